This design comes from an exercise in tuning for small area, a short achievable clock period and few clock cycles on the open sky130 flow, not from production work.
In this exercise RTL edits were held to simulation tests only and were not proved equivalent to the original.
Order is by start time. A run may have started before the one above it ended, and the first run may already hold edits.
Not every run is shown, and edits may drop behaviour that the tests do not exercise.

==> run.sh <==
#!/bin/bash
# synth_recipe.tcl (not shown) runs the flow's synth.tcl, then flattens the netlist and writes it again
# the make line also repeats each setting of config.mk as NAME=value (left out here)
make -C /OpenROAD-flow-scripts/flow DESIGN_CONFIG=/design/flow/config.mk WORK_HOME=/design/flow/orfs CLKGATE_MAP_FILE= SYNTH_SCRIPT=/design/flow/synth_recipe.tcl finish
==> design.v <==
module msync (
    input  wire        clk,
    input  wire        rst,           
    input  wire        cmd_valid,
    output wire        cmd_ready,
    input  wire [31:0] cmd,
    output reg         rsp_valid,
    output reg  [31:0] rsp_data,
    output wire        done,
    output wire        err
);
    localparam NMAX    = 16;
    localparam RAW_CAP = 256;
    localparam MSG_CAP = 32;
    localparam OP_NOP = 4'h0, OP_SRST = 4'h1, OP_WRREG = 4'h2, OP_RDREG = 4'h3,
               OP_START = 4'h4, OP_SAMPLE = 4'h5, OP_SKIP = 4'h6, OP_END = 4'h7,
               OP_CALS = 4'h8, OP_CLRH = 4'h9, OP_RDMSG = 4'hA, OP_RDRAW = 4'hB;
    localparam F_IDLE = 3'd0, F_SEARCH = 3'd1, F_PAYLOAD = 3'd2,
               F_SILENCE = 3'd4, F_DONE = 3'd5, F_UNSYNCED = 3'd6;
    localparam SY_POS = 2'd0, SY_PAT = 2'd1, SY_TONE = 2'd2;
    localparam CL_FIXED = 2'd0, CL_ADAPT = 2'd1, CL_CAL = 2'd2;
    localparam E_ILL = 0, E_ADDR = 1, E_SEQ = 2, E_CFGBUSY = 3, E_CFGVAL = 4,
               E_NOCAL = 5, E_RANGE = 6;
    localparam S_IDLE = 2'd0, S_SCAN = 2'd1, S_EXEC = 2'd2;
    reg [15:0] c_mode, c_pre_start, c_pre_len, c_cap_bits, c_pay_len;
    reg [15:0] c_cls_thr, c_mark_thr, c_glitch, c_win, c_cal_len, c_delta_thr;
    reg [15:0] c_pat, c_pat_len, c_tone_hs, c_tone_f0, c_tone_f1, c_tone_f2;
    reg [15:0] c_tone_f3, c_tone_tol;
    reg [2:0]  fsm;
    reg [31:0] pos, bitcnt, sync_pos, sync_bit;
    reg [31:0] wsum;
    reg [15:0] wcnt;
    reg [15:0] sr;
    reg [7:0]  acc;
    reg [2:0]  bitn;
    reg [5:0]  msg_len;
    reg [8:0]  raw_len;
    reg        nopre, short_f, rawovf, msgovf;
    reg [2:0]  left;
    reg [15:0] glitch_cnt, skip_cnt, drop_cnt, warm_cnt;
    reg [RAW_CAP-1:0]   raw;         
    reg [MSG_CAP*8-1:0] msg;         
    reg [15:0] hist [0:NMAX-1];      
    reg [3:0]  hist_head;
    reg [4:0]  hist_len;
    reg        cal_valid;
    reg [16:0] cal_base2;
    reg [6:0]  errr;
    reg [1:0]  state;
    reg [31:0] creg;                 
    reg        scan_cal;             
    reg        second;               
    assign cmd_ready = (state == S_IDLE);
    assign done = fsm[2];
    assign err  = |errr;
    wire [1:0]  m_sync = c_mode[1:0];
    wire [1:0]  m_cls  = c_mode[5:4];
    wire        m_base = c_mode[8];
    wire [16:0] s_val  = {1'b0, c_pre_start} + {1'b0, c_pre_len};
    wire [15:0] l_val  = (c_pay_len < c_cap_bits) ? c_pay_len : c_cap_bits;
    wire [17:0] sl_val = {1'b0, s_val} + {2'b0, l_val};
    wire        running = (fsm == F_SEARCH) || (fsm == F_PAYLOAD);
    wire        terminal = fsm[2];
    reg  [4:0]  scan_idx;
    reg  signed [20:0] scan_sum;
    reg  signed [15:0] med_a, med_b;
    wire [3:0]  scan_slot = hist_head + scan_idx[3:0];
    wire signed [15:0] scan_x = hist[scan_slot];
    wire [4:0]  t_a = hist_len[0] ? ((hist_len - 5'd1) >> 1) : ((hist_len >> 1) - 5'd1);
    wire [4:0]  t_b = hist_len >> 1;
    reg  [4:0]  rank_lt, rank_le;
    reg  [3:0]  j_rel;
    integer j;
    always @* begin
        rank_lt = 5'd0;
        rank_le = 5'd0;
        for (j = 0; j < NMAX; j = j + 1) begin
            j_rel = j - hist_head;
            if ({1'b0, j_rel} < hist_len) begin
                if ($signed(hist[j]) < scan_x)  rank_lt = rank_lt + 5'd1;
                if ($signed(hist[j]) <= scan_x) rank_le = rank_le + 5'd1;
            end
        end
    end
    wire hit_a = (rank_lt <= t_a) && (t_a < rank_le);
    wire hit_b = (rank_lt <= t_b) && (t_b < rank_le);
    wire scan_last = (scan_idx + 5'd1 == hist_len);
    wire signed [16:0] med2 = med_a + med_b;
    wire [3:0]  op    = creg[31:28];
    wire [7:0]  c_reg = creg[23:16];
    wire [15:0] c_dat = creg[15:0];
    wire signed [15:0] v = c_dat;
    wire glitch_hit = $signed(v) < $signed(c_glitch);
    wire signed [5:0]  n_s      = {1'b0, hist_len};
    wire signed [21:0] n_v      = n_s * v;
    wire signed [21:0] n_dlt    = n_s * $signed(c_delta_thr);
    wire signed [23:0] mean_lhs = n_v - scan_sum;
    wire signed [23:0] mean_rhs = n_dlt;
    wire signed [19:0] med_lhs  = 2 * v - med2;
    wire signed [19:0] cal_lhs  = 2 * v - $signed(cal_base2);
    wire signed [19:0] dlt2     = 2 * $signed(c_delta_thr);
    reg cls_some, cls_bit;
    always @* begin
        cls_some = 1'b0;
        cls_bit  = 1'b0;
        case (m_cls)
            CL_FIXED: begin
                cls_some = 1'b1;
                cls_bit  = $signed(v) > $signed(c_cls_thr);
            end
            CL_ADAPT: begin
                if (hist_len != 5'd0) begin
                    cls_some = 1'b1;
                    cls_bit  = m_base ? (med_lhs >= dlt2) : (mean_lhs >= mean_rhs);
                end
            end
            default: begin
                if (cal_valid) begin
                    cls_some = 1'b1;
                    cls_bit  = cal_lhs >= dlt2;
                end
            end
        endcase
    end
    wire [15:0] f_in = c_dat;
    wire [15:0] d_hs = (f_in > c_tone_hs) ? (f_in - c_tone_hs) : (c_tone_hs - f_in);
    wire [15:0] d_0  = (f_in > c_tone_f0) ? (f_in - c_tone_f0) : (c_tone_f0 - f_in);
    wire [15:0] d_1  = (f_in > c_tone_f1) ? (f_in - c_tone_f1) : (c_tone_f1 - f_in);
    wire [15:0] d_2  = (f_in > c_tone_f2) ? (f_in - c_tone_f2) : (c_tone_f2 - f_in);
    wire [15:0] d_3  = (f_in > c_tone_f3) ? (f_in - c_tone_f3) : (c_tone_f3 - f_in);
    wire tm_hs = d_hs <= c_tone_tol;
    wire tm_0  = d_0 <= c_tone_tol;
    wire tm_1  = d_1 <= c_tone_tol;
    wire tm_2  = d_2 <= c_tone_tol;
    wire tm_3  = d_3 <= c_tone_tol;
    wire       tsym_ok = tm_0 | tm_1 | tm_2 | tm_3;
    wire [1:0] tsym = tm_0 ? 2'd0 : tm_1 ? 2'd1 : tm_2 ? 2'd2 : 2'd3;
    wire cfg_reg = (c_reg <= 8'h0C) || ((c_reg >= 8'h10) && (c_reg <= 8'h15));
    wire sts_reg = (c_reg >= 8'h40) && (c_reg <= 8'h52);
    reg [31:0] rd_reg;
    always @* begin
        case (c_reg)
            8'h00: rd_reg = {16'd0, c_mode};
            8'h01: rd_reg = {16'd0, c_pre_start};
            8'h02: rd_reg = {16'd0, c_pre_len};
            8'h03: rd_reg = {16'd0, c_cap_bits};
            8'h04: rd_reg = {16'd0, c_pay_len};
            8'h05: rd_reg = {16'd0, c_cls_thr};
            8'h06: rd_reg = {16'd0, c_mark_thr};
            8'h07: rd_reg = {16'd0, c_glitch};
            8'h08: rd_reg = {16'd0, c_win};
            8'h09: rd_reg = {16'd0, c_cal_len};
            8'h0A: rd_reg = {16'd0, c_delta_thr};
            8'h0B: rd_reg = {16'd0, c_pat};
            8'h0C: rd_reg = {16'd0, c_pat_len};
            8'h10: rd_reg = {16'd0, c_tone_hs};
            8'h11: rd_reg = {16'd0, c_tone_f0};
            8'h12: rd_reg = {16'd0, c_tone_f1};
            8'h13: rd_reg = {16'd0, c_tone_f2};
            8'h14: rd_reg = {16'd0, c_tone_f3};
            8'h15: rd_reg = {16'd0, c_tone_tol};
            8'h40: rd_reg = {20'd0, left, cal_valid, msgovf, rawovf, short_f, nopre, 1'b0, fsm};
            8'h41: rd_reg = {25'd0, errr};
            8'h42: rd_reg = pos;
            8'h43: rd_reg = {26'd0, msg_len};
            8'h44: rd_reg = {23'd0, raw_len};
            8'h45: rd_reg = sync_pos;
            8'h46: rd_reg = sync_bit;
            8'h47: rd_reg = bitcnt;
            8'h48: rd_reg = {16'd0, glitch_cnt};
            8'h49: rd_reg = {16'd0, skip_cnt};
            8'h4A: rd_reg = {16'd0, drop_cnt};
            8'h4B: rd_reg = {16'd0, warm_cnt};
            8'h4C: rd_reg = {27'd0, hist_len};
            8'h4D: rd_reg = {{15{cal_base2[16]}}, cal_base2};
            8'h4E: rd_reg = wsum;
            8'h4F: rd_reg = {16'd0, wcnt};
            8'h50: rd_reg = NMAX;
            8'h51: rd_reg = RAW_CAP;
            8'h52: rd_reg = MSG_CAP;
            default: rd_reg = 32'd0;
        endcase
    end
    wire       msg_ok = ({10'd0, msg_len} > c_dat);
    reg  [7:0] msg_byte;
    reg  [31:0] raw_sel;
    integer m;
    always @* begin
        msg_byte = 8'd0;
        for (m = 0; m < MSG_CAP; m = m + 1)
            if (c_dat[4:0] == m) msg_byte = msg[8*m +: 8];
        raw_sel = 32'd0;
        for (m = 0; m < RAW_CAP / 32; m = m + 1)
            if (c_dat[2:0] == m) raw_sel = raw[32*m +: 32];
    end
    wire [20:0] raw_base = {c_dat, 5'd0};
    wire        raw_ok = raw_base < {12'd0, raw_len};
    wire [31:0] raw_mask = ({c_dat[2:0]} < raw_len[8:5]) ? 32'hFFFF_FFFF :
                           ({c_dat[2:0]} == raw_len[8:5]) ? ~(32'hFFFF_FFFF >> raw_len[4:0]) :
                           32'd0;
    reg  [31:0] raw_word;
    integer k;
    always @* begin
        for (k = 0; k < 32; k = k + 1)
            raw_word[31-k] = raw_sel[k] & raw_mask[31-k];
    end
    reg wr_legal;
    always @* begin
        case (c_reg)
            8'h00: wr_legal = ((c_dat & 16'hFECC) == 16'd0) && (c_dat[1:0] != 2'd3) &&
                              (c_dat[5:4] != 2'd3);
            8'h08, 8'h09: wr_legal = (c_dat >= 16'd1) && (c_dat <= NMAX);
            8'h0C: wr_legal = (c_dat <= 16'd16);
            default: wr_legal = 1'b1;
        endcase
    end
    reg [2:0]  n_fsm;
    reg [31:0] n_pos, n_bitcnt, n_sync_pos, n_sync_bit, n_wsum;
    reg [15:0] n_wcnt, n_sr;
    reg [7:0]  n_acc;
    reg [2:0]  n_bitn;
    reg [5:0]  n_msg_len;
    reg [8:0]  n_raw_len;
    reg        n_nopre, n_short, n_rawovf, n_msgovf;
    reg [2:0]  n_left;
    reg [15:0] n_glitch_cnt, n_skip_cnt, n_drop_cnt, n_warm_cnt;
    reg        raw_we, msg_we;     
    reg [7:0]  n_acc_full;         
    reg [6:0]  n_err;
    reg        hist_push;          
    reg        hist_clear;         
    reg        cfg_write;          
    reg        start_scan_cal;     
    reg        do_srst;
    reg        rsp_en;
    reg [31:0] rsp_val;
    reg signed [32:0] wcnt_thr;    
    reg        e_en;               
    reg        e_b;                
    reg        need_second;        
    reg        pc_en;              
    always @* begin
        n_fsm = fsm; n_pos = pos; n_bitcnt = bitcnt; n_sync_pos = sync_pos;
        n_sync_bit = sync_bit; n_wsum = wsum; n_wcnt = wcnt; n_sr = sr;
        n_acc = acc; n_bitn = bitn; n_msg_len = msg_len; n_raw_len = raw_len;
        n_nopre = nopre; n_short = short_f; n_rawovf = rawovf; n_msgovf = msgovf;
        n_left = left; n_glitch_cnt = glitch_cnt; n_skip_cnt = skip_cnt;
        n_drop_cnt = drop_cnt; n_warm_cnt = warm_cnt; raw_we = 1'b0; msg_we = 1'b0; n_acc_full = 8'd0;
        n_err = errr;
        hist_push = 1'b0; hist_clear = 1'b0; cfg_write = 1'b0;
        start_scan_cal = 1'b0; do_srst = 1'b0;
        rsp_en = 1'b0; rsp_val = 32'd0;
        e_en = 1'b0; e_b = 1'b0; need_second = 1'b0; pc_en = 1'b0;
        if (second) begin
            e_en = 1'b1;
            e_b  = tsym[0];
        end else case (op)
            OP_NOP: ;
            OP_SRST: do_srst = 1'b1;
            OP_WRREG: begin
                if (running)        n_err[E_CFGBUSY] = 1'b1;
                else if (!cfg_reg)  n_err[E_ADDR] = 1'b1;
                else if (!wr_legal) n_err[E_CFGVAL] = 1'b1;
                else begin
                    cfg_write = 1'b1;
                    if (c_reg == 8'h00 || c_reg == 8'h08 || c_reg == 8'h09)
                        hist_clear = 1'b1;
                end
            end
            OP_RDREG: begin
                rsp_en = 1'b1;
                if (cfg_reg || sts_reg) rsp_val = rd_reg;
                else                    n_err[E_ADDR] = 1'b1;
            end
            OP_START: begin
                if (running) n_err[E_SEQ] = 1'b1;
                else begin
                    n_pos = 32'd0; n_bitcnt = 32'd0; n_sync_pos = 32'd0; n_sync_bit = 32'd0;
                    n_wsum = 32'd0; n_wcnt = 16'd0; n_sr = 16'd0; n_acc = 8'd0; n_bitn = 3'd0;
                    n_msg_len = 6'd0; n_raw_len = 9'd0;
                    n_nopre = 1'b0; n_short = 1'b0; n_rawovf = 1'b0; n_msgovf = 1'b0;
                    n_left = 3'd0;
                    n_glitch_cnt = 16'd0; n_skip_cnt = 16'd0; n_drop_cnt = 16'd0;
                    n_warm_cnt = 16'd0;
                    n_fsm = F_SEARCH;
                    if (m_sync == SY_POS) pc_en = 1'b1;
                    else if (m_sync == SY_PAT && c_pat_len == 16'd0) begin
                        n_fsm = F_PAYLOAD;
                        if (l_val == 16'd0) n_fsm = F_DONE;
                    end
                end
            end
            OP_SAMPLE: begin
                if (fsm == F_IDLE) n_err[E_SEQ] = 1'b1;
                else if (running) begin
                    n_pos = (pos == 32'hFFFF_FFFF) ? pos : pos + 32'd1;
                    if (m_sync == SY_TONE) begin
                        if (fsm == F_SEARCH) begin
                            if (tm_hs) begin
                                n_fsm = F_PAYLOAD;
                                n_sync_pos = n_pos;
                                n_sync_bit = bitcnt;
                            end
                        end else begin
                            if (!tsym_ok) begin
                                if (drop_cnt != 16'hFFFF) n_drop_cnt = drop_cnt + 16'd1;
                            end else begin
                                e_en = 1'b1;
                                e_b  = tsym[1];
                                need_second = 1'b1;
                            end
                        end
                    end else begin
                        if (glitch_hit) begin
                            if (glitch_cnt != 16'hFFFF) n_glitch_cnt = glitch_cnt + 16'd1;
                        end else begin
                            if (m_sync == SY_POS && fsm == F_SEARCH &&
                                {16'd0, c_pre_start} <= pos && pos < {15'd0, s_val}) begin
                                n_wsum = wsum + {{16{v[15]}}, v};
                                n_wcnt = wcnt + 16'd1;
                            end
                            if (m_cls == CL_ADAPT) hist_push = 1'b1;
                            if (!cls_some) begin
                                if (warm_cnt != 16'hFFFF) n_warm_cnt = warm_cnt + 16'd1;
                                if (m_cls == CL_CAL) n_err[E_NOCAL] = 1'b1;
                            end else if (m_sync == SY_PAT || fsm == F_PAYLOAD) begin
                                e_en = 1'b1;
                                e_b  = cls_bit;
                            end
                        end
                        pc_en = 1'b1;
                    end
                end
            end
            OP_SKIP: begin
                if (fsm == F_IDLE) n_err[E_SEQ] = 1'b1;
                else if (running) begin
                    n_pos = (pos == 32'hFFFF_FFFF) ? pos : pos + 32'd1;
                    if (skip_cnt != 16'hFFFF) n_skip_cnt = skip_cnt + 16'd1;
                    pc_en = 1'b1;
                end
            end
            OP_END: begin
                if (fsm == F_IDLE) n_err[E_SEQ] = 1'b1;
                else if (fsm == F_SEARCH) begin
                    if (m_sync == SY_PAT) begin
                        n_nopre = 1'b1;
                        n_fsm = F_UNSYNCED;
                    end else
                        n_fsm = F_SILENCE;
                    n_left = bitn;
                end else if (fsm == F_PAYLOAD) begin
                    if (m_sync != SY_TONE) n_short = 1'b1;
                    n_fsm = F_DONE;
                    n_left = bitn;
                end
            end
            OP_CALS: begin
                if (running || m_cls != CL_CAL) n_err[E_SEQ] = 1'b1;
                else if (glitch_hit) begin
                    if (glitch_cnt != 16'hFFFF) n_glitch_cnt = glitch_cnt + 16'd1;
                end else if (!cal_valid) begin
                    hist_push = 1'b1;
                    if ({11'd0, hist_len} + 16'd1 == c_cal_len) start_scan_cal = 1'b1;
                end
            end
            OP_CLRH: begin
                if (running) n_err[E_SEQ] = 1'b1;
                else hist_clear = 1'b1;
            end
            OP_RDMSG: begin
                rsp_en = 1'b1;
                if (msg_ok) rsp_val = {24'd0, msg_byte};
                else        n_err[E_RANGE] = 1'b1;
            end
            OP_RDRAW: begin
                rsp_en = 1'b1;
                if (raw_ok) rsp_val = raw_word;
                else        n_err[E_RANGE] = 1'b1;
            end
            default: n_err[E_ILL] = 1'b1;
        endcase
        if (e_en) begin
            if (raw_len < RAW_CAP) begin
                raw_we = 1'b1;
                n_raw_len = raw_len + 9'd1;
            end else
                n_rawovf = 1'b1;
            if (bitcnt != 32'hFFFF_FFFF) n_bitcnt = bitcnt + 32'd1;
            if (fsm == F_PAYLOAD) begin
                n_acc = {acc[6:0], e_b};
                n_bitn = bitn + 3'd1;
                n_acc_full = n_acc;
                if (n_bitn == 3'd0) begin
                    if (msg_len < MSG_CAP) begin
                        msg_we = 1'b1;
                        n_msg_len = msg_len + 6'd1;
                    end else
                        n_msgovf = 1'b1;
                    n_acc = 8'd0;
                end
                if (m_sync == SY_PAT && (n_bitcnt - sync_bit) == {16'd0, l_val}) begin
                    n_left = n_bitn;
                    n_fsm = F_DONE;
                end
            end else if (fsm == F_SEARCH) begin
                n_sr = {sr[14:0], e_b};
                if (n_bitcnt >= {16'd0, c_pat_len} &&
                    ((n_sr ^ c_pat) & ~(16'hFFFF << c_pat_len[4:0])) == 16'd0) begin
                    n_fsm = F_PAYLOAD;
                    n_sync_pos = n_pos;
                    n_sync_bit = n_bitcnt;
                    if (l_val == 16'd0) begin
                        n_left = n_bitn;
                        n_fsm = F_DONE;
                    end
                end
            end
        end
        wcnt_thr = $signed({1'b0, n_wcnt}) * $signed(c_mark_thr);
        if (pc_en && m_sync == SY_POS) begin
            if (n_fsm == F_SEARCH && n_pos == {15'd0, s_val}) begin
                if (n_wcnt != 16'd0 && $signed(n_wsum) > wcnt_thr) begin
                    n_fsm = F_PAYLOAD;
                    n_sync_pos = n_pos;
                    n_sync_bit = n_bitcnt;
                    if (l_val == 16'd0) begin
                        n_left = n_bitn;
                        n_fsm = F_DONE;
                    end
                end else begin
                    n_left = n_bitn;
                    n_fsm = F_SILENCE;
                end
            end
            if (n_fsm == F_PAYLOAD && n_pos == {14'd0, sl_val}) begin
                n_left = n_bitn;
                n_fsm = F_DONE;
            end
        end
    end
    wire [31:0] acc_cmd = cmd;
    wire [15:0] acc_v = acc_cmd[15:0];
    wire acc_needs_scan = (acc_cmd[31:28] == OP_SAMPLE) && running && (m_sync != SY_TONE) &&
                          (m_cls == CL_ADAPT) && (hist_len != 5'd0) &&
                          !($signed(acc_v) < $signed(c_glitch));
    integer h;
    always @(posedge clk) begin
        rsp_valid <= 1'b0;
        if (rst) begin
            state <= S_IDLE;
        end else begin
            case (state)
                S_IDLE: begin
                    if (cmd_valid) begin
                        creg     <= cmd;
                        scan_idx <= 5'd0;
                        scan_sum <= 21'sd0;
                        scan_cal <= 1'b0;
                        second   <= 1'b0;
                        state    <= acc_needs_scan ? S_SCAN : S_EXEC;
                    end
                end
                S_SCAN: begin
                    scan_sum <= scan_sum + scan_x;
                    if (hit_a) med_a <= scan_x;
                    if (hit_b) med_b <= scan_x;
                    scan_idx <= scan_idx + 5'd1;
                    if (scan_last) state <= scan_cal ? S_IDLE : S_EXEC;
                end
                default: begin   
                    rsp_valid <= rsp_en;
                    rsp_data  <= rsp_val;
                    second <= need_second;
                    if (start_scan_cal) begin
                        scan_cal <= 1'b1;
                        state    <= S_SCAN;
                    end else if (!need_second)
                        state <= S_IDLE;
                end
            endcase
        end
    end
    always @(posedge clk) begin
        if (rst || (state == S_EXEC && do_srst)) begin
            c_mode <= 16'd0; c_pre_start <= 16'd0; c_pre_len <= 16'd0;
            c_cap_bits <= 16'd0; c_pay_len <= 16'd0; c_cls_thr <= 16'd0;
            c_mark_thr <= 16'd0; c_glitch <= 16'h8000; c_win <= 16'd1;
            c_cal_len <= 16'd1; c_delta_thr <= 16'd0; c_pat <= 16'd0;
            c_pat_len <= 16'd0; c_tone_hs <= 16'd0; c_tone_f0 <= 16'd0;
            c_tone_f1 <= 16'd0; c_tone_f2 <= 16'd0; c_tone_f3 <= 16'd0;
            c_tone_tol <= 16'd0;
            fsm <= F_IDLE; pos <= 32'd0; bitcnt <= 32'd0; sync_pos <= 32'd0;
            sync_bit <= 32'd0; wsum <= 32'd0; wcnt <= 16'd0; sr <= 16'd0;
            acc <= 8'd0; bitn <= 3'd0; msg_len <= 6'd0; raw_len <= 9'd0;
            nopre <= 1'b0; short_f <= 1'b0; rawovf <= 1'b0; msgovf <= 1'b0;
            left <= 3'd0; glitch_cnt <= 16'd0; skip_cnt <= 16'd0;
            drop_cnt <= 16'd0; warm_cnt <= 16'd0;
            hist_head <= 4'd0; hist_len <= 5'd0;
            cal_valid <= 1'b0; cal_base2 <= 17'd0;
            errr <= 7'd0;
        end else if (state == S_EXEC) begin
            fsm <= n_fsm; pos <= n_pos; bitcnt <= n_bitcnt; sync_pos <= n_sync_pos;
            sync_bit <= n_sync_bit; wsum <= n_wsum; wcnt <= n_wcnt; sr <= n_sr;
            acc <= n_acc; bitn <= n_bitn; msg_len <= n_msg_len; raw_len <= n_raw_len;
            nopre <= n_nopre; short_f <= n_short; rawovf <= n_rawovf; msgovf <= n_msgovf;
            left <= n_left; glitch_cnt <= n_glitch_cnt; skip_cnt <= n_skip_cnt;
            drop_cnt <= n_drop_cnt; warm_cnt <= n_warm_cnt;
            errr <= n_err;
            if (cfg_write) begin
                case (c_reg)
                    8'h00: c_mode <= c_dat;
                    8'h01: c_pre_start <= c_dat;
                    8'h02: c_pre_len <= c_dat;
                    8'h03: c_cap_bits <= c_dat;
                    8'h04: c_pay_len <= c_dat;
                    8'h05: c_cls_thr <= c_dat;
                    8'h06: c_mark_thr <= c_dat;
                    8'h07: c_glitch <= c_dat;
                    8'h08: c_win <= c_dat;
                    8'h09: c_cal_len <= c_dat;
                    8'h0A: c_delta_thr <= c_dat;
                    8'h0B: c_pat <= c_dat;
                    8'h0C: c_pat_len <= c_dat;
                    8'h10: c_tone_hs <= c_dat;
                    8'h11: c_tone_f0 <= c_dat;
                    8'h12: c_tone_f1 <= c_dat;
                    8'h13: c_tone_f2 <= c_dat;
                    8'h14: c_tone_f3 <= c_dat;
                    8'h15: c_tone_tol <= c_dat;
                    default: ;
                endcase
            end
            if (hist_clear) begin
                hist_head <= 4'd0; hist_len <= 5'd0;
                cal_valid <= 1'b0; cal_base2 <= 17'd0;
            end else if (hist_push) begin
                if ({11'd0, hist_len} < c_win || m_cls == CL_CAL) begin
                    hist_len <= hist_len + 5'd1;
                end else begin
                    hist_head <= hist_head + 4'd1;
                end
            end
        end else if (state == S_SCAN && scan_cal && scan_last) begin
            cal_base2 <= med2_next;
            cal_valid <= 1'b1;
        end
    end
    wire signed [15:0] med_a_next = hit_a ? scan_x : med_a;
    wire signed [15:0] med_b_next = hit_b ? scan_x : med_b;
    wire signed [16:0] med2_next  = med_a_next + med_b_next;
    wire [15:0] raw_dec_hi = 16'd1 << raw_len[7:4];
    wire [15:0] raw_dec_lo = 16'd1 << raw_len[3:0];
    integer w;
    always @(posedge clk) begin
        if (!rst && state == S_EXEC) begin
            for (w = 0; w < RAW_CAP; w = w + 1)
                if (raw_we && raw_dec_hi[w / 16] && raw_dec_lo[w % 16]) raw[w] <= e_b;
            for (w = 0; w < MSG_CAP; w = w + 1)
                if (msg_we && msg_len == w) msg[8*w +: 8] <= n_acc_full;
        end
    end
    wire [3:0] push_slot = hist_head + hist_len[3:0];
    always @(posedge clk) begin
        if (!rst && state == S_EXEC && !do_srst && !hist_clear && hist_push)
            hist[push_slot] <= c_dat;
    end
endmodule
==> config.mk <==
export PLATFORM = sky130hd
export DESIGN_NAME = msync
export DESIGN_NICKNAME = msync
export VERILOG_FILES = /design/flow/design.v
export SDC_FILE = /design/flow/constraint.sdc
export NUM_CORES = 4
export LEC_CHECK = 0
export CAP_MARGIN = 20
export CORE_MARGIN = 2
export CORE_UTILIZATION = 40
export SLEW_MARGIN = 20
==> constraint.sdc <==
create_clock -name core_clock -period 20.0 [get_ports {clk}]
set_input_delay 4.0000 -clock core_clock [delete_from_list [all_inputs] [get_ports {clk}]]
set_output_delay 4.0000 -clock core_clock [all_outputs]
set_load 0.01 [all_outputs]
==> results of run 1 <==
metal layers:
layer	vias up	GRT usage	wire, µm
met4	8	0.157	28200
met5	-	0	54
met3	1079	0.0496	39600
met1	48600	0.384	178000
li1	45300	-	-
met2	4885	0.453	193000
layout by cell type, fill, tap and decap left out, types with 34 or more instances in the layout:
master           Yosys  final
a211oi_1           142    140
a21o_1             291    290
a21oi_1            925    917
a221oi_1            99     98
a222oi_1            38     38
a22o_1             108    108
a22oi_1            262    262
a31oi_1            110    108
and2_1             226    225
and3_1              69     69
buf_4                2    306
clkbuf_1           546     38
clkbuf_16            0    184
clkdlybuf4s50_1      0     66
clkinv_2             0     34
dfxtp_1            631    627
edfxtp_1           888    888
fa_1               350    349
ha_1              1196   1194
inv_1              938    934
mux2_2              50     50
mux2i_1            161    160
mux4_2             106    106
nand2_1           1377   1375
nand2b_1           101    101
nand3_1            261    261
nand4_1            214    214
nor2_1            1117   1109
nor2b_1            128    124
nor3_1             218    190
nor4_1              80     74
o2111ai_1           35     35
o211ai_1            64     64
o21a_1             102    102
o21ai_0            470    463
o21bai_1           109    108
o22ai_1             66     65
or3_1               41     41
xnor2_1            332    331
xor2_1             160    159
final cells by class:
cell class / instances / area, µm² / share of cell area
Antenna cell: 12 / 30.0 / 0.000235
Sequential cell: 1519 / 39300 / 0.308
Clock inverter: 97 / 1040 / 0.00811
Clock buffer: 235 / 4910 / 0.0384
Inverter: 943 / 3540 / 0.0277
Timing Repair Buffer: 389 / 3270 / 0.0256
Tap cell: 3781 / 4730 / 0.0370
Multi-Input combinational cell: 9503 / 71000 / 0.555
worst paths after layout:
kind                            cells after the start                      start                         end  slack [ns]
worst max-delay path                               90  scan_idx[0]$_SDFFCE_PN0P_  cal_base2[15]$_SDFFE_PP0P_        1.05
worst min-delay path                                1     c_mode[2]$_SDFFE_PP0P_      c_mode[2]$_SDFFE_PP0P_        0.46
worst max register to register                     90  scan_idx[0]$_SDFFCE_PN0P_  cal_base2[15]$_SDFFE_PP0P_        1.05
worst min register to register                      1     c_mode[2]$_SDFFE_PP0P_      c_mode[2]$_SDFFE_PP0P_        0.46
metrics by stage:
stage               instance area [µm²]  hold WS (ns)   util
floorplan                        116000         0.429      -
global placement                 122000         0.442  0.422
detailed placement               122000         0.445  0.422
CTS                              128000         0.462  0.443
global route                     128000         0.475  0.444
finish                           128000         0.458  0.444
registers in the layout, summed over array words and instances (netlist names), 17 cells and up, named ones only:
name,count
rsp_data,32
raw,256
sync_pos,32
cal_base2,17
creg,28
hist,256
wsum,32
pos,32
bitcnt,32
sync_bit,32
msg,256
scan_sum,21
worst register-to-register path: cells and delay by family (launching register included):
family | cells | cell delay (ns)
simple gates | 20 | 3.02
xor+xnor | 3 | 0.56
buf+inv | 8 | 1.01
flops | 1 | 0.43
compound gates | 31 | 5.46
mux | 8 | 2.14
fa+ha+maj | 20 | 6.16
repair_timing:
| item | in CTS | in global routing |
|---|---|---|
| endpoints found under the setup margin | 0 | 9 |
| setup buffers | 0 | 17 |
| gates resized for setup | 0 | 22 |
| hold buffers | 0 | 0 |
kinds of logic after synthesis:
kind of cell / share of synthesized area
AND/OR/NAND/NOR: 0.159
AO/OA/AOI/OAI: 0.179
buffers and inverters: 0.0511
adder cells (fa/ha/maj): 0.190
flip-flops: 0.340
XOR/XNOR: 0.0418
multiplexers: 0.0399
==> results by group, run 1 <==
Clock network
  • Num CTS Buffers: 182
  • CTS tree: built
  • Root buf cell: clkbuf_16
  • Htree depth: 4
  • Skew-Pair Late Insertion Delay: 0.90 ns
  • Clk sinks: 1519
  • Clock Tree Buf Depth: 4
  • Clk pin slew, worst setup/hold paths: 0.06 ns

Floorplan
  • Starting Density: 0.402
  • Die X: 542 µm
  • Die Height: 542 µm
  • Row cnt: 197
  • Io pins: 71
  • Area of the core: 288000 µm²
  • Die area: 294000 µm²

Job
  • Max-cap violations: 0

STA
  • Worst-case clock skew: 0.0610 ns
  • Final setup violation count: 0
  • Period utilisation layout: 0.947
  • Highest Clock Rate: 52.8 MHz
  • Crit path time final: 18.95 ns
  • Max-slew headroom: 0.138
  • Final TNS setup: 0 ns
  • Final Hold Viols: 0
  • Final worst slack: 1.05 ns
  • Slew of the pin with the lowest slew margin: 1.28 ns
  • Slew Limit Fails: 0

Critical path
  • CP peak stage delay: 0.95 ns
  • Crit-path leading delay family: adder cells
  • Crit path top cell by count: ha_1
  • CP bufs+invs: 8
  • CP required: 20.73 ns
  • CP startpoint kind: register
  • Worst setup path category: register to register
  • CP Max Fanout: 8
  • Data arrival, critical path: 19.67 ns
  • Crit path capture type: register
  • Crit path max-delay cell type: fa_4

Global routing
  • Total GRT Usage: 0.291
  • First-pass GRT wire length: 640000 µm
  • Antenna violations before repair: 18
  • Number of global-route vias before repair: 94400
  • Total grt overflow: 0
  • Largest net degree at the start of global routing: 258

Min path
  • HP Class: register to register

Detailed routing
  • WL/cell: 26.6 µm
  • Drt initial violations: 11800
  • DR vias/cell: 6.06
  • Initial DRT Pass Iterations: 7
  • Post-DRT Antenna Nets: 0
  • DR vias: 99900
  • Total wire length: 439000 µm
  • # DRC: 0

Synth
  • Synth warn: 1
  • Netlist cell types: 117
  • Area leader, netlist: edfxtp_1
  • Area contributors post-synth: edfxtp_1 (23%), ha_1 (13%), dfxtp_1 (11%), fa_1 (6.1%), nand2_1 (4.5%)
  • Mapped Area: 116000 µm²
  • Commonest cells post-synth: nand2_1 (1377), ha_1 (1196), nor2_1 (1117)
  • Syn nets: 14200
  • Yosys top cell area share: 0.231
  • Ys async rst share: 0
  • Main synth FF type: edfxtp_1
  • Cells after synthesis: 12600
  • Most common cell in the synthesized netlist: nand2_1
  • Register area share after synthesis: 0.340
  • Avg Cell Area, Syn: 9.19 µm²
  • EDFF count, synth: 888
  • #FFs+latches synth: 1519

Placement
  • Worst slack at placement: 0.371 ns
  • Post-Place Cells: 16100
  • Dpl hpwl: 321000 µm
  • PortBufs: 66
  • GP Congestion: 1.01

Finish
  • Nets@finish: 14100
  • Layout cell share with drive strength beyond 1: 0.0744
  • Area growth, synth to finish: 10.5%
  • Fin cells: 16500
  • # fillers: 27800

Run status
  • Status: no timing/DRC/antenna violations
Testbench counts, summed over its fixed seeds: cycles 50,140.
Power of run 1 is not shown: the default activity estimate is doubtful for this run.
==> run 2, diff against run 1 <==
==> design.v (replaced) <==
module msync (
    input  wire        clk,
    input  wire        rst,           
    input  wire        cmd_valid,
    output wire        cmd_ready,
    input  wire [31:0] cmd,
    output wire        rsp_valid,
    output wire [31:0] rsp_data,
    output wire        done,
    output wire        err
);
    localparam NMAX    = 16;
    localparam RAW_CAP = 256;
    localparam MSG_CAP = 32;
    localparam OP_NOP = 4'h0, OP_SRST = 4'h1, OP_WRREG = 4'h2, OP_RDREG = 4'h3,
               OP_START = 4'h4, OP_SAMPLE = 4'h5, OP_SKIP = 4'h6, OP_END = 4'h7,
               OP_CALS = 4'h8, OP_CLRH = 4'h9, OP_RDMSG = 4'hA, OP_RDRAW = 4'hB;
    localparam F_IDLE = 3'd0, F_SEARCH = 3'd1, F_PAYLOAD = 3'd2,
               F_SILENCE = 3'd4, F_DONE = 3'd5, F_UNSYNCED = 3'd6;
    localparam SY_POS = 2'd0, SY_PAT = 2'd1, SY_TONE = 2'd2;
    localparam CL_FIXED = 2'd0, CL_ADAPT = 2'd1, CL_CAL = 2'd2;
    localparam E_ILL = 0, E_ADDR = 1, E_SEQ = 2, E_CFGBUSY = 3, E_CFGVAL = 4,
               E_NOCAL = 5, E_RANGE = 6;
    reg [15:0] c_pre_start, c_pre_len, c_cap_bits, c_pay_len;
    reg [15:0] c_cls_thr, c_mark_thr, c_glitch, c_delta_thr;
    reg [15:0] c_pat, c_tone_hs, c_tone_f0, c_tone_f1, c_tone_f2;
    reg [4:0]  c_mode_r;             
    reg [4:0]  c_win_r, c_cal_len_r, c_pat_len_r;
    wire [15:0] c_mode    = {7'd0, c_mode_r[4], 2'd0, c_mode_r[3:2], 2'd0, c_mode_r[1:0]};
    wire [15:0] c_win     = {11'd0, c_win_r};
    wire [15:0] c_cal_len = {11'd0, c_cal_len_r};
    wire [15:0] c_pat_len = {11'd0, c_pat_len_r};
    reg [15:0] c_tone_f3, c_tone_tol;
    reg [2:0]  fsm;
    reg [31:0] pos, bitcnt, sync_pos, sync_bit;
    reg [31:0] wsum;
    reg [15:0] wcnt;
    reg signed [33:0] pe_thr;        
    reg [15:0] sr;
    reg [7:0]  acc;
    reg [2:0]  bitn;
    reg [5:0]  msg_len;
    reg [8:0]  raw_len;
    reg        nopre, short_f, rawovf, msgovf;
    reg [2:0]  left;
    reg [15:0] glitch_cnt, skip_cnt, drop_cnt, warm_cnt;
    reg [RAW_CAP-1:0]   raw;         
    reg [MSG_CAP*8-1:0] msg;         
    reg [15:0] hs  [0:NMAX-1];
    reg [3:0]  hts [0:NMAX-1];       
    reg [3:0]  h_now;                
    reg [4:0]  hist_len;
    reg signed [20:0] hsum;          
    reg        cal_valid;
    reg [6:0]  errr;
    reg        cv;                   
    reg [31:0] creg;
    reg signed [16:0] xr;            
    wire [1:0]  m_sync = c_mode[1:0];
    wire [1:0]  m_cls  = c_mode[5:4];
    wire        m_base = c_mode[8];
    wire [16:0] s_val  = {1'b0, c_pre_start} + {1'b0, c_pre_len};
    wire [15:0] l_val  = (c_pay_len < c_cap_bits) ? c_pay_len : c_cap_bits;
    wire [17:0] sl_val = {1'b0, s_val} + {2'b0, l_val};
    wire        running = (fsm == F_SEARCH) || (fsm == F_PAYLOAD);
    wire signed [15:0] med_a = hs[7];
    wire signed [15:0] med_b = hist_len[0] ? hs[7] : hs[8];
    wire signed [16:0] med2  = med_a + med_b;
    wire signed [5:0]  n_s     = {1'b0, hist_len};
    wire        acc_cmd = cv && !rst;
    wire [3:0]  op    = cv ? creg[31:28] : OP_NOP;
    wire [7:0]  c_reg = creg[23:16];
    wire [15:0] c_dat = creg[15:0];
    wire signed [15:0] v = c_dat;
    wire glitch_hit = $signed(v) < $signed(c_glitch);
    wire signed [16:0] v_d  = xr;
    wire signed [22:0] x_s  = {{6{v_d[16]}}, v_d};
    wire signed [22:0] mean_d = (hist_len[0] ? x_s : 23'sd0) +
                                (hist_len[1] ? (x_s <<< 1) : 23'sd0) +
                                (hist_len[2] ? (x_s <<< 2) : 23'sd0) +
                                (hist_len[3] ? (x_s <<< 3) : hist_len[4] ? (x_s <<< 4) : 23'sd0) -
                                {{2{hsum[20]}}, hsum};
    wire signed [18:0] med_d  = {{1{v_d[16]}}, v_d, 1'b0} - {{3{med_a[15]}}, med_a} -
                                {{3{med_b[15]}}, med_b};
    wire cls_mean = !mean_d[22];     
    wire cls_med  = !med_d[18];      
    reg cls_some, cls_bit;
    always @* begin
        cls_some = 1'b0;
        cls_bit  = 1'b0;
        case (m_cls)
            CL_FIXED: begin
                cls_some = 1'b1;
                cls_bit  = $signed(v) > $signed(c_cls_thr);
            end
            CL_ADAPT: begin
                if (hist_len != 5'd0) begin
                    cls_some = 1'b1;
                    cls_bit  = m_base ? cls_med : cls_mean;
                end
            end
            default: begin
                if (cal_valid) begin
                    cls_some = 1'b1;
                    cls_bit  = cls_med;
                end
            end
        endcase
    end
    wire signed [16:0] f_in = {1'b0, c_dat};
    wire [15:0] t_ref0 = (fsm == F_SEARCH) ? c_tone_hs : c_tone_f0;
    wire signed [17:0] t_lo0 = {2'b0, t_ref0}    - {2'b0, c_tone_tol};
    wire signed [17:0] t_hi0 = {2'b0, t_ref0}    + {2'b0, c_tone_tol};
    wire signed [17:0] t_lo1 = {2'b0, c_tone_f1} - {2'b0, c_tone_tol};
    wire signed [17:0] t_hi1 = {2'b0, c_tone_f1} + {2'b0, c_tone_tol};
    wire signed [17:0] t_lo2 = {2'b0, c_tone_f2} - {2'b0, c_tone_tol};
    wire signed [17:0] t_hi2 = {2'b0, c_tone_f2} + {2'b0, c_tone_tol};
    wire signed [17:0] t_lo3 = {2'b0, c_tone_f3} - {2'b0, c_tone_tol};
    wire signed [17:0] t_hi3 = {2'b0, c_tone_f3} + {2'b0, c_tone_tol};
    wire tm_0  = (f_in >= t_lo0) && (f_in <= t_hi0);
    wire tm_hs = tm_0;
    wire tm_1  = (f_in >= t_lo1) && (f_in <= t_hi1);
    wire tm_2  = (f_in >= t_lo2) && (f_in <= t_hi2);
    wire tm_3  = (f_in >= t_lo3) && (f_in <= t_hi3);
    wire       tsym_ok = tm_0 | tm_1 | tm_2 | tm_3;
    wire [1:0] tsym = tm_0 ? 2'd0 : tm_1 ? 2'd1 : tm_2 ? 2'd2 : 2'd3;
    wire cfg_reg = (c_reg <= 8'h0C) || ((c_reg >= 8'h10) && (c_reg <= 8'h15));
    wire sts_reg = (c_reg >= 8'h40) && (c_reg <= 8'h52);
    wire [31:0] rv [0:82];
    genvar gi;
    generate for (gi = 0; gi < 83; gi = gi + 1) begin : g_rv
        if (gi == 8'h00) assign rv[gi] = {16'd0, c_mode};
        else if (gi == 8'h01) assign rv[gi] = {16'd0, c_pre_start};
        else if (gi == 8'h02) assign rv[gi] = {16'd0, c_pre_len};
        else if (gi == 8'h03) assign rv[gi] = {16'd0, c_cap_bits};
        else if (gi == 8'h04) assign rv[gi] = {16'd0, c_pay_len};
        else if (gi == 8'h05) assign rv[gi] = {16'd0, c_cls_thr};
        else if (gi == 8'h06) assign rv[gi] = {16'd0, c_mark_thr};
        else if (gi == 8'h07) assign rv[gi] = {16'd0, c_glitch};
        else if (gi == 8'h08) assign rv[gi] = {16'd0, c_win};
        else if (gi == 8'h09) assign rv[gi] = {16'd0, c_cal_len};
        else if (gi == 8'h0A) assign rv[gi] = {16'd0, c_delta_thr};
        else if (gi == 8'h0B) assign rv[gi] = {16'd0, c_pat};
        else if (gi == 8'h0C) assign rv[gi] = {16'd0, c_pat_len};
        else if (gi == 8'h10) assign rv[gi] = {16'd0, c_tone_hs};
        else if (gi == 8'h11) assign rv[gi] = {16'd0, c_tone_f0};
        else if (gi == 8'h12) assign rv[gi] = {16'd0, c_tone_f1};
        else if (gi == 8'h13) assign rv[gi] = {16'd0, c_tone_f2};
        else if (gi == 8'h14) assign rv[gi] = {16'd0, c_tone_f3};
        else if (gi == 8'h15) assign rv[gi] = {16'd0, c_tone_tol};
        else if (gi == 8'h40) assign rv[gi] = {20'd0, left, cal_valid, msgovf, rawovf, short_f, nopre, 1'b0, fsm};
        else if (gi == 8'h41) assign rv[gi] = {25'd0, errr};
        else if (gi == 8'h42) assign rv[gi] = pos;
        else if (gi == 8'h43) assign rv[gi] = {26'd0, msg_len};
        else if (gi == 8'h44) assign rv[gi] = {23'd0, raw_len};
        else if (gi == 8'h45) assign rv[gi] = sync_pos;
        else if (gi == 8'h46) assign rv[gi] = sync_bit;
        else if (gi == 8'h47) assign rv[gi] = bitcnt;
        else if (gi == 8'h48) assign rv[gi] = {16'd0, glitch_cnt};
        else if (gi == 8'h49) assign rv[gi] = {16'd0, skip_cnt};
        else if (gi == 8'h4A) assign rv[gi] = {16'd0, drop_cnt};
        else if (gi == 8'h4B) assign rv[gi] = {16'd0, warm_cnt};
        else if (gi == 8'h4C) assign rv[gi] = {27'd0, hist_len};
        else if (gi == 8'h4D) assign rv[gi] = cal_valid ? {{15{med2[16]}}, med2} : 32'd0;
        else if (gi == 8'h4E) assign rv[gi] = wsum;
        else if (gi == 8'h4F) assign rv[gi] = {16'd0, wcnt};
        else if (gi == 8'h50) assign rv[gi] = NMAX;
        else if (gi == 8'h51) assign rv[gi] = RAW_CAP;
        else if (gi == 8'h52) assign rv[gi] = MSG_CAP;
        else assign rv[gi] = 32'd0;
    end endgenerate
    reg [31:0] rd_reg;
    integer ri;
    always @* begin
        rd_reg = 32'd0;
        for (ri = 0; ri < 83; ri = ri + 1)
            rd_reg = rd_reg | ({32{c_reg == ri}} & rv[ri]);
    end
    wire       msg_ok = ({10'd0, msg_len} > c_dat);
    reg  [7:0] msg_byte;
    reg  [31:0] raw_sel;
    integer m;
    always @* begin
        msg_byte = 8'd0;
        for (m = 0; m < MSG_CAP; m = m + 1)
            if (c_dat[4:0] == m) msg_byte = msg[8*m +: 8];
        raw_sel = 32'd0;
        for (m = 0; m < RAW_CAP / 32; m = m + 1)
            if (c_dat[2:0] == m) raw_sel = raw[32*m +: 32];
    end
    wire [20:0] raw_base = {c_dat, 5'd0};
    wire        raw_ok = raw_base < {12'd0, raw_len};
    wire [31:0] raw_mask = ({c_dat[2:0]} < raw_len[8:5]) ? 32'hFFFF_FFFF :
                           ({c_dat[2:0]} == raw_len[8:5]) ? ~(32'hFFFF_FFFF >> raw_len[4:0]) :
                           32'd0;
    reg  [31:0] raw_word;
    integer k;
    always @* begin
        for (k = 0; k < 32; k = k + 1)
            raw_word[31-k] = raw_sel[k] & raw_mask[31-k];
    end
    reg wr_legal;
    always @* begin
        case (c_reg)
            8'h00: wr_legal = ((c_dat & 16'hFECC) == 16'd0) && (c_dat[1:0] != 2'd3) &&
                              (c_dat[5:4] != 2'd3);
            8'h08, 8'h09: wr_legal = (c_dat >= 16'd1) && (c_dat <= NMAX);
            8'h0C: wr_legal = (c_dat <= 16'd16);
            default: wr_legal = 1'b1;
        endcase
    end
    wire [31:0] pos_inc    = (pos == 32'hFFFF_FFFF) ? pos : pos + 32'd1;
    wire [31:0] bitcnt_inc = (bitcnt == 32'hFFFF_FFFF) ? bitcnt : bitcnt + 32'd1;
    wire [31:0] bitcnt_inc2 = (bitcnt[31:1] == 31'h7FFF_FFFF) ? 32'hFFFF_FFFF : bitcnt + 32'd2;
    wire [17:0] s_m1       = {1'b0, s_val} - 18'd1;
    wire [17:0] sl_m1      = sl_val - 18'd1;
    wire        pos_at_s   = (s_val != 17'd0) && (pos == {14'd0, s_m1});
    wire        pos_at_sl  = (sl_val != 18'd0) && (pos == {14'd0, sl_m1});
    wire        in_win     = ({16'd0, c_pre_start} <= pos) && (pos < {15'd0, s_val});
    wire [15:0] pat_mask   = ~(16'hFFFF << c_pat_len[4:0]);
    wire        pat_cnt_ok = bitcnt_inc >= {16'd0, c_pat_len};
    wire        pat_m0     = ((({sr[14:0], 1'b0}) ^ c_pat) & pat_mask) == 16'd0;
    wire        pat_m1     = ((({sr[14:0], 1'b1}) ^ c_pat) & pat_mask) == 16'd0;
    wire [31:0] bit_diff   = bitcnt - sync_bit;
    wire [31:0] l_val_m1   = {16'd0, l_val} - 32'd1;
    wire        pay_end    = (bitcnt == 32'hFFFF_FFFF) ? (bit_diff == {16'd0, l_val})
                                                       : (bit_diff == l_val_m1);
    wire        d_pos      = (wcnt != 16'd0) && (pe_thr < $signed({{18{c_mark_thr[15]}}, c_mark_thr}));
    wire        cal_last   = ({11'd0, hist_len} + 16'd1 == c_cal_len);
    wire        h_full     = !(({11'd0, hist_len} < c_win) || m_cls == CL_CAL);
    wire [3:0]  h_lo = (hist_len == 5'd0) ? 4'd7 : (4'd7 - hist_len[4:1] + {3'd0, ~hist_len[0]});
    wire [4:0]  h_hi = {1'b0, h_lo} + hist_len;
    wire        h_down = !hist_len[0] && (hist_len != 5'd0);
    wire [3:0]  h_old_ts = h_now - hist_len[3:0];
    reg  [NMAX-1:0] h_below, h_in, h_grow;
    integer hi_;
    always @* begin
        for (hi_ = 0; hi_ < NMAX; hi_ = hi_ + 1) begin
            h_below[hi_] = hi_ < h_lo;
            h_in[hi_]    = (hi_ >= h_lo) && (hi_ < h_hi);
            h_grow[hi_]  = h_down ? (hi_ + 1 == h_lo) : (hi_ == h_hi);
        end
    end
    reg  [NMAX:0]   h_lt;       
    reg  [NMAX-1:0] h_del;      
    reg  [NMAX:0]   h_bq;       
    reg             h_qlp;      
    reg signed [15:0] h_old;
    integer i;
    always @* begin
        h_old = 16'sd0;
        for (i = 0; i < NMAX; i = i + 1) begin
            h_lt[i]  = h_below[i] || (h_in[i] && ($signed(hs[i]) < v));
            h_del[i] = h_full ? (h_in[i] && (hts[i] == h_old_ts)) : h_grow[i];
            if (h_del[i]) h_old = hs[i];
        end
        h_lt[NMAX] = 1'b0;
        h_bq[0] = 1'b1;
        for (i = 0; i < NMAX; i = i + 1)
            h_bq[i+1] = h_bq[i] && !h_del[i];
        h_qlp = |(h_del & h_lt[NMAX-1:0]);
    end
    reg [15:0] n_hs  [0:NMAX-1];
    reg [3:0]  n_hts [0:NMAX-1];
    always @* begin
        for (i = 0; i < NMAX; i = i + 1) begin
            n_hs[i]  = hs[i];
            n_hts[i] = hts[i];
            if (h_qlp) begin
                if (h_bq[i+1]) ;                               
                else if (h_lt[i+1]) begin                      
                    n_hs[i]  = hs[(i+1) % NMAX];
                    n_hts[i] = hts[(i+1) % NMAX];
                end else if (h_lt[i]) begin                    
                    n_hs[i]  = v;
                    n_hts[i] = h_now;
                end
            end else begin
                if (h_lt[i]) ;                                 
                else if (i == 0 || h_lt[(i+NMAX-1) % NMAX]) begin
                    n_hs[i]  = v;
                    n_hts[i] = h_now;
                end else if (h_bq[i]) begin                    
                    n_hs[i]  = hs[(i+NMAX-1) % NMAX];
                    n_hts[i] = hts[(i+NMAX-1) % NMAX];
                end
            end
        end
    end
    reg [2:0]  n_fsm;
    reg [31:0] n_pos, n_bitcnt, n_sync_pos, n_sync_bit, n_wsum;
    reg [15:0] n_wcnt, n_sr;
    reg signed [33:0] n_pe_thr;
    reg [7:0]  n_acc;
    reg [2:0]  n_bitn;
    reg [5:0]  n_msg_len;
    reg [8:0]  n_raw_len;
    reg        n_nopre, n_short, n_rawovf, n_msgovf;
    reg [2:0]  n_left;
    reg [15:0] n_glitch_cnt, n_skip_cnt, n_drop_cnt, n_warm_cnt;
    reg        raw_we;             
    reg        msg_we;             
    reg [7:0]  n_acc_full;         
    reg [6:0]  n_err;
    reg        hist_push;          
    reg        hist_clear;         
    reg        cfg_write;          
    reg        cal_done;           
    reg        do_srst;
    reg        rsp_en;
    reg [31:0] rsp_val;
    reg        e_en;               
    reg        e_b;                
    reg        e_two;              
    reg        pc_en;              
    reg        acc_win;            
    always @* begin
        n_fsm = fsm; n_pos = pos; n_bitcnt = bitcnt; n_sync_pos = sync_pos;
        n_sync_bit = sync_bit; n_wsum = wsum; n_wcnt = wcnt; n_pe_thr = pe_thr; n_sr = sr;
        n_acc = acc; n_bitn = bitn; n_msg_len = msg_len; n_raw_len = raw_len;
        n_nopre = nopre; n_short = short_f; n_rawovf = rawovf; n_msgovf = msgovf;
        n_left = left; n_glitch_cnt = glitch_cnt; n_skip_cnt = skip_cnt;
        n_drop_cnt = drop_cnt; n_warm_cnt = warm_cnt; raw_we = 1'b0; msg_we = 1'b0; n_acc_full = 8'd0;
        n_err = errr;
        hist_push = 1'b0; hist_clear = 1'b0; cfg_write = 1'b0;
        cal_done = 1'b0; do_srst = 1'b0;
        rsp_en = 1'b0; rsp_val = 32'd0;
        e_en = 1'b0; e_b = 1'b0; e_two = 1'b0; pc_en = 1'b0; acc_win = 1'b0;
        case (op)
            OP_NOP: ;
            OP_SRST: do_srst = 1'b1;
            OP_WRREG: begin
                if (running)        n_err[E_CFGBUSY] = 1'b1;
                else if (!cfg_reg)  n_err[E_ADDR] = 1'b1;
                else if (!wr_legal) n_err[E_CFGVAL] = 1'b1;
                else begin
                    cfg_write = 1'b1;
                    if (c_reg == 8'h00 || c_reg == 8'h08 || c_reg == 8'h09)
                        hist_clear = 1'b1;
                end
            end
            OP_RDREG: begin
                rsp_en = 1'b1;
                if (cfg_reg || sts_reg) rsp_val = rd_reg;
                else                    n_err[E_ADDR] = 1'b1;
            end
            OP_START: begin
                if (running) n_err[E_SEQ] = 1'b1;
                else begin
                    n_pos = 32'd0; n_bitcnt = 32'd0; n_sync_pos = 32'd0; n_sync_bit = 32'd0;
                    n_wsum = 32'd0; n_wcnt = 16'd0; n_sr = 16'd0; n_acc = 8'd0; n_bitn = 3'd0;
                    n_pe_thr = {{18{c_mark_thr[15]}}, c_mark_thr};
                    n_msg_len = 6'd0; n_raw_len = 9'd0;
                    n_nopre = 1'b0; n_short = 1'b0; n_rawovf = 1'b0; n_msgovf = 1'b0;
                    n_left = 3'd0;
                    n_glitch_cnt = 16'd0; n_skip_cnt = 16'd0; n_drop_cnt = 16'd0;
                    n_warm_cnt = 16'd0;
                    n_fsm = F_SEARCH;
                    if (m_sync == SY_POS) begin
                        if (s_val == 17'd0) n_fsm = F_SILENCE;
                    end else if (m_sync == SY_PAT && c_pat_len == 16'd0) begin
                        n_fsm = F_PAYLOAD;
                        if (l_val == 16'd0) n_fsm = F_DONE;
                    end
                end
            end
            OP_SAMPLE: begin
                if (fsm == F_IDLE) n_err[E_SEQ] = 1'b1;
                else if (running) begin
                    n_pos = pos_inc;
                    if (m_sync == SY_TONE) begin
                        if (fsm == F_SEARCH) begin
                            if (tm_hs) begin
                                n_fsm = F_PAYLOAD;
                                n_sync_pos = pos_inc;
                                n_sync_bit = bitcnt;
                            end
                        end else begin
                            if (!tsym_ok) begin
                                if (drop_cnt != 16'hFFFF) n_drop_cnt = drop_cnt + 16'd1;
                            end else
                                e_two = 1'b1;
                        end
                    end else begin
                        if (glitch_hit) begin
                            if (glitch_cnt != 16'hFFFF) n_glitch_cnt = glitch_cnt + 16'd1;
                        end else begin
                            if (m_sync == SY_POS && fsm == F_SEARCH && in_win) begin
                                acc_win = 1'b1;
                                n_wsum = wsum + {{16{v[15]}}, v};
                                n_wcnt = wcnt + 16'd1;
                                n_pe_thr = pe_thr + $signed(c_mark_thr) - v;
                            end
                            if (m_cls == CL_ADAPT) hist_push = 1'b1;
                            if (!cls_some) begin
                                if (warm_cnt != 16'hFFFF) n_warm_cnt = warm_cnt + 16'd1;
                                if (m_cls == CL_CAL) n_err[E_NOCAL] = 1'b1;
                            end else if (m_sync == SY_PAT || fsm == F_PAYLOAD) begin
                                e_en = 1'b1;
                                e_b  = cls_bit;
                            end
                        end
                        pc_en = 1'b1;
                    end
                end
            end
            OP_SKIP: begin
                if (fsm == F_IDLE) n_err[E_SEQ] = 1'b1;
                else if (running) begin
                    n_pos = pos_inc;
                    if (skip_cnt != 16'hFFFF) n_skip_cnt = skip_cnt + 16'd1;
                    pc_en = 1'b1;
                end
            end
            OP_END: begin
                if (fsm == F_IDLE) n_err[E_SEQ] = 1'b1;
                else if (fsm == F_SEARCH) begin
                    if (m_sync == SY_PAT) begin
                        n_nopre = 1'b1;
                        n_fsm = F_UNSYNCED;
                    end else
                        n_fsm = F_SILENCE;
                    n_left = bitn;
                end else if (fsm == F_PAYLOAD) begin
                    if (m_sync != SY_TONE) n_short = 1'b1;
                    n_fsm = F_DONE;
                    n_left = bitn;
                end
            end
            OP_CALS: begin
                if (running || m_cls != CL_CAL) n_err[E_SEQ] = 1'b1;
                else if (glitch_hit) begin
                    if (glitch_cnt != 16'hFFFF) n_glitch_cnt = glitch_cnt + 16'd1;
                end else if (!cal_valid) begin
                    hist_push = 1'b1;
                    if (cal_last) cal_done = 1'b1;
                end
            end
            OP_CLRH: begin
                if (running) n_err[E_SEQ] = 1'b1;
                else hist_clear = 1'b1;
            end
            OP_RDMSG: begin
                rsp_en = 1'b1;
                if (msg_ok) rsp_val = {24'd0, msg_byte};
                else        n_err[E_RANGE] = 1'b1;
            end
            OP_RDRAW: begin
                rsp_en = 1'b1;
                if (raw_ok) rsp_val = raw_word;
                else        n_err[E_RANGE] = 1'b1;
            end
            default: n_err[E_ILL] = 1'b1;
        endcase
        if (e_en) begin
            if (raw_len < RAW_CAP) begin
                raw_we = 1'b1;
                n_raw_len = raw_len + 9'd1;
            end else
                n_rawovf = 1'b1;
            n_bitcnt = bitcnt_inc;
            if (fsm == F_PAYLOAD) begin
                n_acc = {acc[6:0], e_b};
                n_bitn = bitn + 3'd1;
                n_acc_full = n_acc;
                if (bitn == 3'd7) begin
                    if (msg_len < MSG_CAP) begin
                        msg_we = 1'b1;
                        n_msg_len = msg_len + 6'd1;
                    end else
                        n_msgovf = 1'b1;
                    n_acc = 8'd0;
                end
                if (m_sync == SY_PAT && pay_end) begin
                    n_left = bitn + 3'd1;
                    n_fsm = F_DONE;
                end
            end else if (fsm == F_SEARCH) begin
                n_sr = {sr[14:0], e_b};
                if (pat_cnt_ok && (e_b ? pat_m1 : pat_m0)) begin
                    n_fsm = F_PAYLOAD;
                    n_sync_pos = n_pos;
                    n_sync_bit = bitcnt_inc;
                    if (l_val == 16'd0) begin
                        n_left = bitn;
                        n_fsm = F_DONE;
                    end
                end
            end
        end
        if (e_two) begin
            if (raw_len < RAW_CAP) begin
                raw_we = 1'b1;
                n_raw_len = raw_len + 9'd2;
            end else
                n_rawovf = 1'b1;
            n_bitcnt = bitcnt_inc2;
            n_acc = {acc[5:0], tsym};
            n_bitn = bitn + 3'd2;
            n_acc_full = n_acc;
            if (bitn == 3'd6) begin
                if (msg_len < MSG_CAP) begin
                    msg_we = 1'b1;
                    n_msg_len = msg_len + 6'd1;
                end else
                    n_msgovf = 1'b1;
                n_acc = 8'd0;
            end
        end
        if (pc_en && m_sync == SY_POS) begin
            if (fsm == F_SEARCH && pos_at_s) begin
                if (acc_win ? ($signed(v) > pe_thr) : d_pos) begin
                    n_fsm = F_PAYLOAD;
                    n_sync_pos = n_pos;
                    n_sync_bit = n_bitcnt;
                    if (l_val == 16'd0) begin
                        n_left = n_bitn;
                        n_fsm = F_DONE;
                    end
                end else begin
                    n_left = n_bitn;
                    n_fsm = F_SILENCE;
                end
            end
            if (fsm == F_PAYLOAD && pos_at_sl) begin
                n_left = n_bitn;
                n_fsm = F_DONE;
            end
        end
    end
    wire stall = cv && (creg[31:28] == OP_SAMPLE) && (fsm == F_SEARCH) &&
                 (m_sync == SY_PAT) && (l_val == 16'd0);
    assign cmd_ready = !stall;
    assign rsp_valid = rsp_en;
    assign rsp_data  = rsp_val;
    wire start_term = (m_sync == SY_POS && s_val == 17'd0) ||
                      (m_sync == SY_PAT && c_pat_len == 16'd0 && l_val == 16'd0);
    wire pc_dec     = (creg[31:28] == OP_SAMPLE && !glitch_hit && in_win) ? ($signed(v) > pe_thr) : d_pos;
    wire pc_term    = (fsm == F_SEARCH) ? (pos_at_s && (!pc_dec || l_val == 16'd0)) : pos_at_sl;
    reg  done_n;
    always @* begin
        done_n = fsm[2];
        case (op)
            OP_START:  if (!running) done_n = start_term;
            OP_END:    if (running) done_n = 1'b1;
            OP_SAMPLE: if (running && m_sync != SY_TONE) begin
                           if (m_sync == SY_POS) done_n = pc_term;
                           else if (fsm == F_PAYLOAD) done_n = !glitch_hit && cls_some && pay_end;
                       end
            OP_SKIP:   if (running && m_sync == SY_POS) done_n = pc_term;
            default: ;
        endcase
    end
    wire done_ref = !do_srst && n_fsm[2];
    assign done = !do_srst && done_n;
    assign err  = !do_srst && (|n_err);
    wire acc_new = cmd_valid && cmd_ready && !rst;
    always @(posedge clk) begin
        if (rst) cv <= 1'b0;
        else     cv <= acc_new;
        if (acc_new) begin
            creg <= cmd;
            xr   <= $signed(cmd[15:0]) - $signed(c_delta_thr);
        end
    end
    always @(posedge clk) begin
        if (rst || do_srst) begin
            c_mode_r <= 5'd0; c_pre_start <= 16'd0; c_pre_len <= 16'd0;
            c_cap_bits <= 16'd0; c_pay_len <= 16'd0; c_cls_thr <= 16'd0;
            c_mark_thr <= 16'd0; c_glitch <= 16'h8000; c_win_r <= 5'd1;
            c_cal_len_r <= 5'd1; c_delta_thr <= 16'd0; c_pat <= 16'd0;
            c_pat_len_r <= 5'd0; c_tone_hs <= 16'd0; c_tone_f0 <= 16'd0;
            c_tone_f1 <= 16'd0; c_tone_f2 <= 16'd0; c_tone_f3 <= 16'd0;
            c_tone_tol <= 16'd0;
            fsm <= F_IDLE; pos <= 32'd0; bitcnt <= 32'd0; sync_pos <= 32'd0;
            sync_bit <= 32'd0; wsum <= 32'd0; wcnt <= 16'd0; pe_thr <= 34'sd0; sr <= 16'd0;
            acc <= 8'd0; bitn <= 3'd0; msg_len <= 6'd0; raw_len <= 9'd0;
            nopre <= 1'b0; short_f <= 1'b0; rawovf <= 1'b0; msgovf <= 1'b0;
            left <= 3'd0; glitch_cnt <= 16'd0; skip_cnt <= 16'd0;
            drop_cnt <= 16'd0; warm_cnt <= 16'd0;
            hist_len <= 5'd0; hsum <= 21'sd0; h_now <= 4'd0;
            cal_valid <= 1'b0;
            errr <= 7'd0;
        end else if (acc_cmd) begin
            fsm <= n_fsm; pos <= n_pos; bitcnt <= n_bitcnt; sync_pos <= n_sync_pos;
            sync_bit <= n_sync_bit; wsum <= n_wsum; wcnt <= n_wcnt; pe_thr <= n_pe_thr; sr <= n_sr;
            acc <= n_acc; bitn <= n_bitn; msg_len <= n_msg_len; raw_len <= n_raw_len;
            nopre <= n_nopre; short_f <= n_short; rawovf <= n_rawovf; msgovf <= n_msgovf;
            left <= n_left; glitch_cnt <= n_glitch_cnt; skip_cnt <= n_skip_cnt;
            drop_cnt <= n_drop_cnt; warm_cnt <= n_warm_cnt;
            errr <= n_err;
            if (cfg_write) begin
                case (c_reg)
                    8'h00: c_mode_r <= {c_dat[8], c_dat[5:4], c_dat[1:0]};
                    8'h01: c_pre_start <= c_dat;
                    8'h02: c_pre_len <= c_dat;
                    8'h03: c_cap_bits <= c_dat;
                    8'h04: c_pay_len <= c_dat;
                    8'h05: c_cls_thr <= c_dat;
                    8'h06: c_mark_thr <= c_dat;
                    8'h07: c_glitch <= c_dat;
                    8'h08: c_win_r <= c_dat[4:0];
                    8'h09: c_cal_len_r <= c_dat[4:0];
                    8'h0A: c_delta_thr <= c_dat;
                    8'h0B: c_pat <= c_dat;
                    8'h0C: c_pat_len_r <= c_dat[4:0];
                    8'h10: c_tone_hs <= c_dat;
                    8'h11: c_tone_f0 <= c_dat;
                    8'h12: c_tone_f1 <= c_dat;
                    8'h13: c_tone_f2 <= c_dat;
                    8'h14: c_tone_f3 <= c_dat;
                    8'h15: c_tone_tol <= c_dat;
                    default: ;
                endcase
            end
            if (hist_clear) begin
                hist_len <= 5'd0; hsum <= 21'sd0;
                cal_valid <= 1'b0;
            end else if (hist_push) begin
                h_now <= h_now + 4'd1;
                if (h_full) hsum <= hsum + v - h_old;
                else begin
                    hsum <= hsum + v;
                    hist_len <= hist_len + 5'd1;
                end
                if (cal_done) cal_valid <= 1'b1;
            end
        end
    end
    wire [15:0] raw_dec_hi = 16'd1 << raw_len[7:4];
    wire [15:0] raw_dec_lo = 16'd1 << raw_len[3:0];
    wire [15:0] raw_dec_lo2 = 16'd1 << {raw_len[3:1], 1'b1};
    integer w;
    always @(posedge clk) begin
        if (acc_cmd && raw_we) begin
            for (w = 0; w < RAW_CAP; w = w + 1) begin
                if (raw_dec_hi[w / 16] && raw_dec_lo[w % 16]) raw[w] <= e_two ? tsym[1] : e_b;
                if (e_two && raw_dec_hi[w / 16] && raw_dec_lo2[w % 16]) raw[w] <= tsym[0];
            end
        end
        if (acc_cmd && msg_we) begin
            for (w = 0; w < MSG_CAP; w = w + 1)
                if (msg_len == w) msg[8*w +: 8] <= n_acc_full;
        end
    end
    always @(posedge clk) begin
        if (acc_cmd && !do_srst && !hist_clear && hist_push) begin
            for (w = 0; w < NMAX; w = w + 1) begin
                hs[w]  <= n_hs[w];
                hts[w] <= n_hts[w];
            end
        end
    end
endmodule
==> results by group, run 2 <==
Run status
  • Status: no timing/DRC/antenna violations

Synth
  • Ys async rst share: 0
  • Simple-gate share of the synthesized area: 0.171
  • Synth warn: 5
  • Most common cell in the synthesized netlist: nand2_1
  • Register area share after synthesis: 0.345
  • Area leader, netlist: edfxtp_1
  • #FFs+latches synth: 1500
  • Syn nets: 14100
  • Main combinational cell family by area after synthesis: compound AO/OA/AOI/OAI gates
  • Post-synthesis mux area share: 0.0280
  • Post-synthesis compound-gate area fraction: 0.231
  • Post-synthesis xor/xnor area fraction: 0.0441
  • EDFF count, synth: 877
  • Netlist cell types: 118
  • Yosys top cell area share: 0.234
  • Mapped Area: 113000 µm²
  • Cells after synthesis: 13000
  • Main synth FF type: edfxtp_1
  • Commonest cells post-synth: nand2_1 (1304), a21oi_1 (1152), nor2_1 (1138)
  • Area contributors post-synth: edfxtp_1 (23%), dfxtp_1 (11%), ha_1 (11%), a21oi_1 (5.1%), nand2_1 (4.3%)
  • Adder-Cell Fraction of Synth Area: 0.130
  • Avg Cell Area, Syn: 8.69 µm²

Clock network
  • Clk pin slew, worst setup/hold paths: 0.06 ns
  • CTS tree: built
  • Clk sinks: 1500
  • Skew-Pair Late Insertion Delay: 0.89 ns
  • Htree depth: 4
  • Num CTS Buffers: 178
  • Clock Tree Buf Depth: 4
  • Hold buffer count at cts: 0
  • Root buf cell: clkbuf_16
  • Setup Fix Bufs, Post-CTS: 0
  • Post-CTS sizing: 0

Detailed routing
  • # DRC: 0
  • Drt initial violations: 13800
  • Total wire length: 453000 µm
  • Initial DRT Pass Iterations: 8
  • WL/cell: 27.3 µm
  • Post-DRT Antenna Nets: 0
  • DR vias/cell: 6.31
  • DR vias: 105000

Floorplan
  • Starting Density: 0.403
  • Die area: 286000 µm²
  • Area of the core: 280000 µm²
  • Io pins: 71
  • Row cnt: 194
  • Die Height: 535 µm
  • Die X: 535 µm

Critical path
  • Crit path max-delay cell type: a211oi_1
  • Worst setup path category: register to output port
  • Data arrival, critical path: 9.16 ns
  • Crit-path leading delay family: compound AO/OA/AOI/OAI gates
  • CP startpoint kind: register
  • CP bufs+invs: 4
  • Crit path top cell by count: a21oi_1
  • Crit path capture type: output port
  • CP required: 16.00 ns
  • CP peak stage delay: 0.91 ns
  • CP Max Fanout: 25

STA
  • Worst-case clock skew: 0.0897 ns
  • Final Hold Viols: 0
  • Final worst slack: 6.84 ns
  • Highest Clock Rate: 76.0 MHz
  • Period utilisation layout: 0.658
  • Final setup violation count: 0
  • Slew of the pin with the lowest slew margin: 1.23 ns
  • Final TNS setup: 0 ns
  • RSZ-0062 raised after global routing: no
  • Slew Limit Fails: 0
  • Crit path time final: 13.16 ns
  • Max-slew headroom: 0.176

Placement
  • Worst slack at placement: 7.91 ns
  • Placed instance area: 118000 µm²
  • Dpl hpwl: 332000 µm
  • GP Congestion: 1.04
  • PortBufs: 66

Global routing
  • Antenna violations before repair: 17
  • Largest net degree at the start of global routing: 142
  • Total GRT Usage: 0.304
  • Number of global-route vias before repair: 95200
  • First-pass GRT wire length: 655000 µm
  • Total grt overflow: 0

Finish
  • Area growth, synth to finish: 9.83%
  • Design Area, Final: 124000 µm²
  • Largest regs: hs (256), msg (256), raw (256)
  • Nets@finish: 13800
  • Layout cell share with drive strength beyond 1: 0.0742
  • Most common cell after layout, fill and taps aside: nand2_1
  • Commonest non-fill, non-tap cells in the layout: nand2_1 (1301), a21oi_1 (1139), nor2_1 (1117)
  • # fillers: 27500

Job
  • Max-cap violations: 0

Min path
  • HP Class: register to register
## run 2: area by class of cell
cell class                      instances  area [µm²]  share of cell area
Clock inverter                         66         708             0.00573
Antenna cell                            5        12.5            0.000101
Timing Repair Buffer                  404        3270              0.0265
Sequential cell                      1500       38800               0.314
Clock buffer                          246        5060              0.0409
Inverter                              678        2550              0.0206
Multi-Input combinational cell       9939       68600               0.555
Tap cell                             3724        4660              0.0377
## run 2: worst min-delay path, delay by kind of cell, from the launching register on
kind            cells  cell delay, ns
compound gates      1            0.05
simple gates        1            0.06
flops               1            0.32
## run 2: stage by stage
| step | hold slack, ns | instances | utilization |
|---|---|---|---|
| 4_1_cts | 0.471 | 16600 | 0.442 |
| 6_report | 0.471 | 16600 | 0.442 |
| 3_3_place_gp | 0.455 | 16200 | 0.421 |
| 3_5_place_dp | 0.462 | 16200 | 0.421 |
| 5_1_grt | 0.497 | 16600 | 0.442 |
| 2_1_floorplan | 0.438 | 13000 | - |
## run 2: logic make-up after synthesis
family,Yosys count
flops,1500
buf+inv,1517
fa+ha+maj,1090
mux,284
xor+xnor,559
compound gates,3878
simple gates,4128
## run 2: path summary, 6_finish.rpt
kind / slack [ns] / to / cells past startpoint / startpoint
max reg2reg: 9.41 / hsum[20]$_SDFFE_PP0P_ / 35 / hist_len[0]$_SDFFE_PP0P_
min reg2reg: 0.47 / c_tone_hs[2]$_SDFFE_PP0P_ / 2 / c_tone_hs[2]$_SDFFE_PP0P_
min: 0.47 / c_tone_hs[2]$_SDFFE_PP0P_ / 2 / c_tone_hs[2]$_SDFFE_PP0P_
max: 6.84 / done / 26 / c_cap_bits[11]$_SDFFE_PP0P_
## run 2: metal layers
layer  up-vias  track usage  share of wire
li1      47400            -              -
met1     50500        0.430           0.42
met2      5762        0.440           0.41
met3       939       0.0597           0.11
met4        18        0.145          0.055
met5         -            0        0.00027
Testbench counts for the RTL of run 2, summed over its fixed seeds: cycles 10,614.
Power of run 2 is not shown: the default activity estimate is doubtful for this run.
==> run 3, diff against run 2 <==
--- a/design.v
+++ b/design.v
@@ -48,4 +48,4 @@
     reg [MSG_CAP*8-1:0] msg;         
-    reg [15:0] hs  [0:NMAX-1];
-    reg [3:0]  hts [0:NMAX-1];       
+    reg [16*NMAX-1:0] hs;            
+    reg [4*NMAX-1:0]  hts;           
     reg [3:0]  h_now;                
@@ -53,2 +53,3 @@
     reg signed [20:0] hsum;          
+    reg signed [15:0] h_pend;        
     reg        cal_valid;
@@ -58,2 +59,4 @@
     reg signed [16:0] xr;            
+    reg [3:0]  r_op;                 
+    reg [23:0] r_ad;
     wire [1:0]  m_sync = c_mode[1:0];
@@ -65,5 +68,7 @@
     wire        running = (fsm == F_SEARCH) || (fsm == F_PAYLOAD);
-    wire signed [15:0] med_a = hs[7];
-    wire signed [15:0] med_b = hist_len[0] ? hs[7] : hs[8];
-    wire signed [16:0] med2  = med_a + med_b;
+    wire        l_zero  = (c_pay_len == 16'd0) || (c_cap_bits == 16'd0);    
+    wire        s_zero  = (c_pre_start == 16'd0) && (c_pre_len == 16'd0);  
+    wire signed [15:0] med_a = hs[16*7 +: 16];
+    wire signed [15:0] med_b = hist_len[0] ? hs[16*7 +: 16] : hs[16*8 +: 16];
+    wire signed [16:0] med2  = hist_len[0] ? $signed({med_a, 1'b0}) : (med_a + $signed(hs[16*8 +: 16]));
     wire signed [5:0]  n_s     = {1'b0, hist_len};
@@ -81,3 +86,3 @@
                                 (hist_len[3] ? (x_s <<< 3) : hist_len[4] ? (x_s <<< 4) : 23'sd0) -
-                                {{2{hsum[20]}}, hsum};
+                                {{2{hsum[20]}}, hsum} + {{7{h_pend[15]}}, h_pend};
     wire signed [18:0] med_d  = {{1{v_d[16]}}, v_d, 1'b0} - {{3{med_a[15]}}, med_a} -
@@ -176,5 +181,8 @@
         for (ri = 0; ri < 83; ri = ri + 1)
-            rd_reg = rd_reg | ({32{c_reg == ri}} & rv[ri]);
+            rd_reg = rd_reg | ({32{r_reg == ri}} & rv[ri]);
     end
+    wire [7:0]  r_reg = r_ad[23:16];
+    wire [15:0] r_dat = r_ad[15:0];
     wire       msg_ok = ({10'd0, msg_len} > c_dat);
+    wire       r_msg_ok = ({10'd0, msg_len} > r_dat);
     reg  [7:0] msg_byte;
@@ -185,11 +193,11 @@
         for (m = 0; m < MSG_CAP; m = m + 1)
-            if (c_dat[4:0] == m) msg_byte = msg[8*m +: 8];
+            if (r_dat[4:0] == m) msg_byte = msg[8*m +: 8];
         raw_sel = 32'd0;
         for (m = 0; m < RAW_CAP / 32; m = m + 1)
-            if (c_dat[2:0] == m) raw_sel = raw[32*m +: 32];
+            if (r_dat[2:0] == m) raw_sel = raw[32*m +: 32];
     end
-    wire [20:0] raw_base = {c_dat, 5'd0};
-    wire        raw_ok = raw_base < {12'd0, raw_len};
-    wire [31:0] raw_mask = ({c_dat[2:0]} < raw_len[8:5]) ? 32'hFFFF_FFFF :
-                           ({c_dat[2:0]} == raw_len[8:5]) ? ~(32'hFFFF_FFFF >> raw_len[4:0]) :
+    wire        raw_ok   = {c_dat, 5'd0} < {12'd0, raw_len};
+    wire        r_raw_ok = {r_dat, 5'd0} < {12'd0, raw_len};
+    wire [31:0] raw_mask = ({r_dat[2:0]} < raw_len[8:5]) ? 32'hFFFF_FFFF :
+                           ({r_dat[2:0]} == raw_len[8:5]) ? ~(32'hFFFF_FFFF >> raw_len[4:0]) :
                            32'd0;
@@ -214,6 +222,7 @@
     wire [31:0] bitcnt_inc2 = (bitcnt[31:1] == 31'h7FFF_FFFF) ? 32'hFFFF_FFFF : bitcnt + 32'd2;
-    wire [17:0] s_m1       = {1'b0, s_val} - 18'd1;
-    wire [17:0] sl_m1      = sl_val - 18'd1;
-    wire        pos_at_s   = (s_val != 17'd0) && (pos == {14'd0, s_m1});
-    wire        pos_at_sl  = (sl_val != 18'd0) && (pos == {14'd0, sl_m1});
+    reg         pos_at_s, pos_at_sl, pay_end;
+    wire [17:0] s_m2       = {1'b0, s_val} - 18'd2;
+    wire [17:0] sl_m2      = sl_val - 18'd2;
+    wire        nx_pos_s   = (s_val >= 17'd2) && (pos == {14'd0, s_m2});
+    wire        nx_pos_sl  = (sl_val >= 18'd2) && (pos == {14'd0, sl_m2});
     wire        in_win     = ({16'd0, c_pre_start} <= pos) && (pos < {15'd0, s_val});
@@ -224,11 +233,11 @@
     wire [31:0] bit_diff   = bitcnt - sync_bit;
-    wire [31:0] l_val_m1   = {16'd0, l_val} - 32'd1;
-    wire        pay_end    = (bitcnt == 32'hFFFF_FFFF) ? (bit_diff == {16'd0, l_val})
-                                                       : (bit_diff == l_val_m1);
+    wire        nx_pay_end = (bitcnt == 32'hFFFF_FFFF) ? pay_end :
+                             (bitcnt == 32'hFFFF_FFFE) ? (bit_diff == {16'd0, l_val} - 32'd1)
+                                                       : (bit_diff == {16'd0, l_val} - 32'd2);
+    wire        l_is1      = (l_val == 16'd1);
     wire        d_pos      = (wcnt != 16'd0) && (pe_thr < $signed({{18{c_mark_thr[15]}}, c_mark_thr}));
+    wire        pe_fits    = (pe_thr[33:15] == 19'd0) || (pe_thr[33:15] == 19'h7FFFF);
+    wire        v_gt_pe    = pe_fits ? ($signed(v) > $signed(pe_thr[15:0])) : pe_thr[33];
     wire        cal_last   = ({11'd0, hist_len} + 16'd1 == c_cal_len);
     wire        h_full     = !(({11'd0, hist_len} < c_win) || m_cls == CL_CAL);
-    wire [3:0]  h_lo = (hist_len == 5'd0) ? 4'd7 : (4'd7 - hist_len[4:1] + {3'd0, ~hist_len[0]});
-    wire [4:0]  h_hi = {1'b0, h_lo} + hist_len;
-    wire        h_down = !hist_len[0] && (hist_len != 5'd0);
     wire [3:0]  h_old_ts = h_now - hist_len[3:0];
@@ -238,5 +247,11 @@
         for (hi_ = 0; hi_ < NMAX; hi_ = hi_ + 1) begin
-            h_below[hi_] = hi_ < h_lo;
-            h_in[hi_]    = (hi_ >= h_lo) && (hi_ < h_hi);
-            h_grow[hi_]  = h_down ? (hi_ + 1 == h_lo) : (hi_ == h_hi);
+            if (hi_ < 8) begin
+                h_in[hi_]    = hist_len >= (2 * (8 - hi_) - 1);
+                h_below[hi_] = !h_in[hi_];
+                h_grow[hi_]  = hist_len == (2 * (7 - hi_));
+            end else begin
+                h_in[hi_]    = hist_len >= (2 * (hi_ - 8) + 2);
+                h_below[hi_] = 1'b0;
+                h_grow[hi_]  = hist_len == (2 * (hi_ - 8) + 1);
+            end
         end
@@ -252,5 +267,5 @@
         for (i = 0; i < NMAX; i = i + 1) begin
-            h_lt[i]  = h_below[i] || (h_in[i] && ($signed(hs[i]) < v));
-            h_del[i] = h_full ? (h_in[i] && (hts[i] == h_old_ts)) : h_grow[i];
-            if (h_del[i]) h_old = hs[i];
+            h_lt[i]  = h_below[i] || (h_in[i] && ($signed(hs[16*i +: 16]) < v));
+            h_del[i] = h_full ? (h_in[i] && (hts[4*i +: 4] == h_old_ts)) : h_grow[i];
+            if (h_del[i]) h_old = hs[16*i +: 16];
         end
@@ -266,4 +281,4 @@
         for (i = 0; i < NMAX; i = i + 1) begin
-            n_hs[i]  = hs[i];
-            n_hts[i] = hts[i];
+            n_hs[i]  = hs[16*i +: 16];
+            n_hts[i] = hts[4*i +: 4];
             if (h_qlp) begin
@@ -271,4 +286,4 @@
                 else if (h_lt[i+1]) begin                      
-                    n_hs[i]  = hs[(i+1) % NMAX];
-                    n_hts[i] = hts[(i+1) % NMAX];
+                    n_hs[i]  = hs[16*((i+1) % NMAX) +: 16];
+                    n_hts[i] = hts[4*((i+1) % NMAX) +: 4];
                 end else if (h_lt[i]) begin                    
@@ -283,4 +298,4 @@
                 end else if (h_bq[i]) begin                    
-                    n_hs[i]  = hs[(i+NMAX-1) % NMAX];
-                    n_hts[i] = hts[(i+NMAX-1) % NMAX];
+                    n_hs[i]  = hs[16*((i+NMAX-1) % NMAX) +: 16];
+                    n_hts[i] = hts[4*((i+NMAX-1) % NMAX) +: 4];
                 end
@@ -316,2 +331,5 @@
     reg        acc_win;            
+    reg        pat_sync;           
+    reg        start_ok;           
+    reg        pos_adv;            
     always @* begin
@@ -328,2 +346,3 @@
         e_en = 1'b0; e_b = 1'b0; e_two = 1'b0; pc_en = 1'b0; acc_win = 1'b0;
+        pat_sync = 1'b0; start_ok = 1'b0; pos_adv = 1'b0;
         case (op)
@@ -343,4 +362,3 @@
                 rsp_en = 1'b1;
-                if (cfg_reg || sts_reg) rsp_val = rd_reg;
-                else                    n_err[E_ADDR] = 1'b1;
+                if (!(cfg_reg || sts_reg)) n_err[E_ADDR] = 1'b1;
             end
@@ -358,7 +376,8 @@
                     n_fsm = F_SEARCH;
+                    start_ok = 1'b1;
                     if (m_sync == SY_POS) begin
-                        if (s_val == 17'd0) n_fsm = F_SILENCE;
+                        if (s_zero) n_fsm = F_SILENCE;
                     end else if (m_sync == SY_PAT && c_pat_len == 16'd0) begin
                         n_fsm = F_PAYLOAD;
-                        if (l_val == 16'd0) n_fsm = F_DONE;
+                        if (l_zero) n_fsm = F_DONE;
                     end
@@ -370,2 +389,3 @@
                     n_pos = pos_inc;
+                    pos_adv = 1'b1;
                     if (m_sync == SY_TONE) begin
@@ -410,2 +430,3 @@
                     n_pos = pos_inc;
+                    pos_adv = 1'b1;
                     if (skip_cnt != 16'hFFFF) n_skip_cnt = skip_cnt + 16'd1;
@@ -444,4 +465,3 @@
                 rsp_en = 1'b1;
-                if (msg_ok) rsp_val = {24'd0, msg_byte};
-                else        n_err[E_RANGE] = 1'b1;
+                if (!msg_ok) n_err[E_RANGE] = 1'b1;
             end
@@ -449,4 +469,3 @@
                 rsp_en = 1'b1;
-                if (raw_ok) rsp_val = raw_word;
-                else        n_err[E_RANGE] = 1'b1;
+                if (!raw_ok) n_err[E_RANGE] = 1'b1;
             end
@@ -480,2 +499,3 @@
                 if (pat_cnt_ok && (e_b ? pat_m1 : pat_m0)) begin
+                    pat_sync = 1'b1;
                     n_fsm = F_PAYLOAD;
@@ -483,3 +503,3 @@
                     n_sync_bit = bitcnt_inc;
-                    if (l_val == 16'd0) begin
+                    if (l_zero) begin
                         n_left = bitn;
@@ -511,3 +531,3 @@
             if (fsm == F_SEARCH && pos_at_s) begin
-                if (acc_win ? ($signed(v) > pe_thr) : d_pos) begin
+                if (acc_win ? v_gt_pe : d_pos) begin
                     n_fsm = F_PAYLOAD;
@@ -515,3 +535,3 @@
                     n_sync_bit = n_bitcnt;
-                    if (l_val == 16'd0) begin
+                    if (l_zero) begin
                         n_left = n_bitn;
@@ -531,10 +551,12 @@
     wire stall = cv && (creg[31:28] == OP_SAMPLE) && (fsm == F_SEARCH) &&
-                 (m_sync == SY_PAT) && (l_val == 16'd0);
+                 (m_sync == SY_PAT) && (l_zero);
     assign cmd_ready = !stall;
     assign rsp_valid = rsp_en;
-    assign rsp_data  = rsp_val;
-    wire start_term = (m_sync == SY_POS && s_val == 17'd0) ||
-                      (m_sync == SY_PAT && c_pat_len == 16'd0 && l_val == 16'd0);
-    wire pc_dec     = (creg[31:28] == OP_SAMPLE && !glitch_hit && in_win) ? ($signed(v) > pe_thr) : d_pos;
-    wire pc_term    = (fsm == F_SEARCH) ? (pos_at_s && (!pc_dec || l_val == 16'd0)) : pos_at_sl;
+    assign rsp_data  = ({32{r_op == OP_RDREG}} & rd_reg) |
+                       ({32{r_op == OP_RDMSG && r_msg_ok}} & {24'd0, msg_byte}) |
+                       ({32{r_op == OP_RDRAW && r_raw_ok}} & raw_word);
+    wire start_term = (m_sync == SY_POS && s_zero) ||
+                      (m_sync == SY_PAT && c_pat_len == 16'd0 && l_zero);
+    wire pc_dec     = (creg[31:28] == OP_SAMPLE && !glitch_hit && c_pre_len != 16'd0) ? v_gt_pe : d_pos;
+    wire pc_term    = (fsm == F_SEARCH) ? (pos_at_s && (!pc_dec || l_zero)) : pos_at_sl;
     reg  done_n;
@@ -564,2 +586,6 @@
         end
+        if (acc_new && (cmd[31:28] == OP_RDREG || cmd[31:28] == OP_RDMSG || cmd[31:28] == OP_RDRAW)) begin
+            r_op <= cmd[31:28];
+            r_ad <= cmd[23:0];
+        end
     end
@@ -580,6 +606,19 @@
             drop_cnt <= 16'd0; warm_cnt <= 16'd0;
-            hist_len <= 5'd0; hsum <= 21'sd0; h_now <= 4'd0;
+            hist_len <= 5'd0; hsum <= 21'sd0; h_pend <= 16'sd0; h_now <= 4'd0;
             cal_valid <= 1'b0;
             errr <= 7'd0;
+            pos_at_s <= 1'b0; pos_at_sl <= 1'b0; pay_end <= 1'b0;
         end else if (acc_cmd) begin
+            if (start_ok) begin
+                pos_at_s  <= (s_val == 17'd1);
+                pos_at_sl <= (sl_val == 18'd1);
+                pay_end   <= l_is1;
+            end else begin
+                if (pos_adv) begin
+                    pos_at_s  <= nx_pos_s;
+                    pos_at_sl <= nx_pos_sl;
+                end
+                if (e_en)
+                    pay_end <= pat_sync ? (l_is1 && (bitcnt_inc != 32'hFFFF_FFFF)) : nx_pay_end;
+            end
             fsm <= n_fsm; pos <= n_pos; bitcnt <= n_bitcnt; sync_pos <= n_sync_pos;
@@ -616,3 +655,3 @@
             if (hist_clear) begin
-                hist_len <= 5'd0; hsum <= 21'sd0;
+                hist_len <= 5'd0; hsum <= 21'sd0; h_pend <= 16'sd0;
                 cal_valid <= 1'b0;
@@ -620,5 +659,6 @@
                 h_now <= h_now + 4'd1;
-                if (h_full) hsum <= hsum + v - h_old;
+                hsum <= hsum - h_pend + v;
+                if (h_full) h_pend <= h_old;
                 else begin
-                    hsum <= hsum + v;
+                    h_pend <= 16'sd0;
                     hist_len <= hist_len + 5'd1;
@@ -648,4 +688,4 @@
             for (w = 0; w < NMAX; w = w + 1) begin
-                hs[w]  <= n_hs[w];
-                hts[w] <= n_hts[w];
+                hs[16*w +: 16] <= n_hs[w];
+                hts[4*w +: 4]  <= n_hts[w];
             end
==> results by group, run 3 <==
Placement
  • Dpl hpwl: 351000 µm
  • PortBufs: 66
  • GP Congestion: 1.05

Job
  • Max-cap violations: 0

Finish
  • Nets@finish: 14300
  • # fillers: 29100
  • Commonest non-fill, non-tap cells in the layout: nand2_1 (1349), nor2_1 (1274), ha_1 (925)
  • Largest regs: hs (256), msg (256), raw (256)
  • Layout cell share with drive strength beyond 1: 0.0760
  • Area growth, synth to finish: 9.60%
  • Most common cell after layout, fill and taps aside: nand2_1

Global routing
  • First-pass GRT wire length: 718000 µm
  • Largest net degree at the start of global routing: 221
  • Total GRT Usage: 0.318
  • Antenna violations before repair: 33
  • Total grt overflow: 0
  • Number of global-route vias before repair: 103000

STA
  • Slew of the pin with the lowest slew margin: 1.40 ns
  • Final setup violation count: 0
  • Worst-case clock skew: 0.0637 ns
  • Final TNS setup: 0 ns
  • Max-slew headroom: 0.0678
  • Period utilisation layout: 0.523
  • Highest Clock Rate: 95.7 MHz
  • Crit path time final: 10.45 ns
  • Slew Limit Fails: 0
  • Final Hold Viols: 0
  • RSZ-0062 raised after global routing: no

Clock network
  • CTS tree: built
  • Skew-Pair Late Insertion Delay: 0.92 ns
  • Clk pin slew, worst setup/hold paths: 0.06 ns
  • Htree depth: 4
  • Setup Fix Bufs, Post-CTS: 0
  • Num CTS Buffers: 188
  • Post-CTS sizing: 0
  • Clk sinks: 1547
  • Clock Tree Buf Depth: 4
  • Hold buffer count at cts: 0
  • Root buf cell: clkbuf_16

Synth
  • Yosys top cell area share: 0.230
  • Synth warn: 3
  • EDFF count, synth: 905
  • Syn nets: 14700
  • Register area share after synthesis: 0.339
  • Area leader, netlist: edfxtp_1
  • Avg Cell Area, Syn: 8.67 µm²
  • Area contributors post-synth: edfxtp_1 (23%), dfxtp_1 (11%), ha_1 (9.8%), nand2_1 (4.3%), nor2_1 (4.1%)
  • Main synth FF type: edfxtp_1
  • Most common cell in the synthesized netlist: nand2_1
  • Commonest cells post-synth: nand2_1 (1351), nor2_1 (1288), a21oi_1 (933)
  • Mapped Area: 118000 µm²
  • Cells after synthesis: 13600
  • #FFs+latches synth: 1547
  • Netlist cell types: 110
  • Ys async rst share: 0

Critical path
  • CP startpoint kind: register
  • Crit path capture type: output port
  • CP required: 16.00 ns
  • Data arrival, critical path: 6.45 ns
  • Worst setup path category: register to output port
  • CP Max Fanout: 30

Detailed routing
  • # DRC: 0
  • Drt initial violations: 14600
  • DR vias/cell: 6.46
  • Initial DRT Pass Iterations: 10
  • DR vias: 112000
  • Post-DRT Antenna Nets: 0
  • WL/cell: 28.7 µm
  • Total wire length: 495000 µm

Floorplan
  • Die area: 299000 µm²
  • Die Height: 547 µm
  • Row cnt: 199
  • Area of the core: 294000 µm²
  • Starting Density: 0.402
  • Io pins: 71
  • Die X: 547 µm

Min path
  • HP Class: register to register

Run status
  • Status: no timing/DRC/antenna violations
==> run 3: changes by cell type in the layout (fill, tap and decap cells not counted), moves of 85 or more <==
cell,previous run,this run
a211oi_1,83,242
a21oi_1,1139,912
a311oi_1,9,180
a31oi_1,278,131
and2_1,148,63
nand3_1,371,457
nand4_1,151,407
nor2_1,1117,1274
nor3_1,239,341
nor4_1,79,245
o221a_2,104,6
==> run 3: worst paths after layout <==
check | startpoint | slack, ns | cells past startpoint | end
max | raw_len[3]$_SDFFE_PP0P_ | 9.55 | 13 | rsp_data[10]
min | hsum[18]$_SDFFE_PP0P_ | 0.46 | 2 | hsum[18]$_SDFFE_PP0P_
max reg2reg | c_tone_tol[1]$_SDFFE_PP0P_ | 10.33 | 26 | raw[161]$_DFFE_PP_
min reg2reg | hsum[18]$_SDFFE_PP0P_ | 0.46 | 2 | hsum[18]$_SDFFE_PP0P_
==> run 3: per-stage QoR <==
stage / utilization / setup slack [ns] / instances / hold slack [ns] / cell area, µm²
global route: 0.440 / 9.49 / 17300 / 0.483 / 129000
global placement: 0.418 / 10.61 / 16900 / 0.439 / 123000
floorplan: - / 11.22 / 13600 / 0.425 / 118000
finish: 0.440 / 9.55 / 17300 / 0.463 / 129000
detailed placement: 0.418 / 10.59 / 16900 / 0.452 / 123000
CTS: 0.440 / 9.73 / 17300 / 0.468 / 129000
==> run 3: kinds of logic after synthesis <==
kind of cell,after synthesis,synth area share
xor+xnor,521,0.0402
compound gates,3590,0.207
mux,376,0.0394
fa+ha+maj,1087,0.126
simple gates,4788,0.193
buf+inv,1697,0.0557
flops,1547,0.339
==> run 3: worst max-delay path, stage by stage, from the launching register on <==
cell and delay, ns:
dfxtp_1 0.31, buf_4 0.42, clkinv_1 0.65, nand2_1 0.30, nor3_1 0.10, a21oi_1 0.20
nor2b_1 0.06, o21ai_0 0.14, nand2_1 0.13, a211o_1 0.54, nand2b_1 0.56, nor3_1 1.13
a211o_1 0.39, clkdlybuf4s50_1 0.61
==> run 3: layer usage <==
| metal | vias up | wire length [µm] | track usage | share of wire |
|---|---|---|---|---|
| li1 | 49800 | - | - | - |
| met1 | 54200 | 197000 | 0.419 | 0.40 |
| met2 | 6138 | 211000 | 0.476 | 0.43 |
| met3 | 1332 | 52200 | 0.0727 | 0.11 |
| met4 | 28 | 33700 | 0.183 | 0.068 |
| met5 | - | 443 | 0.00348 | 0.00090 |
==> run 3: final cells by class <==
class / instances / area (µm²) / share of cell area
Antenna cell: 9 / 22.5 / 0.000174
Clock buffer: 249 / 5150 / 0.0398
Clock inverter: 97 / 1320 / 0.0102
Inverter: 667 / 2500 / 0.0194
Multi-Input combinational cell: 10400 / 72000 / 0.556
Sequential cell: 1547 / 40000 / 0.310
Tap cell: 3919 / 4900 / 0.0379
Timing Repair Buffer: 419 / 3440 / 0.0266
Testbench counts for the RTL of run 3, summed over its fixed seeds: cycles 10,614.
Power of run 3 is not shown: the default activity estimate is doubtful for this run.
==> run 4, diff against run 3 <==
--- a/design.v
+++ b/design.v
@@ -35,2 +35,3 @@
     reg [31:0] pos, bitcnt, sync_pos, sync_bit;
+    reg        sync_cp;              
     reg [31:0] wsum;
@@ -59,4 +60,8 @@
     reg signed [16:0] xr;            
-    reg [3:0]  r_op;                 
-    reg [23:0] r_ad;
+    reg        g_r;                  
+    reg        vgp_r;                
+    reg        mok_r, rok_r;         
+    reg        cfg_r, sts_r, wrl_r;  
+    reg [4:0]  tm_r;                 
+    reg [NMAX-1:0] lt_r;             
     wire [1:0]  m_sync = c_mode[1:0];
@@ -68,4 +73,3 @@
     wire        running = (fsm == F_SEARCH) || (fsm == F_PAYLOAD);
-    wire        l_zero  = (c_pay_len == 16'd0) || (c_cap_bits == 16'd0);    
-    wire        s_zero  = (c_pre_start == 16'd0) && (c_pre_len == 16'd0);  
+    reg         l_zero, s_zero;
     wire signed [15:0] med_a = hs[16*7 +: 16];
@@ -74,2 +78,4 @@
     wire signed [5:0]  n_s     = {1'b0, hist_len};
+    reg signed [16:0] med2_r;
+    always @(posedge clk) med2_r <= med2;
     wire        acc_cmd = cv && !rst;
@@ -79,3 +85,3 @@
     wire signed [15:0] v = c_dat;
-    wire glitch_hit = $signed(v) < $signed(c_glitch);
+    wire glitch_hit = g_r;
     wire signed [16:0] v_d  = xr;
@@ -114,21 +120,23 @@
     end
-    wire signed [16:0] f_in = {1'b0, c_dat};
-    wire [15:0] t_ref0 = (fsm == F_SEARCH) ? c_tone_hs : c_tone_f0;
-    wire signed [17:0] t_lo0 = {2'b0, t_ref0}    - {2'b0, c_tone_tol};
-    wire signed [17:0] t_hi0 = {2'b0, t_ref0}    + {2'b0, c_tone_tol};
-    wire signed [17:0] t_lo1 = {2'b0, c_tone_f1} - {2'b0, c_tone_tol};
-    wire signed [17:0] t_hi1 = {2'b0, c_tone_f1} + {2'b0, c_tone_tol};
-    wire signed [17:0] t_lo2 = {2'b0, c_tone_f2} - {2'b0, c_tone_tol};
-    wire signed [17:0] t_hi2 = {2'b0, c_tone_f2} + {2'b0, c_tone_tol};
-    wire signed [17:0] t_lo3 = {2'b0, c_tone_f3} - {2'b0, c_tone_tol};
-    wire signed [17:0] t_hi3 = {2'b0, c_tone_f3} + {2'b0, c_tone_tol};
-    wire tm_0  = (f_in >= t_lo0) && (f_in <= t_hi0);
-    wire tm_hs = tm_0;
-    wire tm_1  = (f_in >= t_lo1) && (f_in <= t_hi1);
-    wire tm_2  = (f_in >= t_lo2) && (f_in <= t_hi2);
-    wire tm_3  = (f_in >= t_lo3) && (f_in <= t_hi3);
+    wire signed [17:0] t_fp = {2'b0, cmd[15:0]} + {2'b0, c_tone_tol};
+    wire signed [17:0] t_fm = {2'b0, cmd[15:0]} - {2'b0, c_tone_tol};
+    wire [4:0] tm_in;
+    assign tm_in[0] = (t_fp >= $signed({2'b0, c_tone_f0})) && (t_fm <= $signed({2'b0, c_tone_f0}));
+    assign tm_in[1] = (t_fp >= $signed({2'b0, c_tone_f1})) && (t_fm <= $signed({2'b0, c_tone_f1}));
+    assign tm_in[2] = (t_fp >= $signed({2'b0, c_tone_f2})) && (t_fm <= $signed({2'b0, c_tone_f2}));
+    assign tm_in[3] = (t_fp >= $signed({2'b0, c_tone_f3})) && (t_fm <= $signed({2'b0, c_tone_f3}));
+    assign tm_in[4] = (t_fp >= $signed({2'b0, c_tone_hs})) && (t_fm <= $signed({2'b0, c_tone_hs}));
+    wire tm_0  = tm_r[0];
+    wire tm_1  = tm_r[1];
+    wire tm_2  = tm_r[2];
+    wire tm_3  = tm_r[3];
+    wire tm_hs = tm_r[4];
     wire       tsym_ok = tm_0 | tm_1 | tm_2 | tm_3;
     wire [1:0] tsym = tm_0 ? 2'd0 : tm_1 ? 2'd1 : tm_2 ? 2'd2 : 2'd3;
-    wire cfg_reg = (c_reg <= 8'h0C) || ((c_reg >= 8'h10) && (c_reg <= 8'h15));
-    wire sts_reg = (c_reg >= 8'h40) && (c_reg <= 8'h52);
+    wire [7:0]  i_reg = cmd[23:16];
+    wire [15:0] i_dat = cmd[15:0];
+    wire cfg_in  = (i_reg <= 8'h0C) || ((i_reg >= 8'h10) && (i_reg <= 8'h15));
+    wire sts_in  = (i_reg >= 8'h40) && (i_reg <= 8'h52);
+    wire cfg_reg = cfg_r;
+    wire sts_reg = sts_r;
     wire [31:0] rv [0:82];
@@ -160,4 +168,4 @@
         else if (gi == 8'h44) assign rv[gi] = {23'd0, raw_len};
-        else if (gi == 8'h45) assign rv[gi] = sync_pos;
-        else if (gi == 8'h46) assign rv[gi] = sync_bit;
+        else if (gi == 8'h45) assign rv[gi] = sync_cp ? pos : sync_pos;
+        else if (gi == 8'h46) assign rv[gi] = sync_cp ? bitcnt : sync_bit;
         else if (gi == 8'h47) assign rv[gi] = bitcnt;
@@ -168,3 +176,3 @@
         else if (gi == 8'h4C) assign rv[gi] = {27'd0, hist_len};
-        else if (gi == 8'h4D) assign rv[gi] = cal_valid ? {{15{med2[16]}}, med2} : 32'd0;
+        else if (gi == 8'h4D) assign rv[gi] = cal_valid ? {{15{med2_r[16]}}, med2_r} : 32'd0;
         else if (gi == 8'h4E) assign rv[gi] = wsum;
@@ -176,2 +184,6 @@
     end endgenerate
+    reg [3:0]  rg_hi;                
+    reg [15:0] rg_lo;                
+    reg [31:0] ms_oh;
+    reg [7:0]  rw_oh;
     reg [31:0] rd_reg;
@@ -181,10 +193,18 @@
         for (ri = 0; ri < 83; ri = ri + 1)
-            rd_reg = rd_reg | ({32{r_reg == ri}} & rv[ri]);
-    end
-    wire [7:0]  r_reg = r_ad[23:16];
-    wire [15:0] r_dat = r_ad[15:0];
-    wire       msg_ok = ({10'd0, msg_len} > c_dat);
-    wire       r_msg_ok = ({10'd0, msg_len} > r_dat);
+            if ((ri >> 4) == 0 || (ri >> 4) == 1 || (ri >> 4) == 4 || (ri >> 4) == 5)
+                rd_reg = rd_reg | ({32{rg_hi[(ri >> 4) == 0 ? 0 : (ri >> 4) == 1 ? 1 : (ri >> 4) == 4 ? 2 : 3] &&
+                                       rg_lo[ri & 15]}} & rv[ri]);
+    end
+    wire [3:0]  r_op  = creg[31:28];
+    wire [7:0]  r_reg = creg[23:16];
+    wire [15:0] r_dat = creg[15:0];
+    wire       msg_ok   = mok_r;
+    wire       r_msg_ok = mok_r;
     reg  [7:0] msg_byte;
     reg  [31:0] raw_sel;
+    reg        wb_rv, wb_r2, wb_rb1, wb_rb0, wb_mv;
+    reg        fw_rb1, fw_rb0;       
+    reg [7:0]  wb_rpos;
+    reg [4:0]  wb_mpos;
+    reg [7:0]  wb_mbyte;
     integer m;
@@ -193,9 +213,14 @@
         for (m = 0; m < MSG_CAP; m = m + 1)
-            if (r_dat[4:0] == m) msg_byte = msg[8*m +: 8];
+            msg_byte = msg_byte | ({8{ms_oh[m]}} & msg[8*m +: 8]);
         raw_sel = 32'd0;
         for (m = 0; m < RAW_CAP / 32; m = m + 1)
-            if (r_dat[2:0] == m) raw_sel = raw[32*m +: 32];
+            raw_sel = raw_sel | ({32{rw_oh[m]}} & raw[32*m +: 32]);
+        if (wb_mv && wb_mpos == r_dat[4:0]) msg_byte = wb_mbyte;
+        if (wb_rv && wb_rpos[7:5] == r_dat[2:0]) begin
+            raw_sel[wb_rpos[4:0]] = fw_rb1;
+            if (wb_r2) raw_sel[{wb_rpos[4:1], 1'b1}] = fw_rb0;
+        end
     end
-    wire        raw_ok   = {c_dat, 5'd0} < {12'd0, raw_len};
-    wire        r_raw_ok = {r_dat, 5'd0} < {12'd0, raw_len};
+    wire        raw_ok   = rok_r;
+    wire        r_raw_ok = rok_r;
     wire [31:0] raw_mask = ({r_dat[2:0]} < raw_len[8:5]) ? 32'hFFFF_FFFF :
@@ -209,15 +234,16 @@
     end
-    reg wr_legal;
+    reg wrl_in;
     always @* begin
-        case (c_reg)
-            8'h00: wr_legal = ((c_dat & 16'hFECC) == 16'd0) && (c_dat[1:0] != 2'd3) &&
-                              (c_dat[5:4] != 2'd3);
-            8'h08, 8'h09: wr_legal = (c_dat >= 16'd1) && (c_dat <= NMAX);
-            8'h0C: wr_legal = (c_dat <= 16'd16);
-            default: wr_legal = 1'b1;
+        case (i_reg)
+            8'h00: wrl_in = ((i_dat & 16'hFECC) == 16'd0) && (i_dat[1:0] != 2'd3) &&
+                            (i_dat[5:4] != 2'd3);
+            8'h08, 8'h09: wrl_in = (i_dat >= 16'd1) && (i_dat <= NMAX);
+            8'h0C: wrl_in = (i_dat <= 16'd16);
+            default: wrl_in = 1'b1;
         endcase
     end
+    wire wr_legal = wrl_r;
     wire [31:0] pos_inc    = (pos == 32'hFFFF_FFFF) ? pos : pos + 32'd1;
-    wire [31:0] bitcnt_inc = (bitcnt == 32'hFFFF_FFFF) ? bitcnt : bitcnt + 32'd1;
-    wire [31:0] bitcnt_inc2 = (bitcnt[31:1] == 31'h7FFF_FFFF) ? 32'hFFFF_FFFF : bitcnt + 32'd2;
+    wire [31:0] bitcnt_in  = (m_sync == SY_TONE) ? {bitcnt[31:1], 1'b1} : bitcnt;
+    wire [31:0] bitcnt_inc = (bitcnt_in == 32'hFFFF_FFFF) ? bitcnt_in : bitcnt_in + 32'd1;
     reg         pos_at_s, pos_at_sl, pay_end;
@@ -227,8 +253,10 @@
     wire        nx_pos_sl  = (sl_val >= 18'd2) && (pos == {14'd0, sl_m2});
-    wire        in_win     = ({16'd0, c_pre_start} <= pos) && (pos < {15'd0, s_val});
+    reg         in_win;
+    wire        nx_in_win  = ((c_pre_start != 16'd0) && (pos == {16'd0, c_pre_start} - 32'd1) &&
+                              (c_pre_len != 16'd0)) || (in_win && !pos_at_s);
     wire [15:0] pat_mask   = ~(16'hFFFF << c_pat_len[4:0]);
-    wire        pat_cnt_ok = bitcnt_inc >= {16'd0, c_pat_len};
+    wire        pat_cnt_ok = (|bitcnt_inc[31:5]) || (bitcnt_inc[4:0] >= c_pat_len_r);
     wire        pat_m0     = ((({sr[14:0], 1'b0}) ^ c_pat) & pat_mask) == 16'd0;
     wire        pat_m1     = ((({sr[14:0], 1'b1}) ^ c_pat) & pat_mask) == 16'd0;
-    wire [31:0] bit_diff   = bitcnt - sync_bit;
+    wire [31:0] bit_diff   = sync_cp ? 32'd0 : (bitcnt - sync_bit);
     wire        nx_pay_end = (bitcnt == 32'hFFFF_FFFF) ? pay_end :
@@ -237,5 +265,4 @@
     wire        l_is1      = (l_val == 16'd1);
-    wire        d_pos      = (wcnt != 16'd0) && (pe_thr < $signed({{18{c_mark_thr[15]}}, c_mark_thr}));
-    wire        pe_fits    = (pe_thr[33:15] == 19'd0) || (pe_thr[33:15] == 19'h7FFFF);
-    wire        v_gt_pe    = pe_fits ? ($signed(v) > $signed(pe_thr[15:0])) : pe_thr[33];
+    reg         d_pos;
+    wire        v_gt_pe    = vgp_r;
     wire        cal_last   = ({11'd0, hist_len} + 16'd1 == c_cal_len);
@@ -267,3 +294,3 @@
         for (i = 0; i < NMAX; i = i + 1) begin
-            h_lt[i]  = h_below[i] || (h_in[i] && ($signed(hs[16*i +: 16]) < v));
+            h_lt[i]  = h_below[i] || (h_in[i] && lt_r[i]);
             h_del[i] = h_full ? (h_in[i] && (hts[4*i +: 4] == h_old_ts)) : h_grow[i];
@@ -279,2 +306,3 @@
     reg [3:0]  n_hts [0:NMAX-1];
+    reg [1:0]  h_sel [0:NMAX-1];    
     always @* begin
@@ -283,2 +311,3 @@
             n_hts[i] = hts[4*i +: 4];
+            h_sel[i] = 2'd0;
             if (h_qlp) begin
@@ -286,2 +315,3 @@
                 else if (h_lt[i+1]) begin                      
+                    h_sel[i] = 2'd1;
                     n_hs[i]  = hs[16*((i+1) % NMAX) +: 16];
@@ -289,2 +319,3 @@
                 end else if (h_lt[i]) begin                    
+                    h_sel[i] = 2'd3;
                     n_hs[i]  = v;
@@ -295,2 +326,3 @@
                 else if (i == 0 || h_lt[(i+NMAX-1) % NMAX]) begin
+                    h_sel[i] = 2'd3;
                     n_hs[i]  = v;
@@ -298,2 +330,3 @@
                 end else if (h_bq[i]) begin                    
+                    h_sel[i] = 2'd2;
                     n_hs[i]  = hs[16*((i+NMAX-1) % NMAX) +: 16];
@@ -305,3 +338,4 @@
     reg [2:0]  n_fsm;
-    reg [31:0] n_pos, n_bitcnt, n_sync_pos, n_sync_bit, n_wsum;
+    reg [31:0] n_pos, n_bitcnt, n_wsum;
+    reg        n_sync;             
     reg [15:0] n_wcnt, n_sr;
@@ -335,4 +369,4 @@
     always @* begin
-        n_fsm = fsm; n_pos = pos; n_bitcnt = bitcnt; n_sync_pos = sync_pos;
-        n_sync_bit = sync_bit; n_wsum = wsum; n_wcnt = wcnt; n_pe_thr = pe_thr; n_sr = sr;
+        n_fsm = fsm; n_pos = pos; n_bitcnt = bitcnt; n_sync = 1'b0;
+        n_wsum = wsum; n_wcnt = wcnt; n_pe_thr = pe_thr; n_sr = sr;
         n_acc = acc; n_bitn = bitn; n_msg_len = msg_len; n_raw_len = raw_len;
@@ -367,3 +401,3 @@
                 else begin
-                    n_pos = 32'd0; n_bitcnt = 32'd0; n_sync_pos = 32'd0; n_sync_bit = 32'd0;
+                    n_pos = 32'd0; n_bitcnt = 32'd0; n_sync = 1'b1;
                     n_wsum = 32'd0; n_wcnt = 16'd0; n_sr = 16'd0; n_acc = 8'd0; n_bitn = 3'd0;
@@ -394,4 +428,3 @@
                                 n_fsm = F_PAYLOAD;
-                                n_sync_pos = pos_inc;
-                                n_sync_bit = bitcnt;
+                                n_sync = 1'b1;
                             end
@@ -501,4 +534,3 @@
                     n_fsm = F_PAYLOAD;
-                    n_sync_pos = n_pos;
-                    n_sync_bit = bitcnt_inc;
+                    n_sync = 1'b1;
                     if (l_zero) begin
@@ -516,3 +548,3 @@
                 n_rawovf = 1'b1;
-            n_bitcnt = bitcnt_inc2;
+            n_bitcnt = bitcnt_inc;
             n_acc = {acc[5:0], tsym};
@@ -533,4 +565,3 @@
                     n_fsm = F_PAYLOAD;
-                    n_sync_pos = n_pos;
-                    n_sync_bit = n_bitcnt;
+                    n_sync = 1'b1;
                     if (l_zero) begin
@@ -552,3 +583,5 @@
                  (m_sync == SY_PAT) && (l_zero);
-    assign cmd_ready = !stall;
+    wire stall_cal = cv && (creg[31:28] == OP_CALS) && !running && (m_cls == CL_CAL) &&
+                     !glitch_hit && !cal_valid && cal_last;
+    assign cmd_ready = !(stall || stall_cal);
     assign rsp_valid = rsp_en;
@@ -579,2 +612,42 @@
     wire acc_new = cmd_valid && cmd_ready && !rst;
+    wire [15:0] nx_pay_len  = do_srst ? 16'd0 : (cfg_write && c_reg == 8'h04) ? c_dat : c_pay_len;
+    wire [15:0] nx_cap_bits = do_srst ? 16'd0 : (cfg_write && c_reg == 8'h03) ? c_dat : c_cap_bits;
+    wire [15:0] nx_pre_st   = do_srst ? 16'd0 : (cfg_write && c_reg == 8'h01) ? c_dat : c_pre_start;
+    wire [15:0] nx_pre_len  = do_srst ? 16'd0 : (cfg_write && c_reg == 8'h02) ? c_dat : c_pre_len;
+    always @(posedge clk) begin
+        if (rst) begin
+            l_zero <= 1'b1;
+            s_zero <= 1'b1;
+        end else begin
+            l_zero <= (nx_pay_len == 16'd0) || (nx_cap_bits == 16'd0);
+            s_zero <= (nx_pre_st == 16'd0) && (nx_pre_len == 16'd0);
+        end
+    end
+    wire [15:0] nx_glitch  = do_srst ? 16'h8000 : (cfg_write && c_reg == 8'h07) ? c_dat : c_glitch;
+    wire signed [33:0] nx_pe_thr = do_srst ? 34'sd0 : n_pe_thr;
+    wire        nx_pe_fits = (nx_pe_thr[33:15] == 19'd0) || (nx_pe_thr[33:15] == 19'h7FFFF);
+    wire [5:0]  nx_msg_len = do_srst ? 6'd0 : n_msg_len;
+    wire [8:0]  nx_raw_len = do_srst ? 9'd0 : n_raw_len;
+    wire [NMAX-1:0] lt_cur;
+    genvar gl;
+    generate for (gl = 0; gl < NMAX; gl = gl + 1) begin : g_lt
+        assign lt_cur[gl] = $signed(hs[16*gl +: 16]) < $signed(cmd[15:0]);
+    end endgenerate
+    wire lt_new = $signed(c_dat) < $signed(cmd[15:0]);
+    wire h_write = acc_cmd && !do_srst && !hist_clear && hist_push;
+    reg [NMAX-1:0] lt_in;
+    integer li;
+    always @* begin
+        for (li = 0; li < NMAX; li = li + 1) begin
+            lt_in[li] = lt_cur[li];
+            if (h_write) begin
+                case (h_sel[li])
+                    2'd1: lt_in[li] = lt_cur[(li+1) % NMAX];
+                    2'd2: lt_in[li] = lt_cur[(li+NMAX-1) % NMAX];
+                    2'd3: lt_in[li] = lt_new;
+                    default: ;
+                endcase
+            end
+        end
+    end
     always @(posedge clk) begin
@@ -582,10 +655,17 @@
         else     cv <= acc_new;
-        if (acc_new) begin
-            creg <= cmd;
-            xr   <= $signed(cmd[15:0]) - $signed(c_delta_thr);
-        end
-        if (acc_new && (cmd[31:28] == OP_RDREG || cmd[31:28] == OP_RDMSG || cmd[31:28] == OP_RDRAW)) begin
-            r_op <= cmd[31:28];
-            r_ad <= cmd[23:0];
-        end
+        creg  <= cmd;
+        rg_hi <= {cmd[23:20] == 4'h5, cmd[23:20] == 4'h4, cmd[23:20] == 4'h1, cmd[23:20] == 4'h0};
+        rg_lo <= 16'd1 << cmd[19:16];
+        ms_oh <= 32'd1 << cmd[4:0];
+        rw_oh <= 8'd1 << cmd[2:0];
+        g_r   <= $signed(cmd[15:0]) < $signed(nx_glitch);
+        vgp_r <= nx_pe_fits ? ($signed(cmd[15:0]) > $signed(nx_pe_thr[15:0])) : nx_pe_thr[33];
+        mok_r <= !(|cmd[15:6]) && (nx_msg_len > cmd[5:0]);
+        rok_r <= !(|cmd[15:4]) && ({cmd[3:0], 5'd0} < nx_raw_len);
+        cfg_r <= cfg_in;
+        sts_r <= sts_in;
+        wrl_r <= wrl_in;
+        tm_r  <= tm_in;
+        lt_r  <= lt_in;
+        xr    <= $signed(cmd[15:0]) - $signed(c_delta_thr);
     end
@@ -601,3 +681,3 @@
             fsm <= F_IDLE; pos <= 32'd0; bitcnt <= 32'd0; sync_pos <= 32'd0;
-            sync_bit <= 32'd0; wsum <= 32'd0; wcnt <= 16'd0; pe_thr <= 34'sd0; sr <= 16'd0;
+            sync_bit <= 32'd0; sync_cp <= 1'b0; wsum <= 32'd0; wcnt <= 16'd0; pe_thr <= 34'sd0; sr <= 16'd0;
             acc <= 8'd0; bitn <= 3'd0; msg_len <= 6'd0; raw_len <= 9'd0;
@@ -609,6 +689,14 @@
             errr <= 7'd0;
-            pos_at_s <= 1'b0; pos_at_sl <= 1'b0; pay_end <= 1'b0;
-        end else if (acc_cmd) begin
+            pos_at_s <= 1'b0; pos_at_sl <= 1'b0; pay_end <= 1'b0; d_pos <= 1'b0; in_win <= 1'b0;
+        end else begin
+          sync_cp <= acc_cmd && n_sync;
+          if (sync_cp) begin
+            sync_pos <= pos;
+            sync_bit <= bitcnt;
+          end
+          if (acc_cmd) begin
+            d_pos <= (n_wcnt != 16'd0) && (n_pe_thr < $signed({{18{c_mark_thr[15]}}, c_mark_thr}));
             if (start_ok) begin
                 pos_at_s  <= (s_val == 17'd1);
+                in_win    <= (c_pre_start == 16'd0) && (c_pre_len != 16'd0);
                 pos_at_sl <= (sl_val == 18'd1);
@@ -618,2 +706,3 @@
                     pos_at_s  <= nx_pos_s;
+                    in_win    <= nx_in_win;
                     pos_at_sl <= nx_pos_sl;
@@ -623,4 +712,4 @@
             end
-            fsm <= n_fsm; pos <= n_pos; bitcnt <= n_bitcnt; sync_pos <= n_sync_pos;
-            sync_bit <= n_sync_bit; wsum <= n_wsum; wcnt <= n_wcnt; pe_thr <= n_pe_thr; sr <= n_sr;
+            fsm <= n_fsm; pos <= n_pos; bitcnt <= n_bitcnt;
+            wsum <= n_wsum; wcnt <= n_wcnt; pe_thr <= n_pe_thr; sr <= n_sr;
             acc <= n_acc; bitn <= n_bitn; msg_len <= n_msg_len; raw_len <= n_raw_len;
@@ -667,18 +756,31 @@
             end
+          end
         end
     end
-    wire [15:0] raw_dec_hi = 16'd1 << raw_len[7:4];
-    wire [15:0] raw_dec_lo = 16'd1 << raw_len[3:0];
-    wire [15:0] raw_dec_lo2 = 16'd1 << {raw_len[3:1], 1'b1};
+    always @(posedge clk) begin
+        wb_rv    <= acc_cmd && raw_we;
+        wb_mv    <= acc_cmd && msg_we;
+        wb_rpos  <= raw_len[7:0];
+        wb_r2    <= e_two;
+        wb_rb1   <= e_two ? tsym[1] : e_b;
+        wb_rb0   <= tsym[0];
+        fw_rb1   <= raw_we && (e_two ? tsym[1] : e_b);
+        fw_rb0   <= raw_we && e_two && tsym[0];
+        wb_mpos  <= msg_len[4:0];
+        wb_mbyte <= n_acc_full;
+    end
+    wire [15:0] raw_dec_hi = 16'd1 << wb_rpos[7:4];
+    wire [15:0] raw_dec_lo = 16'd1 << wb_rpos[3:0];
+    wire [15:0] raw_dec_lo2 = 16'd1 << {wb_rpos[3:1], 1'b1};
     integer w;
     always @(posedge clk) begin
-        if (acc_cmd && raw_we) begin
+        if (wb_rv) begin
             for (w = 0; w < RAW_CAP; w = w + 1) begin
-                if (raw_dec_hi[w / 16] && raw_dec_lo[w % 16]) raw[w] <= e_two ? tsym[1] : e_b;
-                if (e_two && raw_dec_hi[w / 16] && raw_dec_lo2[w % 16]) raw[w] <= tsym[0];
+                if (raw_dec_hi[w / 16] && raw_dec_lo[w % 16]) raw[w] <= wb_rb1;
+                if (wb_r2 && raw_dec_hi[w / 16] && raw_dec_lo2[w % 16]) raw[w] <= wb_rb0;
             end
         end
-        if (acc_cmd && msg_we) begin
+        if (wb_mv) begin
             for (w = 0; w < MSG_CAP; w = w + 1)
-                if (msg_len == w) msg[8*w +: 8] <= n_acc_full;
+                if (wb_mpos == w) msg[8*w +: 8] <= wb_mbyte;
         end
@@ -686,3 +788,3 @@
     always @(posedge clk) begin
-        if (acc_cmd && !do_srst && !hist_clear && hist_push) begin
+        if (h_write) begin
             for (w = 0; w < NMAX; w = w + 1) begin
==> results by group, run 4 <==
Run status
  • Status: no timing/DRC/antenna violations

Clock network
  • Setup Fix Bufs, Post-CTS: 0
  • Num CTS Buffers: 197
  • Post-CTS sizing: 0
  • Clk pin slew, worst setup/hold paths: 0.06 ns
  • CTS tree: built
  • Htree depth: 4
  • Skew-Pair Late Insertion Delay: 0.91 ns
  • Hold buffer count at cts: 0
  • Clk sinks: 1657
  • Root buf cell: clkbuf_16
  • Clock Tree Buf Depth: 4

STA
  • Final TNS setup: 0 ns
  • Slew of the pin with the lowest slew margin: 1.29 ns
  • RSZ-0062 raised after global routing: no
  • Highest Clock Rate: 99.2 MHz
  • Final setup violation count: 0
  • Slew Limit Fails: 0
  • Worst-case clock skew: 0.0854 ns
  • Final Hold Viols: 0
  • Period utilisation layout: 0.504
  • Crit path time final: 10.09 ns
  • Max-slew headroom: 0.133

Critical path
  • R2r setup slk: 12.57 ns
  • RR Endpoint: hs[212]$_DFFE_PP_
  • Data arrival, critical path: 6.09 ns
  • CP required: 16.00 ns
  • CP Max Fanout: 23
  • Worst setup path category: register to output port
  • R2r startpoint: h_now[0]$_SDFFE_PP0P_
  • R2R depth: 16
  • CP startpoint kind: register
  • Crit path capture type: output port

Floorplan
  • Io pins: 71
  • Die area: 277000 µm²
  • Area of the core: 271000 µm²
  • Die Height: 526 µm
  • Die X: 526 µm
  • Starting Density: 0.402
  • Row cnt: 191

Min path
  • Hold EP: hsum[19]$_SDFFE_PP0P_
  • WHS Path Cells: 2
  • Hold_sp: hsum[19]$_SDFFE_PP0P_
  • HP Class: register to register

Global routing
  • Largest net degree at the start of global routing: 193
  • Number of global-route vias before repair: 94000
  • Total grt overflow: 0
  • Total GRT Usage: 0.336
  • First-pass GRT wire length: 685000 µm
  • Antenna violations before repair: 46

Job
  • Max-cap violations: 0

Synth
  • Area leader, netlist: edfxtp_1
  • Synth warn: 4
  • Yosys top cell area share: 0.229
  • EDFF count, synth: 832
  • #FFs+latches synth: 1657
  • Cells after synthesis: 12300
  • Area contributors post-synth: edfxtp_1 (23%), dfxtp_1 (15%), ha_1 (9.5%), nor2_1 (5.0%), nand2_1 (4.3%)
  • Ys async rst share: 0
  • Register area share after synthesis: 0.380
  • Netlist cell types: 113
  • Syn nets: 13300
  • Avg Cell Area, Syn: 8.87 µm²
  • Most common cell in the synthesized netlist: nor2_1
  • Commonest cells post-synth: nor2_1 (1451), nand2_1 (1264), edfxtp_1 (832)
  • Main synth FF type: edfxtp_1
  • Mapped Area: 109000 µm²

Detailed routing
  • Post-DRT Antenna Nets: 0
  • Drt initial violations: 15800
  • Total wire length: 485000 µm
  • # DRC: 0
  • WL/cell: 30.6 µm
  • Initial DRT Pass Iterations: 9
  • DR vias: 103000
  • DR vias/cell: 6.49

Placement
  • PortBufs: 66
  • GP Congestion: 1.07
  • Dpl hpwl: 360000 µm

Finish
  • Largest regs: hs (256), msg (256), raw (256)
  • Layout cell share with drive strength beyond 1: 0.0787
  • Area growth, synth to finish: 10.3%
  • Commonest non-fill, non-tap cells in the layout: nor2_1 (1427), nand2_1 (1263), edfxtp_1 (832)
  • # fillers: 25900
  • Nets@finish: 13100
  • Most common cell after layout, fill and taps aside: nor2_1
[run 4: cell types whose count changed in the layout (fill, tap and decap cells not counted), sizes merged, moves of 99 or more]
cell,change
o22ai,+236
nor3,-122
mux2i,-106
dfxtp,+183
a211oi,-138
a21oi,-171
a311oi,-172
o21ai,-99
nand3,-162
a22oi,+134
nor4,-167
nor2,+165
nand4,-223
[run 4: metal layers]
layer	GRT usage	routed length, µm
met5	0	285
met3	0.0962	63700
met1	0.466	198000
met2	0.477	196000
met4	0.161	27300
[run 4: kinds of logic after synthesis]
| family | Yosys count | share of synthesized area |
|---|---|---|
| mux | 300 | 0.0297 |
| xor+xnor | 467 | 0.0393 |
| flops | 1657 | 0.380 |
| simple gates | 4163 | 0.173 |
| buf+inv | 1408 | 0.0494 |
| fa+ha+maj | 984 | 0.124 |
| compound gates | 3329 | 0.205 |
[run 4: critical path: stages, from the launching register on]
cell	delay, ns
dfxtp_1	0.92
nand4_1	0.98
nor2_1	0.38
o21ai_0	0.17
nor3_1	0.56
nand2_1	0.19
nand4_1	0.10
o21ai_0	0.15
o311ai_0	1.04
clkdlybuf4s50_1	0.72
[run 4: through the flow]
step	hold slack [ns]	setup WS [ns]	instance area, µm²	utilization	std cells
2_1_floorplan	0.329	11.86	109000	-	12300
3_3_place_gp	0.440	10.59	114000	0.420	15500
3_5_place_dp	0.454	10.57	114000	0.420	15500
4_1_cts	0.456	10.17	120000	0.443	15800
5_1_grt	0.468	9.90	120000	0.444	15800
6_report	0.463	9.91	120000	0.444	15900
[run 4: worst max-delay path by stage]
stage,to,start
floorplan,tm_r[3]$_DFF_P_,cmd[0]
global placement,tm_r[3]$_DFF_P_,cmd[0]
detailed placement,tm_r[3]$_DFF_P_,cmd[0]
CTS,rsp_data[3],wb_rv$_DFF_P_
global route,rsp_data[7],wb_rv$_DFF_P_
finish,rsp_data[7],wb_rv$_DFF_P_
[run 4: area by class of cell]
type                       count  area, µm²  area share
inverter                     643       2410      0.0200
antenna                       15       37.5    0.000312
tap                         3570       4470      0.0371
multi-input combinational   9243      62700       0.520
timing repair buffer         374       3040      0.0252
clock buffer                 263       5460      0.0454
clock inverter                87        831     0.00690
sequential                  1657      41500       0.345
Testbench counts for the RTL of run 4, summed over its fixed seeds: cycles 10,638.
Power of run 4 is not shown: the default activity estimate is doubtful for this run.
==> run 5, diff against run 4 <==
--- a/design.v
+++ b/design.v
@@ -184,8 +184,8 @@
     end endgenerate
-    reg [3:0]  rg_hi;                
-    reg [15:0] rg_lo;                
+    reg [82:0] rd_oh;
     reg [31:0] ms_oh;
     reg [7:0]  rw_oh;
+    reg        fwd_m, fwd_r;         
     reg [31:0] rd_reg;
-    integer ri;
+    integer ri, rj;
     always @* begin
@@ -193,5 +193,3 @@
         for (ri = 0; ri < 83; ri = ri + 1)
-            if ((ri >> 4) == 0 || (ri >> 4) == 1 || (ri >> 4) == 4 || (ri >> 4) == 5)
-                rd_reg = rd_reg | ({32{rg_hi[(ri >> 4) == 0 ? 0 : (ri >> 4) == 1 ? 1 : (ri >> 4) == 4 ? 2 : 3] &&
-                                       rg_lo[ri & 15]}} & rv[ri]);
+            rd_reg = rd_reg | ({32{rd_oh[ri]}} & rv[ri]);
     end
@@ -217,4 +215,4 @@
             raw_sel = raw_sel | ({32{rw_oh[m]}} & raw[32*m +: 32]);
-        if (wb_mv && wb_mpos == r_dat[4:0]) msg_byte = wb_mbyte;
-        if (wb_rv && wb_rpos[7:5] == r_dat[2:0]) begin
+        if (fwd_m) msg_byte = wb_mbyte;
+        if (fwd_r) begin
             raw_sel[wb_rpos[4:0]] = fw_rb1;
@@ -225,4 +223,5 @@
     wire        r_raw_ok = rok_r;
-    wire [31:0] raw_mask = ({r_dat[2:0]} < raw_len[8:5]) ? 32'hFFFF_FFFF :
-                           ({r_dat[2:0]} == raw_len[8:5]) ? ~(32'hFFFF_FFFF >> raw_len[4:0]) :
+    reg         mk_lt, mk_eq;        
+    wire [31:0] raw_mask = mk_lt ? 32'hFFFF_FFFF :
+                           mk_eq ? ~(32'hFFFF_FFFF >> raw_len[4:0]) :
                            32'd0;
@@ -267,3 +266,4 @@
     wire        v_gt_pe    = vgp_r;
-    wire        cal_last   = ({11'd0, hist_len} + 16'd1 == c_cal_len);
+    reg         cal_last_r;
+    wire        cal_last   = cal_last_r;
     wire        h_full     = !(({11'd0, hist_len} < c_win) || m_cls == CL_CAL);
@@ -587,5 +587,3 @@
     assign rsp_valid = rsp_en;
-    assign rsp_data  = ({32{r_op == OP_RDREG}} & rd_reg) |
-                       ({32{r_op == OP_RDMSG && r_msg_ok}} & {24'd0, msg_byte}) |
-                       ({32{r_op == OP_RDRAW && r_raw_ok}} & raw_word);
+    assign rsp_data  = rd_reg | {24'd0, msg_byte} | raw_word;
     wire start_term = (m_sync == SY_POS && s_zero) ||
@@ -612,2 +610,7 @@
     wire acc_new = cmd_valid && cmd_ready && !rst;
+    wire mok_in = !(|cmd[15:6]) && (nx_msg_len > cmd[5:0]);
+    wire rok_in = !(|cmd[15:4]) && ({cmd[3:0], 5'd0} < nx_raw_len);
+    wire [4:0] nx_hist_len = (do_srst || hist_clear) ? 5'd0 :
+                             (h_write && !h_full) ? hist_len + 5'd1 : hist_len;
+    wire [4:0] nx_cal_len  = do_srst ? 5'd1 : (cfg_write && c_reg == 8'h09) ? c_dat[4:0] : c_cal_len_r;
     wire [15:0] nx_pay_len  = do_srst ? 16'd0 : (cfg_write && c_reg == 8'h04) ? c_dat : c_pay_len;
@@ -656,10 +659,17 @@
         creg  <= cmd;
-        rg_hi <= {cmd[23:20] == 4'h5, cmd[23:20] == 4'h4, cmd[23:20] == 4'h1, cmd[23:20] == 4'h0};
-        rg_lo <= 16'd1 << cmd[19:16];
-        ms_oh <= 32'd1 << cmd[4:0];
-        rw_oh <= 8'd1 << cmd[2:0];
+        for (rj = 0; rj < 83; rj = rj + 1)
+            rd_oh[rj] <= (cmd[31:28] == OP_RDREG) && (cmd[23:16] == rj) &&
+                         ((rj >= 8'h00 && rj <= 8'h0C) || (rj >= 8'h10 && rj <= 8'h15) ||
+                          (rj >= 8'h40 && rj <= 8'h52));
+        ms_oh <= (cmd[31:28] == OP_RDMSG && mok_in) ? (32'd1 << cmd[4:0]) : 32'd0;
+        rw_oh <= (cmd[31:28] == OP_RDRAW && rok_in) ? (8'd1 << cmd[2:0]) : 8'd0;
+        mk_lt <= cmd[2:0] < nx_raw_len[8:5];
+        mk_eq <= cmd[2:0] == nx_raw_len[8:5];
+        fwd_m <= (cmd[31:28] == OP_RDMSG) && mok_in && acc_cmd && msg_we && (msg_len[4:0] == cmd[4:0]);
+        fwd_r <= (cmd[31:28] == OP_RDRAW) && rok_in && acc_cmd && raw_we && (raw_len[7:5] == cmd[2:0]);
+        cal_last_r <= ({1'b0, nx_hist_len} + 6'd1 == {1'b0, nx_cal_len});
         g_r   <= $signed(cmd[15:0]) < $signed(nx_glitch);
         vgp_r <= nx_pe_fits ? ($signed(cmd[15:0]) > $signed(nx_pe_thr[15:0])) : nx_pe_thr[33];
-        mok_r <= !(|cmd[15:6]) && (nx_msg_len > cmd[5:0]);
-        rok_r <= !(|cmd[15:4]) && ({cmd[3:0], 5'd0} < nx_raw_len);
+        mok_r <= mok_in;
+        rok_r <= rok_in;
         cfg_r <= cfg_in;
==> results by group, run 5 <==
Synth
  • Area contributors post-synth: edfxtp_1 (23%), dfxtp_1 (16%), ha_1 (9.5%), nor2_1 (5.7%), nand2_1 (4.3%)
  • Area leader, netlist: edfxtp_1
  • Adder-Cell Fraction of Synth Area: 0.123
  • Post-synthesis mux area share: 0.0331
  • Yosys top cell area share: 0.229
  • EDFF count, synth: 832
  • Post-synthesis compound-gate area fraction: 0.190
  • Main combinational cell family by area after synthesis: compound AO/OA/AOI/OAI gates
  • Cells after synthesis: 12300
  • Post-synthesis xor/xnor area fraction: 0.0390
  • Main synth FF type: dfxtp_1
  • Simple-gate share of the synthesized area: 0.182
  • Syn nets: 13400
  • Avg Cell Area, Syn: 8.86 µm²
  • Register area share after synthesis: 0.384
  • Most common cell in the synthesized netlist: nor2_1
  • Synth warn: 4
  • Ys async rst share: 0
  • Netlist cell types: 109
  • Mapped Area: 109000 µm²
  • #FFs+latches synth: 1680
  • Commonest cells post-synth: nor2_1 (1655), nand2_1 (1244), dfxtp_1 (848)

Floorplan
  • Die X: 527 µm
  • Starting Density: 0.403
  • Area of the core: 271000 µm²
  • Io pins: 71
  • Die Height: 527 µm
  • Row cnt: 191
  • Die area: 277000 µm²

Clock network
  • Skew-Pair Late Insertion Delay: 0.91 ns
  • Clk pin slew, worst setup/hold paths: 0.07 ns
  • Post-CTS sizing: 0
  • Root buf cell: clkbuf_16
  • Num CTS Buffers: 199
  • Clk sinks: 1680
  • Htree depth: 4
  • Clock Tree Buf Depth: 4
  • CTS tree: built
  • Setup Fix Bufs, Post-CTS: 0
  • Hold buffer count at cts: 0

Global routing
  • Largest net degree at the start of global routing: 165
  • First-pass GRT wire length: 686000 µm
  • Total GRT Usage: 0.337
  • Total grt overflow: 0
  • Antenna violations before repair: 46
  • Number of global-route vias before repair: 95000

Critical path
  • Data arrival, critical path: 5.91 ns
  • R2r startpoint: hist_len[4]$_SDFFE_PP0P_
  • CP Max Fanout: 15
  • Worst setup path category: register to output port
  • R2r setup slk: 12.18 ns
  • Crit path launch: wb_rpos[1]$_DFF_P_
  • Crit path to: rsp_data[8]
  • CP required: 16.00 ns
  • RR Endpoint: left[2]$_SDFFE_PP0P_
  • CP startpoint kind: register
  • R2R depth: 25
  • Crit path capture type: output port

Detailed routing
  • # DRC: 0
  • Drt initial violations: 13900
  • Total wire length: 487000 µm
  • DR vias: 101000
  • DR vias/cell: 6.36
  • Initial DRT Pass Iterations: 9
  • Post-DRT Antenna Nets: 0
  • WL/cell: 30.6 µm

Finish
  • Commonest non-fill, non-tap cells in the layout: nor2_1 (1632), nand2_1 (1242), edfxtp_1 (832)
  • Largest regs: hs (256), msg (256), raw (256)
  • Sequential cell area: 42000 µm²
  • Area growth, synth to finish: 10.3%
  • Layout cell share with drive strength beyond 1: 0.0785
  • Design Area, Final: 121000 µm²
  • Most common cell after layout, fill and taps aside: nor2_1
  • Fin cells: 15900
  • Multi-input gate area: 62300 µm²
  • # fillers: 26000
  • Nets@finish: 13200

STA
  • Crit path time final: 9.91 ns
  • Max-slew headroom: 0.150
  • Highest Clock Rate: 101 MHz
  • Final TNS setup: 0 ns
  • Final setup violation count: 0
  • Worst-case clock skew: 0.0701 ns
  • Period utilisation layout: 0.495
  • Final Hold Viols: 0
  • Slew Limit Fails: 0
  • RSZ-0062 raised after global routing: no
  • Slew of the pin with the lowest slew margin: 1.27 ns

Min path
  • HP Class: register to register

Placement
  • Dpl hpwl: 362000 µm
  • Placed instance area: 114000 µm²
  • PortBufs: 66
  • GP Congestion: 1.06
  • Post-Place Cells: 15500

Run status
  • Status: no timing/DRC/antenna violations

Job
  • Max-cap violations: 0
-- run 5: cell count changes after synthesis, sizes merged, moves of 33 or more --
| cell | delta |
|---|---|
| nor2 | +207 |
| a31oi | -125 |
| a211oi | -48 |
| a21oi | -45 |
| nand4 | +42 |
| nor3 | -39 |
| a221o | -33 |
-- run 5: worst max-delay path, cell delays in order (launching register included) --
cell	delay, ns
dfxtp_1	0.75
clkinv_1	0.45
ha_1	0.35
ha_1	0.63
nand2b_1	0.36
nor2_1	0.17
o211ai_1	0.12
o21ai_0	0.14
o22ai_1	0.75
nand4_1	0.64
clkdlybuf4s50_1	0.66
-- run 5: metal layers --
layer,up-vias,track usage,part of all wire
met4,30,0.203,0.072
met5,-,0,0.00044
met2,5754,0.516,0.43
li1,44400,-,-
met1,49600,0.435,0.39
met3,1320,0.0736,0.10
-- run 5: logic make-up after synthesis --
family,count (synthesis)
compound gates,3100
fa+ha+maj,984
flops,1680
buf+inv,1392
simple gates,4384
xor+xnor,457
mux,336
-- run 5: stage by stage --
stage	util	hold slack, ns	setup WS (ns)
detailed placement	0.420	0.448	9.95
floorplan	-	0.379	12.05
global route	0.444	0.481	10.14
CTS	0.444	0.459	10.25
finish	0.444	0.459	10.09
global placement	0.420	0.441	10.05
-- run 5: layout make-up --
class | count | share of cell area
timing repair buffer | 345 | 0.0232
clock inverter | 76 | 0.00645
sequential | 1680 | 0.348
clock buffer | 283 | 0.0468
inverter | 664 | 0.0207
multi-input combinational | 9261 | 0.517
antenna | 17 | 0.000353
tap | 3570 | 0.0371
-- run 5: worst min path at each step --
stage | from | to | cells after the start
2_1_floorplan | raw_len[3]$_SDFFE_PP0P_ | wb_rpos[3]$_DFF_P_ | 0
3_3_place_gp | hsum[13]$_SDFFE_PP0P_ | hsum[13]$_SDFFE_PP0P_ | 2
3_5_place_dp | acc[6]$_SDFFE_PP0P_ | wb_mbyte[7]$_DFF_P_ | 1
4_1_cts | hsum[13]$_SDFFE_PP0P_ | hsum[13]$_SDFFE_PP0P_ | 2
5_1_grt | hsum[13]$_SDFFE_PP0P_ | hsum[13]$_SDFFE_PP0P_ | 2
6_report | acc[6]$_SDFFE_PP0P_ | wb_mbyte[7]$_DFF_P_ | 1
Testbench counts for the RTL of run 5, summed over its fixed seeds: cycles 10,638.
Power of run 5 is not shown: the default activity estimate is doubtful for this run.
==> run 6, diff against run 5 <==
--- a/design.v
+++ b/design.v
@@ -97,23 +97,10 @@
     wire cls_med  = !med_d[18];      
-    reg cls_some, cls_bit;
+    reg cs_r;
+    wire cls_some = cs_r;
+    reg cls_bit;
     always @* begin
-        cls_some = 1'b0;
-        cls_bit  = 1'b0;
         case (m_cls)
-            CL_FIXED: begin
-                cls_some = 1'b1;
-                cls_bit  = $signed(v) > $signed(c_cls_thr);
-            end
-            CL_ADAPT: begin
-                if (hist_len != 5'd0) begin
-                    cls_some = 1'b1;
-                    cls_bit  = m_base ? cls_med : cls_mean;
-                end
-            end
-            default: begin
-                if (cal_valid) begin
-                    cls_some = 1'b1;
-                    cls_bit  = cls_med;
-                end
-            end
+            CL_FIXED: cls_bit = $signed(v) > $signed(c_cls_thr);
+            CL_ADAPT: cls_bit = m_base ? cls_med : cls_mean;
+            default:  cls_bit = cls_med;
         endcase
@@ -168,4 +155,4 @@
         else if (gi == 8'h44) assign rv[gi] = {23'd0, raw_len};
-        else if (gi == 8'h45) assign rv[gi] = sync_cp ? pos : sync_pos;
-        else if (gi == 8'h46) assign rv[gi] = sync_cp ? bitcnt : sync_bit;
+        else if (gi == 8'h45) assign rv[gi] = sync_pos;      
+        else if (gi == 8'h46) assign rv[gi] = sync_bit;
         else if (gi == 8'h47) assign rv[gi] = bitcnt;
@@ -187,7 +174,8 @@
     reg [7:0]  rw_oh;
-    reg        fwd_m, fwd_r;         
+    reg        fwd_m;                
     reg [31:0] rd_reg;
+    reg        rd_sp, rd_sb;         
     integer ri, rj;
     always @* begin
-        rd_reg = 32'd0;
+        rd_reg = ({32{rd_sp}} & pos) | ({32{rd_sb}} & bitcnt);
         for (ri = 0; ri < 83; ri = ri + 1)
@@ -202,5 +190,3 @@
     reg  [31:0] raw_sel;
-    reg        wb_rv, wb_r2, wb_rb1, wb_rb0, wb_mv;
-    reg        fw_rb1, fw_rb0;       
-    reg [7:0]  wb_rpos;
+    reg        wb_mv;
     reg [4:0]  wb_mpos;
@@ -216,6 +202,2 @@
         if (fwd_m) msg_byte = wb_mbyte;
-        if (fwd_r) begin
-            raw_sel[wb_rpos[4:0]] = fw_rb1;
-            if (wb_r2) raw_sel[{wb_rpos[4:1], 1'b1}] = fw_rb0;
-        end
     end
@@ -581,8 +563,22 @@
     end
-    wire stall = cv && (creg[31:28] == OP_SAMPLE) && (fsm == F_SEARCH) &&
-                 (m_sync == SY_PAT) && (l_zero);
-    wire stall_cal = cv && (creg[31:28] == OP_CALS) && !running && (m_cls == CL_CAL) &&
-                     !glitch_hit && !cal_valid && cal_last;
+    reg o_srst, o_wr, o_rdreg, o_start, o_sample, o_skip, o_end, o_cals, o_clrh,
+        o_rdmsg, o_rdraw, o_ill;
+    always @(posedge clk) begin
+        o_srst   <= acc_new && (cmd[31:28] == OP_SRST);
+        o_wr     <= acc_new && (cmd[31:28] == OP_WRREG);
+        o_rdreg  <= acc_new && (cmd[31:28] == OP_RDREG);
+        o_start  <= acc_new && (cmd[31:28] == OP_START);
+        o_sample <= acc_new && (cmd[31:28] == OP_SAMPLE);
+        o_skip   <= acc_new && (cmd[31:28] == OP_SKIP);
+        o_end    <= acc_new && (cmd[31:28] == OP_END);
+        o_cals   <= acc_new && (cmd[31:28] == OP_CALS);
+        o_clrh   <= acc_new && (cmd[31:28] == OP_CLRH);
+        o_rdmsg  <= acc_new && (cmd[31:28] == OP_RDMSG);
+        o_rdraw  <= acc_new && (cmd[31:28] == OP_RDRAW);
+        o_ill    <= acc_new && (cmd[31:28] >= 4'hC);
+    end
+    wire stall = o_sample && (fsm == F_SEARCH) && (m_sync == SY_PAT) && l_zero;
+    wire stall_cal = o_cals && !running && (m_cls == CL_CAL) && !glitch_hit && !cal_valid && cal_last;
     assign cmd_ready = !(stall || stall_cal);
-    assign rsp_valid = rsp_en;
+    assign rsp_valid = o_rdreg || o_rdmsg || o_rdraw;
     assign rsp_data  = rd_reg | {24'd0, msg_byte} | raw_word;
@@ -590,21 +586,28 @@
                       (m_sync == SY_PAT && c_pat_len == 16'd0 && l_zero);
-    wire pc_dec     = (creg[31:28] == OP_SAMPLE && !glitch_hit && c_pre_len != 16'd0) ? v_gt_pe : d_pos;
+    wire pc_dec     = (o_sample && !glitch_hit && c_pre_len != 16'd0) ? v_gt_pe : d_pos;
     wire pc_term    = (fsm == F_SEARCH) ? (pos_at_s && (!pc_dec || l_zero)) : pos_at_sl;
-    reg  done_n;
-    always @* begin
-        done_n = fsm[2];
-        case (op)
-            OP_START:  if (!running) done_n = start_term;
-            OP_END:    if (running) done_n = 1'b1;
-            OP_SAMPLE: if (running && m_sync != SY_TONE) begin
-                           if (m_sync == SY_POS) done_n = pc_term;
-                           else if (fsm == F_PAYLOAD) done_n = !glitch_hit && cls_some && pay_end;
-                       end
-            OP_SKIP:   if (running && m_sync == SY_POS) done_n = pc_term;
-            default: ;
-        endcase
-    end
+    wire idle_st    = (fsm == F_IDLE);
+    wire done_n =
+        (o_start  && !running) ? start_term :
+        (o_end    && running)  ? 1'b1 :
+        (o_sample && running && m_sync == SY_POS) ? pc_term :
+        (o_sample && running && m_sync == SY_PAT && fsm == F_PAYLOAD) ? (!glitch_hit && cls_some && pay_end) :
+        (o_skip   && running && m_sync == SY_POS) ? pc_term :
+        fsm[2];
+    wire err_n =
+        (|errr) || o_ill ||
+        (o_wr && (running || !cfg_reg || !wr_legal)) ||
+        (o_rdreg && !(cfg_reg || sts_reg)) ||
+        (o_start && running) ||
+        (o_sample && (idle_st || (running && m_sync != SY_TONE && !glitch_hit && !cls_some &&
+                                  m_cls == CL_CAL))) ||
+        ((o_skip || o_end) && idle_st) ||
+        (o_cals && (running || m_cls != CL_CAL)) ||
+        (o_clrh && running) ||
+        (o_rdmsg && !msg_ok) ||
+        (o_rdraw && !raw_ok);
     wire done_ref = !do_srst && n_fsm[2];
-    assign done = !do_srst && done_n;
-    assign err  = !do_srst && (|n_err);
+    wire err_ref  = !do_srst && (|n_err);
+    assign done = !o_srst && done_n;
+    assign err  = !o_srst && err_n;
     wire acc_new = cmd_valid && cmd_ready && !rst;
@@ -614,2 +617,5 @@
                              (h_write && !h_full) ? hist_len + 5'd1 : hist_len;
+    wire       nx_sync_cp  = acc_cmd && n_sync;
+    wire [1:0] nx_cls      = do_srst ? 2'd0 : (cfg_write && c_reg == 8'h00) ? c_dat[5:4] : m_cls;
+    wire       nx_cal_valid = (do_srst || hist_clear) ? 1'b0 : (h_write && cal_done) ? 1'b1 : cal_valid;
     wire [4:0] nx_cal_len  = do_srst ? 5'd1 : (cfg_write && c_reg == 8'h09) ? c_dat[4:0] : c_cal_len_r;
@@ -662,3 +668,8 @@
                          ((rj >= 8'h00 && rj <= 8'h0C) || (rj >= 8'h10 && rj <= 8'h15) ||
-                          (rj >= 8'h40 && rj <= 8'h52));
+                          (rj >= 8'h40 && rj <= 8'h52)) &&
+                         !((rj == 8'h45 || rj == 8'h46) && nx_sync_cp);
+        rd_sp <= (cmd[31:28] == OP_RDREG) && (cmd[23:16] == 8'h45) && nx_sync_cp;
+        rd_sb <= (cmd[31:28] == OP_RDREG) && (cmd[23:16] == 8'h46) && nx_sync_cp;
+        cs_r  <= rst ? 1'b1 : (nx_cls == CL_FIXED) || (nx_cls == CL_ADAPT && nx_hist_len != 5'd0) ||
+                              (nx_cls[1] && nx_cal_valid);
         ms_oh <= (cmd[31:28] == OP_RDMSG && mok_in) ? (32'd1 << cmd[4:0]) : 32'd0;
@@ -668,3 +679,2 @@
         fwd_m <= (cmd[31:28] == OP_RDMSG) && mok_in && acc_cmd && msg_we && (msg_len[4:0] == cmd[4:0]);
-        fwd_r <= (cmd[31:28] == OP_RDRAW) && rok_in && acc_cmd && raw_we && (raw_len[7:5] == cmd[2:0]);
         cal_last_r <= ({1'b0, nx_hist_len} + 6'd1 == {1'b0, nx_cal_len});
@@ -770,10 +780,3 @@
     always @(posedge clk) begin
-        wb_rv    <= acc_cmd && raw_we;
         wb_mv    <= acc_cmd && msg_we;
-        wb_rpos  <= raw_len[7:0];
-        wb_r2    <= e_two;
-        wb_rb1   <= e_two ? tsym[1] : e_b;
-        wb_rb0   <= tsym[0];
-        fw_rb1   <= raw_we && (e_two ? tsym[1] : e_b);
-        fw_rb0   <= raw_we && e_two && tsym[0];
         wb_mpos  <= msg_len[4:0];
@@ -781,11 +784,11 @@
     end
-    wire [15:0] raw_dec_hi = 16'd1 << wb_rpos[7:4];
-    wire [15:0] raw_dec_lo = 16'd1 << wb_rpos[3:0];
-    wire [15:0] raw_dec_lo2 = 16'd1 << {wb_rpos[3:1], 1'b1};
+    wire [15:0] raw_dec_hi = 16'd1 << raw_len[7:4];
+    wire [15:0] raw_dec_lo = 16'd1 << raw_len[3:0];
+    wire [15:0] raw_dec_lo2 = 16'd1 << {raw_len[3:1], 1'b1};
     integer w;
     always @(posedge clk) begin
-        if (wb_rv) begin
+        if (acc_cmd && raw_we) begin
             for (w = 0; w < RAW_CAP; w = w + 1) begin
-                if (raw_dec_hi[w / 16] && raw_dec_lo[w % 16]) raw[w] <= wb_rb1;
-                if (wb_r2 && raw_dec_hi[w / 16] && raw_dec_lo2[w % 16]) raw[w] <= wb_rb0;
+                if (raw_dec_hi[w / 16] && raw_dec_lo[w % 16]) raw[w] <= e_two ? tsym[1] : e_b;
+                if (e_two && raw_dec_hi[w / 16] && raw_dec_lo2[w % 16]) raw[w] <= tsym[0];
             end
==> results by group, run 6 <==
Clock network
  • Setup Fix Bufs, Post-CTS: 0
  • Clk pin slew, worst setup/hold paths: 0.06 ns
  • Num CTS Buffers: 198
  • Skew-Pair Late Insertion Delay: 0.96 ns
  • Clk sinks: 1680
  • Htree depth: 4
  • Hold buffer count at cts: 0
  • Root buf cell: clkbuf_16
  • Post-CTS sizing: 0
  • CTS tree: built
  • Clock Tree Buf Depth: 4

STA
  • Highest Clock Rate: 103 MHz
  • Crit path time final: 9.75 ns
  • Period utilisation layout: 0.487
  • Final setup violation count: 0
  • Max-slew headroom: 0.0429
  • Slew of the pin with the lowest slew margin: 1.44 ns
  • Final TNS setup: 0 ns
  • Worst-case clock skew: 0.113 ns
  • RSZ-0062 raised after global routing: no
  • Slew Limit Fails: 0
  • Final Hold Viols: 0

Global routing
  • Total grt overflow: 0
  • First-pass GRT wire length: 680000 µm
  • Largest net degree at the start of global routing: 257
  • Number of global-route vias before repair: 95000
  • Total GRT Usage: 0.334
  • Antenna violations before repair: 33

Detailed routing
  • Post-DRT Antenna Nets: 0
  • DR vias: 99600
  • Drt initial violations: 12600
  • # DRC: 0
  • Initial DRT Pass Iterations: 7
  • WL/cell: 30.5 µm
  • DR vias/cell: 6.34
  • Total wire length: 478000 µm

Synth
  • Commonest cells post-synth: nor2_1 (1491), nand2_1 (1077), a21oi_1 (853)
  • Simple-gate share of the synthesized area: 0.169
  • Main synth FF type: dfxtp_1
  • Post-synthesis xor/xnor area fraction: 0.0372
  • Avg Cell Area, Syn: 8.92 µm²
  • Yosys top cell area share: 0.230
  • Main combinational cell family by area after synthesis: compound AO/OA/AOI/OAI gates
  • Area leader, netlist: edfxtp_1
  • Post-synthesis mux area share: 0.0235
  • Netlist cell types: 123
  • Synth warn: 4
  • Register area share after synthesis: 0.387
  • Cells after synthesis: 12200
  • Area contributors post-synth: edfxtp_1 (23%), dfxtp_1 (16%), ha_1 (9.6%), nor2_1 (5.2%), a21oi_1 (3.9%)
  • Adder-Cell Fraction of Synth Area: 0.124
  • Syn nets: 13200
  • Ys async rst share: 0
  • EDFF count, synth: 832
  • Most common cell in the synthesized netlist: nor2_1
  • Post-synthesis compound-gate area fraction: 0.206
  • #FFs+latches synth: 1680
  • Mapped Area: 108000 µm²

Finish
  • Layout cell share with drive strength beyond 1: 0.0718
  • Most common cell after layout, fill and taps aside: nor2_1
  • Largest regs: hs (256), msg (256), raw (256)
  • Multi-input gate area: 61300 µm²
  • # fillers: 25900
  • Commonest non-fill, non-tap cells in the layout: nor2_1 (1476), nand2_1 (1076), a21oi_1 (846)
  • Nets@finish: 13000
  • Sequential cell area: 42000 µm²
  • Area growth, synth to finish: 10.6%

Job
  • Max-cap violations: 0

Min path
  • Hold_sp: hsum[17]$_SDFFE_PP0P_
  • WHS Path Cells: 2
  • Hold EP: hsum[17]$_SDFFE_PP0P_
  • HP Class: register to register

Run status
  • Status: no timing/DRC/antenna violations

Floorplan
  • Row cnt: 191
  • Die X: 525 µm
  • Area of the core: 270000 µm²
  • Starting Density: 0.401
  • Io pins: 71
  • Die area: 275000 µm²
  • Die Height: 525 µm

Critical path
  • Crit path top cell by count: o21ai_0
  • CP required: 16.00 ns
  • RR Endpoint: hs[211]$_DFFE_PP_
  • Data arrival, critical path: 5.75 ns
  • CP bufs+invs: 3
  • Crit path capture type: output port
  • CP startpoint kind: register
  • Crit path max-delay cell type: a2111oi_2
  • R2R depth: 17
  • Crit-path leading delay family: compound AO/OA/AOI/OAI gates
  • CP peak stage delay: 1.10 ns
  • R2r startpoint: hist_len[1]$_SDFFE_PP0P_
  • CP Max Fanout: 13
  • R2r setup slk: 11.73 ns
  • Worst setup path category: register to output port
  • Crit path launch: raw_len[2]$_SDFFE_PP0P_
  • Worst path cell trace: buf_4 > inv_1 > ha_1 > nor2_1 > o21ai_0 > nand4_1 > a2111oi_2 > o21ai_0 > clkdlybuf4s50_1

Placement
  • PortBufs: 66
  • GP Congestion: 1.05
  • Dpl hpwl: 357000 µm
[run 6: final cells by class]
class | instances | share of cell area
Inverter | 682 | 0.0213
Antenna cell | 9 | 0.000188
Clock buffer | 288 | 0.0479
Tap cell | 3570 | 0.0372
Clock inverter | 68 | 0.00722
Sequential cell | 1680 | 0.350
Timing Repair Buffer | 383 | 0.0255
Multi-Input combinational cell | 9026 | 0.511
[run 6: routing by layer]
layer,up-vias,global-route usage,share of wire
met5,-,0,0.00044
met4,30,0.241,0.088
met3,1400,0.0558,0.089
met2,5548,0.532,0.45
met1,48500,0.410,0.38
li1,44000,-,-
[run 6: per-stage QoR]
step                hold slack [ns]  instance area [µm²]  setup slack (ns)  utilization  cells
floorplan                     0.329               108000             11.61            -  12200
global placement              0.442               113000             10.45        0.419  15300
detailed placement            0.449               113000             10.48        0.419  15300
CTS                           0.463               120000             10.40        0.443  15700
global route                  0.488               120000             10.46        0.444  15700
finish                        0.458               120000             10.25        0.444  15700
[run 6: worst register-to-register path, stage by stage, from the launching register on]
cell and delay, ns:
dfxtp_1 0.88, buf_4 0.47, inv_1 0.28, ha_1 0.33, a21o_1 0.18, a21oi_1 0.59, buf_4 0.33, xnor3_1 0.23
nor3_1 0.11, a222oi_1 0.38, mux2i_1 0.25, a221oi_2 0.40, and4_1 0.85, nand2_2 0.69, nand2_1 0.92, nand2_1 0.76
nor2_1 0.30, nor2_1 0.07
[run 6: cells by family after synthesis]
family | Yosys count
AO/OA/AOI/OAI | 3345
AND/OR/NAND/NOR | 4009
multiplexers | 248
buffers and inverters | 1462
adder cells (fa/ha/maj) | 985
XOR/XNOR | 439
flip-flops | 1680
[run 6: how the worst max path moves through the flow]
| stage | endpoint | slack, ns | cells after the start |
|---|---|---|---|
| floorplan | tm_r[4]$_DFF_P_ | 11.61 | 27 |
| global route | rsp_data[6] | 10.46 | 9 |
| finish | rsp_data[6] | 10.25 | 9 |
| detailed placement | tm_r[2]$_DFF_P_ | 10.48 | 22 |
| CTS | rsp_data[6] | 10.40 | 9 |
| global placement | tm_r[2]$_DFF_P_ | 10.45 | 21 |
Testbench counts for the RTL of run 6, summed over its fixed seeds: cycles 10,638.
Power of run 6 is not shown: the default activity estimate is doubtful for this run.
==> run 7, diff against run 6 <==
--- a/design.v
+++ b/design.v
@@ -64,3 +64,3 @@
     reg        cfg_r, sts_r, wrl_r;  
-    reg [4:0]  tm_r;                 
+    reg signed [17:0] tp_r, tm_r;    
     reg [NMAX-1:0] lt_r;             
@@ -109,13 +109,8 @@
     wire signed [17:0] t_fm = {2'b0, cmd[15:0]} - {2'b0, c_tone_tol};
-    wire [4:0] tm_in;
-    assign tm_in[0] = (t_fp >= $signed({2'b0, c_tone_f0})) && (t_fm <= $signed({2'b0, c_tone_f0}));
-    assign tm_in[1] = (t_fp >= $signed({2'b0, c_tone_f1})) && (t_fm <= $signed({2'b0, c_tone_f1}));
-    assign tm_in[2] = (t_fp >= $signed({2'b0, c_tone_f2})) && (t_fm <= $signed({2'b0, c_tone_f2}));
-    assign tm_in[3] = (t_fp >= $signed({2'b0, c_tone_f3})) && (t_fm <= $signed({2'b0, c_tone_f3}));
-    assign tm_in[4] = (t_fp >= $signed({2'b0, c_tone_hs})) && (t_fm <= $signed({2'b0, c_tone_hs}));
-    wire tm_0  = tm_r[0];
-    wire tm_1  = tm_r[1];
-    wire tm_2  = tm_r[2];
-    wire tm_3  = tm_r[3];
-    wire tm_hs = tm_r[4];
+    wire [15:0] t_ref0 = (fsm == F_SEARCH) ? c_tone_hs : c_tone_f0;
+    wire tm_0  = (tp_r >= $signed({2'b0, t_ref0}))    && (tm_r <= $signed({2'b0, t_ref0}));
+    wire tm_hs = tm_0;
+    wire tm_1  = (tp_r >= $signed({2'b0, c_tone_f1})) && (tm_r <= $signed({2'b0, c_tone_f1}));
+    wire tm_2  = (tp_r >= $signed({2'b0, c_tone_f2})) && (tm_r <= $signed({2'b0, c_tone_f2}));
+    wire tm_3  = (tp_r >= $signed({2'b0, c_tone_f3})) && (tm_r <= $signed({2'b0, c_tone_f3}));
     wire       tsym_ok = tm_0 | tm_1 | tm_2 | tm_3;
@@ -205,6 +200,3 @@
     wire        r_raw_ok = rok_r;
-    reg         mk_lt, mk_eq;        
-    wire [31:0] raw_mask = mk_lt ? 32'hFFFF_FFFF :
-                           mk_eq ? ~(32'hFFFF_FFFF >> raw_len[4:0]) :
-                           32'd0;
+    reg  [31:0] raw_mask;            
     reg  [31:0] raw_word;
@@ -676,4 +668,4 @@
         rw_oh <= (cmd[31:28] == OP_RDRAW && rok_in) ? (8'd1 << cmd[2:0]) : 8'd0;
-        mk_lt <= cmd[2:0] < nx_raw_len[8:5];
-        mk_eq <= cmd[2:0] == nx_raw_len[8:5];
+        raw_mask <= (cmd[2:0] < nx_raw_len[8:5]) ? 32'hFFFF_FFFF :
+                    (cmd[2:0] == nx_raw_len[8:5]) ? ~(32'hFFFF_FFFF >> nx_raw_len[4:0]) : 32'd0;
         fwd_m <= (cmd[31:28] == OP_RDMSG) && mok_in && acc_cmd && msg_we && (msg_len[4:0] == cmd[4:0]);
@@ -687,3 +679,4 @@
         wrl_r <= wrl_in;
-        tm_r  <= tm_in;
+        tp_r  <= t_fp;
+        tm_r  <= t_fm;
         lt_r  <= lt_in;
==> results by group, run 7 <==
Run status
  • Status: no timing/DRC/antenna violations

STA
  • Worst-case clock skew: 0.0811 ns
  • Slew of the pin with the lowest slew margin: 1.26 ns
  • Final worst slack: 11.15 ns
  • RSZ-0062 raised after global routing: no
  • Period utilisation layout: 0.442
  • Final setup violation count: 0
  • Crit path time final: 8.85 ns
  • Slew Limit Fails: 0
  • Final TNS setup: 0 ns
  • Highest Clock Rate: 113 MHz
  • Final Hold Viols: 0
  • Final hold slack: 0.451 ns
  • Max-slew headroom: 0.152

Finish
  • Most common cell after layout, fill and taps aside: nor2_1
  • Multi-input gate area: 61600 µm²
  • Layout cell share with drive strength beyond 1: 0.0708
  • # fillers: 26300
  • Fin cells: 15900
  • Nets@finish: 13100
  • Largest regs: hs (256), msg (256), raw (256)
  • Area growth, synth to finish: 10.7%
  • Sequential cell area: 43100 µm²
  • Commonest non-fill, non-tap cells in the layout: nor2_1 (1625), nand2_1 (978), dfxtp_1 (888)

Global routing
  • Largest net degree at the start of global routing: 257
  • Number of global-route vias before repair: 95900
  • Total GRT Usage: 0.333
  • First-pass GRT wire length: 684000 µm
  • Total grt overflow: 0
  • Antenna violations before repair: 32

Critical path
  • Crit-path leading delay family: simple AND/OR/NAND/NOR gates
  • Worst setup path category: register to output port
  • Crit path capture type: output port
  • Crit path top cell by count: a211oi_1
  • CP startpoint kind: register
  • CP Max Fanout: 4
  • R2R depth: 25
  • Data arrival, critical path: 4.85 ns
  • R2r startpoint: hist_len[4]$_SDFFE_PP0P_
  • CP peak stage delay: 0.71 ns
  • R2r setup slk: 11.32 ns
  • RR Endpoint: raw[7]$_DFFE_PP_
  • CP bufs+invs: 1
  • Crit path max-delay cell type: a211oi_1
  • CP required: 16.00 ns
  • Worst path cell trace: nor4_1 > nand4_1 > nand3b_1 > mux2i_1 > o211ai_1 > a31oi_1 > a211oi_1 > a211oi_1 > clkdlybuf4s50_1

Detailed routing
  • DR vias: 101000
  • Total wire length: 482000 µm
  • Initial DRT Pass Iterations: 9
  • # DRC: 0
  • Drt initial violations: 13200
  • WL/cell: 30.4 µm
  • Post-DRT Antenna Nets: 0
  • DR vias/cell: 6.38

Synth
  • Cells after synthesis: 12300
  • Syn nets: 13300
  • EDFF count, synth: 832
  • Main synth FF type: dfxtp_1
  • Area leader, netlist: edfxtp_1
  • Register area share after synthesis: 0.393
  • #FFs+latches synth: 1738
  • Commonest cells post-synth: nor2_1 (1654), nand2_1 (982), dfxtp_1 (906)
  • Synth warn: 4
  • Netlist cell types: 104
  • Area contributors post-synth: edfxtp_1 (23%), dfxtp_1 (17%), ha_1 (9.0%), nor2_1 (5.7%), a21oi_1 (3.7%)
  • Mapped Area: 110000 µm²
  • Yosys top cell area share: 0.228
  • Avg Cell Area, Syn: 8.91 µm²
  • Ys async rst share: 0
  • Most common cell in the synthesized netlist: nor2_1

Clock network
  • Num CTS Buffers: 206
  • Skew-Pair Late Insertion Delay: 0.90 ns
  • Htree depth: 4
  • Setup Fix Bufs, Post-CTS: 0
  • Root buf cell: clkbuf_16
  • CTS tree: built
  • Clock Tree Buf Depth: 4
  • Post-CTS sizing: 0
  • Clk sinks: 1738
  • Clk pin slew, worst setup/hold paths: 0.06 ns
  • Hold buffer count at cts: 0

Min path
  • WHS Path Cells: 2
  • HP Class: register to register
  • Hold EP: hsum[8]$_SDFFE_PP0P_
  • Hold_sp: hsum[8]$_SDFFE_PP0P_

Placement
  • GP Congestion: 1.06
  • PortBufs: 66
  • Post-Place Cells: 15500
  • Dpl hpwl: 353000 µm
  • Worst slack at placement: 11.18 ns

Floorplan
  • Io pins: 71
  • Die X: 528 µm
  • Row cnt: 192
  • Die Height: 528 µm
  • Area of the core: 273000 µm²
  • Die area: 279000 µm²
  • Starting Density: 0.401

Job
  • Max-cap violations: 0
## run 7: worst max-delay path by stage
stage                              startpoint  cells past startpoint              endpoint
finish              c_pre_len[2]$_SDFFE_PP0P_                      9                  done
global route              fsm[0]$_SDFFE_PP0P_                     29  ms_oh[24]$_SDFF_PN0_
CTS                 c_pre_len[1]$_SDFFE_PP0P_                      9                  done
detailed placement                     cmd[1]                     17       lt_r[3]$_DFF_P_
global placement                       cmd[1]                     17       lt_r[3]$_DFF_P_
floorplan            hist_len[3]$_SDFFE_PP0P_                     21      raw[0]$_DFFE_PP_
## run 7: routing by layer
layer	wire length, µm	global-route usage
met1	189000	0.426
met5	59	0
met4	37700	0.214
met3	44700	0.0624
met2	211000	0.518
## run 7: cell type report
| cell class | instances | share of cell area |
|---|---|---|
| repair buffers | 364 | 0.0246 |
| diodes | 11 | 0.000227 |
| clock inverters | 82 | 0.00722 |
| multi-input cells | 9145 | 0.507 |
| inverters | 634 | 0.0196 |
| well taps | 3589 | 0.0370 |
| flip-flops and latches | 1738 | 0.355 |
| clock buffers | 288 | 0.0493 |
## run 7: through the flow
stage	utilization	area (µm²)
after floorplan	-	110000
after global placement	0.418	114000
after detailed placement	0.419	114000
after CTS	0.444	121000
after global routing	0.444	121000
final	0.444	121000
## run 7: logic make-up (layout without fill, tap and decap cells)
kind of cell | count (synthesis) | count (layout) | synth area share
muxes | 302 | 302 | 0.0283
and+or+nand+nor | 4070 | 4070 | 0.169
AOI/OAI and AO/OA | 3386 | 3386 | 0.204
xor gates and xnor gates | 440 | 440 | 0.0374
buffers and inverters | 1431 | 1368 | 0.0498
other | 0 | 11 | 0
DFF | 1738 | 1738 | 0.393
adders and majority gates | 947 | 947 | 0.119
## run 7: worst register-to-register path: cells and delay by family (launching register included)
family	cells	cell delay, ns
flip-flops	1	0.31
AND/OR/NAND/NOR	2	0.46
XOR/XNOR	1	0.36
AO/OA/AOI/OAI	10	3.39
adder cells (fa/ha/maj)	4	1.90
buffers and inverters	8	1.95
Testbench counts for the RTL of run 7, summed over its fixed seeds: cycles 10,638.
Power of run 7 is not shown: the default activity estimate is doubtful for this run.

-- static timing again, ports no longer ideal --
Ports are ideal in the flow. The routed layouts listed here were re-timed in OpenROAD.
Step 1 assumes that a clkbuf_16 drives the clock port and a buf_2 every other input.
Step 2 times the ports against the registers' clock, not the clock port: input delays grow and output delays shrink by t, the midpoint of the rising clock arrivals with the driver on.
Three values: ideal, step 1, step 2; two values: the first two.
run | t, ns | setup slack, ns | latest minus earliest clock arrival (ns)
run 1 | 0.973 | 1.052 / 1.052 / 1.052 | 0.064 / 0.064
run 2 | 0.945 | 6.837 / 6.742 / 7.687 | 0.090 / 0.089
run 3 | 1.003 | 9.549 / 9.432 / 10.329 | 0.066 / 0.066
run 4 | 0.975 | 9.915 / 9.819 / 10.344 | 0.117 / 0.116
run 5 | 0.972 | 10.091 / 9.991 / 9.720 | 0.071 / 0.071
run 6 | 1.000 | 10.255 / 10.145 / 10.324 | 0.135 / 0.135
run 7 | 0.968 | 11.155 / 11.054 / 10.986 | 0.100 / 0.101
After both steps setup and hold are still met in every run listed. The setup slack of run 5, which loses most, moves by -0.100 ns with the drivers and by -0.371 ns with both steps.
